From an optimization exercise on the open Yosys and OpenROAD flow, aimed at small area, a short achievable clock period and few clock cycles per item; shortcuts taken in it are not production practice. Where RTL was checked, it was by simulation tests only, not by an equivalence proof against the original. The runs stand in the order in which they began. Some may have run side by side, so a run need not build on the results above it, and the first need not be the original design. Some runs may be left out. An edit can pass the tests and still lose a function that they never use. Only the layout flow was run in runs 2 to 4 and 12; the RTL was not checked for function there. The clock port is modelled as an ideal driver; clocking choices that lean on that would not hold on a real chip.

==> flow/design.v <==
module li_sbox (
  input  wire [7:0] x,
  output reg  [7:0] y
);
  always @(*) begin
    case (x)
      8'h00: y = 8'h63;
      8'h01: y = 8'h7c;
      8'h02: y = 8'h77;
      8'h03: y = 8'h7b;
      8'h04: y = 8'hf2;
      8'h05: y = 8'h6b;
      8'h06: y = 8'h6f;
      8'h07: y = 8'hc5;
      8'h08: y = 8'h30;
      8'h09: y = 8'h01;
      8'h0a: y = 8'h67;
      8'h0b: y = 8'h2b;
      8'h0c: y = 8'hfe;
      8'h0d: y = 8'hd7;
      8'h0e: y = 8'hab;
      8'h0f: y = 8'h76;
      8'h10: y = 8'hca;
      8'h11: y = 8'h82;
      8'h12: y = 8'hc9;
      8'h13: y = 8'h7d;
      8'h14: y = 8'hfa;
      8'h15: y = 8'h59;
      8'h16: y = 8'h47;
      8'h17: y = 8'hf0;
      8'h18: y = 8'had;
      8'h19: y = 8'hd4;
      8'h1a: y = 8'ha2;
      8'h1b: y = 8'haf;
      8'h1c: y = 8'h9c;
      8'h1d: y = 8'ha4;
      8'h1e: y = 8'h72;
      8'h1f: y = 8'hc0;
      8'h20: y = 8'hb7;
      8'h21: y = 8'hfd;
      8'h22: y = 8'h93;
      8'h23: y = 8'h26;
      8'h24: y = 8'h36;
      8'h25: y = 8'h3f;
      8'h26: y = 8'hf7;
      8'h27: y = 8'hcc;
      8'h28: y = 8'h34;
      8'h29: y = 8'ha5;
      8'h2a: y = 8'he5;
      8'h2b: y = 8'hf1;
      8'h2c: y = 8'h71;
      8'h2d: y = 8'hd8;
      8'h2e: y = 8'h31;
      8'h2f: y = 8'h15;
      8'h30: y = 8'h04;
      8'h31: y = 8'hc7;
      8'h32: y = 8'h23;
      8'h33: y = 8'hc3;
      8'h34: y = 8'h18;
      8'h35: y = 8'h96;
      8'h36: y = 8'h05;
      8'h37: y = 8'h9a;
      8'h38: y = 8'h07;
      8'h39: y = 8'h12;
      8'h3a: y = 8'h80;
      8'h3b: y = 8'he2;
      8'h3c: y = 8'heb;
      8'h3d: y = 8'h27;
      8'h3e: y = 8'hb2;
      8'h3f: y = 8'h75;
      8'h40: y = 8'h09;
      8'h41: y = 8'h83;
      8'h42: y = 8'h2c;
      8'h43: y = 8'h1a;
      8'h44: y = 8'h1b;
      8'h45: y = 8'h6e;
      8'h46: y = 8'h5a;
      8'h47: y = 8'ha0;
      8'h48: y = 8'h52;
      8'h49: y = 8'h3b;
      8'h4a: y = 8'hd6;
      8'h4b: y = 8'hb3;
      8'h4c: y = 8'h29;
      8'h4d: y = 8'he3;
      8'h4e: y = 8'h2f;
      8'h4f: y = 8'h84;
      8'h50: y = 8'h53;
      8'h51: y = 8'hd1;
      8'h52: y = 8'h00;
      8'h53: y = 8'hed;
      8'h54: y = 8'h20;
      8'h55: y = 8'hfc;
      8'h56: y = 8'hb1;
      8'h57: y = 8'h5b;
      8'h58: y = 8'h6a;
      8'h59: y = 8'hcb;
      8'h5a: y = 8'hbe;
      8'h5b: y = 8'h39;
      8'h5c: y = 8'h4a;
      8'h5d: y = 8'h4c;
      8'h5e: y = 8'h58;
      8'h5f: y = 8'hcf;
      8'h60: y = 8'hd0;
      8'h61: y = 8'hef;
      8'h62: y = 8'haa;
      8'h63: y = 8'hfb;
      8'h64: y = 8'h43;
      8'h65: y = 8'h4d;
      8'h66: y = 8'h33;
      8'h67: y = 8'h85;
      8'h68: y = 8'h45;
      8'h69: y = 8'hf9;
      8'h6a: y = 8'h02;
      8'h6b: y = 8'h7f;
      8'h6c: y = 8'h50;
      8'h6d: y = 8'h3c;
      8'h6e: y = 8'h9f;
      8'h6f: y = 8'ha8;
      8'h70: y = 8'h51;
      8'h71: y = 8'ha3;
      8'h72: y = 8'h40;
      8'h73: y = 8'h8f;
      8'h74: y = 8'h92;
      8'h75: y = 8'h9d;
      8'h76: y = 8'h38;
      8'h77: y = 8'hf5;
      8'h78: y = 8'hbc;
      8'h79: y = 8'hb6;
      8'h7a: y = 8'hda;
      8'h7b: y = 8'h21;
      8'h7c: y = 8'h10;
      8'h7d: y = 8'hff;
      8'h7e: y = 8'hf3;
      8'h7f: y = 8'hd2;
      8'h80: y = 8'hcd;
      8'h81: y = 8'h0c;
      8'h82: y = 8'h13;
      8'h83: y = 8'hec;
      8'h84: y = 8'h5f;
      8'h85: y = 8'h97;
      8'h86: y = 8'h44;
      8'h87: y = 8'h17;
      8'h88: y = 8'hc4;
      8'h89: y = 8'ha7;
      8'h8a: y = 8'h7e;
      8'h8b: y = 8'h3d;
      8'h8c: y = 8'h64;
      8'h8d: y = 8'h5d;
      8'h8e: y = 8'h19;
      8'h8f: y = 8'h73;
      8'h90: y = 8'h60;
      8'h91: y = 8'h81;
      8'h92: y = 8'h4f;
      8'h93: y = 8'hdc;
      8'h94: y = 8'h22;
      8'h95: y = 8'h2a;
      8'h96: y = 8'h90;
      8'h97: y = 8'h88;
      8'h98: y = 8'h46;
      8'h99: y = 8'hee;
      8'h9a: y = 8'hb8;
      8'h9b: y = 8'h14;
      8'h9c: y = 8'hde;
      8'h9d: y = 8'h5e;
      8'h9e: y = 8'h0b;
      8'h9f: y = 8'hdb;
      8'ha0: y = 8'he0;
      8'ha1: y = 8'h32;
      8'ha2: y = 8'h3a;
      8'ha3: y = 8'h0a;
      8'ha4: y = 8'h49;
      8'ha5: y = 8'h06;
      8'ha6: y = 8'h24;
      8'ha7: y = 8'h5c;
      8'ha8: y = 8'hc2;
      8'ha9: y = 8'hd3;
      8'haa: y = 8'hac;
      8'hab: y = 8'h62;
      8'hac: y = 8'h91;
      8'had: y = 8'h95;
      8'hae: y = 8'he4;
      8'haf: y = 8'h79;
      8'hb0: y = 8'he7;
      8'hb1: y = 8'hc8;
      8'hb2: y = 8'h37;
      8'hb3: y = 8'h6d;
      8'hb4: y = 8'h8d;
      8'hb5: y = 8'hd5;
      8'hb6: y = 8'h4e;
      8'hb7: y = 8'ha9;
      8'hb8: y = 8'h6c;
      8'hb9: y = 8'h56;
      8'hba: y = 8'hf4;
      8'hbb: y = 8'hea;
      8'hbc: y = 8'h65;
      8'hbd: y = 8'h7a;
      8'hbe: y = 8'hae;
      8'hbf: y = 8'h08;
      8'hc0: y = 8'hba;
      8'hc1: y = 8'h78;
      8'hc2: y = 8'h25;
      8'hc3: y = 8'h2e;
      8'hc4: y = 8'h1c;
      8'hc5: y = 8'ha6;
      8'hc6: y = 8'hb4;
      8'hc7: y = 8'hc6;
      8'hc8: y = 8'he8;
      8'hc9: y = 8'hdd;
      8'hca: y = 8'h74;
      8'hcb: y = 8'h1f;
      8'hcc: y = 8'h4b;
      8'hcd: y = 8'hbd;
      8'hce: y = 8'h8b;
      8'hcf: y = 8'h8a;
      8'hd0: y = 8'h70;
      8'hd1: y = 8'h3e;
      8'hd2: y = 8'hb5;
      8'hd3: y = 8'h66;
      8'hd4: y = 8'h48;
      8'hd5: y = 8'h03;
      8'hd6: y = 8'hf6;
      8'hd7: y = 8'h0e;
      8'hd8: y = 8'h61;
      8'hd9: y = 8'h35;
      8'hda: y = 8'h57;
      8'hdb: y = 8'hb9;
      8'hdc: y = 8'h86;
      8'hdd: y = 8'hc1;
      8'hde: y = 8'h1d;
      8'hdf: y = 8'h9e;
      8'he0: y = 8'he1;
      8'he1: y = 8'hf8;
      8'he2: y = 8'h98;
      8'he3: y = 8'h11;
      8'he4: y = 8'h69;
      8'he5: y = 8'hd9;
      8'he6: y = 8'h8e;
      8'he7: y = 8'h94;
      8'he8: y = 8'h9b;
      8'he9: y = 8'h1e;
      8'hea: y = 8'h87;
      8'heb: y = 8'he9;
      8'hec: y = 8'hce;
      8'hed: y = 8'h55;
      8'hee: y = 8'h28;
      8'hef: y = 8'hdf;
      8'hf0: y = 8'h8c;
      8'hf1: y = 8'ha1;
      8'hf2: y = 8'h89;
      8'hf3: y = 8'h0d;
      8'hf4: y = 8'hbf;
      8'hf5: y = 8'he6;
      8'hf6: y = 8'h42;
      8'hf7: y = 8'h68;
      8'hf8: y = 8'h41;
      8'hf9: y = 8'h99;
      8'hfa: y = 8'h2d;
      8'hfb: y = 8'h0f;
      8'hfc: y = 8'hb0;
      8'hfd: y = 8'h54;
      8'hfe: y = 8'hbb;
      8'hff: y = 8'h16;
      default: y = 8'h00;
    endcase
  end
endmodule
module li_isbox (
  input  wire [7:0] x,
  output reg  [7:0] y
);
  always @(*) begin
    case (x)
      8'h00: y = 8'h52;
      8'h01: y = 8'h09;
      8'h02: y = 8'h6a;
      8'h03: y = 8'hd5;
      8'h04: y = 8'h30;
      8'h05: y = 8'h36;
      8'h06: y = 8'ha5;
      8'h07: y = 8'h38;
      8'h08: y = 8'hbf;
      8'h09: y = 8'h40;
      8'h0a: y = 8'ha3;
      8'h0b: y = 8'h9e;
      8'h0c: y = 8'h81;
      8'h0d: y = 8'hf3;
      8'h0e: y = 8'hd7;
      8'h0f: y = 8'hfb;
      8'h10: y = 8'h7c;
      8'h11: y = 8'he3;
      8'h12: y = 8'h39;
      8'h13: y = 8'h82;
      8'h14: y = 8'h9b;
      8'h15: y = 8'h2f;
      8'h16: y = 8'hff;
      8'h17: y = 8'h87;
      8'h18: y = 8'h34;
      8'h19: y = 8'h8e;
      8'h1a: y = 8'h43;
      8'h1b: y = 8'h44;
      8'h1c: y = 8'hc4;
      8'h1d: y = 8'hde;
      8'h1e: y = 8'he9;
      8'h1f: y = 8'hcb;
      8'h20: y = 8'h54;
      8'h21: y = 8'h7b;
      8'h22: y = 8'h94;
      8'h23: y = 8'h32;
      8'h24: y = 8'ha6;
      8'h25: y = 8'hc2;
      8'h26: y = 8'h23;
      8'h27: y = 8'h3d;
      8'h28: y = 8'hee;
      8'h29: y = 8'h4c;
      8'h2a: y = 8'h95;
      8'h2b: y = 8'h0b;
      8'h2c: y = 8'h42;
      8'h2d: y = 8'hfa;
      8'h2e: y = 8'hc3;
      8'h2f: y = 8'h4e;
      8'h30: y = 8'h08;
      8'h31: y = 8'h2e;
      8'h32: y = 8'ha1;
      8'h33: y = 8'h66;
      8'h34: y = 8'h28;
      8'h35: y = 8'hd9;
      8'h36: y = 8'h24;
      8'h37: y = 8'hb2;
      8'h38: y = 8'h76;
      8'h39: y = 8'h5b;
      8'h3a: y = 8'ha2;
      8'h3b: y = 8'h49;
      8'h3c: y = 8'h6d;
      8'h3d: y = 8'h8b;
      8'h3e: y = 8'hd1;
      8'h3f: y = 8'h25;
      8'h40: y = 8'h72;
      8'h41: y = 8'hf8;
      8'h42: y = 8'hf6;
      8'h43: y = 8'h64;
      8'h44: y = 8'h86;
      8'h45: y = 8'h68;
      8'h46: y = 8'h98;
      8'h47: y = 8'h16;
      8'h48: y = 8'hd4;
      8'h49: y = 8'ha4;
      8'h4a: y = 8'h5c;
      8'h4b: y = 8'hcc;
      8'h4c: y = 8'h5d;
      8'h4d: y = 8'h65;
      8'h4e: y = 8'hb6;
      8'h4f: y = 8'h92;
      8'h50: y = 8'h6c;
      8'h51: y = 8'h70;
      8'h52: y = 8'h48;
      8'h53: y = 8'h50;
      8'h54: y = 8'hfd;
      8'h55: y = 8'hed;
      8'h56: y = 8'hb9;
      8'h57: y = 8'hda;
      8'h58: y = 8'h5e;
      8'h59: y = 8'h15;
      8'h5a: y = 8'h46;
      8'h5b: y = 8'h57;
      8'h5c: y = 8'ha7;
      8'h5d: y = 8'h8d;
      8'h5e: y = 8'h9d;
      8'h5f: y = 8'h84;
      8'h60: y = 8'h90;
      8'h61: y = 8'hd8;
      8'h62: y = 8'hab;
      8'h63: y = 8'h00;
      8'h64: y = 8'h8c;
      8'h65: y = 8'hbc;
      8'h66: y = 8'hd3;
      8'h67: y = 8'h0a;
      8'h68: y = 8'hf7;
      8'h69: y = 8'he4;
      8'h6a: y = 8'h58;
      8'h6b: y = 8'h05;
      8'h6c: y = 8'hb8;
      8'h6d: y = 8'hb3;
      8'h6e: y = 8'h45;
      8'h6f: y = 8'h06;
      8'h70: y = 8'hd0;
      8'h71: y = 8'h2c;
      8'h72: y = 8'h1e;
      8'h73: y = 8'h8f;
      8'h74: y = 8'hca;
      8'h75: y = 8'h3f;
      8'h76: y = 8'h0f;
      8'h77: y = 8'h02;
      8'h78: y = 8'hc1;
      8'h79: y = 8'haf;
      8'h7a: y = 8'hbd;
      8'h7b: y = 8'h03;
      8'h7c: y = 8'h01;
      8'h7d: y = 8'h13;
      8'h7e: y = 8'h8a;
      8'h7f: y = 8'h6b;
      8'h80: y = 8'h3a;
      8'h81: y = 8'h91;
      8'h82: y = 8'h11;
      8'h83: y = 8'h41;
      8'h84: y = 8'h4f;
      8'h85: y = 8'h67;
      8'h86: y = 8'hdc;
      8'h87: y = 8'hea;
      8'h88: y = 8'h97;
      8'h89: y = 8'hf2;
      8'h8a: y = 8'hcf;
      8'h8b: y = 8'hce;
      8'h8c: y = 8'hf0;
      8'h8d: y = 8'hb4;
      8'h8e: y = 8'he6;
      8'h8f: y = 8'h73;
      8'h90: y = 8'h96;
      8'h91: y = 8'hac;
      8'h92: y = 8'h74;
      8'h93: y = 8'h22;
      8'h94: y = 8'he7;
      8'h95: y = 8'had;
      8'h96: y = 8'h35;
      8'h97: y = 8'h85;
      8'h98: y = 8'he2;
      8'h99: y = 8'hf9;
      8'h9a: y = 8'h37;
      8'h9b: y = 8'he8;
      8'h9c: y = 8'h1c;
      8'h9d: y = 8'h75;
      8'h9e: y = 8'hdf;
      8'h9f: y = 8'h6e;
      8'ha0: y = 8'h47;
      8'ha1: y = 8'hf1;
      8'ha2: y = 8'h1a;
      8'ha3: y = 8'h71;
      8'ha4: y = 8'h1d;
      8'ha5: y = 8'h29;
      8'ha6: y = 8'hc5;
      8'ha7: y = 8'h89;
      8'ha8: y = 8'h6f;
      8'ha9: y = 8'hb7;
      8'haa: y = 8'h62;
      8'hab: y = 8'h0e;
      8'hac: y = 8'haa;
      8'had: y = 8'h18;
      8'hae: y = 8'hbe;
      8'haf: y = 8'h1b;
      8'hb0: y = 8'hfc;
      8'hb1: y = 8'h56;
      8'hb2: y = 8'h3e;
      8'hb3: y = 8'h4b;
      8'hb4: y = 8'hc6;
      8'hb5: y = 8'hd2;
      8'hb6: y = 8'h79;
      8'hb7: y = 8'h20;
      8'hb8: y = 8'h9a;
      8'hb9: y = 8'hdb;
      8'hba: y = 8'hc0;
      8'hbb: y = 8'hfe;
      8'hbc: y = 8'h78;
      8'hbd: y = 8'hcd;
      8'hbe: y = 8'h5a;
      8'hbf: y = 8'hf4;
      8'hc0: y = 8'h1f;
      8'hc1: y = 8'hdd;
      8'hc2: y = 8'ha8;
      8'hc3: y = 8'h33;
      8'hc4: y = 8'h88;
      8'hc5: y = 8'h07;
      8'hc6: y = 8'hc7;
      8'hc7: y = 8'h31;
      8'hc8: y = 8'hb1;
      8'hc9: y = 8'h12;
      8'hca: y = 8'h10;
      8'hcb: y = 8'h59;
      8'hcc: y = 8'h27;
      8'hcd: y = 8'h80;
      8'hce: y = 8'hec;
      8'hcf: y = 8'h5f;
      8'hd0: y = 8'h60;
      8'hd1: y = 8'h51;
      8'hd2: y = 8'h7f;
      8'hd3: y = 8'ha9;
      8'hd4: y = 8'h19;
      8'hd5: y = 8'hb5;
      8'hd6: y = 8'h4a;
      8'hd7: y = 8'h0d;
      8'hd8: y = 8'h2d;
      8'hd9: y = 8'he5;
      8'hda: y = 8'h7a;
      8'hdb: y = 8'h9f;
      8'hdc: y = 8'h93;
      8'hdd: y = 8'hc9;
      8'hde: y = 8'h9c;
      8'hdf: y = 8'hef;
      8'he0: y = 8'ha0;
      8'he1: y = 8'he0;
      8'he2: y = 8'h3b;
      8'he3: y = 8'h4d;
      8'he4: y = 8'hae;
      8'he5: y = 8'h2a;
      8'he6: y = 8'hf5;
      8'he7: y = 8'hb0;
      8'he8: y = 8'hc8;
      8'he9: y = 8'heb;
      8'hea: y = 8'hbb;
      8'heb: y = 8'h3c;
      8'hec: y = 8'h83;
      8'hed: y = 8'h53;
      8'hee: y = 8'h99;
      8'hef: y = 8'h61;
      8'hf0: y = 8'h17;
      8'hf1: y = 8'h2b;
      8'hf2: y = 8'h04;
      8'hf3: y = 8'h7e;
      8'hf4: y = 8'hba;
      8'hf5: y = 8'h77;
      8'hf6: y = 8'hd6;
      8'hf7: y = 8'h26;
      8'hf8: y = 8'he1;
      8'hf9: y = 8'h69;
      8'hfa: y = 8'h14;
      8'hfb: y = 8'h63;
      8'hfc: y = 8'h55;
      8'hfd: y = 8'h21;
      8'hfe: y = 8'h0c;
      8'hff: y = 8'h7d;
      default: y = 8'h00;
    endcase
  end
endmodule
module li_ca_step (
  input  wire [127:0] grid,
  input  wire [31:0]  rule,
  input  wire         nbhd,
  input  wire         toroidal,
  output wire [127:0] grid_next
);
  localparam ROWS = 4;
  localparam COLS = 32;
  genvar r, c;
  generate
    for (r = 0; r < ROWS; r = r + 1) begin : g_row
      for (c = 0; c < COLS; c = c + 1) begin : g_col
        wire [7:0] nb;
        genvar d;
        for (d = 0; d < 8; d = d + 1) begin : g_nb
          localparam integer DR = (d < 3) ? -1 : (d < 5) ? 0 : 1;
          localparam integer DC = (d == 0 || d == 3 || d == 5) ? -1 :
                                  (d == 1 || d == 6) ? 0 : 1;
          localparam integer RR = r + DR;
          localparam integer CC = c + DC;
          localparam integer INSIDE = (RR >= 0) && (RR < ROWS) && (CC >= 0) && (CC < COLS);
          localparam integer WR = (RR + ROWS) % ROWS;
          localparam integer WC = (CC + COLS) % COLS;
          if (INSIDE) begin : g_in
            assign nb[d] = grid[RR * COLS + CC];
          end else begin : g_out
            assign nb[d] = toroidal & grid[WR * COLS + WC];
          end
        end
        wire       self = grid[r * COLS + c];
        wire [3:0] sum_moore = nb[0] + nb[1] + nb[2] + nb[3] + nb[4] + nb[5] + nb[6] + nb[7];
        wire [3:0] sum_vn    = nb[1] + nb[3] + nb[4] + nb[6];
        wire [4:0] idx = nbhd ? ({4'd0, self} * 5'd5 + {1'b0, sum_vn})
                              : ({4'd0, self} * 5'd9 + {1'b0, sum_moore});
        assign grid_next[r * COLS + c] = rule[idx];
      end
    end
  endgenerate
endmodule
module li_block_engine (
  input  wire         clk,
  input  wire         rst,         
  input  wire         start,       
  input  wire         decrypt,     
  input  wire [127:0] blk_in,
  input  wire [6:0]   rounds,      
  input  wire [5:0]   ca_steps,    
  input  wire         nbhd,        
  input  wire         toroidal,
  input  wire [31:0]  rule_base,
  output wire [6:0]   rk_idx,
  input  wire [127:0] rk,
  output wire         ready,
  output reg          done,
  output wire [127:0] blk_out
);
  localparam S_IDLE  = 3'd0;
  localparam S_PRE   = 3'd1;   
  localparam S_SEED  = 3'd2;   
  localparam S_STEP  = 3'd3;   
  localparam S_ROUND = 3'd4;   
  localparam S_POST  = 3'd5;   
  reg [2:0]   fsm;
  reg [127:0] st;
  reg [127:0] grid;
  reg [6:0]   rnd;
  reg [5:0]   step_cnt;
  reg         dec_q;
  reg [6:0]   rounds_q;
  reg [5:0]   steps_q;
  reg         nbhd_q;
  reg         tor_q;
  reg [31:0]  rule_q;
  assign ready   = (fsm == S_IDLE);
  assign blk_out = st;
  assign rk_idx  = (fsm == S_SEED || fsm == S_STEP || fsm == S_ROUND) ? rnd : 7'd0;
  wire [31:0]  ca_rule = rule_q ^ {25'd0, rnd};
  wire [127:0] grid_next;
  wire [127:0] seed_grid;
  wire [127:0] ks;
  li_ca_step u_ca (
    .grid      (grid),
    .rule      (ca_rule),
    .nbhd      (nbhd_q),
    .toroidal  (tor_q),
    .grid_next (grid_next)
  );
  genvar k;
  generate
    for (k = 0; k < 128; k = k + 1) begin : g_cell
      assign seed_grid[k]   = rk[127 - k];
      assign ks[127 - k]    = grid[k];
    end
  endgenerate
  function automatic [7:0] xt(input [7:0] a);    
    xt = {a[6:0], 1'b0} ^ (a[7] ? 8'h1b : 8'h00);
  endfunction
  function automatic [7:0] gmul(input [7:0] a, input [3:0] b);
    reg [7:0] a2, a4, a8;
    begin
      a2 = xt(a);
      a4 = xt(a2);
      a8 = xt(a4);
      gmul = (b[0] ? a : 8'h00) ^ (b[1] ? a2 : 8'h00) ^
             (b[2] ? a4 : 8'h00) ^ (b[3] ? a8 : 8'h00);
    end
  endfunction
  wire [127:0] sub_o;
  wire [127:0] shr_o;
  wire [127:0] mix_o;
  wire [127:0] dx_i = st ^ rk ^ ks;
  wire [127:0] imix_o;
  wire [127:0] ishr_o;
  wire [127:0] isub_o;
  genvar i, c;
  generate
    for (i = 0; i < 16; i = i + 1) begin : g_byte
      li_sbox  u_sb  (.x(st[127 - 8*i -: 8]),     .y(sub_o[127 - 8*i -: 8]));
      li_isbox u_isb (.x(ishr_o[127 - 8*i -: 8]), .y(isub_o[127 - 8*i -: 8]));
      localparam integer R  = i % 4;
      localparam integer C  = i / 4;
      localparam integer FS = R + 4 * ((C + R) % 4);
      localparam integer IS = R + 4 * ((C + 4 - R) % 4);
      assign shr_o [127 - 8*i -: 8] = sub_o [127 - 8*FS -: 8];
      assign ishr_o[127 - 8*i -: 8] = imix_o[127 - 8*IS -: 8];
    end
    for (c = 0; c < 4; c = c + 1) begin : g_col
      wire [7:0] a0 = shr_o[127 - 8*(4*c+0) -: 8];
      wire [7:0] a1 = shr_o[127 - 8*(4*c+1) -: 8];
      wire [7:0] a2 = shr_o[127 - 8*(4*c+2) -: 8];
      wire [7:0] a3 = shr_o[127 - 8*(4*c+3) -: 8];
      assign mix_o[127 - 8*(4*c+0) -: 8] = gmul(a0, 4'd2) ^ gmul(a1, 4'd3) ^ a2 ^ a3;
      assign mix_o[127 - 8*(4*c+1) -: 8] = a0 ^ gmul(a1, 4'd2) ^ gmul(a2, 4'd3) ^ a3;
      assign mix_o[127 - 8*(4*c+2) -: 8] = a0 ^ a1 ^ gmul(a2, 4'd2) ^ gmul(a3, 4'd3);
      assign mix_o[127 - 8*(4*c+3) -: 8] = gmul(a0, 4'd3) ^ a1 ^ a2 ^ gmul(a3, 4'd2);
      wire [7:0] b0 = dx_i[127 - 8*(4*c+0) -: 8];
      wire [7:0] b1 = dx_i[127 - 8*(4*c+1) -: 8];
      wire [7:0] b2 = dx_i[127 - 8*(4*c+2) -: 8];
      wire [7:0] b3 = dx_i[127 - 8*(4*c+3) -: 8];
      wire [7:0] m0 = gmul(b0, 4'd14) ^ gmul(b1, 4'd11) ^ gmul(b2, 4'd13) ^ gmul(b3, 4'd9);
      wire [7:0] m1 = gmul(b0, 4'd9)  ^ gmul(b1, 4'd14) ^ gmul(b2, 4'd11) ^ gmul(b3, 4'd13);
      wire [7:0] m2 = gmul(b0, 4'd13) ^ gmul(b1, 4'd9)  ^ gmul(b2, 4'd14) ^ gmul(b3, 4'd11);
      wire [7:0] m3 = gmul(b0, 4'd11) ^ gmul(b1, 4'd13) ^ gmul(b2, 4'd9)  ^ gmul(b3, 4'd14);
      wire       skip = (rnd == rounds_q);    
      assign imix_o[127 - 8*(4*c+0) -: 8] = skip ? b0 : m0;
      assign imix_o[127 - 8*(4*c+1) -: 8] = skip ? b1 : m1;
      assign imix_o[127 - 8*(4*c+2) -: 8] = skip ? b2 : m2;
      assign imix_o[127 - 8*(4*c+3) -: 8] = skip ? b3 : m3;
    end
  endgenerate
  wire         last_enc  = (rnd == rounds_q);
  wire [127:0] enc_round = (last_enc ? shr_o : mix_o) ^ ks ^ rk;
  always @(posedge clk) begin
    if (rst) begin
      fsm  <= S_IDLE;
      done <= 1'b0;
    end else begin
      done <= 1'b0;
      case (fsm)
        S_IDLE: begin
          if (start) begin
            st       <= blk_in;
            dec_q    <= decrypt;
            rounds_q <= rounds;
            steps_q  <= ca_steps;
            nbhd_q   <= nbhd;
            tor_q    <= toroidal;
            rule_q   <= rule_base;
            if (decrypt) begin
              rnd <= rounds;
              fsm <= S_SEED;
            end else begin
              rnd <= 7'd0;
              fsm <= S_PRE;
            end
          end
        end
        S_PRE: begin
          st  <= st ^ rk;
          rnd <= 7'd1;
          fsm <= S_SEED;
        end
        S_SEED: begin
          grid     <= seed_grid;
          step_cnt <= 6'd0;
          fsm      <= S_STEP;
        end
        S_STEP: begin
          grid     <= grid_next;
          step_cnt <= step_cnt + 6'd1;
          if (step_cnt + 6'd1 == steps_q)
            fsm <= S_ROUND;
        end
        S_ROUND: begin
          if (!dec_q) begin
            st <= enc_round;
            if (last_enc) begin
              fsm  <= S_IDLE;
              done <= 1'b1;
            end else begin
              rnd <= rnd + 7'd1;
              fsm <= S_SEED;
            end
          end else begin
            st <= isub_o;
            if (rnd == 7'd1) begin
              fsm <= S_POST;
            end else begin
              rnd <= rnd - 7'd1;
              fsm <= S_SEED;
            end
          end
        end
        S_POST: begin
          st   <= st ^ rk;
          fsm  <= S_IDLE;
          done <= 1'b1;
        end
        default: fsm <= S_IDLE;
      endcase
    end
  end
endmodule
==> flow/run.sh <==
#!/bin/bash
# synth_recipe.tcl (not shown) runs the flow's synth.tcl, then flattens the netlist and writes it again
# the make line also repeats each setting of config.mk as NAME=value (left out here)
make -C /OpenROAD-flow-scripts/flow DESIGN_CONFIG=/design/flow/config.mk WORK_HOME=/design/flow/orfs CLKGATE_MAP_FILE= SYNTH_SCRIPT=/design/flow/synth_recipe.tcl finish
==> flow/config.mk <==
export PLATFORM = sky130hd
export DESIGN_NAME = li_block_engine
export DESIGN_NICKNAME = li_block_engine
export VERILOG_FILES = /design/flow/design.v
export SDC_FILE = /design/flow/constraint.sdc
export NUM_CORES = 8
export LEC_CHECK = 0
export CAP_MARGIN = 20
export CORE_MARGIN = 2
export CORE_UTILIZATION = 30
export PLACE_DENSITY = 0.5
export SLEW_MARGIN = 20
==> flow/constraint.sdc <==
create_clock -name core_clock -period 10.0 [get_ports {clk}]
set_input_delay 2.0000 -clock core_clock [delete_from_list [all_inputs] [get_ports {clk}]]
set_output_delay 2.0000 -clock core_clock [all_outputs]
set_load 0.01 [all_outputs]
==> flow_metrics.env, run 1 <==
export IMPL_synth_top_area_share_pct=9.917
export IMPL_cts_buffers=98
export IMPL_via_per_inst=6.517
export IMPL_cp_end_kind="register"
export IMPL_hold_viol_final=0
export IMPL_cp_start_kind="input port"
export IMPL_worstPathArrival_ps=10300
export IMPL_drt_pass1_iterations=9
export IMPL_period_share_pct=93.95
export IMPL_cts_max_level=3
export IMPL_synth_seq_cells=449
export IMPL_slew_violations=0
export IMPL_n_fill_cell=82940
export IMPL_grt_pass1_vias=294400
export IMPL_drive_gt1_share_pct=23.69
export IMPL_syn_inst=31960
export IMPL_worstPathRequired_ps=10910
export IMPL_insertion_delay_ps=1040
export IMPL_cpMostUsedCell="nand2_1"
export IMPL_via_count=308000
export IMPL_die_h_um=891.3
export IMPL_setup_viol=0
export IMPL_yosys_area_top_type="ha_1"
export IMPL_syn_to_final_growth_pct=29.10
export IMPL_cts_root_buf="clkbuf_16"
export IMPL_dpl_cell_area_um2=300600
export IMPL_ctsHoldBuffers=0
export IMPL_yosys_warnings=3
export IMPL_place_congestion=1.062
export IMPL_rows=325
export IMPL_fin_nets=39200
export IMPL_design_area_um2=304900
export IMPL_synthDistinctLibCells=131
export IMPL_min_period_ps=9395
export IMPL_drc=0
export IMPL_slowest_stage="clkdlybuf4s50_1"
export IMPL_cts_resized_gates=0
export IMPL_critPathMaxFanout=8
export IMPL_post_cts_setup_buffers=0
export IMPL_start_util_pct=30.13
export IMPL_wl_per_cell_um=39.72
export IMPL_crit_type="input port to register"
export IMPL_fp_dieW_um=891.3
export IMPL_fmax_ghz=0.1064
export IMPL_wl_um=1877000
export IMPL_tightestPinTransition_ps=1366
export IMPL_synth_area_um2=236200
export IMPL_status="finished clean"
export IMPL_grt_max_degree=161
export IMPL_clkSlewWorstSetupHoldPaths_ps=70
export IMPL_r2r_slack_ps=1170
export IMPL_maxCapViolCount=0
export IMPL_dp_hpwl_um=1467000
export IMPL_ys_async_sr_fraction_pct=0
export IMPL_max_stage_delay_ps=770
export IMPL_ioPinCount=444
export IMPL_coreArea_um2=784000
export IMPL_synth_enable_flop_cells=317
export IMPL_synthTopCellsByArea="ha_1, mux4_2, o21ai_0"
export IMPL_antenna_found_initial=216
export IMPL_yosysSeqAreaShare_pct=5.149
export IMPL_synthFlopType="edfxtp_1"
export IMPL_rsz0062_at_grt="no"
export IMPL_grt_pass1_wl_um=2527000
export IMPL_slew_headroom_pct=8.674
export IMPL_die_area_um2=794400
export IMPL_hold_path_class="register to register"
export IMPL_grt_ovfl_total=0
export IMPL_finalClockSkew_ps=105.3
export IMPL_clockBufferDepth=4
export IMPL_gr_usage_all_layers_pct=44.82
export IMPL_final_antenna_net_count=0
export IMPL_drtIter0Drc=44150
export IMPL_syn_nets=34780
export IMPL_cts_num_sinks=449
export IMPL_synth_avg_cell_area_um2=7.390
export IMPL_io_buffer_count=443
export IMPL_cts_tree="done"
==> per-stage QoR <==
stage	hold WS, ps	setup TNS [ps]	setup slack, ps	cells	util, %
4_1_cts	672.6	0	923.5	46920	38.77
3_5_place_dp	662.9	-210.6	-87.77	46740	38.34
6_report	680.3	0	604.5	47260	38.89
3_3_place_gp	639.5	-11470	-680.5	46730	38.32
5_1_grt	713.0	0	536.6	47150	38.86
2_1_floorplan	531.4	0	188.4	31960	-
==> layout make-up <==
cell class                      count  area, µm²  area share (%)
Multi-Input combinational cell  26530     205800           67.49
Clock buffer                      123       2660          0.8724
Timing Repair Buffer             7473      62770           20.59
Sequential cell                   449      12160           3.989
Inverter                         1822       6853           2.248
Antenna cell                      341      853.3          0.2799
Tap cell                        10460      13090           4.294
Clock inverter                     56      737.0          0.2417
==> flip-flops by register name, summed over array words and instances (netlist names), 3 cells and up <==
| register | count |
|---|---|
| g_col.a0 | 32 |
| grid | 128 |
| fsm | 3 |
| steps_q | 6 |
| g_col.a2 | 32 |
| rounds_q | 7 |
| g_col.a1 | 32 |
| rnd | 7 |
| rule_q | 32 |
| step_cnt | 6 |
| st | 128 |
| g_col.a3 | 32 |
==> logic make-up (layout without fill, tap and decap cells) <==
group	Yosys count	count (layout)	share of synthesized area (%)
AND/OR/NAND/NOR	8668	8668	16.51
multiplexers	1804	1804	11.74
XOR/XNOR	2307	2307	11.11
flip-flops	449	449	5.149
AO/OA/AOI/OAI	11240	11240	31.62
adder cells (fa/ha/maj)	2512	2512	15.34
buffers and inverters	4977	9474	8.526
other	0	341	0
==> layer usage <==
| layer | GRT usage (%) | routed length [µm] | vias up |
|---|---|---|---|
| li1 | - | - | 128500 |
| met1 | 54.76 | 705700 | 152200 |
| met2 | 65.15 | 766900 | 21810 |
| met3 | 13.15 | 214200 | 5292 |
| met4 | 36.49 | 189500 | 98 |
| met5 | 0.3280 | 1019 | - |
==> Yosys cell counts (all sizes together) (701+ instances only) <==
cell,count
nand2,3266
o21ai,2868
nor2,2309
a21oi,2237
clkbuf,1978
ha,1872
inv,1800
xnor2,1278
buf,1176
mux2i,979
o211ai,907
a211oi,890
mux4,767
a31oi,756
nand3,704
nor3,701
==> worst max-delay path: cells and delay by family <==
family,cells,cell delay (ps)
AOI/OAI and AO/OA,6,2080
xor gates and xnor gates,4,2060
adders and majority gates,2,430
buffers and inverters,7,1840
and+or+nand+nor,10,1850
==> path summary, 6_finish.rpt <==
kind                        startpoint                        end  cells past startpoint
min          step_cnt[4]$_SDFFCE_PN0P_  step_cnt[4]$_SDFFCE_PN0P_                      2
max reg2reg           st[53]$_DFFE_PP_     g_col[2].a3[2]$_DFF_P_                     28
min reg2reg  step_cnt[4]$_SDFFCE_PN0P_  step_cnt[4]$_SDFFCE_PN0P_                      2
max                             rk[61]     g_col[2].a3[2]$_DFF_P_                     29
==> placed cells by master (no fill, tap or decap), types with 741 or more instances in the layout <==
| cell type | count |
|---|---|
| xnor2_1 | 1237 |
| o211ai_1 | 905 |
| nor2_1 | 2277 |
| buf_4 | 6584 |
| mux2i_1 | 894 |
| ha_1 | 1872 |
| o21ai_0 | 2705 |
| inv_1 | 1753 |
| nand2_1 | 3255 |
| a21oi_1 | 2187 |
| mux4_2 | 767 |
| a31oi_1 | 741 |
| a211oi_1 | 882 |
Testbench counts, summed over its fixed seeds: cycles 151,152, blocks 3,200.
Power of run 1 is not shown: default switching activity piles up to over one toggle a cycle in this logic, so the estimate is an artifact.
==> run 2: changes to the inputs <==
==> flow/design.v (replaced) <==
module li_inv8 (
  input  wire [7:0] a,
  output wire [7:0] y
);
  function automatic [3:0] m4(input [3:0] p, input [3:0] q);
    reg [3:0] r, t; integer k;
    begin
      r = 4'd0; t = p;
      for (k = 0; k < 4; k = k + 1) begin
        if (q[k]) r = r ^ t;
        t = {t[2:0], 1'b0} ^ (t[3] ? 4'h3 : 4'h0);
      end
      m4 = r;
    end
  endfunction
  wire [3:0] ah = a[7:4];
  wire [3:0] al = a[3:0];
  wire [3:0] n  = m4(m4(ah, ah), 4'd12) ^ m4(ah, al) ^ m4(al, al);
  reg  [3:0] ni;
  always @(*) begin
    case (n)
      4'd0: ni = 4'd0;
      4'd1: ni = 4'd1;
      4'd2: ni = 4'd9;
      4'd3: ni = 4'd14;
      4'd4: ni = 4'd13;
      4'd5: ni = 4'd11;
      4'd6: ni = 4'd7;
      4'd7: ni = 4'd6;
      4'd8: ni = 4'd15;
      4'd9: ni = 4'd2;
      4'd10: ni = 4'd12;
      4'd11: ni = 4'd5;
      4'd12: ni = 4'd10;
      4'd13: ni = 4'd4;
      4'd14: ni = 4'd3;
      4'd15: ni = 4'd8;
      default: ni = 4'd0;
    endcase
  end
  assign y = {m4(ah, ni), m4(ah ^ al, ni)};
endmodule
module li_ca_step (
  input  wire [127:0] grid,
  input  wire [19:0]  tab,
  input  wire         nbhd,
  input  wire         toroidal,
  output wire [127:0] grid_next
);
  wire [9:0] ta = tab[9:0];
  wire [9:0] tb = tab[19:10];
  wire [1:0] cs [0:127];    
  wire [1:0] xs [0:127];    
  genvar r, c;
  generate
    for (r = 0; r < 4; r = r + 1) begin : g_r
      for (c = 0; c < 32; c = c + 1) begin : g_c
        wire up = (r == 0) ? (toroidal & grid[3*32 + c]) : grid[(r-1)*32 + c];
        wire dn = (r == 3) ? (toroidal & grid[c])        : grid[(r+1)*32 + c];
        wire me = grid[r*32 + c];
        assign cs[r*32 + c] = {(up & me) | (up & dn) | (me & dn), up ^ me ^ dn};
        assign xs[r*32 + c] = nbhd ? {1'b0, me} : cs[r*32 + c];
      end
    end
    for (r = 0; r < 4; r = r + 1) begin : g_r2
      for (c = 0; c < 32; c = c + 1) begin : g_c2
        localparam integer CL = (c + 31) % 32;
        localparam integer CR = (c + 1) % 32;
        wire [1:0] a = cs[r*32 + c];
        wire [1:0] b = (c == 0)  ? (xs[r*32 + CL] & {2{toroidal}}) : xs[r*32 + CL];
        wire [1:0] d = (c == 31) ? (xs[r*32 + CR] & {2{toroidal}}) : xs[r*32 + CR];
        wire s0  = a[0] ^ b[0] ^ d[0];
        wire k1  = (a[0] & b[0]) | (a[0] & d[0]) | (b[0] & d[0]);
        wire t1  = a[1] ^ b[1] ^ d[1];
        wire k2a = (a[1] & b[1]) | (a[1] & d[1]) | (b[1] & d[1]);
        wire s1  = t1 ^ k1;
        wire k2b = t1 & k1;
        wire s2  = k2a ^ k2b;
        wire s3  = k2a & k2b;
        wire me  = grid[r*32 + c];
        wire [4:0] p;
        genvar j;
        for (j = 0; j < 5; j = j + 1) begin : g_p
          assign p[j] = me ? (s0 ? tb[2*j+1] : tb[2*j]) : (s0 ? ta[2*j+1] : ta[2*j]);
        end
        wire q = s1 ? (s2 ? p[3] : p[1]) : (s2 ? p[2] : p[0]);
        assign grid_next[r*32 + c] = s3 ? p[4] : q;
      end
    end
  endgenerate
endmodule
module li_block_engine (
  input  wire         clk,
  input  wire         rst,         
  input  wire         start,       
  input  wire         decrypt,     
  input  wire [127:0] blk_in,
  input  wire [6:0]   rounds,      
  input  wire [5:0]   ca_steps,    
  input  wire         nbhd,        
  input  wire         toroidal,
  input  wire [31:0]  rule_base,
  output wire [6:0]   rk_idx,
  input  wire [127:0] rk,
  output wire         ready,
  output wire         done,
  output wire [127:0] blk_out
);
  function automatic [7:0] phi(input [7:0] x);
    begin
      phi[0] = x[0] ^ x[2];
      phi[1] = x[1] ^ x[2] ^ x[5] ^ x[6] ^ x[7];
      phi[2] = x[3];
      phi[3] = x[1] ^ x[3] ^ x[6] ^ x[7];
      phi[4] = x[1] ^ x[5] ^ x[7];
      phi[5] = x[2] ^ x[3];
      phi[6] = x[1] ^ x[4] ^ x[6] ^ x[7];
      phi[7] = x[5] ^ x[7];
    end
  endfunction
  function automatic [7:0] phiinv(input [7:0] x);
    begin
      phiinv[0] = x[0] ^ x[2] ^ x[5];
      phiinv[1] = x[4] ^ x[7];
      phiinv[2] = x[2] ^ x[5];
      phiinv[3] = x[2];
      phiinv[4] = x[2] ^ x[3] ^ x[6];
      phiinv[5] = x[1] ^ x[3] ^ x[5];
      phiinv[6] = x[1] ^ x[2] ^ x[4] ^ x[5];
      phiinv[7] = x[1] ^ x[3] ^ x[5] ^ x[7];
    end
  endfunction
  function automatic [7:0] aff(input [7:0] x);
    begin
      aff[0] = ~(x[0] ^ x[4] ^ x[5] ^ x[6] ^ x[7]);
      aff[1] = ~(x[0] ^ x[1] ^ x[5] ^ x[6] ^ x[7]);
      aff[2] = x[0] ^ x[1] ^ x[2] ^ x[6] ^ x[7];
      aff[3] = x[0] ^ x[1] ^ x[2] ^ x[3] ^ x[7];
      aff[4] = x[0] ^ x[1] ^ x[2] ^ x[3] ^ x[4];
      aff[5] = ~(x[1] ^ x[2] ^ x[3] ^ x[4] ^ x[5]);
      aff[6] = ~(x[2] ^ x[3] ^ x[4] ^ x[5] ^ x[6]);
      aff[7] = x[3] ^ x[4] ^ x[5] ^ x[6] ^ x[7];
    end
  endfunction
  function automatic [7:0] affinv(input [7:0] x);
    begin
      affinv[0] = ~(x[2] ^ x[5] ^ x[7]);
      affinv[1] = x[0] ^ x[3] ^ x[6];
      affinv[2] = ~(x[1] ^ x[4] ^ x[7]);
      affinv[3] = x[0] ^ x[2] ^ x[5];
      affinv[4] = x[1] ^ x[3] ^ x[6];
      affinv[5] = x[2] ^ x[4] ^ x[7];
      affinv[6] = x[0] ^ x[3] ^ x[5];
      affinv[7] = x[1] ^ x[4] ^ x[6];
    end
  endfunction
  reg         dec_q;
  reg  [5:0]  steps_q;
  reg         nbhd_q;
  reg         tor_q;
  reg  [31:0] rule_q;
  reg [127:0] st;         
  reg         ae_busy;    
  reg         ae_phb;     
  reg  [6:0]  ae_left;    
  reg         ae_first;   
  reg         ae_lastb;   
  reg         done_q;
  reg [127:0] grid;       
  reg [127:0] rkc;        
  reg [127:0] kq;         
  reg         kfull;
  reg  [19:0] tab;        
  reg         ce_busy;    
  reg  [5:0]  ce_cnt;     
  reg         ce_last;    
  reg  [6:0]  rk_idx_q;   
  reg  [6:0]  ce_jobs;    
  reg         ce_k0;      
  assign rk_idx  = rk_idx_q;
  assign ready   = ~ae_busy;
  assign done    = done_q;
  wire [127:0] seed;      
  wire [127:0] step_o;
  genvar k;
  generate
    for (k = 0; k < 128; k = k + 1) begin : g_seed
      assign seed[k] = rk[127 - k];
    end
  endgenerate
  li_ca_step u_ca (
    .grid      (grid),
    .tab       (tab),
    .nbhd      (nbhd_q),
    .toroidal  (tor_q),
    .grid_next (step_o)
  );
  wire [127:0] kc = step_o ^ rkc;       
  wire [127:0] kb;                      
  generate
    for (k = 0; k < 128; k = k + 1) begin : g_kb
      assign kb[127 - k] = kc[k];
    end
  endgenerate
  wire [31:0] rule_r = rule_q ^ {25'd0, rk_idx_q};
  wire [19:0] tab_r  = {(nbhd_q ? rule_r[13:4] : rule_r[17:8]), rule_r[9:0]};
  wire acc        = ready & start;
  wire ae_consume = ae_busy & ae_phb & kfull;
  wire kslot      = ~kfull | ae_consume;
  wire last_step  = ce_busy & ce_last;
  wire ce_finish  = last_step & kslot;
  wire grid_free  = ~ce_busy | ce_finish;
  wire load_ca    = (ce_jobs != 7'd0) & grid_free;
  wire load_k0    = ce_k0 & (ce_jobs == 7'd0) & ~ce_busy & kslot;
  always @(posedge clk) begin
    if (load_ca) begin
      grid <= seed;
      rkc  <= seed;
      tab  <= tab_r;
    end else if (ce_busy & ~last_step) begin
      grid <= step_o;
    end
  end
  always @(posedge clk) begin
    if (~ae_busy)
      kq <= rk;                          
    else if (load_k0)
      kq <= rk;
    else if (ce_finish)
      kq <= kb;
  end
  always @(posedge clk) begin
    if (rst) begin
      ce_busy  <= 1'b0;
      ce_jobs  <= 7'd0;
      ce_k0    <= 1'b0;
      kfull    <= 1'b0;
      rk_idx_q <= 7'd0;
    end else begin
      kfull <= (kfull & ~ae_consume) | ce_finish | load_k0 | (acc & ~decrypt);
      if (~ae_busy) begin
        ce_jobs  <= start ? rounds : 7'd0;
        ce_k0    <= start & decrypt;
        rk_idx_q <= ~start ? 7'd0 : decrypt ? rounds : 7'd1;
      end else begin
        if (load_ca) begin
          ce_busy <= 1'b1;
          ce_cnt  <= steps_q;
          ce_last <= (steps_q == 6'd1);
          ce_jobs <= ce_jobs - 7'd1;
          if (dec_q)
            rk_idx_q <= rk_idx_q - 7'd1;
          else if (ce_jobs == 7'd1)
            rk_idx_q <= 7'd0;
          else
            rk_idx_q <= rk_idx_q + 7'd1;
        end else if (ce_finish) begin
          ce_busy <= 1'b0;
        end
        if (ce_busy & ~last_step) begin
          ce_cnt  <= ce_cnt - 6'd1;
          ce_last <= (ce_cnt == 6'd2);
        end
        if (load_k0)
          ce_k0 <= 1'b0;
      end
    end
  end
  wire [127:0] inv_o;
  genvar i, c;
  generate
    for (i = 0; i < 16; i = i + 1) begin : g_inv
      li_inv8 u_inv (.a(st[127 - 8*i -: 8]), .y(inv_o[127 - 8*i -: 8]));
    end
  endgenerate
  function automatic [7:0] xt(input [7:0] a);    
    xt = {a[6:0], 1'b0} ^ (a[7] ? 8'h1b : 8'h00);
  endfunction
  function automatic [7:0] gmul(input [7:0] a, input [3:0] b);
    reg [7:0] a2, a4, a8;
    begin
      a2 = xt(a);
      a4 = xt(a2);
      a8 = xt(a4);
      gmul = (b[0] ? a : 8'h00) ^ (b[1] ? a2 : 8'h00) ^
             (b[2] ? a4 : 8'h00) ^ (b[3] ? a8 : 8'h00);
    end
  endfunction
  wire b_last = ae_lastb;
  wire b_id   = dec_q ? b_last : ae_first;       
  wire b_mix  = ~ae_first & ~b_last;             
  wire [127:0] sx;        
  wire [127:0] e_sub;     
  wire [127:0] e_shr;
  wire [127:0] e_mix;
  wire [127:0] d_key = sx ^ kq;
  wire [127:0] d_imx;
  wire [127:0] d_ish;
  wire [127:0] d_pre;     
  generate
    for (i = 0; i < 16; i = i + 1) begin : g_byte
      localparam integer R  = i % 4;
      localparam integer C  = i / 4;
      localparam integer FS = R + 4 * ((C + R) % 4);
      localparam integer IS = R + 4 * ((C + 4 - R) % 4);
      assign sx   [127 - 8*i -: 8] = phiinv(st[127 - 8*i -: 8]);
      assign e_sub[127 - 8*i -: 8] = aff(sx[127 - 8*i -: 8]);
      assign e_shr[127 - 8*i -: 8] = e_sub[127 - 8*FS -: 8];
      assign d_ish[127 - 8*i -: 8] = d_imx[127 - 8*IS -: 8];
      assign d_pre[127 - 8*i -: 8] = affinv(d_ish[127 - 8*i -: 8]);
    end
    for (c = 0; c < 4; c = c + 1) begin : g_col
      wire [7:0] a0 = e_shr[127 - 8*(4*c+0) -: 8];
      wire [7:0] a1 = e_shr[127 - 8*(4*c+1) -: 8];
      wire [7:0] a2 = e_shr[127 - 8*(4*c+2) -: 8];
      wire [7:0] a3 = e_shr[127 - 8*(4*c+3) -: 8];
      assign e_mix[127 - 8*(4*c+0) -: 8] = gmul(a0, 4'd2) ^ gmul(a1, 4'd3) ^ a2 ^ a3;
      assign e_mix[127 - 8*(4*c+1) -: 8] = a0 ^ gmul(a1, 4'd2) ^ gmul(a2, 4'd3) ^ a3;
      assign e_mix[127 - 8*(4*c+2) -: 8] = a0 ^ a1 ^ gmul(a2, 4'd2) ^ gmul(a3, 4'd3);
      assign e_mix[127 - 8*(4*c+3) -: 8] = gmul(a0, 4'd3) ^ a1 ^ a2 ^ gmul(a3, 4'd2);
      wire [7:0] b0 = d_key[127 - 8*(4*c+0) -: 8];
      wire [7:0] b1 = d_key[127 - 8*(4*c+1) -: 8];
      wire [7:0] b2 = d_key[127 - 8*(4*c+2) -: 8];
      wire [7:0] b3 = d_key[127 - 8*(4*c+3) -: 8];
      wire [7:0] m0 = gmul(b0, 4'd14) ^ gmul(b1, 4'd11) ^ gmul(b2, 4'd13) ^ gmul(b3, 4'd9);
      wire [7:0] m1 = gmul(b0, 4'd9)  ^ gmul(b1, 4'd14) ^ gmul(b2, 4'd11) ^ gmul(b3, 4'd13);
      wire [7:0] m2 = gmul(b0, 4'd13) ^ gmul(b1, 4'd9)  ^ gmul(b2, 4'd14) ^ gmul(b3, 4'd11);
      wire [7:0] m3 = gmul(b0, 4'd11) ^ gmul(b1, 4'd13) ^ gmul(b2, 4'd9)  ^ gmul(b3, 4'd14);
      assign d_imx[127 - 8*(4*c+0) -: 8] = b_mix ? m0 : b0;
      assign d_imx[127 - 8*(4*c+1) -: 8] = b_mix ? m1 : b1;
      assign d_imx[127 - 8*(4*c+2) -: 8] = b_mix ? m2 : b2;
      assign d_imx[127 - 8*(4*c+3) -: 8] = b_mix ? m3 : b3;
    end
  endgenerate
  wire [127:0] e_out = (b_mix ? e_mix : e_shr) ^ kq;
  wire [127:0] b_std = b_id ? d_key : (dec_q ? d_pre : e_out);
  wire [127:0] b_o;
  wire [127:0] blk_phi;
  generate
    for (i = 0; i < 16; i = i + 1) begin : g_phi
      assign b_o    [127 - 8*i -: 8] = phi(b_std[127 - 8*i -: 8]);
      assign blk_phi[127 - 8*i -: 8] = phi(blk_in[127 - 8*i -: 8]);
      assign blk_out[127 - 8*i -: 8] = phiinv(st[127 - 8*i -: 8]);
    end
  endgenerate
  always @(posedge clk) begin
    if (~ae_busy)
      st <= blk_phi;
    else if (ae_busy & ~ae_phb)
      st <= inv_o;
    else if (ae_consume)
      st <= b_o;
  end
  always @(posedge clk) begin
    if (~ae_busy) begin
      dec_q   <= decrypt;
      steps_q <= ca_steps;
      nbhd_q  <= nbhd;
      tor_q   <= toroidal;
      rule_q  <= rule_base;
    end
  end
  always @(posedge clk) begin
    if (rst) begin
      ae_busy <= 1'b0;
      done_q  <= 1'b0;
    end else begin
      done_q <= 1'b0;
      if (acc) begin
        ae_busy  <= 1'b1;
        ae_phb   <= 1'b1;
        ae_left  <= rounds + 7'd1;
        ae_first <= 1'b1;
        ae_lastb <= 1'b0;
      end else if (ae_busy) begin
        if (~ae_phb) begin
          ae_phb <= 1'b1;
        end else if (kfull) begin
          ae_left  <= ae_left - 7'd1;
          ae_first <= 1'b0;
          ae_lastb <= (ae_left == 7'd2);
          if (b_last) begin
            ae_busy <= 1'b0;
            done_q  <= 1'b1;
          end else begin
            ae_phb <= 1'b0;
          end
        end
      end
    end
  end
endmodule
--- a/flow/config.mk
+++ b/flow/config.mk
@@ -5,8 +5,10 @@
 export SDC_FILE = /design/flow/constraint.sdc
 export NUM_CORES = 8
 export LEC_CHECK = 0
+export ABC_CLOCK_PERIOD_IN_PS = 4000
 export CAP_MARGIN = 20
 export CORE_MARGIN = 2
-export CORE_UTILIZATION = 30
-export PLACE_DENSITY = 0.5
+export CORE_UTILIZATION = 50
+export PLACE_DENSITY = 0.6
+export SETUP_SLACK_MARGIN = 5
 export SLEW_MARGIN = 20
==> flow_metrics.env, run 2 <==
export IMPL_status="finished clean"
export IMPL_grt_ovfl_total=0
export IMPL_via_per_inst=6.374
export IMPL_antenna_found_initial=39
export IMPL_synthTopCellsByArea="mux4_2, xnor2_1, edfxtp_1"
export IMPL_slew_violations=0
export IMPL_rows=176
export IMPL_gr_usage_met1_pct=50.91
export IMPL_syn_nets=12610
export IMPL_cts_num_sinks=595
export IMPL_dp_hpwl_um=354700
export IMPL_die_area_um2=235900
export IMPL_final_common_cell="xnor2_1"
export IMPL_drc=0
export IMPL_drive_gt1_share_pct=19.39
export IMPL_finalClockSkew_ps=35.45
export IMPL_synth_fa_ha_area_share_pct=11.36
export IMPL_r2r_slack_ps=4920
export IMPL_gr_usage_all_layers_pct=40.16
export IMPL_synth_area_um2=116000
export IMPL_grt_pass1_wl_um=680500
export IMPL_worstPathArrival_ps=5560
export IMPL_yosysSeqAreaShare_pct=15.24
export IMPL_yosys_area_top_type="mux4_2"
export IMPL_synth_top_area_share_pct=15.30
export IMPL_cp_end_kind="register"
export IMPL_insertion_delay_ps=790
export IMPL_fmax_ghz=0.1968
export IMPL_ioPinCount=444
export IMPL_wl_um=484000
export IMPL_fin_nets=12780
export IMPL_fp_dieW_um=485.7
export IMPL_synth_compound_area_share_pct=7.622
export IMPL_ys_async_sr_fraction_pct=0
export IMPL_yosysMostFrequentCell="xnor2_1"
export IMPL_synth_xor_area_share_pct=32.21
export IMPL_synthDistinctLibCells=97
export IMPL_yosys_area_share_simple_pct=8.031
export IMPL_cts_buffers=83
export IMPL_hold_end="tab[7]$_DFFE_PP_"
export IMPL_grt_util_met2_pct=63.84
export IMPL_slew_headroom_pct=25.06
export IMPL_cts_tree="done"
export IMPL_syn_inst=11480
export IMPL_synth_avg_cell_area_um2=10.10
export IMPL_drtIter0Drc=11270
export IMPL_tightestPinTransition_ps=1116
export IMPL_synth_enable_flop_cells=576
export IMPL_min_period_ps=5080
export IMPL_setup_viol=0
export IMPL_wl_per_cell_um=32.78
export IMPL_grt_pass1_vias=90940
export IMPL_maxCapViolCount=0
export IMPL_grt_max_degree=165
export IMPL_synth_comb_area_leader="XOR/XNOR gates"
export IMPL_synthMuxAreaShare_pct=19.48
export IMPL_cts_root_buf="clkbuf_16"
export IMPL_cp_start_kind="register"
export IMPL_min_from="rule_q[7]$_DFFE_PN_"
export IMPL_ff2ff_path_depth=18
export IMPL_start_util_pct=50.37
export IMPL_synth_commonest_cells="xnor2_1, nand2_1, xor2_1, clkbuf_1, inv_1"
export IMPL_coreArea_um2=230300
export IMPL_critPathMaxFanout=3
export IMPL_crit_type="register to register"
export IMPL_rr_startpoint="st[81]$_DFFE_PP_"
export IMPL_io_buffer_count=429
export IMPL_finalSetupTns_ps=0
export IMPL_grt_busiest_layer="met2"
export IMPL_clockBufferDepth=3
export IMPL_syn_to_final_growth_pct=14.86
export IMPL_synth_seq_cells=595
export IMPL_rsz0062_at_grt="yes"
export IMPL_clkSlewWorstSetupHoldPaths_ps=60
export IMPL_place_congestion=1.056
export IMPL_hold_viol_final=0
export IMPL_reg2reg_to="st[97]$_DFFE_PP_"
export IMPL_yosys_warnings=3
export IMPL_worstPathRequired_ps=10480
export IMPL_die_h_um=485.7
export IMPL_period_share_pct=50.80
export IMPL_cts_max_level=3
export IMPL_hold_path_class="register to register"
export IMPL_final_cell_mix="xnor2_1, nand2_1, inv_1"
export IMPL_globalRouteMet3Util_pct=6.825
export IMPL_via_count=94120
export IMPL_drt_pass1_iterations=6
export IMPL_final_antenna_net_count=0
export IMPL_synthFlopType="edfxtp_1"
export IMPL_whs_path_depth=0
run 2: per-layer routing:
metal | share of wire (%) | vias to the layer above
met5 | 0.052 | -
met3 | 9.9 | 1136
li1 | - | 39990
met1 | 36 | 47110
met2 | 46 | 5882
met4 | 7.7 | 6
run 2: worst max-delay path by stage:
| stage | startpoint | to | slack [ps] | cells after the start |
|---|---|---|---|---|
| 2_1_floorplan | st[103]$_DFFE_PP_ | st[102]$_DFFE_PP_ | 5170 | 18 |
| 3_3_place_gp | st[10]$_DFFE_PP_ | st[115]$_DFFE_PP_ | 3550 | 13 |
| 3_5_place_dp | st[47]$_DFFE_PP_ | st[105]$_DFFE_PP_ | 3620 | 14 |
| 4_1_cts | tor_q$_DFFE_PN_ | kq[112]$_DFFE_PP_ | 4840 | 11 |
| 5_1_grt | st[71]$_DFFE_PP_ | st[69]$_DFFE_PP_ | 4800 | 18 |
| 6_report | st[81]$_DFFE_PP_ | st[97]$_DFFE_PP_ | 4920 | 18 |
run 2: worst max-delay path, cell delays in order, from the launching register on:
cell	delay, ps
edfxtp_1	410
buf_12	140
xor3_4	450
buf_12	160
xnor3_4	350
buf_12	180
buf_6	120
buf_4	120
xnor2_1	190
xnor3_1	390
xnor3_1	210
o21ai_1	430
xor2_2	190
xnor2_2	360
nand2_1	190
a21oi_4	300
xor2_1	290
xnor2_2	160
o221ai_1	120
run 2: area by class of cell:
cell class	instances	area [µm²]
inverters	813	3065
clock buffers	89	2100
clock inverters	63	655.6
fillers	19570	97080
diodes	28	70.07
flip-flops and latches	595	17680
well taps	3026	3786
repair buffers	1083	9998
multi-input cells	9069	95910
run 2: cell families (layout without fill, tap and decap cells):
logic type / Yosys count / count (layout)
multiplexers: 1265 / 1265
other: 0 / 28
AND/OR/NAND/NOR: 2083 / 2084
buffers and inverters: 1821 / 2048
XOR/XNOR: 3413 / 3413
adder cells (fa/ha/maj): 823 / 823
flip-flops: 595 / 595
AO/OA/AOI/OAI: 1484 / 1484
run 2: timing repair:
| action | in CTS | in global routing |
|---|---|---|
| gates cloned | 1 | 1 |
| setup buffers | 251 | 162 |
| setup endpoints to repair | 247 | 156 |
| resized for setup | 500 | 287 |
| pin swaps | 67 | 86 |
| hold buffers | 0 | 0 |
run 2: through the flow:
stage / setup slack, ps / cells / instance area [µm²] / util, % / hold WS [ps]
after detailed placement: 3620 / 14170 / 122400 / 53.12 / 449.6
after floorplan: 5174 / 11480 / 116000 / - / 420.4
final: 4920 / 14770 / 133300 / 57.85 / 456.9
after global placement: 3555 / 14170 / 122300 / 53.11 / 430.8
after CTS: 4837 / 14580 / 130200 / 56.52 / 462.5
after global routing: 4798 / 14760 / 133200 / 57.85 / 483.0
Power of run 2 is left out for the same reason.
==> run 3: changes to the inputs <==
--- a/flow/design.v
+++ b/flow/design.v
@@ -180,6 +180,7 @@
   assign rk_idx  = rk_idx_q;
   assign ready   = ~ae_busy;
   assign done    = done_q;
+  assign blk_out = st;
   wire [127:0] seed;      
   wire [127:0] step_o;
   genvar k;
@@ -267,10 +268,12 @@
     end
   end
   wire [127:0] inv_o;
+  wire [127:0] inv_c;
   genvar i, c;
   generate
     for (i = 0; i < 16; i = i + 1) begin : g_inv
-      li_inv8 u_inv (.a(st[127 - 8*i -: 8]), .y(inv_o[127 - 8*i -: 8]));
+      li_inv8 u_inv (.a(phi(st[127 - 8*i -: 8])), .y(inv_c[127 - 8*i -: 8]));
+      assign inv_o[127 - 8*i -: 8] = phiinv(inv_c[127 - 8*i -: 8]);
     end
   endgenerate
   function automatic [7:0] xt(input [7:0] a);    
@@ -289,12 +292,14 @@
   wire b_last = ae_lastb;
   wire b_id   = dec_q ? b_last : ae_first;       
   wire b_mix  = ~ae_first & ~b_last;             
-  wire [127:0] sx;        
+  wire [127:0] sx = st;
   wire [127:0] e_sub;     
-  wire [127:0] e_shr;
-  wire [127:0] e_mix;
+  wire [127:0] e_shr;     
   wire [127:0] d_key = sx ^ kq;
-  wire [127:0] d_imx;
+  wire [127:0] d_pm;      
+  wire [127:0] mx_i = dec_q ? d_pm : e_shr;
+  wire [127:0] mx_o;
+  wire [127:0] d_lin = b_mix ? mx_o : d_key;
   wire [127:0] d_ish;
   wire [127:0] d_pre;     
   generate
@@ -303,53 +308,41 @@
       localparam integer C  = i / 4;
       localparam integer FS = R + 4 * ((C + R) % 4);
       localparam integer IS = R + 4 * ((C + 4 - R) % 4);
-      assign sx   [127 - 8*i -: 8] = phiinv(st[127 - 8*i -: 8]);
       assign e_sub[127 - 8*i -: 8] = aff(sx[127 - 8*i -: 8]);
       assign e_shr[127 - 8*i -: 8] = e_sub[127 - 8*FS -: 8];
-      assign d_ish[127 - 8*i -: 8] = d_imx[127 - 8*IS -: 8];
+      assign d_ish[127 - 8*i -: 8] = d_lin[127 - 8*IS -: 8];
       assign d_pre[127 - 8*i -: 8] = affinv(d_ish[127 - 8*i -: 8]);
     end
     for (c = 0; c < 4; c = c + 1) begin : g_col
-      wire [7:0] a0 = e_shr[127 - 8*(4*c+0) -: 8];
-      wire [7:0] a1 = e_shr[127 - 8*(4*c+1) -: 8];
-      wire [7:0] a2 = e_shr[127 - 8*(4*c+2) -: 8];
-      wire [7:0] a3 = e_shr[127 - 8*(4*c+3) -: 8];
-      assign e_mix[127 - 8*(4*c+0) -: 8] = gmul(a0, 4'd2) ^ gmul(a1, 4'd3) ^ a2 ^ a3;
-      assign e_mix[127 - 8*(4*c+1) -: 8] = a0 ^ gmul(a1, 4'd2) ^ gmul(a2, 4'd3) ^ a3;
-      assign e_mix[127 - 8*(4*c+2) -: 8] = a0 ^ a1 ^ gmul(a2, 4'd2) ^ gmul(a3, 4'd3);
-      assign e_mix[127 - 8*(4*c+3) -: 8] = gmul(a0, 4'd3) ^ a1 ^ a2 ^ gmul(a3, 4'd2);
       wire [7:0] b0 = d_key[127 - 8*(4*c+0) -: 8];
       wire [7:0] b1 = d_key[127 - 8*(4*c+1) -: 8];
       wire [7:0] b2 = d_key[127 - 8*(4*c+2) -: 8];
       wire [7:0] b3 = d_key[127 - 8*(4*c+3) -: 8];
-      wire [7:0] m0 = gmul(b0, 4'd14) ^ gmul(b1, 4'd11) ^ gmul(b2, 4'd13) ^ gmul(b3, 4'd9);
-      wire [7:0] m1 = gmul(b0, 4'd9)  ^ gmul(b1, 4'd14) ^ gmul(b2, 4'd11) ^ gmul(b3, 4'd13);
-      wire [7:0] m2 = gmul(b0, 4'd13) ^ gmul(b1, 4'd9)  ^ gmul(b2, 4'd14) ^ gmul(b3, 4'd11);
-      wire [7:0] m3 = gmul(b0, 4'd11) ^ gmul(b1, 4'd13) ^ gmul(b2, 4'd9)  ^ gmul(b3, 4'd14);
-      assign d_imx[127 - 8*(4*c+0) -: 8] = b_mix ? m0 : b0;
-      assign d_imx[127 - 8*(4*c+1) -: 8] = b_mix ? m1 : b1;
-      assign d_imx[127 - 8*(4*c+2) -: 8] = b_mix ? m2 : b2;
-      assign d_imx[127 - 8*(4*c+3) -: 8] = b_mix ? m3 : b3;
+      wire [7:0] u  = xt(xt(b0 ^ b2));
+      wire [7:0] v  = xt(xt(b1 ^ b3));
+      assign d_pm[127 - 8*(4*c+0) -: 8] = b0 ^ u;
+      assign d_pm[127 - 8*(4*c+1) -: 8] = b1 ^ v;
+      assign d_pm[127 - 8*(4*c+2) -: 8] = b2 ^ u;
+      assign d_pm[127 - 8*(4*c+3) -: 8] = b3 ^ v;
+      wire [7:0] a0 = mx_i[127 - 8*(4*c+0) -: 8];
+      wire [7:0] a1 = mx_i[127 - 8*(4*c+1) -: 8];
+      wire [7:0] a2 = mx_i[127 - 8*(4*c+2) -: 8];
+      wire [7:0] a3 = mx_i[127 - 8*(4*c+3) -: 8];
+      assign mx_o[127 - 8*(4*c+0) -: 8] = gmul(a0, 4'd2) ^ gmul(a1, 4'd3) ^ a2 ^ a3;
+      assign mx_o[127 - 8*(4*c+1) -: 8] = a0 ^ gmul(a1, 4'd2) ^ gmul(a2, 4'd3) ^ a3;
+      assign mx_o[127 - 8*(4*c+2) -: 8] = a0 ^ a1 ^ gmul(a2, 4'd2) ^ gmul(a3, 4'd3);
+      assign mx_o[127 - 8*(4*c+3) -: 8] = gmul(a0, 4'd3) ^ a1 ^ a2 ^ gmul(a3, 4'd2);
     end
   endgenerate
-  wire [127:0] e_out = (b_mix ? e_mix : e_shr) ^ kq;
+  wire [127:0] e_out = (b_mix ? mx_o : e_shr) ^ kq;
   wire [127:0] b_std = b_id ? d_key : (dec_q ? d_pre : e_out);
-  wire [127:0] b_o;
-  wire [127:0] blk_phi;
-  generate
-    for (i = 0; i < 16; i = i + 1) begin : g_phi
-      assign b_o    [127 - 8*i -: 8] = phi(b_std[127 - 8*i -: 8]);
-      assign blk_phi[127 - 8*i -: 8] = phi(blk_in[127 - 8*i -: 8]);
-      assign blk_out[127 - 8*i -: 8] = phiinv(st[127 - 8*i -: 8]);
-    end
-  endgenerate
   always @(posedge clk) begin
     if (~ae_busy)
-      st <= blk_phi;
+      st <= blk_in;
     else if (ae_busy & ~ae_phb)
       st <= inv_o;
     else if (ae_consume)
-      st <= b_o;
+      st <= b_std;
   end
   always @(posedge clk) begin
     if (~ae_busy) begin
==> flow_metrics.env, run 3 <==
export IMPL_clkSlewWorstSetupHoldPaths_ps=60
export IMPL_final_common_cell="xnor2_1"
export IMPL_synthDistinctLibCells=101
export IMPL_finalClockSkew_ps=56.73
export IMPL_synthTopCellsByArea="mux4_2, edfxtp_1, xnor2_1"
export IMPL_yosysSeqAreaShare_pct=16.62
export IMPL_drive_gt1_share_pct=23.37
export IMPL_cp_start_kind="register"
export IMPL_yosys_warnings=3
export IMPL_preCtsSetupSlack_ps=3089
export IMPL_worstPathRequired_ps=10440
export IMPL_rows=169
export IMPL_cts_num_sinks=595
export IMPL_setup_viol=0
export IMPL_hold_path_class="register to register"
export IMPL_slew_violations=0
export IMPL_synth_xor_area_share_pct=24.55
export IMPL_synth_compound_area_share_pct=9.301
export IMPL_antenna_found_initial=43
export IMPL_final_antenna_net_count=0
export IMPL_synth_top_area_share_pct=16.84
export IMPL_synth_comb_area_leader="XOR/XNOR gates"
export IMPL_via_per_inst=6.412
export IMPL_final_cell_mix="xnor2_1, mux4_2, nor2_1"
export IMPL_gr_usage_all_layers_pct=40.03
export IMPL_period_share_pct=53.74
export IMPL_wl_per_cell_um=31.56
export IMPL_place_congestion=1.019
export IMPL_cp_top_family="XOR/XNOR gates"
export IMPL_coreArea_um2=211700
export IMPL_synthFlopType="edfxtp_1"
export IMPL_drt_met1_wl_um=162200
export IMPL_cts_max_level=3
export IMPL_crit_path_cell_trace="xor3_2, and2_4, nor2_4, inv_2, ha_4, buf_6, and3_4, o31ai_4, a21oi_2, a211oi_2, xnor2_2, buf_6, ha_4, inv_2, mux4_2, or4_1, o311a_1, xnor2_2, xnor2_2, xnor2_2, xnor2_1, o221ai_1"
export IMPL_yosys_area_top_type="mux4_2"
export IMPL_r2r_slack_ps=4630
export IMPL_hold_viol_final=0
export IMPL_max_stage_delay_ps=550
export IMPL_cts_root_buf="clkbuf_16"
export IMPL_hold_slack_ps=451.8
export IMPL_wl_um=448300
export IMPL_ioPinCount=444
export IMPL_rsz0062_at_grt="yes"
export IMPL_synth_avg_cell_area_um2=9.704
export IMPL_die_h_um=465.2
export IMPL_worst_path_buf_inv=4
export IMPL_grt_pass1_vias=87570
export IMPL_min_period_ps=5374
export IMPL_synth_area_um2=106300
export IMPL_finalSetupTns_ps=0
export IMPL_n_fill_cell=17760
export IMPL_synthMuxAreaShare_pct=21.82
export IMPL_syn_to_final_growth_pct=18.65
export IMPL_via_count=91070
export IMPL_slew_headroom_pct=13.05
export IMPL_grt_ovfl_total=0
export IMPL_cp_end_kind="register"
export IMPL_highest_layer="met5"
export IMPL_drtIter0Drc=10780
export IMPL_yosys_area_share_simple_pct=9.076
export IMPL_wl_met2_um=200000
export IMPL_worstPathArrival_ps=5810
export IMPL_synth_commonest_cells="xnor2_1, inv_1, nor2_1, mux4_2, clkbuf_1"
export IMPL_drc=0
export IMPL_cts_buffers=80
export IMPL_met3_length_um=45120
export IMPL_ys_async_sr_fraction_pct=0
export IMPL_start_util_pct=50.24
export IMPL_fmax_ghz=0.1861
export IMPL_fp_dieW_um=465.2
export IMPL_slowest_stage="or4_1"
export IMPL_tightestPinTransition_ps=1304
export IMPL_utilization_pct=59.61
export IMPL_crit_type="register to register"
export IMPL_grt_pass1_wl_um=631700
export IMPL_syn_nets=12040
export IMPL_synth_seq_cells=595
export IMPL_synth_fa_ha_area_share_pct=12.00
export IMPL_syn_inst=10960
export IMPL_die_area_um2=216400
export IMPL_io_buffer_count=429
export IMPL_dp_hpwl_um=316400
export IMPL_cts_tree="done"
export IMPL_synth_enable_flop_cells=576
export IMPL_clockBufferDepth=3
export IMPL_fin_nets=12380
export IMPL_grt_max_degree=189
export IMPL_drt_pass1_iterations=7
export IMPL_worst_slack_ps=4626
export IMPL_status="finished clean"
export IMPL_critPathMaxFanout=6
export IMPL_yosysMostFrequentCell="xnor2_1"
export IMPL_insertion_delay_ps=770
export IMPL_cpMostUsedCell="xnor2_2"
export IMPL_maxCapViolCount=0
run 3: cell types whose count changed in the layout (fill, tap and decap cells not counted), sizes merged, moves of 46 or more:
cell,change
buf,+153
ha,-46
mux2i,+50
nand2,-194
nor2,+236
o21ai,+78
xnor2,-274
xnor3,-236
xor2,-181
xor3,-77
run 3: timing repair:
action / CTS / global route
setup endpoints to repair: 174 / 166
hold buffers: 0 / 0
resized for setup: 514 / 467
endpoints found under the hold margin: 0 / 0
pin swaps: 202 / 269
setup buffers: 410 / 217
gates cloned: 6 / 6
run 3: metrics by stage:
stage	cell area (µm²)	instances
after floorplan	107200	10960
after global placement	112500	13400
after detailed placement	112500	13400
after CTS	121700	13960
after global routing	126200	14200
final	126200	14200
run 3: final timing paths:
path / start / endpoint / depth (start not counted)
max reg2reg: st[95]$_DFFE_PP_ / st[95]$_DFFE_PP_ / 22
min reg2reg: rule_q[7]$_DFFE_PN_ / tab[7]$_DFFE_PP_ / 0
min: rule_q[7]$_DFFE_PN_ / tab[7]$_DFFE_PP_ / 0
max: st[95]$_DFFE_PP_ / st[95]$_DFFE_PP_ / 22
run 3: final cells by class:
class	instances	area, µm²	share of cell area (%)
antenna	21	52.55	0.04165
clock buffer	95	2078	1.647
clock inverter	52	615.6	0.4879
inverter	822	3124	2.476
multi-input combinational	8558	87850	69.62
sequential	595	17680	14.01
tap	2821	3530	2.797
timing repair buffer	1239	11250	8.913
run 3: worst register-to-register path: cells and delay by family (launching register included):
kind / cells / cell delay [ps]
fa+ha+maj: 2 / 530
mux: 1 / 520
compound gates: 5 / 890
buf+inv: 4 / 370
xor+xnor: 6 / 1320
flops: 1 / 460
simple gates: 4 / 990
run 3: cells by family (layout without fill, tap and decap cells):
logic type      after synthesis  in the layout
other cells                   0             21
flops                       595            595
simple gates               2160           2161
compound gates             1637           1637
fa+ha+maj                   793            793
mux                        1316           1322
buf+inv                    1812           2208
xor+xnor                   2645           2645
run 3: metal layers:
metal	track usage, %	vias to the layer above
met5	0.4611	-
met4	28.07	20
met3	8.788	1293
met2	62.19	5723
met1	49.59	45320
li1	-	38720
Power of run 3 is left out for the same reason.
==> run 4: changes to the inputs <==
--- a/flow/design.v
+++ b/flow/design.v
@@ -45,6 +45,8 @@
   input  wire [19:0]  tab,
   input  wire         nbhd,
   input  wire         toroidal,
+  input  wire [31:0]  gu,          
+  input  wire [31:0]  gd,          
   output wire [127:0] grid_next
 );
   wire [9:0] ta = tab[9:0];
@@ -55,8 +57,8 @@
   generate
     for (r = 0; r < 4; r = r + 1) begin : g_r
       for (c = 0; c < 32; c = c + 1) begin : g_c
-        wire up = (r == 0) ? (toroidal & grid[3*32 + c]) : grid[(r-1)*32 + c];
-        wire dn = (r == 3) ? (toroidal & grid[c])        : grid[(r+1)*32 + c];
+        wire up = (r == 0) ? gu[c] : grid[(r-1)*32 + c];
+        wire dn = (r == 3) ? gd[c] : grid[(r+1)*32 + c];
         wire me = grid[r*32 + c];
         assign cs[r*32 + c] = {(up & me) | (up & dn) | (me & dn), up ^ me ^ dn};
         assign xs[r*32 + c] = nbhd ? {1'b0, me} : cs[r*32 + c];
@@ -167,6 +169,8 @@
   reg         ae_lastb;   
   reg         done_q;
   reg [127:0] grid;       
+  reg  [31:0] gu;         
+  reg  [31:0] gd;         
   reg [127:0] rkc;        
   reg [127:0] kq;         
   reg         kfull;
@@ -194,6 +198,8 @@
     .tab       (tab),
     .nbhd      (nbhd_q),
     .toroidal  (tor_q),
+    .gu        (gu),
+    .gd        (gd),
     .grid_next (step_o)
   );
   wire [127:0] kc = step_o ^ rkc;       
@@ -216,10 +222,14 @@
   always @(posedge clk) begin
     if (load_ca) begin
       grid <= seed;
+      gu   <= seed[127:96] & {32{tor_q}};
+      gd   <= seed[31:0] & {32{tor_q}};
       rkc  <= seed;
       tab  <= tab_r;
     end else if (ce_busy & ~last_step) begin
       grid <= step_o;
+      gu   <= step_o[127:96] & {32{tor_q}};
+      gd   <= step_o[31:0] & {32{tor_q}};
     end
   end
   always @(posedge clk) begin
@@ -268,12 +278,14 @@
     end
   end
   wire [127:0] inv_o;
-  wire [127:0] inv_c;
+  wire [127:0] sx;        
+  wire [127:0] blk_c;     
   genvar i, c;
   generate
     for (i = 0; i < 16; i = i + 1) begin : g_inv
-      li_inv8 u_inv (.a(phi(st[127 - 8*i -: 8])), .y(inv_c[127 - 8*i -: 8]));
-      assign inv_o[127 - 8*i -: 8] = phiinv(inv_c[127 - 8*i -: 8]);
+      li_inv8 u_inv (.a(phi(st[127 - 8*i -: 8])), .y(inv_o[127 - 8*i -: 8]));
+      assign sx[127 - 8*i -: 8] = phiinv(st[127 - 8*i -: 8]);
+      assign blk_c[127 - 8*i -: 8] = phi(blk_in[127 - 8*i -: 8]);
     end
   endgenerate
   function automatic [7:0] xt(input [7:0] a);    
@@ -292,7 +304,6 @@
   wire b_last = ae_lastb;
   wire b_id   = dec_q ? b_last : ae_first;       
   wire b_mix  = ~ae_first & ~b_last;             
-  wire [127:0] sx = st;
   wire [127:0] e_sub;     
   wire [127:0] e_shr;     
   wire [127:0] d_key = sx ^ kq;
@@ -338,7 +349,7 @@
   wire [127:0] b_std = b_id ? d_key : (dec_q ? d_pre : e_out);
   always @(posedge clk) begin
     if (~ae_busy)
-      st <= blk_in;
+      st <= blk_c;
     else if (ae_busy & ~ae_phb)
       st <= inv_o;
     else if (ae_consume)
==> flow_metrics.env, run 4 <==
export IMPL_final_common_cell="xnor2_1"
export IMPL_cp_start_kind="register"
export IMPL_cp_startpoint="st[69]$_DFFE_PP_"
export IMPL_gr_usage_all_layers_pct=39.54
export IMPL_drc=0
export IMPL_synthDistinctLibCells=112
export IMPL_drt_pass1_iterations=7
export IMPL_synth_top_area_share_pct=17.65
export IMPL_insertion_delay_ps=800
export IMPL_start_util_pct=50.22
export IMPL_cpMostUsedCell="xnor2_1"
export IMPL_syn_to_final_growth_pct=14.78
export IMPL_coreArea_um2=216700
export IMPL_antenna_found_initial=33
export IMPL_wl_um=449600
export IMPL_rr_startpoint="st[69]$_DFFE_PP_"
export IMPL_cp_end_kind="register"
export IMPL_slowest_stage="xor2_1"
export IMPL_synth_enable_flop_cells=640
export IMPL_final_cell_mix="xnor2_1, nor2_1, mux4_2"
export IMPL_wl_per_cell_um=31.91
export IMPL_clkSlewWorstSetupHoldPaths_ps=70
export IMPL_synthMuxAreaShare_pct=20.62
export IMPL_finalClockSkew_ps=57.70
export IMPL_cts_tree="done"
export IMPL_slew_violations=0
export IMPL_status="finished clean"
export IMPL_min_period_ps=5065
export IMPL_synth_xor_area_share_pct=25.34
export IMPL_yosysMostFrequentCell="xnor2_1"
export IMPL_worstPathRequired_ps=10630
export IMPL_dp_hpwl_um=326100
export IMPL_hold_viol_final=0
export IMPL_setup_viol=0
export IMPL_crit_path_cell_trace="xor2_1, xnor2_1, xnor2_1, mux2i_4, xnor2_2, xnor2_1, xnor2_1, xnor2_2, xor2_1, nor2_1, a21oi_2, xor2_1, a21oi_1, a21oi_1"
export IMPL_cts_num_sinks=659
export IMPL_place_congestion=1.020
export IMPL_drive_gt1_share_pct=19.88
export IMPL_rsz0062_at_grt="yes"
export IMPL_grt_ovfl_total=0
export IMPL_cp_top_family="XOR/XNOR gates"
export IMPL_cts_buffers=86
export IMPL_critPathMaxFanout=6
export IMPL_finalSetupTns_ps=0
export IMPL_hold_path_class="register to register"
export IMPL_syn_nets=12000
export IMPL_synth_compound_area_share_pct=9.109
export IMPL_ys_async_sr_fraction_pct=0
export IMPL_ctsHoldBuffers=0
export IMPL_cts_root_buf="clkbuf_16"
export IMPL_crit_type="register to register"
export IMPL_fp_dieW_um=470.6
export IMPL_rows=171
export IMPL_synth_seq_cells=659
export IMPL_synthTopCellsByArea="edfxtp_1, mux4_2, xnor2_1"
export IMPL_synth_avg_cell_area_um2=9.964
export IMPL_grt_max_degree=146
export IMPL_syn_inst=10930
export IMPL_io_buffer_count=429
export IMPL_yosys_area_share_simple_pct=9.331
export IMPL_cts_max_level=3
export IMPL_via_count=90230
export IMPL_synth_commonest_cells="xnor2_1, nor2_1, mux4_2, inv_1, nand2_1"
export IMPL_grt_pass1_vias=87110
export IMPL_die_h_um=470.6
export IMPL_yosysSeqAreaShare_pct=18.00
export IMPL_synthFlopType="edfxtp_1"
export IMPL_yosys_warnings=3
export IMPL_slew_headroom_pct=13.08
export IMPL_ioPinCount=444
export IMPL_worstPathArrival_ps=5690
export IMPL_yosys_area_top_type="edfxtp_1"
export IMPL_period_share_pct=50.65
export IMPL_tightestPinTransition_ps=1295
export IMPL_synth_fa_ha_area_share_pct=11.51
export IMPL_fmax_ghz=0.1974
export IMPL_clockBufferDepth=3
export IMPL_grt_pass1_wl_um=636400
export IMPL_max_stage_delay_ps=710
export IMPL_fin_nets=12220
export IMPL_min_from="rule_q[7]$_DFFE_PN_"
export IMPL_die_area_um2=221500
export IMPL_final_antenna_net_count=0
export IMPL_synth_comb_area_leader="XOR/XNOR gates"
export IMPL_synth_area_um2=108900
export IMPL_drtIter0Drc=11480
export IMPL_maxCapViolCount=0
export IMPL_worst_path_buf_inv=0
export IMPL_via_per_inst=6.403
[run 4: layout make-up]
class	instances	area, µm²
Timing Repair Buffer	1059	9488
Fill cell	18350	91790
Clock buffer	97	2203
Tap cell	2854	3571
Antenna cell	19	47.55
Sequential cell	659	19600
Multi-Input combinational cell	8579	86190
Clock inverter	61	953.4
Inverter	764	2885
[run 4: cell families (layout without fill, tap and decap cells)]
logic type,after synthesis,after routing
DFF,659,659
xor gates and xnor gates,2713,2713
other,0,19
and+or+nand+nor,2264,2264
buffers and inverters,1688,1981
AOI/OAI and AO/OA,1580,1580
adders and majority gates,773,773
muxes,1248,1249
[run 4: per-stage QoR]
stage	hold WS (ps)	setup slack [ps]	utilization [%]	cell area [µm²]	instances
after floorplan	420.4	5011	-	108900	10930
after global placement	436.2	3572	53.06	115000	13510
after detailed placement	436.6	3515	53.07	115000	13510
after CTS	451.5	4852	56.05	121500	13890
after global routing	462.5	4887	57.63	124900	14080
final	450.5	4935	57.65	124900	14090
[run 4: path summary, 6_finish.rpt]
check	end	slack, ps	depth (start not counted)
hold reg to reg	tab[7]$_DFFE_PP_	450	0
hold / removal	tab[7]$_DFFE_PP_	450	0
setup reg to reg	st[65]$_DFFE_PP_	4930	14
setup / recovery	st[65]$_DFFE_PP_	4930	14
[run 4: timing repair]
action,CTS,global route
setup endpoints to repair,226,142
gates resized for setup,231,314
pin swaps,28,82
setup buffers,226,177
gates cloned,0,1
[run 4: layer usage]
layer / track usage (%) / routed length (µm) / part of all wire [%] / vias up
met5: 0 / 182 / 0.040 / -
met2: 62.40 / 205000 / 46 / 5466
met3: 8.130 / 44280 / 9.8 / 1163
met1: 50.50 / 167800 / 37 / 44960
li1: - / - / - / 38610
met4: 22.75 / 32300 / 7.2 / 26
Power of run 4 is left out for the same reason.
==> run 5: changes to the inputs <==
--- a/flow/design.v
+++ b/flow/design.v
@@ -156,35 +156,43 @@
       affinv[7] = x[1] ^ x[4] ^ x[6];
     end
   endfunction
-  reg         dec_q;
-  reg  [5:0]  steps_q;
-  reg         nbhd_q;
-  reg         tor_q;
-  reg  [31:0] rule_q;
-  reg [127:0] st;         
-  reg         ae_busy;    
-  reg         ae_phb;     
-  reg  [6:0]  ae_left;    
-  reg         ae_first;   
-  reg         ae_lastb;   
-  reg         done_q;
+  reg [127:0] ib_blk;
+  reg         ib_dec;
+  reg  [6:0]  ib_rounds;
+  reg         ib_valid;
+  reg         cb_dec;
+  reg  [5:0]  cb_steps;
+  reg         cb_nbhd;
+  reg         cb_tor;
+  reg  [31:0] cb_rule;
+  reg  [6:0]  cj_left;    
+  reg  [6:0]  rk_idx_q;   
   reg [127:0] grid;       
   reg  [31:0] gu;         
   reg  [31:0] gd;         
   reg [127:0] rkc;        
-  reg [127:0] kq;         
-  reg         kfull;
   reg  [19:0] tab;        
+  reg         rn_nbhd;
+  reg         rn_tor;
   reg         ce_busy;    
   reg  [5:0]  ce_cnt;     
   reg         ce_last;    
-  reg  [6:0]  rk_idx_q;   
-  reg  [6:0]  ce_jobs;    
-  reg         ce_k0;      
+  reg [127:0] kq;         
+  reg         kfull;
+  reg [127:0] st;         
+  reg         ae_busy;    
+  reg         ae_dec;
+  reg         ae_phb;     
+  reg  [6:0]  ae_left;    
+  reg         ae_first;   
+  reg         ae_lastb;   
+  reg         done_q;
+  wire ib_take = ~ae_busy & ib_valid;                   
+  assign ready   = (cj_left == 7'd0) & (~ib_valid | ib_take);
   assign rk_idx  = rk_idx_q;
-  assign ready   = ~ae_busy;
   assign done    = done_q;
   assign blk_out = st;
+  wire acc = ready & start;
   wire [127:0] seed;      
   wire [127:0] step_o;
   genvar k;
@@ -196,8 +204,8 @@
   li_ca_step u_ca (
     .grid      (grid),
     .tab       (tab),
-    .nbhd      (nbhd_q),
-    .toroidal  (tor_q),
+    .nbhd      (rn_nbhd),
+    .toroidal  (rn_tor),
     .gu        (gu),
     .gd        (gd),
     .grid_next (step_o)
@@ -209,83 +217,90 @@
       assign kb[127 - k] = kc[k];
     end
   endgenerate
-  wire [31:0] rule_r = rule_q ^ {25'd0, rk_idx_q};
-  wire [19:0] tab_r  = {(nbhd_q ? rule_r[13:4] : rule_r[17:8]), rule_r[9:0]};
-  wire acc        = ready & start;
+  wire        zero_job = (rk_idx_q == 7'd0);
+  wire [31:0] rule_r   = cb_rule ^ {25'd0, rk_idx_q};
+  wire [19:0] tab_r    = zero_job ? 20'd0
+                       : {(cb_nbhd ? rule_r[13:4] : rule_r[17:8]), rule_r[9:0]};
   wire ae_consume = ae_busy & ae_phb & kfull;
   wire kslot      = ~kfull | ae_consume;
   wire last_step  = ce_busy & ce_last;
   wire ce_finish  = last_step & kslot;
   wire grid_free  = ~ce_busy | ce_finish;
-  wire load_ca    = (ce_jobs != 7'd0) & grid_free;
-  wire load_k0    = ce_k0 & (ce_jobs == 7'd0) & ~ce_busy & kslot;
+  wire load       = (cj_left != 7'd0) & grid_free;
   always @(posedge clk) begin
-    if (load_ca) begin
-      grid <= seed;
-      gu   <= seed[127:96] & {32{tor_q}};
-      gd   <= seed[31:0] & {32{tor_q}};
-      rkc  <= seed;
-      tab  <= tab_r;
+    if (load) begin
+      grid    <= seed;
+      gu      <= seed[127:96] & {32{cb_tor}};
+      gd      <= seed[31:0] & {32{cb_tor}};
+      rkc     <= seed;
+      tab     <= tab_r;
+      rn_nbhd <= cb_nbhd;
+      rn_tor  <= cb_tor;
     end else if (ce_busy & ~last_step) begin
-      grid <= step_o;
-      gu   <= step_o[127:96] & {32{tor_q}};
-      gd   <= step_o[31:0] & {32{tor_q}};
+      grid    <= step_o;
+      gu      <= step_o[127:96] & {32{rn_tor}};
+      gd      <= step_o[31:0] & {32{rn_tor}};
     end
   end
   always @(posedge clk) begin
-    if (~ae_busy)
-      kq <= rk;                          
-    else if (load_k0)
-      kq <= rk;
-    else if (ce_finish)
+    if (ce_finish)
       kq <= kb;
   end
   always @(posedge clk) begin
+    if (acc) begin
+      cb_dec   <= decrypt;
+      cb_steps <= ca_steps;
+      cb_nbhd  <= nbhd;
+      cb_tor   <= toroidal;
+      cb_rule  <= rule_base;
+      ib_blk   <= blk_in;
+      ib_dec   <= decrypt;
+      ib_rounds <= rounds;
+    end
+  end
+  always @(posedge clk) begin
     if (rst) begin
+      ib_valid <= 1'b0;
+      cj_left  <= 7'd0;
+      rk_idx_q <= 7'd0;
       ce_busy  <= 1'b0;
-      ce_jobs  <= 7'd0;
-      ce_k0    <= 1'b0;
       kfull    <= 1'b0;
-      rk_idx_q <= 7'd0;
     end else begin
-      kfull <= (kfull & ~ae_consume) | ce_finish | load_k0 | (acc & ~decrypt);
-      if (~ae_busy) begin
-        ce_jobs  <= start ? rounds : 7'd0;
-        ce_k0    <= start & decrypt;
-        rk_idx_q <= ~start ? 7'd0 : decrypt ? rounds : 7'd1;
+      ib_valid <= acc | (ib_valid & ~ib_take);
+      kfull    <= (kfull & ~ae_consume) | ce_finish;
+      if (acc) begin
+        cj_left  <= rounds + 7'd1;
+        rk_idx_q <= decrypt ? rounds : 7'd0;
+      end else if (load) begin
+        cj_left <= cj_left - 7'd1;
+        if (cb_dec)
+          rk_idx_q <= zero_job ? 7'd0 : rk_idx_q - 7'd1;
+        else
+          rk_idx_q <= (cj_left == 7'd1) ? 7'd0 : rk_idx_q + 7'd1;
+      end
+      if (load) begin
+        ce_busy <= 1'b1;
+        ce_cnt  <= zero_job ? 6'd1 : cb_steps;
+        ce_last <= zero_job | (cb_steps == 6'd1);
       end else begin
-        if (load_ca) begin
-          ce_busy <= 1'b1;
-          ce_cnt  <= steps_q;
-          ce_last <= (steps_q == 6'd1);
-          ce_jobs <= ce_jobs - 7'd1;
-          if (dec_q)
-            rk_idx_q <= rk_idx_q - 7'd1;
-          else if (ce_jobs == 7'd1)
-            rk_idx_q <= 7'd0;
-          else
-            rk_idx_q <= rk_idx_q + 7'd1;
-        end else if (ce_finish) begin
+        if (ce_finish)
           ce_busy <= 1'b0;
-        end
         if (ce_busy & ~last_step) begin
           ce_cnt  <= ce_cnt - 6'd1;
           ce_last <= (ce_cnt == 6'd2);
         end
-        if (load_k0)
-          ce_k0 <= 1'b0;
       end
     end
   end
   wire [127:0] inv_o;
   wire [127:0] sx;        
-  wire [127:0] blk_c;     
+  wire [127:0] ib_c;      
   genvar i, c;
   generate
     for (i = 0; i < 16; i = i + 1) begin : g_inv
       li_inv8 u_inv (.a(phi(st[127 - 8*i -: 8])), .y(inv_o[127 - 8*i -: 8]));
-      assign sx[127 - 8*i -: 8] = phiinv(st[127 - 8*i -: 8]);
-      assign blk_c[127 - 8*i -: 8] = phi(blk_in[127 - 8*i -: 8]);
+      assign sx[127 - 8*i -: 8]   = phiinv(st[127 - 8*i -: 8]);
+      assign ib_c[127 - 8*i -: 8] = phi(ib_blk[127 - 8*i -: 8]);
     end
   endgenerate
   function automatic [7:0] xt(input [7:0] a);    
@@ -302,13 +317,13 @@
     end
   endfunction
   wire b_last = ae_lastb;
-  wire b_id   = dec_q ? b_last : ae_first;       
+  wire b_id   = ae_dec ? b_last : ae_first;      
   wire b_mix  = ~ae_first & ~b_last;             
   wire [127:0] e_sub;     
   wire [127:0] e_shr;     
   wire [127:0] d_key = sx ^ kq;
   wire [127:0] d_pm;      
-  wire [127:0] mx_i = dec_q ? d_pm : e_shr;
+  wire [127:0] mx_i = ae_dec ? d_pm : e_shr;
   wire [127:0] mx_o;
   wire [127:0] d_lin = b_mix ? mx_o : d_key;
   wire [127:0] d_ish;
@@ -346,23 +361,18 @@
     end
   endgenerate
   wire [127:0] e_out = (b_mix ? mx_o : e_shr) ^ kq;
-  wire [127:0] b_std = b_id ? d_key : (dec_q ? d_pre : e_out);
+  wire [127:0] b_std = b_id ? d_key : (ae_dec ? d_pre : e_out);
   always @(posedge clk) begin
     if (~ae_busy)
-      st <= blk_c;
-    else if (ae_busy & ~ae_phb)
+      st <= ib_c;
+    else if (~ae_phb)
       st <= inv_o;
-    else if (ae_consume)
+    else if (kfull)
       st <= b_std;
   end
   always @(posedge clk) begin
-    if (~ae_busy) begin
-      dec_q   <= decrypt;
-      steps_q <= ca_steps;
-      nbhd_q  <= nbhd;
-      tor_q   <= toroidal;
-      rule_q  <= rule_base;
-    end
+    if (~ae_busy)
+      ae_dec <= ib_dec;
   end
   always @(posedge clk) begin
     if (rst) begin
@@ -370,25 +380,25 @@
       done_q  <= 1'b0;
     end else begin
       done_q <= 1'b0;
-      if (acc) begin
-        ae_busy  <= 1'b1;
-        ae_phb   <= 1'b1;
-        ae_left  <= rounds + 7'd1;
-        ae_first <= 1'b1;
-        ae_lastb <= 1'b0;
-      end else if (ae_busy) begin
-        if (~ae_phb) begin
-          ae_phb <= 1'b1;
-        end else if (kfull) begin
-          ae_left  <= ae_left - 7'd1;
-          ae_first <= 1'b0;
-          ae_lastb <= (ae_left == 7'd2);
-          if (b_last) begin
-            ae_busy <= 1'b0;
-            done_q  <= 1'b1;
-          end else begin
-            ae_phb <= 1'b0;
-          end
+      if (~ae_busy) begin
+        if (ib_valid) begin
+          ae_busy  <= 1'b1;
+          ae_phb   <= 1'b1;
+          ae_left  <= ib_rounds + 7'd1;
+          ae_first <= 1'b1;
+          ae_lastb <= 1'b0;
+        end
+      end else if (~ae_phb) begin
+        ae_phb <= 1'b1;
+      end else if (kfull) begin
+        ae_left  <= ae_left - 7'd1;
+        ae_first <= 1'b0;
+        ae_lastb <= (ae_left == 7'd2);
+        if (ae_lastb) begin
+          ae_busy <= 1'b0;
+          done_q  <= 1'b1;
+        end else begin
+          ae_phb <= 1'b0;
         end
       end
     end
==> flow_metrics.env, run 5 <==
export IMPL_status="finished clean"
export IMPL_drc=0
export IMPL_hold_viol_final=0
export IMPL_drtIter0Drc=11630
export IMPL_dp_hpwl_um=329400
export IMPL_synth_avg_cell_area_um2=10.52
export IMPL_worst_slack_ps=4942
export IMPL_cts_num_sinks=797
export IMPL_synthFlopType="edfxtp_1"
export IMPL_syn_to_final_growth_pct=14.22
export IMPL_ioPinCount=444
export IMPL_ctsHoldBuffers=0
export IMPL_fin_nets=12100
export IMPL_crit_type="register to register"
export IMPL_fmax_ghz=0.1977
export IMPL_yosys_warnings=3
export IMPL_grt_max_degree=166
export IMPL_multi_input_area_um2=86400
export IMPL_whs_path_depth=2
export IMPL_max_stage_delay_ps=650
export IMPL_critPathMaxFanout=11
export IMPL_worstPathArrival_ps=5580
export IMPL_register_area_um2=23750
export IMPL_yosysSeqAreaShare_pct=20.91
export IMPL_cts_buffers=105
export IMPL_synth_seq_cells=797
export IMPL_grt_ovfl_total=0
export IMPL_preCtsSetupSlack_ps=3378
export IMPL_cpMostUsedCell="xnor2_1"
export IMPL_synth_commonest_cells="xnor2_1, mux4_2, inv_1, nor2_1, edfxtp_1"
export IMPL_rsz0062_at_grt="yes"
export IMPL_hold_path_class="register to register"
export IMPL_finalSetupTns_ps=0
export IMPL_reg2reg_to="st[127]$_DFFE_PP_"
export IMPL_synth_top_area_share_pct=20.58
export IMPL_via_per_inst=6.495
export IMPL_finalClockSkew_ps=68.77
export IMPL_syn_nets=11890
export IMPL_utilization_pct=57.55
export IMPL_r2r_slack_ps=4940
export IMPL_synthDistinctLibCells=111
export IMPL_coreArea_um2=225300
export IMPL_hold_slack_ps=472.9
export IMPL_clockBufferDepth=3
export IMPL_maxCapViolCount=0
export IMPL_grt_pass1_vias=89090
export IMPL_clkSlewWorstSetupHoldPaths_ps=70
export IMPL_cts_tree="done"
export IMPL_period_share_pct=50.58
export IMPL_grt_pass1_wl_um=653900
export IMPL_setup_viol=0
export IMPL_final_antenna_net_count=0
export IMPL_synthTopCellsByArea="edfxtp_1, mux4_2, xnor2_1"
export IMPL_rows=174
export IMPL_gr_usage_all_layers_pct=39.23
export IMPL_worstPathRequired_ps=10520
export IMPL_slew_headroom_pct=14.63
export IMPL_cp_start_kind="register"
export IMPL_cp_end_kind="register"
export IMPL_yosysMostFrequentCell="xnor2_1"
export IMPL_ys_async_sr_fraction_pct=0
export IMPL_cts_root_buf="clkbuf_16"
export IMPL_syn_inst=10790
export IMPL_tightestPinTransition_ps=1271
export IMPL_drive_gt1_share_pct=19.84
export IMPL_yosys_area_top_type="edfxtp_1"
export IMPL_min_period_ps=5058
export IMPL_antenna_found_initial=32
export IMPL_place_congestion=1.045
export IMPL_synth_area_um2=113500
export IMPL_insertion_delay_ps=820
export IMPL_fp_dieW_um=480.5
export IMPL_slowest_stage="xor2_1"
export IMPL_via_count=91520
export IMPL_crit_path_cell_trace="buf_4, xor2_2, xnor2_1, xor2_1, mux2i_1, xor2_1, xnor2_1, xnor2_2, xnor2_1, xnor2_1, a21oi_1, o21ai_0, o221ai_1"
export IMPL_io_buffer_count=429
export IMPL_die_h_um=480.5
export IMPL_min_from="ib_valid$_SDFF_PP0_"
export IMPL_final_cell_mix="xnor2_1, mux4_2, edfxtp_1"
export IMPL_ff2ff_path_depth=13
export IMPL_rr_startpoint="st[81]$_DFFE_PP_"
export IMPL_slew_violations=0
export IMPL_cts_max_level=3
export IMPL_drt_pass1_iterations=6
export IMPL_wl_um=461200
export IMPL_n_fill_cell=19290
export IMPL_wl_per_cell_um=32.73
export IMPL_synth_enable_flop_cells=778
export IMPL_hold_end="ib_valid$_SDFF_PP0_"
export IMPL_final_common_cell="xnor2_1"
export IMPL_die_area_um2=230900
export IMPL_start_util_pct=50.38
==> run 5: area by class of cell <==
class / count / share of cell area, %
clock buffers: 118 / 2.080
diodes: 8 / 0.01544
clock inverters: 79 / 0.7488
multi-input cells: 8295 / 66.63
repair buffers: 1011 / 7.022
well taps: 2992 / 2.887
inverters: 790 / 2.298
flip-flops and latches: 797 / 18.31
==> run 5: timing repair <==
| item | 4_1_cts | 5_1_grt |
|---|---|---|
| setup endpoints to repair | 144 | 214 |
| pin swaps | 29 | 75 |
| setup buffers | 223 | 150 |
| resized for setup | 257 | 250 |
| gates cloned | 1 | 3 |
==> run 5: how the worst max path moves through the flow <==
stage                     endpoint  depth (start not counted)  slack, ps                  from
5_1_grt          st[109]$_DFFE_PP_                         20       4830     st[106]$_DFFE_PP_
4_1_cts          st[101]$_DFFE_PP_                         14       4930      kq[78]$_DFFE_PP_
3_3_place_gp      st[46]$_DFFE_PP_                         19       3560      st[41]$_DFFE_PP_
6_report         st[127]$_DFFE_PP_                         13       4940      st[81]$_DFFE_PP_
2_1_floorplan  ce_cnt[0]$_DFFE_PP_                          8       4220  ae_phb$_SDFFCE_PN1P_
3_5_place_dp      st[46]$_DFFE_PP_                         19       3380      st[41]$_DFFE_PP_
==> run 5: kinds of logic (layout without fill, tap and decap cells) <==
logic type      after synthesis  in the layout  synth area share, %
flops                       797            797                20.91
fa+ha+maj                   800            800                11.34
buf+inv                    1699           1998                5.937
mux                        1327           1329                20.60
xor+xnor                   2713           2713                25.13
other cells                   0              8                    0
simple gates               1928           1928                7.650
compound gates             1524           1525                8.421
==> run 5: worst max-delay path, delay by kind of cell (launching register included) <==
family / cells / cell delay (ps)
flip-flops: 1 / 450
AO/OA/AOI/OAI: 3 / 800
buffers and inverters: 1 / 320
XOR/XNOR: 8 / 2770
multiplexers: 1 / 400
==> run 5: through the flow <==
stage,instances,area [µm²]
after global routing,14090,129700
after detailed placement,13510,119800
final,14090,129700
after global placement,13510,119800
after floorplan,10790,113600
after CTS,13930,126900
==> run 5: routing by layer <==
layer	global-route usage [%]	part of all wire, %	wire length [µm]
met1	48.84	36	164000
met2	60.96	45	207100
met3	9.077	11	50770
met4	26.11	8.5	39100
met5	0.3728	0.046	214
Testbench counts for the RTL of run 5, summed over its fixed seeds: cycles 99,556, blocks 3,200.
Power of run 5 is left out for the same reason.
==> run 6: changes to the inputs <==
--- a/flow/config.mk
+++ b/flow/config.mk
@@ -8,7 +8,7 @@
 export ABC_CLOCK_PERIOD_IN_PS = 4000
 export CAP_MARGIN = 20
 export CORE_MARGIN = 2
-export CORE_UTILIZATION = 50
-export PLACE_DENSITY = 0.6
+export CORE_UTILIZATION = 65
+export PLACE_DENSITY = 0.72
 export SETUP_SLACK_MARGIN = 5
 export SLEW_MARGIN = 20
==> flow_metrics.env, run 6 <==
export IMPL_cp_start_kind="register"
export IMPL_ff2ff_path_depth=11
export IMPL_worstPathRequired_ps=10480
export IMPL_synth_avg_cell_area_um2=10.52
export IMPL_final_antenna_net_count=0
export IMPL_wl_met2_um=192700
export IMPL_ys_async_sr_fraction_pct=0
export IMPL_status="finished clean"
export IMPL_synthDistinctLibCells=111
export IMPL_whs_path_depth=2
export IMPL_critPathMaxFanout=26
export IMPL_met3_length_um=62440
export IMPL_syn_nets=11890
export IMPL_synth_seq_cells=797
export IMPL_cts_buffers=100
export IMPL_yosys_area_top_type="edfxtp_1"
export IMPL_drive_gt1_share_pct=19.17
export IMPL_grt_max_degree=165
export IMPL_fin_nets=12070
export IMPL_cts_root_buf="clkbuf_16"
export IMPL_wl_um=442500
export IMPL_synth_area_um2=113500
export IMPL_place_congestion=1.071
export IMPL_slew_violations=0
export IMPL_synth_top_area_share_pct=20.58
export IMPL_cpMostUsedCell="buf_4"
export IMPL_cts_num_sinks=797
export IMPL_final_common_cell="xnor2_1"
export IMPL_grt_ovfl_total=0
export IMPL_finalSetupTns_ps=0
export IMPL_maxCapViolCount=0
export IMPL_crit_type="register to register"
export IMPL_slew_headroom_pct=17.43
export IMPL_via_count=94440
export IMPL_hold_viol_final=0
export IMPL_ioPinCount=444
export IMPL_period_share_pct=52.49
export IMPL_worstPathArrival_ps=5730
export IMPL_drt_pass1_iterations=7
export IMPL_fmax_ghz=0.1905
export IMPL_cp_end_kind="register"
export IMPL_yosys_warnings=3
export IMPL_via_per_inst=7.042
export IMPL_cts_max_level=3
export IMPL_clkSlewWorstSetupHoldPaths_ps=70
export IMPL_syn_inst=10790
export IMPL_insertion_delay_ps=810
export IMPL_max_stage_delay_ps=770
export IMPL_fp_dieW_um=421.9
export IMPL_wl_per_cell_um=33.00
export IMPL_clockBufferDepth=3
export IMPL_coreArea_um2=173600
export IMPL_die_h_um=421.9
export IMPL_worst_slack_ps=4751
export IMPL_crit_path_cell_trace="buf_4, inv_2, buf_4, nor2_4, buf_4, nand2_1, nor2_4, buf_4, a21oi_1, o21ai_1, a21oi_1"
export IMPL_tightestPinTransition_ps=1239
export IMPL_synthFlopType="edfxtp_1"
export IMPL_dp_hpwl_um=305200
export IMPL_drt_met1_wl_um=143100
export IMPL_preCtsSetupSlack_ps=3621
export IMPL_hold_path_class="register to register"
export IMPL_gr_usage_all_layers_pct=48.26
export IMPL_grt_pass1_vias=91100
export IMPL_slowest_stage="nor2_4"
export IMPL_yosysSeqAreaShare_pct=20.91
export IMPL_cts_tree="done"
export IMPL_setup_viol=0
export IMPL_drc=0
export IMPL_syn_to_final_growth_pct=12.80
export IMPL_min_period_ps=5249
export IMPL_antenna_found_initial=48
export IMPL_finalClockSkew_ps=48.91
export IMPL_die_area_um2=178000
export IMPL_synth_commonest_cells="xnor2_1, mux4_2, inv_1, nor2_1, edfxtp_1"
export IMPL_drtIter0Drc=13730
export IMPL_yosysMostFrequentCell="xnor2_1"
export IMPL_highest_layer="met5"
export IMPL_final_cell_mix="xnor2_1, mux4_2, edfxtp_1"
export IMPL_start_util_pct=65.38
export IMPL_io_buffer_count=429
export IMPL_synth_enable_flop_cells=778
export IMPL_rsz0062_at_grt="yes"
export IMPL_grt_pass1_wl_um=629000
export IMPL_rows=153
export IMPL_synthTopCellsByArea="edfxtp_1, mux4_2, xnor2_1"
[run 6: cell types whose count changed in the layout (fill, tap and decap cells not counted), moves of 5 or more]
cell	previous run	this run
buf_4	539	503
clkinv_1	21	16
clkinv_2	14	9
diode_2	8	34
inv_6	10	17
mux2i_1	411	416
o21ai_0	361	368
o21ai_2	16	9
xnor2_1	1512	1534
xnor2_2	157	148
xnor2_4	74	61
xor2_4	24	19
[run 6: layout make-up]
cell class                 count  area [µm²]
tap                         2325        2909
timing repair buffer         980        8897
inverter                     790        2980
clock inverter                78       955.9
antenna                       34       85.08
fill                       11770       45580
multi-input combinational   8296       85930
clock buffer                 111        2544
sequential                   797       23750
[run 6: final timing paths]
check / from / to / slack (ps)
worst max register to register: ae_phb$_SDFFCE_PN1P_ / st[112]$_DFFE_PP_ / 4750
worst min register to register: cj_left[6]$_SDFFE_PP0P_ / cj_left[6]$_SDFFE_PP0P_ / 480
worst max-delay path: ae_phb$_SDFFCE_PN1P_ / st[112]$_DFFE_PP_ / 4750
worst min-delay path: cj_left[6]$_SDFFE_PP0P_ / cj_left[6]$_SDFFE_PP0P_ / 480
[run 6: metal layers]
| metal | up-vias | GRT usage [%] |
|---|---|---|
| li1 | 38400 | - |
| met1 | 45660 | 58.55 |
| met2 | 8123 | 73.50 |
| met3 | 2218 | 14.49 |
| met4 | 44 | 34.71 |
| met5 | - | 0 |
[run 6: critical path, delay by kind of cell, from the launching register on]
kind                   cells  cell delay, ps
AND/OR/NAND/NOR            3            1860
buffers and inverters      5            2150
AO/OA/AOI/OAI              3             420
flip-flops                 1             390
[run 6: what timing repair did]
item,4_1_cts,5_1_grt
pin swaps,17,52
hold buffers,0,0
setup endpoints to repair,178,295
resized for setup,195,244
cloned,1,5
setup buffers,206,169
[run 6: metrics by stage]
step	cell area, µm²	instances	hold slack [ps]	util [%]
finish	128100	13410	478.9	73.75
global route	128000	13390	497.5	73.72
CTS	125100	13200	479.1	72.06
detailed placement	118700	12810	470.8	68.35
global placement	118700	12810	454.0	68.35
floorplan	113600	10790	417.4	-
[run 6: cells by family (layout without fill, tap and decap cells)]
group	Yosys count	after routing	synth area share, %
flops	797	797	20.91
mux	1327	1330	20.60
compound gates	1524	1525	8.421
other cells	0	34	0
buf+inv	1699	1959	5.937
fa+ha+maj	800	800	11.34
xor+xnor	2713	2713	25.13
simple gates	1928	1928	7.650
Power of run 6 is left out for the same reason.
==> run 7: changes to the inputs <==
--- a/flow/design.v
+++ b/flow/design.v
@@ -247,7 +247,7 @@
       kq <= kb;
   end
   always @(posedge clk) begin
-    if (acc) begin
+    if (ready) begin
       cb_dec   <= decrypt;
       cb_steps <= ca_steps;
       cb_nbhd  <= nbhd;
--- a/flow/config.mk
+++ b/flow/config.mk
@@ -8,7 +8,7 @@
 export ABC_CLOCK_PERIOD_IN_PS = 4000
 export CAP_MARGIN = 20
 export CORE_MARGIN = 2
-export CORE_UTILIZATION = 65
-export PLACE_DENSITY = 0.72
+export CORE_UTILIZATION = 50
+export PLACE_DENSITY = 0.6
 export SETUP_SLACK_MARGIN = 5
 export SLEW_MARGIN = 20
==> flow_metrics.env, run 7 <==
export IMPL_status="finished clean"
export IMPL_gr_usage_all_layers_pct=38.67
export IMPL_die_area_um2=228900
export IMPL_cpMostUsedCell="xor2_1"
export IMPL_fin_nets=12000
export IMPL_tightestPinTransition_ps=1343
export IMPL_final_cell_mix="xnor2_1, mux4_2, edfxtp_1"
export IMPL_cts_num_sinks=797
export IMPL_cp_end_kind="register"
export IMPL_yosys_warnings=3
export IMPL_period_share_pct=51.71
export IMPL_critPathMaxFanout=11
export IMPL_grt_util_met2_pct=60.74
export IMPL_clockBufferDepth=3
export IMPL_worst_path_buf_inv=1
export IMPL_synth_enable_flop_cells=778
export IMPL_via_count=89570
export IMPL_drive_gt1_share_pct=20.06
export IMPL_crit_type="register to register"
export IMPL_wl_per_cell_um=32.35
export IMPL_worstPathRequired_ps=10630
export IMPL_crit_path_cell_trace="buf_4, xnor2_4, xnor3_4, xnor3_1, o21ai_1, xor2_1, xnor3_1, xor2_1, nand2_1, mux2i_1, nor2_1, xor2_1, o21ai_0, o221ai_1"
export IMPL_slew_headroom_pct=9.851
export IMPL_slew_violations=0
export IMPL_synth_avg_cell_area_um2=10.58
export IMPL_synth_seq_cells=797
export IMPL_place_congestion=1.031
export IMPL_via_per_inst=6.403
export IMPL_grt_max_degree=193
export IMPL_finalSetupTns_ps=0
export IMPL_insertion_delay_ps=820
export IMPL_drc=0
export IMPL_clkSlewWorstSetupHoldPaths_ps=60
export IMPL_n_fill_cell=19100
export IMPL_rows=174
export IMPL_drt_pass1_iterations=8
export IMPL_hold_path_class="register to register"
export IMPL_synthTopCellsByArea="edfxtp_1, mux4_2, xnor2_1"
export IMPL_start_util_pct=50.18
export IMPL_cts_tree="done"
export IMPL_globalRouteMet3Util_pct=7.433
export IMPL_synthFlopType="edfxtp_1"
export IMPL_hold_slack_ps=483.6
export IMPL_drtIter0Drc=10720
export IMPL_ioPinCount=444
export IMPL_synth_top_area_share_pct=20.76
export IMPL_antenna_found_initial=29
export IMPL_syn_inst=10630
export IMPL_grt_pass1_wl_um=639300
export IMPL_worst_slack_ps=4829
export IMPL_setup_viol=0
export IMPL_coreArea_um2=224200
export IMPL_yosysMostFrequentCell="xnor2_1"
export IMPL_min_period_ps=5171
export IMPL_grt_pass1_vias=87120
export IMPL_cts_max_level=3
export IMPL_dp_hpwl_um=329700
export IMPL_cts_buffers=105
export IMPL_multi_input_area_um2=85800
export IMPL_max_stage_delay_ps=640
export IMPL_wl_um=452600
export IMPL_preCtsSetupSlack_ps=3547
export IMPL_final_antenna_net_count=0
export IMPL_io_buffer_count=429
export IMPL_gr_usage_met1_pct=49.01
export IMPL_slowest_stage="xor2_1"
export IMPL_register_area_um2=23750
export IMPL_syn_nets=11730
export IMPL_grt_ovfl_total=0
export IMPL_fmax_ghz=0.1934
export IMPL_ys_async_sr_fraction_pct=0
export IMPL_finalClockSkew_ps=63.85
export IMPL_synth_area_um2=112500
export IMPL_rsz0062_at_grt="yes"
export IMPL_die_h_um=478.4
export IMPL_synth_commonest_cells="xnor2_1, mux4_2, nor2_1, edfxtp_1, inv_1"
export IMPL_hold_viol_final=0
export IMPL_cp_start_kind="register"
export IMPL_grt_busiest_layer="met2"
export IMPL_maxCapViolCount=0
export IMPL_yosys_area_top_type="edfxtp_1"
export IMPL_worstPathArrival_ps=5800
export IMPL_cts_root_buf="clkbuf_16"
export IMPL_syn_to_final_growth_pct=14.79
export IMPL_cp_top_family="XOR/XNOR gates"
export IMPL_yosysSeqAreaShare_pct=21.10
export IMPL_fp_dieW_um=478.4
export IMPL_synthDistinctLibCells=104
export IMPL_final_common_cell="xnor2_1"
[run 7: final cells by class]
class,instances,share of cell area (%)
clock inverters,76,0.6955
repair buffers,1035,7.142
multi-input cells,8159,66.43
well taps,2992,2.898
clock buffers,120,2.102
flip-flops and latches,797,18.39
inverters,798,2.329
diodes,12,0.02325
[run 7: layer usage]
metal  up-vias  wire, µm
met5         -       136
met4        20     36310
met3      1209     44460
met2      5523    206400
met1     44910    165200
li1      37910         -
[run 7: worst min-delay path: cells and delay by family (launching register included)]
kind	cells	cell delay, ps
AO/OA/AOI/OAI	2	110
flip-flops	1	330
[run 7: kinds of logic (layout without fill, tap and decap cells)]
| logic type | count (synthesis) | count (layout) | synth area share [%] |
|---|---|---|---|
| xor+xnor | 2667 | 2667 | 25.32 |
| compound gates | 1439 | 1440 | 8.034 |
| fa+ha+maj | 795 | 795 | 11.40 |
| other cells | 0 | 12 | 0 |
| mux | 1320 | 1322 | 20.64 |
| flops | 797 | 797 | 21.10 |
| buf+inv | 1680 | 2029 | 5.823 |
| simple gates | 1935 | 1935 | 7.687 |
[run 7: worst paths after layout]
| check | start | end | slack [ps] | cells past startpoint |
|---|---|---|---|---|
| setup / recovery | st[81]$_DFFE_PP_ | st[103]$_DFFE_PP_ | 4830 | 14 |
| hold / removal | cj_left[6]$_SDFFE_PP0P_ | cj_left[6]$_SDFFE_PP0P_ | 480 | 2 |
| setup reg to reg | st[81]$_DFFE_PP_ | st[103]$_DFFE_PP_ | 4830 | 14 |
| hold reg to reg | cj_left[6]$_SDFFE_PP0P_ | cj_left[6]$_SDFFE_PP0P_ | 480 | 2 |
[run 7: metrics by stage]
stage          std cells  utilization (%)  instance area [µm²]
2_1_floorplan      10630                -               112700
3_3_place_gp       13370            53.05               119000
3_5_place_dp       13370            53.06               119000
4_1_cts            13820            56.29               126200
5_1_grt            13980            57.59               129100
6_report           13990            57.60               129200
[run 7: timing repair]
action	in CTS	in global routing
hold buffers	0	0
gates cloned	0	3
setup buffers	258	151
setup endpoints to repair	132	154
pin swaps	40	83
gates resized for setup	252	254
Testbench counts for the RTL of run 7, summed over its fixed seeds: cycles 99,556, blocks 3,200.
Power of run 7 is left out for the same reason.
==> run 8: changes to the inputs <==
--- a/flow/config.mk
+++ b/flow/config.mk
@@ -5,7 +5,7 @@
 export SDC_FILE = /design/flow/constraint.sdc
 export NUM_CORES = 8
 export LEC_CHECK = 0
-export ABC_CLOCK_PERIOD_IN_PS = 4000
+export ABC_CLOCK_PERIOD_IN_PS = 3000
 export CAP_MARGIN = 20
 export CORE_MARGIN = 2
 export CORE_UTILIZATION = 50
==> flow_metrics.env, run 8 <==
export IMPL_synth_avg_cell_area_um2=10.58
export IMPL_fmax_ghz=0.1934
export IMPL_hold_path_class="register to register"
export IMPL_cts_max_level=3
export IMPL_grt_pass1_wl_um=639300
export IMPL_ctsHoldBuffers=0
export IMPL_min_period_ps=5171
export IMPL_drt_pass1_iterations=8
export IMPL_wl_um=452600
export IMPL_critPathMaxFanout=11
export IMPL_synthTopCellsByArea="edfxtp_1, mux4_2, xnor2_1"
export IMPL_period_share_pct=51.71
export IMPL_drive_gt1_share_pct=20.06
export IMPL_cts_num_sinks=797
export IMPL_antenna_found_initial=29
export IMPL_wl_per_cell_um=32.35
export IMPL_synthMuxAreaShare_pct=20.64
export IMPL_dp_hpwl_um=329700
export IMPL_ioPinCount=444
export IMPL_maxCapViolCount=0
export IMPL_synth_area_um2=112500
export IMPL_via_per_inst=6.403
export IMPL_status="finished clean"
export IMPL_insertion_delay_ps=820
export IMPL_synth_comb_area_leader="XOR/XNOR gates"
export IMPL_coreArea_um2=224200
export IMPL_utilization_pct=57.60
export IMPL_yosys_area_share_simple_pct=7.687
export IMPL_max_stage_delay_ps=640
export IMPL_cp_top_family="XOR/XNOR gates"
export IMPL_cts_tree="done"
export IMPL_synth_fa_ha_area_share_pct=11.40
export IMPL_slowest_stage="xor2_1"
export IMPL_ys_async_sr_fraction_pct=0
export IMPL_gr_usage_all_layers_pct=38.67
export IMPL_finalClockSkew_ps=63.85
export IMPL_clkSlewWorstSetupHoldPaths_ps=60
export IMPL_die_area_um2=228900
export IMPL_cp_start_kind="register"
export IMPL_synth_top_area_share_pct=20.76
export IMPL_syn_to_final_growth_pct=14.79
export IMPL_fp_dieW_um=478.4
export IMPL_crit_type="register to register"
export IMPL_cpMostUsedCell="xor2_1"
export IMPL_slew_headroom_pct=9.851
export IMPL_syn_nets=11730
export IMPL_worstPathRequired_ps=10630
export IMPL_synthFlopType="edfxtp_1"
export IMPL_final_antenna_net_count=0
export IMPL_setup_viol=0
export IMPL_rsz0062_at_grt="yes"
export IMPL_cp_end_kind="register"
export IMPL_place_congestion=1.031
export IMPL_rows=174
export IMPL_finalSetupTns_ps=0
export IMPL_yosys_area_top_type="edfxtp_1"
export IMPL_worst_path_buf_inv=1
export IMPL_slew_violations=0
export IMPL_drtIter0Drc=10720
export IMPL_clockBufferDepth=3
export IMPL_die_h_um=478.4
export IMPL_yosys_warnings=3
export IMPL_synth_commonest_cells="xnor2_1, mux4_2, nor2_1, edfxtp_1, inv_1"
export IMPL_fin_nets=12000
export IMPL_synth_compound_area_share_pct=8.034
export IMPL_yosysSeqAreaShare_pct=21.10
export IMPL_io_buffer_count=429
export IMPL_synth_xor_area_share_pct=25.32
export IMPL_synth_enable_flop_cells=778
export IMPL_synthDistinctLibCells=104
export IMPL_syn_inst=10630
export IMPL_crit_path_cell_trace="buf_4, xnor2_4, xnor3_4, xnor3_1, o21ai_1, xor2_1, xnor3_1, xor2_1, nand2_1, mux2i_1, nor2_1, xor2_1, o21ai_0, o221ai_1"
export IMPL_grt_ovfl_total=0
export IMPL_drc=0
export IMPL_via_count=89570
export IMPL_start_util_pct=50.18
export IMPL_grt_pass1_vias=87120
export IMPL_worstPathArrival_ps=5800
export IMPL_yosysMostFrequentCell="xnor2_1"
export IMPL_synth_seq_cells=797
export IMPL_cts_root_buf="clkbuf_16"
export IMPL_tightestPinTransition_ps=1343
export IMPL_final_common_cell="xnor2_1"
export IMPL_final_cell_mix="xnor2_1, mux4_2, edfxtp_1"
export IMPL_hold_viol_final=0
export IMPL_grt_max_degree=193
export IMPL_cts_buffers=105
==> run 8: final timing paths <==
| path | startpoint | to | slack [ps] | depth (start not counted) |
|---|---|---|---|---|
| max | st[81]$_DFFE_PP_ | st[103]$_DFFE_PP_ | 4830 | 14 |
| min | cj_left[6]$_SDFFE_PP0P_ | cj_left[6]$_SDFFE_PP0P_ | 480 | 2 |
| max reg2reg | st[81]$_DFFE_PP_ | st[103]$_DFFE_PP_ | 4830 | 14 |
| min reg2reg | cj_left[6]$_SDFFE_PP0P_ | cj_left[6]$_SDFFE_PP0P_ | 480 | 2 |
==> run 8: logic make-up after synthesis <==
logic type                 Yosys count
adders and majority gates          795
muxes                             1320
DFF                                797
and+or+nand+nor                   1935
xor gates and xnor gates          2667
buffers and inverters             1680
AOI/OAI and AO/OA                 1439
==> run 8: per-stage QoR <==
stage	cell area [µm²]	setup WS [ps]	hold WS, ps	instances
finish	129200	4829	483.6	13990
global route	129100	4854	500.0	13980
CTS	126200	4900	483.1	13820
detailed placement	119000	3547	474.2	13370
global placement	119000	3684	473.8	13370
floorplan	112700	4250	417.4	10630
==> run 8: routing by layer <==
layer	share of wire (%)	vias up	GRT usage, %
met1	37	44910	49.01
li1	-	37910	-
met4	8.0	20	24.76
met3	9.8	1209	7.433
met5	0.030	-	0
met2	46	5523	60.74
==> run 8: worst register-to-register path, delay by kind of cell, from the launching register on <==
family	cells	cell delay (ps)
muxes	1	250
buffers and inverters	1	280
and+or+nand+nor	2	260
AOI/OAI and AO/OA	3	780
xor gates and xnor gates	7	2900
DFF	1	530
==> run 8: final cells by class <==
type	count	area (µm²)
Antenna cell	12	30.03
Clock inverter	76	898.4
Sequential cell	797	23750
Tap cell	2992	3744
Clock buffer	120	2715
Multi-Input combinational cell	8159	85800
Timing Repair Buffer	1035	9225
Fill cell	19100	95070
Inverter	798	3008
==> run 8: repair_timing <==
| item | CTS | global route |
|---|---|---|
| setup buffers | 258 | 151 |
| pin swaps | 40 | 83 |
| endpoints found under the hold margin | 0 | 0 |
| endpoints found under the setup margin | 132 | 154 |
| resized for setup | 252 | 254 |
| gates cloned | 0 | 3 |
Power of run 8 is left out for the same reason.
==> run 9: changes to the inputs <==
==> flow/flow/run.sh (new file) <==
#!/bin/bash
# The standard layout (standard.sh), run in two parts:
#  1. synthesis to clock-tree synthesis, setup repair aiming at 5 ns of slack
#     on the 10 ns clock, then one more repair pass through ORFS's
#     POST_CTS_TCL hook (flow/post_cts.tcl);
#  2. global route to the end, its setup repair aiming at 5.3 ns of slack.
# make's output goes to standard_1.log and standard_2.log; each ORFS step
# keeps its own log under orfs/logs.
set -euo pipefail
export POST_CTS_TCL="$PWD/flow/post_cts.tcl"
SETUP_SLACK_MARGIN=5 bash standard.sh cts > standard_1.log 2>&1
SETUP_SLACK_MARGIN=5.3 bash standard.sh > standard_2.log 2>&1
==> flow/flow/post_cts.tcl (new file) <==
# Sourced by ORFS cts.tcl after its own repair, before 4_1_cts.odb is written.
# One more setup repair: aim at 6 ns of slack on the 10 ns clock, at most 700
# moves, no gate cloning; then legalize the placement again.
log_cmd repair_timing -setup -setup_margin 6 -repair_tns 100 -max_iterations 700 \
  -skip_gate_cloning -verbose
set result [catch { detailed_placement } msg]
if { $result != 0 } {
  error "Detailed placement failed after the extra repair: $msg"
}
check_placement -verbose
report_worst_slack
report_design_area
==> flow/standard.sh (new file) <==
#!/bin/bash
# synth_recipe.tcl (not shown) runs the flow's synth.tcl, then flattens the netlist and writes it again
# the make line also repeats each setting of config.mk as NAME=value (left out here)
make -C /OpenROAD-flow-scripts/flow DESIGN_CONFIG=/design/flow/config.mk WORK_HOME=/design/flow/orfs CLKGATE_MAP_FILE= SYNTH_SCRIPT=/design/flow/synth_recipe.tcl "${@:-finish}"
--- a/flow/config.mk
+++ b/flow/config.mk
@@ -5,10 +5,9 @@
 export SDC_FILE = /design/flow/constraint.sdc
 export NUM_CORES = 8
 export LEC_CHECK = 0
-export ABC_CLOCK_PERIOD_IN_PS = 3000
+export ABC_CLOCK_PERIOD_IN_PS = 4000
 export CAP_MARGIN = 20
 export CORE_MARGIN = 2
 export CORE_UTILIZATION = 50
 export PLACE_DENSITY = 0.6
-export SETUP_SLACK_MARGIN = 5
 export SLEW_MARGIN = 20
removed: flow/run.sh
==> flow_metrics.env, run 9 <==
export IMPL_synth_seq_cells=797
export IMPL_fmax_ghz=0.2088
export IMPL_cts_num_sinks=797
export IMPL_die_area_um2=228900
export IMPL_dp_hpwl_um=329700
export IMPL_grt_pass1_vias=88860
export IMPL_ioPinCount=444
export IMPL_syn_to_final_growth_pct=19.57
export IMPL_wl_um=461000
export IMPL_grt_max_degree=193
export IMPL_final_antenna_net_count=0
export IMPL_slew_headroom_pct=20.17
export IMPL_clkSlewWorstSetupHoldPaths_ps=60
export IMPL_maxCapViolCount=0
export IMPL_rsz0062_at_grt="yes"
export IMPL_ys_async_sr_fraction_pct=0
export IMPL_synthDistinctLibCells=104
export IMPL_min_period_ps=4790
export IMPL_tightestPinTransition_ps=1189
export IMPL_drc=0
export IMPL_cp_end_kind="register"
export IMPL_drt_pass1_iterations=7
export IMPL_worstPathArrival_ps=5300
export IMPL_synthFlopType="edfxtp_1"
export IMPL_place_congestion=1.031
export IMPL_grt_ovfl_total=0
export IMPL_hold_slack_ps=483.5
export IMPL_coreArea_um2=224200
export IMPL_drtIter0Drc=10780
export IMPL_grt_pass1_wl_um=649700
export IMPL_insertion_delay_ps=820
export IMPL_fin_nets=12250
export IMPL_critPathMaxFanout=4
export IMPL_final_common_cell="xnor2_1"
export IMPL_cts_tree="done"
export IMPL_cp_start_kind="register"
export IMPL_syn_nets=11730
export IMPL_synth_avg_cell_area_um2=10.58
export IMPL_antenna_found_initial=27
export IMPL_drive_gt1_share_pct=24.78
export IMPL_final_cell_mix="xnor2_1, mux4_2, edfxtp_1"
export IMPL_yosys_warnings=3
export IMPL_rows=174
export IMPL_synth_area_um2=112500
export IMPL_slew_violations=0
export IMPL_synth_commonest_cells="xnor2_1, mux4_2, nor2_1, edfxtp_1, inv_1"
export IMPL_n_fill_cell=18480
export IMPL_via_per_inst=6.424
export IMPL_die_h_um=478.4
export IMPL_start_util_pct=50.18
export IMPL_synth_top_area_share_pct=20.76
export IMPL_gr_usage_all_layers_pct=39.26
export IMPL_yosys_area_top_type="edfxtp_1"
export IMPL_via_count=91500
export IMPL_yosysMostFrequentCell="xnor2_1"
export IMPL_hold_viol_final=0
export IMPL_yosysSeqAreaShare_pct=21.10
export IMPL_synthTopCellsByArea="edfxtp_1, mux4_2, xnor2_1"
export IMPL_worstPathRequired_ps=10510
export IMPL_fp_dieW_um=478.4
export IMPL_io_buffer_count=429
export IMPL_hold_path_class="register to register"
export IMPL_crit_type="register to register"
export IMPL_syn_inst=10630
export IMPL_finalClockSkew_ps=51.03
export IMPL_setup_viol=0
export IMPL_finalSetupTns_ps=0
export IMPL_synth_enable_flop_cells=778
export IMPL_wl_per_cell_um=32.37
export IMPL_period_share_pct=47.90
export IMPL_status="finished clean"
==> run 9: cell types whose count changed in the layout (fill, tap and decap cells not counted), moves of 22 or more <==
| cell | before | now |
|---|---|---|
| ha_4 | 9 | 31 |
| xnor2_2 | 152 | 201 |
| mux2i_1 | 424 | 394 |
| xor2_4 | 32 | 54 |
| buf_12 | 25 | 49 |
| o21ai_0 | 314 | 285 |
| xnor2_1 | 1466 | 1370 |
| a21oi_2 | 28 | 52 |
| xnor2_4 | 67 | 114 |
| a21oi_1 | 443 | 414 |
| xor2_1 | 602 | 564 |
| buf_4 | 570 | 764 |
| buf_6 | 7 | 29 |
==> run 9: worst max-delay path: stages, from the launching register on <==
cell      delay [ps]
edfxtp_1         350
buf_4            190
buf_4            150
buf_4            150
xor2_1           240
xnor2_1          140
xnor2_1          890
xnor2_1          130
a21oi_1          440
xnor3_1          440
xnor2_2          220
nand2_2          170
o21ai_2          180
xor2_1           260
xnor2_1          130
o21ai_1          280
o221ai_1         170
==> run 9: cell families (layout without fill, tap and decap cells) <==
group,after synthesis,in the layout,synth area share [%]
buf+inv,1680,2279,5.823
simple gates,1935,1935,7.687
flops,797,797,21.10
fa+ha+maj,795,795,11.40
other cells,0,14,0
compound gates,1439,1439,8.034
mux,1320,1325,20.64
xor+xnor,2667,2667,25.32
==> run 9: layout make-up <==
class | count | area (µm²) | share of cell area, %
diodes | 14 | 35.03 | 0.02604
clock buffers | 120 | 2715 | 2.018
clock inverters | 76 | 898.4 | 0.6677
inverters | 798 | 3027 | 2.249
multi-input cells | 8161 | 88770 | 65.98
flip-flops and latches | 797 | 23750 | 17.65
well taps | 2992 | 3744 | 2.782
repair buffers | 1285 | 11610 | 8.630
==> run 9: through the flow <==
step	cells	util, %	setup slack [ps]	area (µm²)
after detailed placement	13370	53.06	3547	119000
after global placement	13370	53.05	3684	119000
final	14240	60.00	5210	134500
after floorplan	10630	-	4250	112700
after global routing	14230	59.99	5090	134500
==> run 9: path summary, 6_finish.rpt <==
| check | from | endpoint | slack (ps) | depth (start not counted) |
|---|---|---|---|---|
| setup / recovery | st[7]$_DFFE_PP_ | st[42]$_DFFE_PP_ | 5210 | 16 |
| hold / removal | cj_left[6]$_SDFFE_PP0P_ | cj_left[6]$_SDFFE_PP0P_ | 480 | 2 |
| setup reg to reg | st[7]$_DFFE_PP_ | st[42]$_DFFE_PP_ | 5210 | 16 |
| hold reg to reg | cj_left[6]$_SDFFE_PP0P_ | cj_left[6]$_SDFFE_PP0P_ | 480 | 2 |
==> run 9: metal layers <==
layer  vias to the layer above  GRT usage, %  routed length (µm)
met1                     45890         49.58              166600
met5                         -             0                  93
met4                        14         25.19               37650
met3                      1354         7.724               45980
li1                      38420             -                   -
met2                      5817         61.75              210700
Power of run 9 is left out for the same reason.
==> run 10: changes to the inputs <==
==> flow/flow/run.sh (replaced) <==
#!/bin/bash
# The standard layout (standard.sh, every step) with one more setup-repair
# pass at the end of clock-tree synthesis, through ORFS's POST_CTS_TCL hook
# (flow/post_cts.tcl).  make's output goes to standard.log; each ORFS step
# keeps its own log under orfs/logs.
set -euo pipefail
export POST_CTS_TCL="$PWD/flow/post_cts.tcl"
bash standard.sh > standard.log 2>&1
--- a/flow/config.mk
+++ b/flow/config.mk
@@ -8,6 +8,7 @@
 export ABC_CLOCK_PERIOD_IN_PS = 4000
 export CAP_MARGIN = 20
 export CORE_MARGIN = 2
-export CORE_UTILIZATION = 50
-export PLACE_DENSITY = 0.6
+export CORE_UTILIZATION = 40
+export PLACE_DENSITY = 0.5
+export SETUP_SLACK_MARGIN = 5
 export SLEW_MARGIN = 20
==> flow_metrics.env, run 10 <==
export IMPL_syn_inst=10630
export IMPL_wl_per_cell_um=32.74
export IMPL_grt_ovfl_total=0
export IMPL_setup_viol=0
export IMPL_dp_hpwl_um=348200
export IMPL_finalClockSkew_ps=70.21
export IMPL_preCtsSetupSlack_ps=3555
export IMPL_hold_end="cj_left[6]$_SDFFE_PP0P_"
export IMPL_synth_area_um2=112500
export IMPL_synth_seq_cells=797
export IMPL_whs_path_depth=2
export IMPL_yosysSeqAreaShare_pct=21.10
export IMPL_tightestPinTransition_ps=1248
export IMPL_cp_end_kind="register"
export IMPL_dpl_cell_area_um2=120000
export IMPL_yosys_area_top_type="edfxtp_1"
export IMPL_drc=0
export IMPL_fin_nets=12010
export IMPL_start_util_pct=40.24
export IMPL_rsz0062_at_grt="no"
export IMPL_syn_to_final_growth_pct=16.94
export IMPL_maxCapViolCount=0
export IMPL_r2r_slack_ps=5070
export IMPL_min_from="cj_left[6]$_SDFFE_PP0P_"
export IMPL_antenna_found_initial=44
export IMPL_die_area_um2=285600
export IMPL_ff2ff_path_depth=14
export IMPL_insertion_delay_ps=890
export IMPL_status="finished clean"
export IMPL_finalSetupTns_ps=0
export IMPL_gr_usage_all_layers_pct=33.13
export IMPL_die_h_um=534.4
export IMPL_grt_pass1_wl_um=679000
export IMPL_final_antenna_net_count=0
export IMPL_yosys_warnings=3
export IMPL_grt_pass1_vias=87670
export IMPL_rows=194
export IMPL_fp_dieW_um=534.4
export IMPL_fmax_ghz=0.2027
export IMPL_syn_nets=11730
export IMPL_reg2reg_to="st[103]$_DFFE_PP_"
export IMPL_clkSlewWorstSetupHoldPaths_ps=60
export IMPL_synth_commonest_cells="xnor2_1, mux4_2, nor2_1, edfxtp_1, inv_1"
export IMPL_grt_max_degree=167
export IMPL_synthDistinctLibCells=104
export IMPL_synthTopCellsByArea="edfxtp_1, mux4_2, xnor2_1"
export IMPL_critPathMaxFanout=13
export IMPL_worstPathRequired_ps=10580
export IMPL_design_area_um2=131600
export IMPL_synthFlopType="edfxtp_1"
export IMPL_rr_startpoint="st[74]$_DFFE_PP_"
export IMPL_period_share_pct=49.33
export IMPL_cts_tree="done"
export IMPL_via_per_inst=6.048
export IMPL_synth_enable_flop_cells=778
export IMPL_drt_pass1_iterations=8
export IMPL_place_congestion=1.033
export IMPL_io_buffer_count=429
export IMPL_worstPathArrival_ps=5510
export IMPL_cts_num_sinks=797
export IMPL_drive_gt1_share_pct=20.97
export IMPL_hold_path_class="register to register"
export IMPL_drtIter0Drc=10040
export IMPL_via_count=89130
export IMPL_crit_type="register to register"
export IMPL_yosysMostFrequentCell="xnor2_1"
export IMPL_wl_um=482500
export IMPL_hold_viol_final=0
export IMPL_ioPinCount=444
export IMPL_worst_slack_ps=5067
export IMPL_synth_top_area_share_pct=20.76
export IMPL_final_cell_mix="xnor2_1, mux4_2, edfxtp_1"
export IMPL_coreArea_um2=279600
export IMPL_slew_violations=0
export IMPL_final_common_cell="xnor2_1"
export IMPL_slew_headroom_pct=16.53
export IMPL_ys_async_sr_fraction_pct=0
export IMPL_cp_start_kind="register"
export IMPL_hold_slack_ps=490.5
export IMPL_synth_avg_cell_area_um2=10.58
export IMPL_min_period_ps=4933
## run 10: cell counts after synthesis
No cell type changed its count.
## run 10: metrics by stage
step                      instances  utilization [%]
final                         14740            47.06
after global routing          14720            47.05
after detailed placement      14100            42.91
after global placement        14100            42.90
after floorplan               10630                -
## run 10: area by class of cell
cell class              instances  area, µm²
repair buffers               1041       9658
flip-flops and latches        797      23750
multi-input cells            8158      86590
clock inverters                74       1021
clock buffers                 126       2855
fillers                     25780     148000
diodes                         19      47.55
inverters                     798       3022
well taps                    3724       4659
## run 10: how the worst max path moves through the flow
stage	from	to	cells after the start
finish	st[74]$_DFFE_PP_	st[103]$_DFFE_PP_	14
global route	st[6]$_DFFE_PP_	st[5]$_DFFE_PP_	18
detailed placement	st[95]$_DFFE_PP_	st[93]$_DFFE_PP_	19
global placement	st[27]$_DFFE_PP_	st[24]$_DFFE_PP_	18
floorplan	ae_busy$_SDFF_PP0_	ce_cnt[0]$_DFFE_PP_	8
## run 10: per-layer routing
layer | GRT usage [%] | up-vias | share of wire, %
met5 | 0 | - | 0.036
met4 | 17.56 | 24 | 6.3
met3 | 5.974 | 910 | 8.6
met2 | 53.41 | 4785 | 46
met1 | 42.40 | 45440 | 39
li1 | - | 37970 | -
## run 10: logic make-up (layout without fill, tap and decap cells)
| kind of cell | count (synthesis) | count (layout) | share of synthesized area, % |
|---|---|---|---|
| AO/OA/AOI/OAI | 1439 | 1440 | 8.034 |
| XOR/XNOR | 2667 | 2667 | 25.32 |
| adder cells (fa/ha/maj) | 795 | 795 | 11.40 |
| buffers and inverters | 1680 | 2039 | 5.823 |
| flip-flops | 797 | 797 | 21.10 |
| multiplexers | 1320 | 1321 | 20.64 |
| other | 0 | 19 | 0 |
| AND/OR/NAND/NOR | 1935 | 1935 | 7.687 |
## run 10: critical path: stages, from the launching register on
cell and delay, ps:
edfxtp_1 550, buf_4 280, xnor2_2 230, xnor2_2 510
xnor3_1 430, mux2i_2 360, xor2_1 360, xnor3_1 310
xor2_2 190, or2_0 250, mux2i_2 280, nor2_1 150
xor2_1 280, o21ai_2 320, o221ai_1 160
Power of run 10 is left out for the same reason.
==> run 11: changes to the inputs <==
--- a/flow/config.mk
+++ b/flow/config.mk
@@ -8,7 +8,7 @@
 export ABC_CLOCK_PERIOD_IN_PS = 4000
 export CAP_MARGIN = 20
 export CORE_MARGIN = 2
-export CORE_UTILIZATION = 40
-export PLACE_DENSITY = 0.5
+export CORE_UTILIZATION = 50
+export PLACE_DENSITY = 0.6
 export SETUP_SLACK_MARGIN = 5
 export SLEW_MARGIN = 20
==> flow_metrics.env, run 11 <==
export IMPL_fp_dieW_um=478.4
export IMPL_syn_to_final_growth_pct=15.76
export IMPL_rr_startpoint="st[83]$_DFFE_PP_"
export IMPL_maxCapViolCount=0
export IMPL_grt_pass1_vias=88860
export IMPL_ff2ff_path_depth=14
export IMPL_slew_violations=0
export IMPL_hold_end="cj_left[6]$_SDFFE_PP0P_"
export IMPL_crit_type="register to register"
export IMPL_synth_avg_cell_area_um2=10.58
export IMPL_multi_input_area_um2=86420
export IMPL_clkSlewWorstSetupHoldPaths_ps=80
export IMPL_finalClockSkew_ps=51.63
export IMPL_period_share_pct=48.86
export IMPL_antenna_found_initial=29
export IMPL_synth_seq_cells=797
export IMPL_synth_area_um2=112500
export IMPL_cp_end_kind="register"
export IMPL_synthFlopType="edfxtp_1"
export IMPL_wl_per_cell_um=32.51
export IMPL_cts_tree="done"
export IMPL_cp_start_kind="register"
export IMPL_critPathMaxFanout=16
export IMPL_hold_viol_final=0
export IMPL_dp_hpwl_um=329700
export IMPL_final_common_cell="xnor2_1"
export IMPL_synth_top_area_share_pct=20.76
export IMPL_synth_commonest_cells="xnor2_1, mux4_2, nor2_1, edfxtp_1, inv_1"
export IMPL_insertion_delay_ps=820
export IMPL_worstPathRequired_ps=10570
export IMPL_reg2reg_to="st[83]$_DFFE_PP_"
export IMPL_yosysMostFrequentCell="xnor2_1"
export IMPL_worstPathArrival_ps=5450
export IMPL_finalSetupTns_ps=0
export IMPL_yosys_warnings=3
export IMPL_fmax_ghz=0.2047
export IMPL_status="finished clean"
export IMPL_grt_max_degree=193
export IMPL_drtIter0Drc=10730
export IMPL_ioPinCount=444
export IMPL_wl_um=455700
export IMPL_cts_num_sinks=797
export IMPL_syn_nets=11730
export IMPL_yosysSeqAreaShare_pct=21.10
export IMPL_setup_viol=0
export IMPL_cp_startpoint="st[83]$_DFFE_PP_"
export IMPL_min_period_ps=4886
export IMPL_final_cell_mix="xnor2_1, mux4_2, edfxtp_1"
export IMPL_io_buffer_count=429
export IMPL_fin_nets=12030
export IMPL_syn_inst=10630
export IMPL_hold_slack_ps=483.6
export IMPL_register_area_um2=23750
export IMPL_die_area_um2=228900
export IMPL_die_h_um=478.4
export IMPL_rows=174
export IMPL_hold_path_class="register to register"
export IMPL_grt_ovfl_total=0
export IMPL_synthDistinctLibCells=104
export IMPL_via_count=90020
export IMPL_final_antenna_net_count=0
export IMPL_min_from="cj_left[6]$_SDFFE_PP0P_"
export IMPL_tightestPinTransition_ps=1134
export IMPL_rsz0062_at_grt="yes"
export IMPL_slew_headroom_pct=23.84
export IMPL_via_per_inst=6.422
export IMPL_start_util_pct=50.18
export IMPL_drive_gt1_share_pct=20.91
export IMPL_drt_pass1_iterations=6
export IMPL_drc=0
export IMPL_n_fill_cell=18900
export IMPL_place_congestion=1.031
export IMPL_ys_async_sr_fraction_pct=0
export IMPL_synth_enable_flop_cells=778
export IMPL_coreArea_um2=224200
export IMPL_r2r_slack_ps=5110
export IMPL_yosys_area_top_type="edfxtp_1"
export IMPL_gr_usage_all_layers_pct=39.26
export IMPL_grt_pass1_wl_um=649700
export IMPL_synthTopCellsByArea="edfxtp_1, mux4_2, xnor2_1"
export IMPL_whs_path_depth=2
==> run 11: worst max-delay path: stages (launching register included) <==
cell and delay, ps:
edfxtp_1 460, buf_4 310, xor2_2 250, xor3_2 450
buf_4 200, xnor3_1 400, mux2i_4 360, xnor2_4 220
xnor3_1 280, xnor3_1 240, mux2i_1 280, xor2_2 500
o221ai_1 210, o211a_1 180, a221o_1 260
==> run 11: area by class of cell <==
type                       instances  area share [%]
multi-input combinational       8156           66.34
tap                             2992           2.874
timing repair buffer            1067           7.444
antenna                           12         0.02305
sequential                       797           18.23
clock buffer                     120           2.084
inverter                         798           2.313
clock inverter                    76          0.6896
==> run 11: metal layers <==
| metal | track usage [%] | part of all wire (%) | vias to the layer above |
|---|---|---|---|
| li1 | - | - | 37980 |
| met3 | 7.724 | 9.7 | 1261 |
| met4 | 25.19 | 8.1 | 16 |
| met1 | 49.58 | 37 | 45220 |
| met2 | 61.75 | 46 | 5551 |
| met5 | 0 | 0.025 | - |
==> run 11: logic make-up after synthesis <==
group | synth area share (%)
compound gates | 8.034
xor+xnor | 25.32
fa+ha+maj | 11.40
buf+inv | 5.823
flops | 21.10
mux | 20.64
simple gates | 7.687
==> run 11: how the worst max path moves through the flow <==
stage	to	slack [ps]
global route	st[66]$_DFFE_PP_	4950
finish	st[83]$_DFFE_PP_	5110
floorplan	ce_cnt[0]$_DFFE_PP_	4250
detailed placement	st[93]$_DFFE_PP_	3550
global placement	st[91]$_DFFE_PP_	3680
==> run 11: stage by stage <==
| step | area, µm² | setup WS [ps] | util (%) | std cells |
|---|---|---|---|---|
| global placement | 119000 | 3684 | 53.05 | 13370 |
| detailed placement | 119000 | 3547 | 53.06 | 13370 |
| global route | 130200 | 4947 | 58.08 | 14010 |
| floorplan | 112700 | 4250 | - | 10630 |
| finish | 130300 | 5114 | 58.09 | 14020 |
Power of run 11 is left out for the same reason.
==> run 12: changes to the inputs <==
--- a/flow/design.v
+++ b/flow/design.v
@@ -1,44 +1,46 @@
+module li_gf16_mul (input wire [3:0] p, input wire [3:0] q, output wire [3:0] r);
+  wire [6:0] t;
+  assign t[0] = p[0] & q[0];
+  assign t[1] = (p[1] & q[0]) ^ (p[0] & q[1]);
+  assign t[2] = (p[2] & q[0]) ^ (p[1] & q[1]) ^ (p[0] & q[2]);
+  assign t[3] = (p[3] & q[0]) ^ (p[2] & q[1]) ^ (p[1] & q[2]) ^ (p[0] & q[3]);
+  assign t[4] = (p[3] & q[1]) ^ (p[2] & q[2]) ^ (p[1] & q[3]);
+  assign t[5] = (p[3] & q[2]) ^ (p[2] & q[3]);
+  assign t[6] = p[3] & q[3];
+  assign r[0] = t[0] ^ t[4];
+  assign r[1] = t[1] ^ t[4] ^ t[5];
+  assign r[2] = t[2] ^ t[5] ^ t[6];
+  assign r[3] = t[3] ^ t[6];
+endmodule
+module li_gf16_inv (input wire [3:0] a, output reg [3:0] y);
+  always @(*) begin
+    case (a)
+      4'd0:  y = 4'd0;   4'd1:  y = 4'd1;   4'd2:  y = 4'd9;   4'd3:  y = 4'd14;
+      4'd4:  y = 4'd13;  4'd5:  y = 4'd11;  4'd6:  y = 4'd7;   4'd7:  y = 4'd6;
+      4'd8:  y = 4'd15;  4'd9:  y = 4'd2;   4'd10: y = 4'd12;  4'd11: y = 4'd5;
+      4'd12: y = 4'd10;  4'd13: y = 4'd4;   4'd14: y = 4'd3;   default: y = 4'd8;
+    endcase
+  end
+endmodule
 module li_inv8 (
   input  wire [7:0] a,
   output wire [7:0] y
 );
-  function automatic [3:0] m4(input [3:0] p, input [3:0] q);
-    reg [3:0] r, t; integer k;
-    begin
-      r = 4'd0; t = p;
-      for (k = 0; k < 4; k = k + 1) begin
-        if (q[k]) r = r ^ t;
-        t = {t[2:0], 1'b0} ^ (t[3] ? 4'h3 : 4'h0);
-      end
-      m4 = r;
-    end
-  endfunction
   wire [3:0] ah = a[7:4];
   wire [3:0] al = a[3:0];
-  wire [3:0] n  = m4(m4(ah, ah), 4'd12) ^ m4(ah, al) ^ m4(al, al);
-  reg  [3:0] ni;
-  always @(*) begin
-    case (n)
-      4'd0: ni = 4'd0;
-      4'd1: ni = 4'd1;
-      4'd2: ni = 4'd9;
-      4'd3: ni = 4'd14;
-      4'd4: ni = 4'd13;
-      4'd5: ni = 4'd11;
-      4'd6: ni = 4'd7;
-      4'd7: ni = 4'd6;
-      4'd8: ni = 4'd15;
-      4'd9: ni = 4'd2;
-      4'd10: ni = 4'd12;
-      4'd11: ni = 4'd5;
-      4'd12: ni = 4'd10;
-      4'd13: ni = 4'd4;
-      4'd14: ni = 4'd3;
-      4'd15: ni = 4'd8;
-      default: ni = 4'd0;
-    endcase
-  end
-  assign y = {m4(ah, ni), m4(ah ^ al, ni)};
+  wire [3:0] s  = ah ^ al;
+  wire [3:0] lah2;                  
+  assign lah2[0] = ah[1] ^ ah[2] ^ ah[3];
+  assign lah2[1] = ah[2] ^ ah[3];
+  assign lah2[2] = ah[0] ^ ah[1] ^ ah[2] ^ ah[3];
+  assign lah2[3] = ah[0] ^ ah[3];
+  wire [3:0] m;
+  li_gf16_mul u_m (.p(s), .q(al), .r(m));
+  wire [3:0] n = lah2 ^ m;
+  wire [3:0] ni;
+  li_gf16_inv u_i (.a(n), .y(ni));
+  li_gf16_mul u_h (.p(ah), .q(ni), .r(y[7:4]));
+  li_gf16_mul u_o (.p(s), .q(ni), .r(y[3:0]));
 endmodule
 module li_ca_step (
   input  wire [127:0] grid,
==> flow_metrics.env, run 12 <==
export IMPL_hold_viol_final=0
export IMPL_gr_usage_all_layers_pct=39.28
export IMPL_yosys_warnings=3
export IMPL_synthTopCellsByArea="edfxtp_1, mux4_2, xnor2_1"
export IMPL_preCtsSetupSlack_ps=3373
export IMPL_period_share_pct=50.04
export IMPL_worstPathArrival_ps=5650
export IMPL_cts_tree="done"
export IMPL_syn_to_final_growth_pct=16.87
export IMPL_drt_pass1_iterations=6
export IMPL_rsz0062_at_grt="yes"
export IMPL_antenna_found_initial=47
export IMPL_tightestPinTransition_ps=1259
export IMPL_grt_ovfl_total=0
export IMPL_synth_top_area_share_pct=21.01
export IMPL_setup_viol=0
export IMPL_synthFlopType="edfxtp_1"
export IMPL_start_util_pct=50.17
export IMPL_wl_per_cell_um=32.39
export IMPL_grt_max_degree=138
export IMPL_critPathMaxFanout=6
export IMPL_fmax_ghz=0.1998
export IMPL_fin_nets=11930
export IMPL_yosys_area_top_type="edfxtp_1"
export IMPL_grt_pass1_wl_um=637400
export IMPL_finalClockSkew_ps=55.30
export IMPL_drive_gt1_share_pct=22.44
export IMPL_final_common_cell="xnor2_1"
export IMPL_final_antenna_net_count=0
export IMPL_ys_async_sr_fraction_pct=0
export IMPL_crit_type="register to register"
export IMPL_fp_dieW_um=475.6
export IMPL_die_h_um=475.6
export IMPL_io_buffer_count=429
export IMPL_yosysMostFrequentCell="xnor2_1"
export IMPL_finalSetupTns_ps=0
export IMPL_dp_hpwl_um=313000
export IMPL_synth_avg_cell_area_um2=10.64
export IMPL_syn_inst=10450
export IMPL_slew_headroom_pct=15.47
export IMPL_hold_path_class="register to register"
export IMPL_grt_pass1_vias=86770
export IMPL_synth_seq_cells=797
export IMPL_cp_end_kind="register"
export IMPL_wl_um=451000
export IMPL_synth_area_um2=111200
export IMPL_place_congestion=1.025
export IMPL_yosysSeqAreaShare_pct=21.35
export IMPL_min_period_ps=5004
export IMPL_maxCapViolCount=0
export IMPL_cts_num_sinks=797
export IMPL_final_cell_mix="xnor2_1, nor2_1, mux4_2, edfxtp_1, inv_1"
export IMPL_coreArea_um2=221700
export IMPL_worst_slack_ps=4996
export IMPL_via_per_inst=6.367
export IMPL_ioPinCount=444
export IMPL_insertion_delay_ps=830
export IMPL_drtIter0Drc=10680
export IMPL_cp_start_kind="register"
export IMPL_die_area_um2=226200
export IMPL_status="finished clean"
export IMPL_clkSlewWorstSetupHoldPaths_ps=60
export IMPL_drc=0
export IMPL_synthDistinctLibCells=102
export IMPL_synth_commonest_cells="xnor2_1, nor2_1, edfxtp_1, mux4_2, inv_1"
export IMPL_syn_nets=11540
export IMPL_via_count=88660
export IMPL_slew_violations=0
export IMPL_rows=173
export IMPL_worstPathRequired_ps=10650
export IMPL_synth_enable_flop_cells=778
run 12: layout make-up:
cell class / instances / area [µm²]
Antenna cell: 20 / 50.05
Clock buffer: 122 / 2691
Clock inverter: 72 / 882.1
Fill cell: 18740 / 91680
Inverter: 777 / 2943
Multi-Input combinational cell: 8014 / 85550
Sequential cell: 797 / 23750
Tap cell: 2975 / 3722
Timing Repair Buffer: 1147 / 10390
run 12: worst max-delay path, stage by stage (launching register included):
cell,delay [ps]
edfxtp_1,430
buf_4,200
xnor2_2,290
xnor3_2,530
xor2_4,330
xnor3_1,580
xnor2_1,170
a21oi_1,430
xnor3_1,410
nor2_2,270
a21oi_1,220
xnor2_2,270
xor2_1,390
o22ai_1,210
nor2_1,130
run 12: kinds of logic (layout without fill, tap and decap cells):
logic type | Yosys count | after routing | share of synthesized area [%]
AO/OA/AOI/OAI | 1386 | 1388 | 7.812
XOR/XNOR | 2678 | 2678 | 25.58
adder cells (fa/ha/maj) | 786 | 786 | 11.43
buffers and inverters | 1638 | 2118 | 5.835
flip-flops | 797 | 797 | 21.35
multiplexers | 1300 | 1300 | 20.70
other | 0 | 20 | 0
AND/OR/NAND/NOR | 1862 | 1862 | 7.286
run 12: stage by stage:
| stage | util, % | hold WS (ps) | area, µm² | cells |
|---|---|---|---|---|
| floorplan | - | 417.4 | 111400 | 10450 |
| global placement | 53.00 | 462.6 | 117500 | 13150 |
| detailed placement | 53.00 | 469.2 | 117500 | 13150 |
| global route | 58.63 | 505.7 | 129900 | 13920 |
| finish | 58.64 | 496.1 | 130000 | 13920 |
run 12: routing by layer:
layer | share of wire [%] | up-vias | global-route usage [%]
met5 | 0.041 | - | 0
li1 | - | 37370 | -
met2 | 46 | 5133 | 62.71
met4 | 7.1 | 30 | 22.53
met1 | 37 | 44990 | 49.42
met3 | 9.8 | 1129 | 8.402
run 12: path summary, 6_finish.rpt:
| kind | start | endpoint | slack, ps | cells past startpoint |
|---|---|---|---|---|
| worst min-delay path | cj_left[6]$_SDFFE_PP0P_ | cj_left[6]$_SDFFE_PP0P_ | 500 | 2 |
| worst max-delay path | st[3]$_DFFE_PP_ | st[115]$_DFFE_PP_ | 5000 | 14 |
| worst max register to register | st[3]$_DFFE_PP_ | st[115]$_DFFE_PP_ | 5000 | 14 |
| worst min register to register | cj_left[6]$_SDFFE_PP0P_ | cj_left[6]$_SDFFE_PP0P_ | 500 | 2 |
Power of run 12 is left out for the same reason.
==> run 13: changes to the inputs <==
==> flow/design.v: back to that of run 7 <==
--- a/flow/config.mk
+++ b/flow/config.mk
@@ -6,9 +6,9 @@
 export NUM_CORES = 8
 export LEC_CHECK = 0
 export ABC_CLOCK_PERIOD_IN_PS = 4000
-export CAP_MARGIN = 20
+export CAP_MARGIN = 0
 export CORE_MARGIN = 2
 export CORE_UTILIZATION = 50
 export PLACE_DENSITY = 0.6
 export SETUP_SLACK_MARGIN = 5
-export SLEW_MARGIN = 20
+export SLEW_MARGIN = 0
==> flow_metrics.env, run 13 <==
export IMPL_syn_inst=10630
export IMPL_grt_ovfl_total=0
export IMPL_syn_to_final_growth_pct=16.28
export IMPL_synth_enable_flop_cells=778
export IMPL_crit_type="register to register"
export IMPL_start_util_pct=50.18
export IMPL_synth_seq_cells=797
export IMPL_yosys_area_top_type="edfxtp_1"
export IMPL_critPathMaxFanout=117
export IMPL_met3_length_um=44950
export IMPL_yosys_warnings=3
export IMPL_place_congestion=1.031
export IMPL_wl_um=455700
export IMPL_drtIter0Drc=11110
export IMPL_highest_layer="met5"
export IMPL_io_buffer_count=429
export IMPL_grt_pass1_vias=88920
export IMPL_slew_violations=0
export IMPL_antenna_found_initial=31
export IMPL_min_period_ps=5007
export IMPL_fp_dieW_um=478.4
export IMPL_synth_commonest_cells="xnor2_1, mux4_2, nor2_1, edfxtp_1, inv_1"
export IMPL_drive_gt1_share_pct=21.07
export IMPL_drc=0
export IMPL_dpl_cell_area_um2=119000
export IMPL_tightestPinTransition_ps=1341
export IMPL_grt_pass1_wl_um=648300
export IMPL_hold_path_class="register to register"
export IMPL_synth_avg_cell_area_um2=10.58
export IMPL_wl_met2_um=206300
export IMPL_hold_viol_final=0
export IMPL_synthTopCellsByArea="edfxtp_1, mux4_2, xnor2_1"
export IMPL_drt_met1_wl_um=165700
export IMPL_coreArea_um2=224200
export IMPL_synth_area_um2=112500
export IMPL_finalClockSkew_ps=74.15
export IMPL_insertion_delay_ps=840
export IMPL_via_count=89950
export IMPL_clkSlewWorstSetupHoldPaths_ps=60
export IMPL_synthFlopType="edfxtp_1"
export IMPL_period_share_pct=50.07
export IMPL_gr_usage_all_layers_pct=39.21
export IMPL_status="finished clean"
export IMPL_register_area_um2=23750
export IMPL_dp_hpwl_um=329700
export IMPL_design_area_um2=130900
export IMPL_ioPinCount=444
export IMPL_ys_async_sr_fraction_pct=0
export IMPL_cp_end_kind="register"
export IMPL_yosysMostFrequentCell="xnor2_1"
export IMPL_wl_per_cell_um=32.43
export IMPL_slew_headroom_pct=9.939
export IMPL_synth_top_area_share_pct=20.76
export IMPL_final_antenna_net_count=0
export IMPL_yosysSeqAreaShare_pct=21.10
export IMPL_multi_input_area_um2=86630
export IMPL_cp_start_kind="register"
export IMPL_final_cell_mix="xnor2_1, mux4_2, edfxtp_1"
export IMPL_synthDistinctLibCells=104
export IMPL_die_h_um=478.4
export IMPL_rows=174
export IMPL_cts_tree="done"
export IMPL_maxCapViolCount=0
export IMPL_worstPathRequired_ps=10530
export IMPL_via_per_inst=6.401
export IMPL_syn_nets=11730
export IMPL_fmax_ghz=0.1997
export IMPL_fin_nets=12060
export IMPL_grt_max_degree=193
export IMPL_drt_pass1_iterations=6
export IMPL_n_fill_cell=18750
export IMPL_die_area_um2=228900
export IMPL_final_common_cell="xnor2_1"
export IMPL_rsz0062_at_grt="yes"
export IMPL_setup_viol=0
export IMPL_finalSetupTns_ps=0
export IMPL_worstPathArrival_ps=5540
export IMPL_cts_num_sinks=797
[run 13: through the flow]
| stage | instances | hold slack [ps] | utilization (%) | setup WS, ps |
|---|---|---|---|---|
| global placement | 13370 | 473.8 | 53.05 | 3684 |
| floorplan | 10630 | 417.4 | - | 4250 |
| detailed placement | 13370 | 482.1 | 53.05 | 3543 |
| finish | 14050 | 489.0 | 58.35 | 4993 |
| global route | 14040 | 515.7 | 58.34 | 4836 |
[run 13: cell families (layout without fill, tap and decap cells)]
kind of cell | after synthesis | after routing | synth area share, %
AOI/OAI and AO/OA | 1439 | 1440 | 8.034
xor gates and xnor gates | 2667 | 2667 | 25.32
adders and majority gates | 795 | 795 | 11.40
buffers and inverters | 1680 | 2087 | 5.823
DFF | 797 | 797 | 21.10
muxes | 1320 | 1322 | 20.64
other | 0 | 16 | 0
and+or+nand+nor | 1935 | 1935 | 7.687
[run 13: cell type report]
class,instances,share of cell area [%]
multi-input combinational,8159,66.21
sequential,797,18.15
timing repair buffer,1094,7.630
tap,2992,2.861
inverter,798,2.299
clock buffer,121,2.078
clock inverter,74,0.7449
antenna,16,0.03060
[run 13: path summary, 6_finish.rpt]
check                            endpoint                    start  slack [ps]  cells past startpoint
hold / removal    cj_left[6]$_SDFFE_PP0P_  cj_left[6]$_SDFFE_PP0P_         490                      2
hold reg to reg   cj_left[6]$_SDFFE_PP0P_  cj_left[6]$_SDFFE_PP0P_         490                      2
setup reg to reg         kq[42]$_DFFE_PP_        rn_nbhd$_DFFE_PP_        4990                      8
setup / recovery         kq[42]$_DFFE_PP_        rn_nbhd$_DFFE_PP_        4990                      8
[run 13: critical path: stages (launching register included)]
cell	delay (ps)
edfxtp_1	320
buf_4	380
buf_16	410
mux2i_1	910
fa_1	680
mux4_2	480
mux4_2	480
mux2i_1	540
xnor2_1	190
[run 13: routing by layer]
layer	track usage, %	vias up
met5	0	-
met4	26.26	22
met3	7.814	1325
met2	61.11	5573
met1	49.49	44970
li1	-	38060
Testbench counts for the RTL of run 13, summed over its fixed seeds: cycles 99,556, blocks 3,200.
Power of run 13 is left out for the same reason.
==> run 14: changes to the inputs <==
--- a/flow/config.mk
+++ b/flow/config.mk
@@ -6,9 +6,9 @@
 export NUM_CORES = 8
 export LEC_CHECK = 0
 export ABC_CLOCK_PERIOD_IN_PS = 4000
-export CAP_MARGIN = 0
+export CAP_MARGIN = 40
 export CORE_MARGIN = 2
 export CORE_UTILIZATION = 50
 export PLACE_DENSITY = 0.6
 export SETUP_SLACK_MARGIN = 5
-export SLEW_MARGIN = 0
+export SLEW_MARGIN = 40
==> flow_metrics.env, run 14 <==
export IMPL_via_per_inst=6.392
export IMPL_synth_area_um2=112500
export IMPL_insertion_delay_ps=830
export IMPL_synthFlopType="edfxtp_1"
export IMPL_yosys_warnings=3
export IMPL_worstPathRequired_ps=10510
export IMPL_rows=174
export IMPL_syn_nets=11730
export IMPL_coreArea_um2=224200
export IMPL_maxCapViolCount=0
export IMPL_finalClockSkew_ps=57.91
export IMPL_register_area_um2=23750
export IMPL_synth_xor_area_share_pct=25.32
export IMPL_synth_fa_ha_area_share_pct=11.40
export IMPL_wl_um=454100
export IMPL_setup_viol=0
export IMPL_min_period_ps=4918
export IMPL_period_share_pct=49.18
export IMPL_dp_hpwl_um=330000
export IMPL_grt_max_degree=193
export IMPL_gr_usage_all_layers_pct=39.23
export IMPL_multi_input_area_um2=86820
export IMPL_die_h_um=478.4
export IMPL_drt_pass1_iterations=7
export IMPL_n_fill_cell=18840
export IMPL_fp_dieW_um=478.4
export IMPL_grt_pass1_wl_um=648200
export IMPL_fin_nets=12020
export IMPL_synthDistinctLibCells=104
export IMPL_cp_end_kind="register"
export IMPL_drive_gt1_share_pct=21.52
export IMPL_worst_path_buf_inv=1
export IMPL_cts_tree="done"
export IMPL_max_stage_delay_ps=650
export IMPL_hold_path_class="register to register"
export IMPL_rsz0062_at_grt="yes"
export IMPL_hold_viol_final=0
export IMPL_crit_path_cell_trace="buf_4, xnor2_4, xnor2_2, xnor2_2, nor2_1, a31o_2, xor2_2, xnor3_1, xnor2_4, mux2i_1, nor2_1, mux2i_1, o221ai_2, o221ai_1"
export IMPL_fmax_ghz=0.2033
export IMPL_die_area_um2=228900
export IMPL_cts_num_sinks=797
export IMPL_drtIter0Drc=10300
export IMPL_worstPathArrival_ps=5430
export IMPL_wl_per_cell_um=32.40
export IMPL_finalSetupTns_ps=0
export IMPL_drc=0
export IMPL_synthTopCellsByArea="edfxtp_1, mux4_2, xnor2_1"
export IMPL_tightestPinTransition_ps=973.8
export IMPL_synth_top_area_share_pct=20.76
export IMPL_yosysMostFrequentCell="xnor2_1"
export IMPL_slew_headroom_pct=34.62
export IMPL_via_count=89580
export IMPL_critPathMaxFanout=10
export IMPL_clkSlewWorstSetupHoldPaths_ps=60
export IMPL_synth_enable_flop_cells=778
export IMPL_slew_violations=0
export IMPL_synthMuxAreaShare_pct=20.64
export IMPL_synth_commonest_cells="xnor2_1, mux4_2, nor2_1, edfxtp_1, inv_1"
export IMPL_syn_to_final_growth_pct=16.11
export IMPL_final_cell_mix="xnor2_1, mux4_2, edfxtp_1"
export IMPL_cp_top_family="XOR/XNOR gates"
export IMPL_cp_start_kind="register"
export IMPL_synth_compound_area_share_pct=8.034
export IMPL_grt_ovfl_total=0
export IMPL_final_common_cell="xnor2_1"
export IMPL_status="finished clean"
export IMPL_synth_avg_cell_area_um2=10.58
export IMPL_antenna_found_initial=26
export IMPL_io_buffer_count=429
export IMPL_synth_comb_area_leader="XOR/XNOR gates"
export IMPL_slowest_stage="xnor2_2"
export IMPL_ioPinCount=444
export IMPL_syn_inst=10630
export IMPL_synth_seq_cells=797
export IMPL_yosys_area_top_type="edfxtp_1"
export IMPL_final_antenna_net_count=0
export IMPL_place_congestion=1.031
export IMPL_ys_async_sr_fraction_pct=0
export IMPL_crit_type="register to register"
export IMPL_start_util_pct=50.18
export IMPL_grt_pass1_vias=88960
export IMPL_yosys_area_share_simple_pct=7.687
export IMPL_yosysSeqAreaShare_pct=21.10
==> run 14: cell counts after synthesis <==
No cell type changed its count.
==> run 14: path summary, 6_finish.rpt <==
path	start	to	slack [ps]	cells after the start
worst min-delay path	cj_left[6]$_SDFFE_PP0P_	cj_left[6]$_SDFFE_PP0P_	490	2
worst min register to register	cj_left[6]$_SDFFE_PP0P_	cj_left[6]$_SDFFE_PP0P_	490	2
worst max register to register	st[102]$_DFFE_PP_	st[100]$_DFFE_PP_	5080	14
worst max-delay path	st[102]$_DFFE_PP_	st[100]$_DFFE_PP_	5080	14
==> run 14: cell families after synthesis <==
| logic type | after synthesis |
|---|---|
| and+or+nand+nor | 1935 |
| xor gates and xnor gates | 2667 |
| buffers and inverters | 1680 |
| adders and majority gates | 795 |
| muxes | 1320 |
| AOI/OAI and AO/OA | 1439 |
| DFF | 797 |
==> run 14: routing by layer <==
metal / up-vias / wire (µm) / track usage, %
met5: - / 171 / 0
met4: 22 / 38650 / 26.88
met3: 1220 / 43940 / 7.853
met2: 5430 / 205600 / 61.19
met1: 44940 / 165800 / 49.22
li1: 37970 / - / -
==> run 14: final cells by class <==
cell class                      count  area share, %
Antenna cell                       13        0.02490
Clock buffer                      119          2.042
Inverter                          798          2.307
Tap cell                         2992          2.865
Timing Repair Buffer             1063          7.471
Sequential cell                   797          18.18
Clock inverter                     76         0.6694
Multi-Input combinational cell   8158          66.44
==> run 14: per-stage QoR <==
| step | util, % | setup WS, ps | instance area, µm² | hold WS, ps | std cells |
|---|---|---|---|---|---|
| final | 58.27 | 5082 | 130700 | 490.2 | 14020 |
| after global routing | 58.26 | 4922 | 130600 | 514.4 | 14000 |
| after global placement | 53.05 | 3684 | 119000 | 473.8 | 13370 |
| after floorplan | - | 4250 | 112700 | 417.4 | 10630 |
| after detailed placement | 53.36 | 3591 | 119700 | 482.1 | 13380 |
==> run 14: worst min-delay path: stages, from the launching register on <==
cell	delay, ps
dfxtp_2	330
o41ai_1	60
a21oi_1	60
Power of run 14 is left out for the same reason.
==> run 15: changes to the inputs <==
==> flow/flow/run.sh (replaced) <==
#!/bin/bash
# The standard layout (standard.sh), run in two parts:
#  1. synthesis to clock-tree synthesis, setup repair aiming at 5 ns of slack
#     on the 10 ns clock, then one more repair pass through ORFS's
#     POST_CTS_TCL hook (flow/post_cts.tcl);
#  2. global route to the end, its setup repair aiming at 5.3 ns of slack.
# make's output goes to standard_1.log and standard_2.log; each ORFS step
# keeps its own log under orfs/logs.
set -euo pipefail
export POST_CTS_TCL="$PWD/flow/post_cts.tcl"
SETUP_SLACK_MARGIN=5 bash standard.sh cts > standard_1.log 2>&1
SETUP_SLACK_MARGIN=5.3 bash standard.sh > standard_2.log 2>&1
--- a/flow/config.mk
+++ b/flow/config.mk
@@ -6,9 +6,9 @@
 export NUM_CORES = 8
 export LEC_CHECK = 0
 export ABC_CLOCK_PERIOD_IN_PS = 4000
-export CAP_MARGIN = 40
+export CAP_MARGIN = 20
 export CORE_MARGIN = 2
 export CORE_UTILIZATION = 50
 export PLACE_DENSITY = 0.6
-export SETUP_SLACK_MARGIN = 5
-export SLEW_MARGIN = 40
+export SLEW_MARGIN = 20
+export TNS_END_PERCENT = 10
==> flow_metrics.env, run 15 <==
export IMPL_status="finished clean"
export IMPL_io_buffer_count=429
export IMPL_worstPathRequired_ps=10630
export IMPL_slew_violations=0
export IMPL_clkSlewWorstSetupHoldPaths_ps=60
export IMPL_wl_um=457100
export IMPL_rr_startpoint="st[34]$_DFFE_PP_"
export IMPL_drtIter0Drc=9870
export IMPL_wl_per_cell_um=32.46
export IMPL_maxCapViolCount=0
export IMPL_utilization_pct=58.44
export IMPL_fmax_ghz=0.2015
export IMPL_dp_hpwl_um=324000
export IMPL_drive_gt1_share_pct=21.87
export IMPL_die_h_um=478.4
export IMPL_slew_headroom_pct=12.81
export IMPL_start_util_pct=50.18
export IMPL_via_per_inst=6.410
export IMPL_insertion_delay_ps=850
export IMPL_cp_startpoint="st[34]$_DFFE_PP_"
export IMPL_cts_num_sinks=797
export IMPL_cp_end_kind="register"
export IMPL_grt_pass1_wl_um=646800
export IMPL_critPathMaxFanout=7
export IMPL_place_inst=13360
export IMPL_crit_path_end="st[36]$_DFFE_PP_"
export IMPL_rows=174
export IMPL_final_common_cell="xnor2_1"
export IMPL_hold_path_class="register to register"
export IMPL_grt_pass1_vias=88030
export IMPL_gr_usage_all_layers_pct=39.04
export IMPL_instances_no_fill=14080
export IMPL_syn_nets=11730
export IMPL_drt_pass1_iterations=6
export IMPL_tightestPinTransition_ps=1299
export IMPL_min_from="cb_tor$_DFFE_PP_"
export IMPL_synth_area_um2=112500
export IMPL_synthFlopType="edfxtp_1"
export IMPL_syn_inst=10630
export IMPL_fin_nets=12090
export IMPL_synthTopCellsByArea="edfxtp_1, mux4_2, xnor2_1"
export IMPL_yosysSeqAreaShare_pct=21.10
export IMPL_die_area_um2=228900
export IMPL_ff2ff_path_depth=13
export IMPL_min_period_ps=4963
export IMPL_coreArea_um2=224200
export IMPL_fp_dieW_um=478.4
export IMPL_yosysMostFrequentCell="xnor2_1"
export IMPL_rsz0062_at_grt="yes"
export IMPL_finalSetupTns_ps=0
export IMPL_crit_type="register to register"
export IMPL_ys_async_sr_fraction_pct=0
export IMPL_final_cell_mix="xnor2_1, mux4_2, edfxtp_1"
export IMPL_synth_enable_flop_cells=778
export IMPL_synth_avg_cell_area_um2=10.58
export IMPL_yosys_warnings=3
export IMPL_reg2reg_to="st[36]$_DFFE_PP_"
export IMPL_via_count=90260
export IMPL_final_antenna_net_count=0
export IMPL_r2r_slack_ps=5040
export IMPL_setup_viol=0
export IMPL_cts_tree="done"
export IMPL_ioPinCount=444
export IMPL_synth_commonest_cells="xnor2_1, mux4_2, nor2_1, edfxtp_1, inv_1"
export IMPL_grt_max_degree=181
export IMPL_synthDistinctLibCells=104
export IMPL_synth_top_area_share_pct=20.76
export IMPL_synth_seq_cells=797
export IMPL_hold_viol_final=0
export IMPL_period_share_pct=49.63
export IMPL_worstPathArrival_ps=5590
export IMPL_yosys_area_top_type="edfxtp_1"
export IMPL_drc=0
export IMPL_antenna_found_initial=31
export IMPL_grt_ovfl_total=0
export IMPL_finalClockSkew_ps=77.85
export IMPL_cp_start_kind="register"
export IMPL_place_congestion=1.027
export IMPL_syn_to_final_growth_pct=16.46
==> run 15: cell families (layout without fill, tap and decap cells) <==
kind of cell / after synthesis / in the layout / synth area share [%]
AOI/OAI and AO/OA: 1439 / 1439 / 8.034
other: 0 / 13 / 0
xor gates and xnor gates: 2667 / 2667 / 25.32
DFF: 797 / 797 / 21.10
buffers and inverters: 1680 / 2124 / 5.823
adders and majority gates: 795 / 795 / 11.40
and+or+nand+nor: 1935 / 1935 / 7.687
muxes: 1320 / 1320 / 20.64
==> run 15: worst min path at each step <==
stage,depth (start not counted),to
after floorplan,0,rn_tor$_DFFE_PP_
after global placement,0,rn_tor$_DFFE_PP_
after detailed placement,0,rn_tor$_DFFE_PP_
after global routing,0,rn_tor$_DFFE_PP_
final,0,rn_tor$_DFFE_PP_
==> run 15: final cells by class <==
| class | count | area, µm² |
|---|---|---|
| fill | 18830 | 93190 |
| multi-input combinational | 8156 | 86780 |
| antenna | 13 | 32.53 |
| tap | 2992 | 3744 |
| clock buffer | 111 | 2596 |
| clock inverter | 80 | 932.1 |
| timing repair buffer | 1135 | 10210 |
| inverter | 798 | 3014 |
| sequential | 797 | 23750 |
==> run 15: per-layer routing <==
layer / global-route usage, % / vias to the layer above / share of wire (%)
met1: 48.96 / 45500 / 36
met3: 9.037 / 1228 / 10
li1: - / 38100 / -
met4: 23.63 / 20 / 7.5
met5: 0 / - / 0.028
met2: 61.42 / 5415 / 46
==> run 15: per-stage QoR <==
step / cell area (µm²) / hold slack, ps / setup slack [ps]
final: 131100 / 440.3 / 5037
after global routing: 131000 / 450.9 / 5046
after detailed placement: 118700 / 435.4 / 3500
after global placement: 118700 / 428.1 / 3677
after floorplan: 112600 / 417.4 / 4249
==> run 15: critical path, cell delays in order, from the launching register on <==
cell and delay [ps]:
edfxtp_1 490, buf_4 300, xor3_2 590, xnor3_1 380, xnor3_1 310, xnor3_1 360
mux2_2 350, xnor3_1 460, xnor2_2 330, a21oi_2 170, xor2_1 210, a21oi_1 290
o21ai_0 290, a31oi_1 250
Power of run 15 is left out for the same reason.

[static timing again, ports no longer ideal]
In the flow no input, the clock included, has a driving cell. The finished layouts below were timed again as built, in two steps.
Step 1: set_driving_cell puts a clkbuf_16 on clk and a buf_2 on each other input, an assumption about the parent block.
Step 2, shift: input delay + t, output delay - t, t = (earliest + latest rising clock arrival at the registers) / 2. This alone moves slack from input paths to output paths.
Three values: no drivers, after step 1, after step 2; two values: the first two.
run	t, ns	setup WS [ns]	worst hold slack (ns)	latest minus earliest clock arrival (ns)	slew at the worst register clock pin (ns)
run 1	1.153	0.605 / 0.514 / -0.639	0.680 / 0.680 / 0.680	0.105 / 0.105	0.08 / 0.08
run 2	0.870	4.920 / 4.905 / 4.920	0.457 / 0.457 / 0.457	0.038 / 0.038	0.07 / 0.07
run 3	0.838	4.626 / 4.626 / 4.626	0.452 / 0.452 / 0.452	0.062 / 0.062	0.07 / 0.07
run 4	0.859	4.935 / 4.935 / 4.935	0.451 / 0.451 / 0.451	0.059 / 0.059	0.07 / 0.07
run 5	0.885	4.942 / 4.942 / 4.942	0.473 / 0.473 / 0.473	0.069 / 0.069	0.08 / 0.08
run 6	0.883	4.751 / 4.751 / 4.751	0.479 / 0.479 / 0.479	0.056 / 0.056	0.08 / 0.08
run 7	0.891	4.829 / 4.829 / 4.829	0.484 / 0.484 / 0.484	0.064 / 0.065	0.08 / 0.08
run 8	0.891	4.829 / 4.829 / 4.829	0.484 / 0.484 / 0.484	0.064 / 0.065	0.08 / 0.08
run 9	0.891	5.210 / 5.210 / 5.210	0.483 / 0.483 / 0.483	0.054 / 0.054	0.08 / 0.08
run 10	0.972	5.067 / 5.067 / 5.067	0.490 / 0.490 / 0.490	0.092 / 0.092	0.09 / 0.09
run 11	0.889	5.114 / 5.114 / 5.114	0.484 / 0.484 / 0.484	0.055 / 0.056	0.08 / 0.08
run 12	0.893	4.996 / 4.996 / 4.996	0.496 / 0.496 / 0.496	0.072 / 0.073	0.09 / 0.09
run 13	0.900	4.993 / 4.993 / 4.993	0.489 / 0.489 / 0.489	0.075 / 0.075	0.08 / 0.08
run 14	0.901	5.082 / 5.082 / 5.082	0.490 / 0.490 / 0.490	0.066 / 0.066	0.08 / 0.08
run 15	0.913	5.037 / 5.037 / 5.037	0.440 / 0.440 / 0.440	0.081 / 0.082	0.07 / 0.07
Met with ideal ports but missed after step 2: setup timing in run 1. The setup slack of run 1, which loses most, moves by -0.091 ns with the drivers and by -1.244 ns with both steps.
